This design comes from an exercise in tuning for small area, a short achievable clock period and few clock cycles per item on the open sky130 flow, not from production work. Where RTL was checked, it was by simulation tests only, not by an equivalence proof against the original. Runs are listed by start time; runs that overlapped did not see each other's results, and the first one shown may already differ from the original design. Not every run is shown, and edits may drop behaviour that the tests do not exercise. No functional check of the RTL was part of runs 2 to 5, 7, 10, 12 and 14. Power figures rest on the tool's default switching activity, not on a simulated workload.

===== flow/design.v =====
module bidc_baudot_rom (
    input  wire [5:0] code,
    output reg  [7:0] ascii,
    output reg        valid
);
    always @(*) begin
        valid = 1'b1;
        case (code)
            6'h01: ascii = "5";
            6'h03: ascii = "9";
            6'h0A: ascii = "4";
            6'h0C: ascii = "8";
            6'h0D: ascii = "0";
            6'h10: ascii = "3";
            6'h15: ascii = "6";
            6'h17: ascii = "/";
            6'h18: ascii = "-";
            6'h19: ascii = "2";
            6'h1C: ascii = "7";
            6'h1D: ascii = "1";
            6'h21: ascii = "T";
            6'h23: ascii = "O";
            6'h24: ascii = " ";
            6'h25: ascii = "H";
            6'h26: ascii = "N";
            6'h27: ascii = "M";
            6'h29: ascii = "L";
            6'h2A: ascii = "R";
            6'h2B: ascii = "G";
            6'h2C: ascii = "I";
            6'h2D: ascii = "P";
            6'h2E: ascii = "C";
            6'h2F: ascii = "V";
            6'h30: ascii = "E";
            6'h31: ascii = "Z";
            6'h32: ascii = "D";
            6'h33: ascii = "B";
            6'h34: ascii = "S";
            6'h35: ascii = "Y";
            6'h36: ascii = "F";
            6'h37: ascii = "X";
            6'h38: ascii = "A";
            6'h39: ascii = "W";
            6'h3A: ascii = "J";
            6'h3C: ascii = "U";
            6'h3D: ascii = "Q";
            6'h3E: ascii = "K";
            default: begin
                ascii = 8'h00;
                valid = 1'b0;
            end
        endcase
    end
endmodule
module bidc_trim7 (
    input  wire [55:0] s,
    output reg  [55:0] t,
    output reg  [2:0]  len
);
    integer k;
    reg [2:0] first, last;
    reg       any;
    reg [7:0] ch;
    reg [55:0] shifted;
    always @(*) begin
        any   = 1'b0;
        first = 3'd0;
        last  = 3'd0;
        for (k = 6; k >= 0; k = k - 1) begin
            ch = s[55 - 8*k -: 8];
            if (ch != 8'h20) begin
                first = k[2:0];
                any   = 1'b1;
            end
        end
        for (k = 0; k <= 6; k = k + 1) begin
            ch = s[55 - 8*k -: 8];
            if (ch != 8'h20) last = k[2:0];
        end
        shifted = s << (8 * first);
        t   = 56'd0;
        len = 3'd0;
        if (any) begin
            len = last - first + 3'd1;
            for (k = 0; k <= 6; k = k + 1) begin
                if (k < len)
                    t[55 - 8*k -: 8] = shifted[55 - 8*k -: 8];
            end
        end
    end
endmodule
module bidc_mmsi (
    input  wire [9:0]  cc,
    input  wire [19:0] suffix,
    output wire [29:0] mmsi
);
    assign mmsi = cc * 30'd1000000 + suffix;
endmodule
module bidc_dec_avu (
    input  wire [0:59]  fb,
    output reg          err,
    output reg  [11:0]  einfo,
    output wire [55:0]  text,
    output wire [2:0]   text_len,
    output wire [1:0]   elt,
    output wire [1:0]   aux
);
    wire [55:0] raw;
    wire [6:0]  ok;
    genvar g;
    generate
        for (g = 0; g < 7; g = g + 1) begin : ch
            bidc_baudot_rom rom (.code(fb[14 + 6*g +: 6]), .ascii(raw[55 - 8*g -: 8]), .valid(ok[g]));
        end
    endgenerate
    integer k;
    always @(*) begin
        err   = 1'b0;
        einfo = 12'd0;
        for (k = 6; k >= 0; k = k - 1) begin
            if (!ok[k]) begin
                err   = 1'b1;
                einfo = {6'd0, fb[14 + 6*k +: 6]};
            end
        end
    end
    bidc_trim7 trim (.s(raw), .t(text), .len(text_len));
    assign elt = fb[56:57];
    assign aux = fb[58:59];
endmodule
module bidc_dec_mau (
    input  wire [0:59]  fb,
    input  wire [9:0]   cc,
    output reg          err,
    output reg  [11:0]  einfo,
    output wire [29:0]  mmsi,
    output wire [55:0]  text,
    output wire [2:0]   text_len,
    output wire [7:0]   sbn,
    output wire [1:0]   aux
);
    wire [47:0] raw;
    wire [5:0]  ok;
    wire        sbn_ok;
    genvar g;
    generate
        for (g = 0; g < 6; g = g + 1) begin : ch
            bidc_baudot_rom rom (.code(fb[14 + 6*g +: 6]), .ascii(raw[47 - 8*g -: 8]), .valid(ok[g]));
        end
    endgenerate
    bidc_baudot_rom sbn_rom (.code(fb[50:55]), .ascii(sbn), .valid(sbn_ok));
    integer k;
    always @(*) begin
        err   = 1'b0;
        einfo = 12'd0;
        if (!sbn_ok) begin
            err   = 1'b1;
            einfo = {6'd0, fb[50:55]};
        end
        for (k = 5; k >= 0; k = k - 1) begin
            if (!ok[k]) begin
                err   = 1'b1;
                einfo = {6'd0, fb[14 + 6*k +: 6]};
            end
        end
    end
    reg        all_digits;
    reg [19:0] value;
    reg [7:0]  c;
    always @(*) begin
        all_digits = 1'b1;
        value      = 20'd0;
        for (k = 0; k < 6; k = k + 1) begin
            c = raw[47 - 8*k -: 8];
            if (c < "0" || c > "9") all_digits = 1'b0;
            value = value * 20'd10 + {16'd0, c[3:0]};
        end
    end
    wire [29:0] combined;
    bidc_mmsi comb (.cc(cc), .suffix(value), .mmsi(combined));
    wire [55:0] cs_text;
    wire [2:0]  cs_len;
    bidc_trim7 trim (.s({raw, 8'h20}), .t(cs_text), .len(cs_len));
    assign mmsi     = all_digits ? combined : 30'd0;
    assign text     = all_digits ? 56'd0 : cs_text;
    assign text_len = all_digits ? 3'd0 : cs_len;
    assign aux      = fb[58:59];
endmodule
module bidc_dec_seru (
    input  wire [0:59]  fb,
    output reg          err,
    output reg  [2:0]   err_status,
    output reg  [11:0]  einfo,
    output wire [2:0]   btype,
    output wire         has_cert,
    output reg  [1:0]   layout,
    output reg  [19:0]  serial,
    output reg  [23:0]  addr,
    output reg  [55:0]  text,
    output reg  [2:0]   text_len,
    output reg  [5:0]   aec,
    output reg  [19:0]  nat_use,
    output reg  [9:0]   cert,
    output wire [1:0]   aux
);
    localparam PLAIN = 2'd0, AIRCRAFT = 2'd1, OPERATOR = 2'd2;
    localparam E_UNHANDLED = 3'd3, E_BAUDOT = 3'd4;
    assign btype    = fb[14:16];
    assign has_cert = fb[17];
    assign aux      = fb[58:59];
    wire [23:0] des;
    wire [2:0]  ok;
    genvar g;
    generate
        for (g = 0; g < 3; g = g + 1) begin : ch
            bidc_baudot_rom rom (.code(fb[18 + 6*g +: 6]), .ascii(des[23 - 8*g -: 8]), .valid(ok[g]));
        end
    endgenerate
    always @(*) begin
        err        = 1'b0;
        err_status = 3'd0;
        einfo      = 12'd0;
        layout     = PLAIN;
        serial     = 20'd0;
        addr       = 24'd0;
        text       = 56'd0;
        text_len   = 3'd0;
        aec        = 6'd0;
        nat_use    = 20'd0;
        cert       = 10'd0;
        case (btype)
            3'd5, 3'd7: begin
                err        = 1'b1;
                err_status = E_UNHANDLED;
                einfo      = {9'h020, btype};
            end
            3'd3: begin
                layout = AIRCRAFT;
                addr   = fb[18:41];
                aec    = fb[42:47];
                if (has_cert) cert = fb[48:57];
                else          nat_use = {10'd0, fb[48:57]};
            end
            3'd1: begin
                layout   = OPERATOR;
                text     = {des, 32'd0};
                text_len = 3'd3;
                serial   = {8'd0, fb[36:47]};
                if (has_cert) cert = fb[48:57];
                else          nat_use = {10'd0, fb[48:57]};
                if (!ok[2]) begin err = 1'b1; einfo = {6'd0, fb[30:35]}; end
                if (!ok[1]) begin err = 1'b1; einfo = {6'd0, fb[24:29]}; end
                if (!ok[0]) begin err = 1'b1; einfo = {6'd0, fb[18:23]}; end
                if (err) err_status = E_BAUDOT;
            end
            default: begin
                layout = PLAIN;
                serial = fb[18:37];
                if (has_cert) begin
                    nat_use = {10'd0, fb[38:47]};
                    cert    = fb[48:57];
                end else begin
                    nat_use = fb[38:57];
                end
            end
        endcase
    end
endmodule
module bidc_dec_rcsu (
    input  wire [0:59]  fb,
    output reg          err,
    output reg  [11:0]  einfo,
    output wire [55:0]  text,
    output wire [2:0]   text_len,
    output wire [7:0]   sbn,
    output wire [1:0]   aux
);
    wire [31:0] raw;
    wire [3:0]  ok;
    wire        sbn_ok;
    genvar g;
    generate
        for (g = 0; g < 4; g = g + 1) begin : ch
            bidc_baudot_rom rom (.code(fb[14 + 6*g +: 6]), .ascii(raw[31 - 8*g -: 8]), .valid(ok[g]));
        end
    endgenerate
    bidc_baudot_rom sbn_rom (.code(fb[50:55]), .ascii(sbn), .valid(sbn_ok));
    wire [3:0] d0 = fb[38:41];
    wire [3:0] d1 = fb[42:45];
    wire [3:0] d2 = fb[46:49];
    wire [7:0] c0 = (d0 == 4'hA) ? 8'h20 : {4'h3, d0};
    wire [7:0] c1 = (d1 == 4'hA) ? 8'h20 : {4'h3, d1};
    wire [7:0] c2 = (d2 == 4'hA) ? 8'h20 : {4'h3, d2};
    integer k;
    always @(*) begin
        err   = 1'b0;
        einfo = 12'd0;
        if (!sbn_ok) begin
            err = 1'b1; einfo = {6'd0, fb[50:55]};
        end
        if (d2 > 4'hA) begin
            err = 1'b1; einfo = {8'h20, d2};
        end
        if (d1 > 4'hA) begin
            err = 1'b1; einfo = {8'h20, d1};
        end
        if (d0 > 4'hA) begin
            err = 1'b1; einfo = {8'h20, d0};
        end
        for (k = 3; k >= 0; k = k - 1) begin
            if (!ok[k]) begin
                err   = 1'b1;
                einfo = {6'd0, fb[14 + 6*k +: 6]};
            end
        end
    end
    bidc_trim7 trim (.s({raw, c0, c1, c2}), .t(text), .len(text_len));
    assign aux = fb[58:59];
endmodule
module bidc_dec_sstd (
    input  wire [0:59]  fb,
    input  wire [3:0]   code,
    output reg          err,
    output reg  [11:0]  einfo,
    output reg  [9:0]   cert,
    output reg  [55:0]  text,
    output reg  [2:0]   text_len,
    output reg  [19:0]  serial
);
    wire [23:0] des;
    wire [2:0]  ok;
    genvar g;
    generate
        for (g = 0; g < 3; g = g + 1) begin : ch
            bidc_baudot_rom rom (.code({1'b1, fb[15 + 5*g +: 5]}), .ascii(des[23 - 8*g -: 8]), .valid(ok[g]));
        end
    endgenerate
    always @(*) begin
        err      = 1'b0;
        einfo    = 12'd0;
        cert     = 10'd0;
        text     = 56'd0;
        text_len = 3'd0;
        serial   = 20'd0;
        if (code == 4'd5) begin
            text     = {des, 32'd0};
            text_len = 3'd3;
            serial   = {11'd0, fb[30:38]};
            if (!ok[2]) begin err = 1'b1; einfo = {7'd1, fb[25:29]}; end
            if (!ok[1]) begin err = 1'b1; einfo = {7'd1, fb[20:24]}; end
            if (!ok[0]) begin err = 1'b1; einfo = {7'd1, fb[15:19]}; end
        end else begin
            cert   = fb[15:24];
            serial = {6'd0, fb[25:38]};
        end
    end
endmodule
module bidc_dec_rls (
    input  wire [0:59]  fb,
    input  wire [9:0]   cc,
    output reg          err,
    output reg  [11:0]  einfo,
    output wire [1:0]   btype,
    output wire         has_mmsi,
    output wire [29:0]  mmsi,
    output reg  [11:0]  tac,
    output reg  [11:0]  nrls,
    output wire [19:0]  serial
);
    assign btype    = fb[15:16];
    assign has_mmsi = (fb[17:20] == 4'hF);
    wire [29:0] combined;
    bidc_mmsi comb (.cc(cc), .suffix(fb[21:40]), .mmsi(combined));
    assign mmsi = has_mmsi ? combined : 30'd0;
    wire [9:0] v = fb[17:26];
    assign serial = has_mmsi ? 20'd0 : {6'd0, fb[27:40]};
    reg [11:0] base;
    always @(*) begin
        err   = 1'b0;
        einfo = 12'd0;
        tac   = 12'd0;
        nrls  = 12'd0;
        case (btype)
            2'd0: base = 12'd1000;
            2'd1: base = 12'd2000;
            2'd2: base = 12'd3000;
            default: base = 12'd0;
        endcase
        if (!has_mmsi) begin
            if (btype == 2'd3) begin
                err   = 1'b1;
                einfo = 12'h203;
            end else if (v < 10'd920) begin
                tac  = base + {2'd0, v};
            end else begin
                nrls = base + {2'd0, v};
            end
        end
    end
endmodule
module bidc_decoder (
    input  wire         clk,
    input  wire         rst,
    input  wire         in_valid,
    output wire         in_ready,
    input  wire [7:0]   in_len,
    input  wire [119:0] in_hex,
    output reg          out_valid,
    input  wire         out_ready,
    output reg  [2:0]   out_status,
    output reg  [11:0]  out_einfo,
    output reg  [9:0]   out_cc,
    output reg  [3:0]   out_tag,
    output reg  [29:0]  out_mmsi,
    output reg  [55:0]  out_text,
    output reg  [2:0]   out_text_len,
    output reg  [7:0]   out_sbn_char,
    output reg  [44:0]  out_data,
    output reg  [19:0]  out_serial,
    output reg  [23:0]  out_addr,
    output reg  [9:0]   out_cert,
    output reg  [3:0]   out_btype,
    output reg  [5:0]   out_num,
    output reg  [1:0]   out_aux,
    output reg          out_has_cert,
    output reg          out_has_mmsi,
    output reg  [1:0]   out_layout,
    output reg  [11:0]  out_tac,
    output reg  [11:0]  out_nrls
);
    localparam ST_OK        = 3'd0;
    localparam ST_LENGTH    = 3'd1;
    localparam ST_HEX       = 3'd2;
    localparam ST_UNHANDLED = 3'd3;
    localparam ST_BAUDOT    = 3'd4;
    localparam T_ORBIT = 4'd0,  T_AVU  = 4'd1,  T_MAU  = 4'd2,  T_SERU = 4'd3;
    localparam T_NATU  = 4'd4,  T_RCSU = 4'd5,  T_TESTU = 4'd6, T_MSTD = 4'd7;
    localparam T_ASTD  = 4'd8,  T_SSTD = 4'd9,  T_SSEC = 4'd10, T_NLOC = 4'd11;
    localparam T_RLS   = 4'd12;
    reg  [0:59] fb;
    reg  [14:0] is_hex;
    reg  [7:0]  ch;
    reg  [3:0]  nib;
    integer k;
    always @(*) begin
        fb = 60'd0;
        for (k = 0; k < 15; k = k + 1) begin
            ch = in_hex[119 - 8*k -: 8];
            is_hex[k] = 1'b1;
            if (ch >= "0" && ch <= "9")      nib = ch[3:0];
            else if (ch >= "A" && ch <= "F") nib = ch[3:0] + 4'd9;
            else if (ch >= "a" && ch <= "f") nib = ch[3:0] + 4'd9;
            else begin
                nib = 4'd0;
                is_hex[k] = 1'b0;
            end
            fb[4*k +: 4] = nib;
        end
    end
    reg        hex_err;
    reg [11:0] hex_info;
    always @(*) begin
        hex_err  = 1'b0;
        hex_info = 12'd0;
        for (k = 14; k >= 0; k = k - 1) begin
            if (!is_hex[k]) begin
                hex_err  = 1'b1;
                hex_info = {k[3:0], in_hex[119 - 8*k -: 8]};
            end
        end
    end
    wire       flag      = fb[0];
    wire [9:0] cc        = fb[1:10];
    wire [2:0] user_code = fb[11:13];
    wire [3:0] loc_code  = fb[11:14];
    wire        avu_err;  wire [11:0] avu_info;
    wire [55:0] avu_text; wire [2:0]  avu_len;  wire [1:0] avu_elt, avu_aux;
    bidc_dec_avu u_avu (.fb(fb), .err(avu_err), .einfo(avu_info), .text(avu_text),
                        .text_len(avu_len), .elt(avu_elt), .aux(avu_aux));
    wire        mau_err;  wire [11:0] mau_info; wire [29:0] mau_mmsi;
    wire [55:0] mau_text; wire [2:0]  mau_len;  wire [7:0]  mau_sbn; wire [1:0] mau_aux;
    bidc_dec_mau u_mau (.fb(fb), .cc(cc), .err(mau_err), .einfo(mau_info), .mmsi(mau_mmsi),
                        .text(mau_text), .text_len(mau_len), .sbn(mau_sbn), .aux(mau_aux));
    wire        seru_err; wire [2:0]  seru_status; wire [11:0] seru_info;
    wire [2:0]  seru_btype; wire seru_hc; wire [1:0] seru_layout;
    wire [19:0] seru_serial; wire [23:0] seru_addr; wire [55:0] seru_text; wire [2:0] seru_len;
    wire [5:0]  seru_aec; wire [19:0] seru_nu; wire [9:0] seru_cert; wire [1:0] seru_aux;
    bidc_dec_seru u_seru (.fb(fb), .err(seru_err), .err_status(seru_status), .einfo(seru_info),
                          .btype(seru_btype), .has_cert(seru_hc), .layout(seru_layout),
                          .serial(seru_serial), .addr(seru_addr), .text(seru_text),
                          .text_len(seru_len), .aec(seru_aec), .nat_use(seru_nu),
                          .cert(seru_cert), .aux(seru_aux));
    wire        rcsu_err;  wire [11:0] rcsu_info;
    wire [55:0] rcsu_text; wire [2:0]  rcsu_len; wire [7:0] rcsu_sbn; wire [1:0] rcsu_aux;
    bidc_dec_rcsu u_rcsu (.fb(fb), .err(rcsu_err), .einfo(rcsu_info), .text(rcsu_text),
                          .text_len(rcsu_len), .sbn(rcsu_sbn), .aux(rcsu_aux));
    wire        sstd_err; wire [11:0] sstd_info; wire [9:0] sstd_cert;
    wire [55:0] sstd_text; wire [2:0] sstd_len; wire [19:0] sstd_serial;
    bidc_dec_sstd u_sstd (.fb(fb), .code(loc_code), .err(sstd_err), .einfo(sstd_info),
                          .cert(sstd_cert), .text(sstd_text), .text_len(sstd_len),
                          .serial(sstd_serial));
    wire [29:0] mstd_mmsi, ssec_mmsi;
    bidc_mmsi u_mstd_mmsi (.cc(cc), .suffix(fb[15:34]), .mmsi(mstd_mmsi));
    bidc_mmsi u_ssec_mmsi (.cc(cc), .suffix(fb[15:34]), .mmsi(ssec_mmsi));
    wire        rls_err; wire [11:0] rls_info; wire [1:0] rls_btype; wire rls_has_mmsi;
    wire [29:0] rls_mmsi; wire [11:0] rls_tac, rls_nrls; wire [19:0] rls_serial;
    bidc_dec_rls u_rls (.fb(fb), .cc(cc), .err(rls_err), .einfo(rls_info), .btype(rls_btype),
                        .has_mmsi(rls_has_mmsi), .mmsi(rls_mmsi), .tac(rls_tac),
                        .nrls(rls_nrls), .serial(rls_serial));
    reg [2:0]  r_status;
    reg [11:0] r_einfo;
    reg [3:0]  r_tag;
    reg [29:0] r_mmsi;
    reg [55:0] r_text;
    reg [2:0]  r_text_len;
    reg [7:0]  r_sbn_char;
    reg [44:0] r_data;
    reg [19:0] r_serial;
    reg [23:0] r_addr;
    reg [9:0]  r_cert;
    reg [3:0]  r_btype;
    reg [5:0]  r_num;
    reg [1:0]  r_aux;
    reg        r_has_cert;
    reg        r_has_mmsi;
    reg [1:0]  r_layout;
    reg [11:0] r_tac;
    reg [11:0] r_nrls;
    always @(*) begin
        r_status   = ST_OK;
        r_einfo    = 12'd0;
        r_tag      = 4'd0;
        r_mmsi     = 30'd0;
        r_text     = 56'd0;
        r_text_len = 3'd0;
        r_sbn_char = 8'd0;
        r_data     = 45'd0;
        r_serial   = 20'd0;
        r_addr     = 24'd0;
        r_cert     = 10'd0;
        r_btype    = 4'd0;
        r_num      = 6'd0;
        r_aux      = 2'd0;
        r_has_cert = 1'b0;
        r_has_mmsi = 1'b0;
        r_layout   = 2'd0;
        r_tac      = 12'd0;
        r_nrls     = 12'd0;
        if (flag) begin
            case (user_code)
                3'd0: begin
                    r_tag  = T_ORBIT;
                    r_data = fb[14:58];
                end
                3'd1: begin
                    r_tag      = T_AVU;
                    r_text     = avu_text;
                    r_text_len = avu_len;
                    r_num      = {4'd0, avu_elt};
                    r_aux      = avu_aux;
                    if (avu_err) begin r_status = ST_BAUDOT; r_einfo = avu_info; end
                end
                3'd2: begin
                    r_tag      = T_MAU;
                    r_mmsi     = mau_mmsi;
                    r_text     = mau_text;
                    r_text_len = mau_len;
                    r_sbn_char = mau_sbn;
                    r_aux      = mau_aux;
                    if (mau_err) begin r_status = ST_BAUDOT; r_einfo = mau_info; end
                end
                3'd3: begin
                    r_tag      = T_SERU;
                    r_btype    = {1'b0, seru_btype};
                    r_has_cert = seru_hc;
                    r_layout   = seru_layout;
                    r_serial   = seru_serial;
                    r_addr     = seru_addr;
                    r_text     = seru_text;
                    r_text_len = seru_len;
                    r_num      = seru_aec;
                    r_data     = {25'd0, seru_nu};
                    r_cert     = seru_cert;
                    r_aux      = seru_aux;
                    if (seru_err) begin r_status = seru_status; r_einfo = seru_info; end
                end
                3'd4: begin
                    r_tag  = T_NATU;
                    r_data = fb[14:58];
                end
                3'd6: begin
                    r_tag      = T_RCSU;
                    r_text     = rcsu_text;
                    r_text_len = rcsu_len;
                    r_sbn_char = rcsu_sbn;
                    r_aux      = rcsu_aux;
                    if (rcsu_err) begin r_status = ST_BAUDOT; r_einfo = rcsu_info; end
                end
                3'd7: begin
                    r_tag  = T_TESTU;
                    r_data = fb[14:58];
                end
                default: begin
                    r_status = ST_UNHANDLED;
                    r_einfo  = {8'h01, 1'b0, user_code};
                end
            endcase
        end else begin
            case (loc_code)
                4'd2: begin
                    r_tag  = T_MSTD;
                    r_mmsi = mstd_mmsi;
                    r_num  = {2'd0, fb[35:38]};
                end
                4'd3: begin
                    r_tag  = T_ASTD;
                    r_addr = fb[15:38];
                end
                4'd4, 4'd5, 4'd6, 4'd7: begin
                    r_tag      = T_SSTD;
                    r_btype    = loc_code;
                    r_cert     = sstd_cert;
                    r_text     = sstd_text;
                    r_text_len = sstd_len;
                    r_serial   = sstd_serial;
                    if (sstd_err) begin r_status = ST_BAUDOT; r_einfo = sstd_info; end
                end
                4'd8, 4'd10, 4'd11: begin
                    r_tag    = T_NLOC;
                    r_btype  = loc_code;
                    r_serial = {2'd0, fb[15:32]};
                end
                4'd12: begin
                    r_tag  = T_SSEC;
                    r_mmsi = ssec_mmsi;
                end
                4'd13: begin
                    r_tag      = T_RLS;
                    r_btype    = {2'd0, rls_btype};
                    r_has_mmsi = rls_has_mmsi;
                    r_mmsi     = rls_mmsi;
                    r_tac      = rls_tac;
                    r_nrls     = rls_nrls;
                    r_serial   = rls_serial;
                    if (rls_err) begin r_status = ST_UNHANDLED; r_einfo = rls_info; end
                end
                default: begin
                    r_status = ST_UNHANDLED;
                    r_einfo  = {8'h00, loc_code};
                end
            endcase
        end
        if (in_len != 8'd15) begin
            r_status = ST_LENGTH;
            r_einfo  = {4'd0, in_len};
        end else if (hex_err) begin
            r_status = ST_HEX;
            r_einfo  = hex_info;
        end
    end
    wire ok     = (r_status == ST_OK);
    wire accept = in_valid && in_ready;
    assign in_ready = !out_valid || out_ready;
    always @(posedge clk) begin
        if (rst) begin
            out_valid <= 1'b0;
        end else if (accept) begin
            out_valid <= 1'b1;
        end else if (out_ready) begin
            out_valid <= 1'b0;
        end
    end
    always @(posedge clk) begin
        if (accept) begin
            out_status   <= r_status;
            out_einfo    <= r_einfo;
            out_cc       <= ok ? cc           : 10'd0;
            out_tag      <= ok ? r_tag        : 4'd0;
            out_mmsi     <= ok ? r_mmsi       : 30'd0;
            out_text     <= ok ? r_text       : 56'd0;
            out_text_len <= ok ? r_text_len   : 3'd0;
            out_sbn_char <= ok ? r_sbn_char   : 8'd0;
            out_data     <= ok ? r_data       : 45'd0;
            out_serial   <= ok ? r_serial     : 20'd0;
            out_addr     <= ok ? r_addr       : 24'd0;
            out_cert     <= ok ? r_cert       : 10'd0;
            out_btype    <= ok ? r_btype      : 4'd0;
            out_num      <= ok ? r_num        : 6'd0;
            out_aux      <= ok ? r_aux        : 2'd0;
            out_has_cert <= ok ? r_has_cert   : 1'b0;
            out_has_mmsi <= ok ? r_has_mmsi   : 1'b0;
            out_layout   <= ok ? r_layout     : 2'd0;
            out_tac      <= ok ? r_tac        : 12'd0;
            out_nrls     <= ok ? r_nrls       : 12'd0;
        end
    end
endmodule

===== flow/run.sh =====
#!/bin/bash
# synth_recipe.tcl (not shown) runs the flow's synth.tcl, then flattens the netlist and writes it again
# the make line also repeats each setting of config.mk as NAME=value (left out here)
make -C /OpenROAD-flow-scripts/flow DESIGN_CONFIG=/design/flow/config.mk WORK_HOME=/design/flow/orfs CLKGATE_MAP_FILE= SYNTH_SCRIPT=/design/flow/synth_recipe.tcl finish

===== flow/config.mk =====
export PLATFORM = sky130hd
export DESIGN_NAME = bidc_decoder
export DESIGN_NICKNAME = bidc_decoder
export VERILOG_FILES = /design/flow/design.v
export SDC_FILE = /design/flow/constraint.sdc
export NUM_CORES = 4
export LEC_CHECK = 0
export CAP_MARGIN = 20
export CORE_MARGIN = 2
export CORE_UTILIZATION = 30
export SLEW_MARGIN = 20

===== flow/constraint.sdc =====
create_clock -name core_clock -period 15.0 [get_ports {clk}]
set_input_delay 3.0000 -clock core_clock [delete_from_list [all_inputs] [get_ports {clk}]]
set_output_delay 3.0000 -clock core_clock [all_outputs]
set_load 0.01 [all_outputs]

==> flow_summary.yaml, run 1 <==
pwr:
  p_per_area_mw_per_mm2: 101.9
  irDropWorstVdd_mv: 0.2326
  power.static_leakage_uw: 0.01980
synthesis:
  yosys_warnings: 9
  synth-compound-area-share_pct: 30.44
  post_synth_num_cell_types: 115
  netlist.top_cell.by_area: "edfxtp_1"
  syn_inst: 4653
  yosys.area.top_type_share_pct: 21.22
  synth-simple-area-share_pct: 20.50
  avgSynthCellArea_um2: 7.816
  yosys_register_bits: 258
  synth_area_mm2: 0.03637
  synth.yosys.seq_area_share_pct: 21.27
  synth-adder-area-share_pct: 15.98
  ys_async_sr_fraction_pct: 0
  synth.area.mux_share_pct: 1.744
  post_synth_xor_area_fraction_pct: 4.479
  postSynth.topFlopCell: "edfxtp_1"
  synth.area.top_cells: "edfxtp_1, ha_1, a21oi_1"
  largest_family_of_logic_cells_by_synthesized_area: "compound AO/OA/AOI/OAI gates"
  number_of_synthesized_flops_with_an_enable_pin: 257
floorplanning:
  die-area_mm2: 0.1240
  row_cnt: 127
  floorplan.initialDensity_pct: 30.28
  die_height_um: 352.2
  die-width_um: 352.2
  coreArea_mm2: 0.1201
  num_io_pins: 399
clocking:
  cts-hold-fix-buffers: 0
  tritoncts: "done"
  clock_path_buffers: 3
  numClockSinks: 258
  worstSkewPairLatency_ns: 0.67
  cts.reportedPaths.clkPinSlew_ns: 0.06
  h_tree_depth: 1
  tritoncts.num_buffers: 31
  clock_tree.root_cell: "clkbuf_16"
layout:
  finalNetCount: 6042
  share_of_layout_cells_above_drive_strength_1_pct: 17.97
  areaGrowthSynthToFinish_pct: 33.78
  post-route-cell-area_mm2: 0.04865
  fillers: 12300
worst_setup_path:
  path_common_cell: "ha_1"
  crit_required_ns: 15.42
  stage_delay_of_the_slowest_cell_on_the_critical_path_ns: 0.61
  reg2reg_from: "out_valid$_SDFFE_PP0P_"
  critical_path.startpoint_type: "input pin"
  timing.critical_path.to_type: "register"
  crit_slowest_cell: "fa_2"
  worst_r2r_end: "out_aux[1]$_SDFFCE_PN0P_"
  critPathArrivalTime_ns: 14.93
  timing.critical_path.fanout_max: 8
  ff2ff_path_depth: 4
  regToRegSetupSlack_ns: 11.74
  critical_path_class: "in -> reg"
sta:
  max_slew.worst_pin.slew_ns: 1.231
  fmax_mhz: 68.92
  final-hold-violation-count: 0
  timing.final.crit_share_pct: 96.73
  pins_over_their_slew_limit: 0
  post-route-min-period_ns: 14.51
  timing.final.ws_setup_ns: 0.4901
  timing.clock.skew_ns: 0.03972
  maxSlewHeadroom_pct: 17.64
  setup-violations-final: 0
global_routing:
  grtUsageMet2_pct: 47.26
  antenna_found_initial: 12
  pin_count_of_the_biggest_net_entering_global_routing: 79
  groute.layer.met1.usage_pct: 40.99
  grt_pass1_vias: 40470
  global_route.usage.total_pct: 30.28
  grt_pass1_wl_um: 282900
  grt_util_met3_pct: 4.926
  gr-max-usage-layer: "met2"
  grt_overflow_total: 0
placement:
  detailed_place.area_mm2: 0.04622
  buffer_ports.inserted: 390
  detailed_place_hpwl_um: 157800
  gp_routability_congestion: 1.017
  place_ws_ns: -1.155
route:
  routed_wl_um: 198400
  post-route-drc-count: 0
  via_per_inst: 6.021
  average_wire_per_standard_cell_um: 27.92
  vias: 42800
  detail_route.iter0.violations: 5168
  ant_nets: 0
  firstDrtPassIters: 9
min_path:
  min_path_type: "reg -> reg"
  whs_endpoint: "out_valid$_SDFFE_PP0P_"
  min_delay_path_depth: 2
  hold_path_startpoint: "out_valid$_SDFFE_PP0P_"
run_status:
  outcome: "no timing/DRC/antenna violations"
job:
  maxCapViolations: 0
[flip-flops by register name (all words and copies together), names as in the netlist, 12 cells and up]
register    cells
out_nrls       12
out_tac        12
out_data       45
out_addr       24
out_serial     20
out_mmsi       30
out_text       49
out_einfo      12
[cell usage after synthesis, types with 51 or more instances]
cell,instances
edfxtp_1,257
nor3_1,115
nor2_1,477
o21ai_0,328
xnor2_1,118
nand2_1,406
inv_1,246
o22ai_1,110
ha_1,402
a21o_1,55
a22oi_1,60
xor2_1,68
o211ai_1,78
a31oi_1,60
clkbuf_1,198
mux2i_1,51
a21oi_1,358
nand3_1,168
a211oi_1,73
[per-layer routing]
layer / routed length (µm) / up-vias
met3: 16810 / 470
met5: 26 / -
met4: 10580 / 4
met2: 86270 / 2361
met1: 84750 / 20740
li1: - / 19220
[timing repair]
| item | 4_1_cts | 5_1_grt |
|---|---|---|
| pin swaps | 26 | 86 |
| gates resized for setup | 53 | 153 |
| gates cloned | 0 | 1 |
| endpoints found under the setup margin | 10 | 13 |
| setup buffers | 11 | 28 |
[power breakdown]
part / switching [µW] / leakage, µW / internal, µW
registers: 12.3 / 0.00255 / 829
logic: 1610 / 0.0168 / 1760
clock network: 334 / 0.000468 / 414
total: 1950 / 0.0198 / 3010
[worst max-delay path by stage]
stage / start / to / slack, ns / cells after the start
after global placement: in_hex[81] / out_mmsi[25]$_SDFFCE_PP0P_ / -0.99 / 55
after floorplan: in_hex[80] / out_mmsi[25]$_SDFFCE_PP0P_ / 0.004 / 59
after detailed placement: in_hex[81] / out_mmsi[25]$_SDFFCE_PP0P_ / -1.16 / 55
after global routing: in_hex[95] / out_mmsi[25]$_SDFFCE_PP0P_ / -0.1 / 59
final: in_hex[95] / out_mmsi[25]$_SDFFCE_PP0P_ / 0.49 / 56
after CTS: in_hex[80] / out_mmsi[25]$_SDFFCE_PP0P_ / 0.003 / 60
[final cells by class]
type                            instances  area, µm²  area share (%)
Clock buffer                           39      805.8           1.656
Tap cell                             1612       2017           4.145
Multi-Input combinational cell       3883      28070           57.68
Timing Repair Buffer                 1034       8879           18.25
Antenna cell                            5      12.51         0.02572
Inverter                              261      982.2           2.019
Clock inverter                         16      155.1          0.3189
Sequential cell                       258       7737           15.90
[logic make-up (layout without fill, tap and decap cells)]
family,after synthesis,count (layout)
xor gates and xnor gates,186,186
and+or+nand+nor,1545,1545
AOI/OAI and AO/OA,1640,1640
adders and majority gates,441,441
buffers and inverters,520,1350
muxes,62,62
other,1,14
DFF,258,258
[through the flow]
step / cells / util, % / power [µW] / TNS (ns) / hold WS (ns)
after floorplan: 4661 / - / 2533 / 0 / 0.5930
after global placement: 7007 / 38.46 / 3941 / -9.069 / 0.5150
after detailed placement: 7007 / 38.47 / 3966 / -10.93 / 0.5215
after CTS: 7073 / 39.60 / 4788 / 0 / 0.5359
after global routing: 7105 / 40.49 / 5334 / -0.2054 / 0.5695
final: 7108 / 40.50 / 4960 / 0 / 0.5324
[cell usage in the layout (no fill, tap or decap), types with 51 or more instances in the layout]
master	instances
buf_4	627
nor2_1	464
nand2_1	406
clkdlybuf4s50_1	381
ha_1	368
a21oi_1	340
o21ai_0	312
edfxtp_1	257
inv_1	237
nand3_1	160
nor3_1	110
o22ai_1	108
xnor2_1	97
o211ai_1	78
a211oi_1	67
a31oi_1	59
a22oi_1	57
a21o_1	54
mux2i_1	51
[critical path, delay by kind of cell]
kind / cells / cell delay, ns
compound gates: 19 / 3.70
xor+xnor: 8 / 1.32
fa+ha+maj: 12 / 3.79
buf+inv: 7 / 1.39
simple gates: 10 / 1.71
Testbench counts, summed over its fixed seeds: cycles 16,008, items 16,000.
==> run 2, diff against run 1 <==
==> flow/design.v (replaced) <==
module bidc_baudot_valid (
    input  wire [5:0] code,
    output wire       valid
);
    localparam [63:0] VALID = 64'h77FFFEFA33A1340A;
    assign valid = VALID[code];
endmodule
module bidc_baudot_ascii (
    input  wire [5:0] code,
    output wire [7:0] ascii
);
    localparam [63:0] A0 = 64'h733158883181000A;
    localparam [63:0] A1 = 64'h465ACC4812A10000;
    localparam [63:0] A2 = 64'h12458ACA11A00402;
    localparam [63:0] A3 = 64'h44A212E801801008;
    localparam [63:0] A4 = 64'h32B2A4023221340A;
    localparam [63:0] A5 = 64'h0000001033A1340A;
    localparam [63:0] A6 = 64'h77FFFEEA00000000;
    assign ascii = {1'b0, A6[code], A5[code], A4[code], A3[code], A2[code], A1[code], A0[code]};
endmodule
module bidc_baudot_digit (
    input  wire [5:0] code,
    output wire       isdig,
    output wire [3:0] value
);
    localparam [63:0] ISDIG = 64'h000000003221340A;
    localparam [63:0] D0    = 64'h000000003001000A;
    localparam [63:0] D1    = 64'h0000000012210000;
    localparam [63:0] D2    = 64'h0000000010200402;
    localparam [63:0] D3    = 64'h0000000000001008;
    assign isdig = ISDIG[code];
    assign value = {D3[code], D2[code], D1[code], D0[code]};
endmodule
module bidc_decode_core (
    input  wire [1:0]   fs,
    input  wire [0:59]  fb,
    output reg  [2:0]   status,
    output reg  [11:0]  einfo,
    output wire [9:0]   cc_o,
    output reg  [3:0]   tag,
    output wire [29:0]  mmsi,
    output wire [55:0]  text,
    output wire [2:0]   text_len,
    output wire [7:0]   sbn_char,
    output wire [44:0]  data,
    output wire [19:0]  serial,
    output wire [23:0]  addr,
    output wire [9:0]   cert,
    output wire [3:0]   btype,
    output wire [5:0]   num,
    output wire [1:0]   aux,
    output wire         has_cert,
    output wire         has_mmsi,
    output wire [1:0]   layout,
    output wire [11:0]  tac,
    output wire [11:0]  nrls
);
    integer k;
    wire       fok  = (fs == 2'd0);
    wire       flag = fb[0];
    wire [9:0] cc   = fb[1:10];
    wire [2:0] uc   = fb[11:13];
    wire [3:0] lc   = fb[11:14];
    wire u_orb  = flag && uc == 3'd0;
    wire u_avu  = flag && uc == 3'd1;
    wire u_mau  = flag && uc == 3'd2;
    wire u_seru = flag && uc == 3'd3;
    wire u_natu = flag && uc == 3'd4;
    wire u_unh  = flag && uc == 3'd5;
    wire u_rcsu = flag && uc == 3'd6;
    wire u_test = flag && uc == 3'd7;
    wire l_mstd = !flag && lc == 4'd2;
    wire l_astd = !flag && lc == 4'd3;
    wire l_sstd = !flag && (lc == 4'd4 || lc == 4'd6 || lc == 4'd7);
    wire l_sst5 = !flag && lc == 4'd5;
    wire l_nloc = !flag && (lc == 4'd8 || lc == 4'd10 || lc == 4'd11);
    wire l_ssec = !flag && lc == 4'd12;
    wire l_rls  = !flag && lc == 4'd13;
    wire l_unh  = !flag && (lc == 4'd0 || lc == 4'd1 || lc == 4'd9 || lc == 4'd14 || lc == 4'd15);
    wire [2:0] s_type = fb[14:16];
    wire       s_hc   = fb[17];
    wire       s_bad  = (s_type == 3'd5 || s_type == 3'd7);
    wire       s_air  = (s_type == 3'd3);
    wire       s_op   = (s_type == 3'd1);
    wire       s_pl   = !s_type[0];
    wire [1:0] r_t  = fb[15:16];
    wire       r_hm = (fb[17:20] == 4'hF);
    wire [9:0] r_v  = fb[17:26];
    wire [5:0] c [0:6];
    genvar g;
    generate
        for (g = 0; g < 7; g = g + 1) begin : cg
            assign c[g] = fb[14 + 6*g +: 6];
        end
    endgenerate
    wire       m3 = u_seru || l_sst5;    
    wire [5:0] a [0:2];
    generate
        for (g = 0; g < 3; g = g + 1) begin : ag
            assign a[g] = u_seru ? fb[18 + 6*g +: 6] :
                          l_sst5 ? {1'b1, fb[15 + 5*g +: 5]} : c[g];
        end
    endgenerate
    wire [3:0] bd [0:2];
    assign bd[0] = fb[38:41];
    assign bd[1] = fb[42:45];
    assign bd[2] = fb[46:49];
    localparam [95:0] BCD_CODE = {6'h24, 6'h24, 6'h24, 6'h24, 6'h24, 6'h24,
                                  6'h03, 6'h0C, 6'h1C, 6'h15, 6'h01, 6'h0A,
                                  6'h10, 6'h19, 6'h1D, 6'h0D};
    function [5:0] bcd_code(input [3:0] d);
        bcd_code = BCD_CODE[6*d +: 6];
    endfunction
    wire [6:0] cv;       
    wire [2:0] av;       
    generate
        for (g = 0; g < 7; g = g + 1) begin : cvg
            if (g >= 3) begin : hi
                bidc_baudot_valid v (.code(c[g]), .valid(cv[g]));
            end else begin : lo
                assign cv[g] = 1'b1;
            end
        end
        for (g = 0; g < 3; g = g + 1) begin : avg
            bidc_baudot_valid v (.code(a[g]), .valid(av[g]));
        end
    endgenerate
    wire am   = u_avu || u_mau;
    wire amr  = am || u_rcsu;
    wire chk3 = amr || (u_seru && s_op) || l_sst5;
    reg        b_err;
    reg [11:0] b_info;
    always @(*) begin
        b_err  = 1'b0;
        b_info = 12'd0;
        if (amr && !cv[6]) begin b_err = 1'b1; b_info = {6'd0, c[6]}; end
        for (k = 2; k >= 0; k = k - 1)
            if (u_rcsu && bd[k] > 4'hA) begin b_err = 1'b1; b_info = {8'h20, bd[k]}; end
        if (am && !cv[5]) begin b_err = 1'b1; b_info = {6'd0, c[5]}; end
        if (am && !cv[4]) begin b_err = 1'b1; b_info = {6'd0, c[4]}; end
        if (amr && !cv[3]) begin b_err = 1'b1; b_info = {6'd0, c[3]}; end
        for (k = 2; k >= 0; k = k - 1)
            if (chk3 && !av[k]) begin b_err = 1'b1; b_info = {6'd0, a[k]}; end
    end
    wire s_err = u_seru && (s_bad || (s_op && b_err));
    wire r_err = l_rls && !r_hm && r_t == 2'd3;
    always @(*) begin
        status = 3'd0;
        einfo  = 12'd0;
        if (!fok) begin
            status = {1'b0, fs};
            einfo  = fb[48:59];
        end else if (u_unh) begin
            status = 3'd3; einfo = 12'h015;
        end else if (l_unh) begin
            status = 3'd3; einfo = {8'd0, lc};
        end else if (u_seru && s_bad) begin
            status = 3'd3; einfo = {9'h020, s_type};
        end else if (r_err) begin
            status = 3'd3; einfo = 12'h203;
        end else if (b_err) begin
            status = 3'd4; einfo = b_info;
        end
    end
    wire ok_orb  = fok && u_orb;
    wire ok_avu  = fok && u_avu  && !b_err;
    wire ok_mau  = fok && u_mau  && !b_err;
    wire ok_seru = fok && u_seru && !s_err;
    wire ok_natu = fok && u_natu;
    wire ok_rcsu = fok && u_rcsu && !b_err;
    wire ok_test = fok && u_test;
    wire ok_mstd = fok && l_mstd;
    wire ok_astd = fok && l_astd;
    wire ok_sstd = fok && l_sstd;
    wire ok_sst5 = fok && l_sst5 && !b_err;
    wire ok_nloc = fok && l_nloc;
    wire ok_ssec = fok && l_ssec;
    wire ok_rls  = fok && l_rls && !r_err;
    wire ok_any  = ok_orb || ok_avu || ok_mau || ok_seru || ok_natu || ok_rcsu || ok_test ||
                   ok_mstd || ok_astd || ok_sstd || ok_sst5 || ok_nloc || ok_ssec || ok_rls;
    always @(*) begin
        tag = 4'd0;
        if (ok_avu)  tag = 4'd1;
        if (ok_mau)  tag = 4'd2;
        if (ok_seru) tag = 4'd3;
        if (ok_natu) tag = 4'd4;
        if (ok_rcsu) tag = 4'd5;
        if (ok_test) tag = 4'd6;
        if (ok_mstd) tag = 4'd7;
        if (ok_astd) tag = 4'd8;
        if (ok_sstd || ok_sst5) tag = 4'd9;
        if (ok_ssec) tag = 4'd10;
        if (ok_nloc) tag = 4'd11;
        if (ok_rls)  tag = 4'd12;
    end
    assign cc_o = ok_any ? cc : 10'd0;
    wire [5:0] dv;
    wire [3:0] dval [0:5];
    generate
        for (g = 0; g < 6; g = g + 1) begin : dg
            bidc_baudot_digit d (.code(c[g]), .isdig(dv[g]), .value(dval[g]));
        end
    endgenerate
    wire alldig = &dv;
    wire [19:0] dec = dval[0] * 20'd100000 + dval[1] * 20'd10000 + dval[2] * 20'd1000 +
                      dval[3] * 20'd100 + dval[4] * 20'd10 + dval[5];
    wire        mm_mau = ok_mau && alldig;
    wire        mm_rls = ok_rls && r_hm;
    wire [19:0] suffix = (u_mau ? dec : 20'd0) |
                         (!flag && !lc[0] ? fb[15:34] : 20'd0) |
                         (!flag && lc[0] ? fb[21:40] : 20'd0);
    wire [29:0] mmsi_v = cc * 30'd1000000 + {10'd0, suffix};
    assign mmsi = (mm_mau || ok_mstd || ok_ssec || mm_rls) ? mmsi_v : 30'd0;
    wire [5:0] x [0:6];
    assign x[0] = a[0];
    assign x[1] = a[1];
    assign x[2] = a[2];
    assign x[3] = c[3];
    assign x[4] = am ? c[4] : bcd_code(bd[0]);
    assign x[5] = am ? c[5] : bcd_code(bd[1]);
    assign x[6] = u_avu ? c[6] : u_mau ? 6'h24 : bcd_code(bd[2]);
    wire trim = !m3;
    reg [6:0] sp;        
    reg [6:0] lead;      
    reg [6:0] keep;      
    reg [2:0] first;
    reg [2:0] len;
    always @(*) begin
        for (k = 0; k < 7; k = k + 1) sp[k] = (x[k] == 6'h24);
        lead[0] = trim && sp[0];
        for (k = 1; k < 7; k = k + 1) lead[k] = lead[k-1] && sp[k];
        keep[6] = !trim ? 1'b0 : !sp[6];
        for (k = 5; k >= 0; k = k - 1) keep[k] = !trim ? (k < 3) : (keep[k+1] || !sp[k]);
        first = 3'd0;
        for (k = 0; k < 7; k = k + 1) first = first + {2'd0, lead[k]};
        len = 3'd0;
        for (k = 0; k < 7; k = k + 1) len = len + {2'd0, keep[k] && !lead[k]};
    end
    wire text_on = ok_avu || (ok_mau && !alldig) || ok_rcsu || (ok_seru && s_op) || ok_sst5;
    reg [41:0] xs, sh;
    always @(*) begin
        for (k = 0; k < 7; k = k + 1) xs[41 - 6*k -: 6] = x[k];
        sh = xs << (6 * first);
    end
    wire [55:0] tx;
    generate
        for (g = 0; g < 7; g = g + 1) begin : tg
            wire [7:0] asc;
            bidc_baudot_ascii rom (.code(sh[41 - 6*g -: 6]), .ascii(asc));
            assign tx[55 - 8*g -: 8] = (text_on && g < len) ? asc : 8'd0;
        end
    endgenerate
    assign text     = tx;
    assign text_len = text_on ? len : 3'd0;
    wire [7:0] sbn_asc;
    bidc_baudot_ascii sbn_rom (.code(c[6]), .ascii(sbn_asc));
    assign sbn_char = (ok_mau || ok_rcsu) ? sbn_asc : 8'd0;
    wire raw45 = ok_orb || ok_natu || ok_test;
    assign data = raw45 ? fb[14:58] :
                  (ok_seru && !s_hc) ? (s_pl ? {25'd0, fb[38:57]} : {35'd0, fb[48:57]}) :
                  (ok_seru && s_hc && s_pl) ? {35'd0, fb[38:47]} : 45'd0;
    assign serial = (ok_seru && s_op) ? {8'd0, fb[36:47]} :
                    (ok_seru && s_pl) ? fb[18:37] :
                    ok_sstd           ? {6'd0, fb[25:38]} :
                    ok_sst5           ? {11'd0, fb[30:38]} :
                    ok_nloc           ? {2'd0, fb[15:32]} :
                    (ok_rls && !r_hm) ? {6'd0, fb[27:40]} : 20'd0;
    assign addr = (ok_seru && s_air) ? fb[18:41] :
                  ok_astd            ? fb[15:38] : 24'd0;
    assign cert = (ok_seru && s_hc) ? fb[48:57] :
                  ok_sstd           ? fb[15:24] : 10'd0;
    assign btype = ok_seru                      ? {1'b0, s_type} :
                   (ok_sstd || ok_sst5 || ok_nloc) ? lc :
                   ok_rls                       ? {2'd0, r_t} : 4'd0;
    assign num = ok_avu              ? {4'd0, fb[56:57]} :
                 (ok_seru && s_air)  ? fb[42:47] :
                 ok_mstd             ? {2'd0, fb[35:38]} : 6'd0;
    assign aux      = (ok_avu || ok_mau || ok_seru || ok_rcsu) ? fb[58:59] : 2'd0;
    assign has_cert = ok_seru && s_hc;
    assign has_mmsi = mm_rls;
    assign layout   = !ok_seru ? 2'd0 : s_air ? 2'd1 : s_op ? 2'd2 : 2'd0;
    reg [11:0] rbase;
    always @(*) begin
        case (r_t)
            2'd0:    rbase = 12'd1000;
            2'd1:    rbase = 12'd2000;
            default: rbase = 12'd3000;
        endcase
    end
    wire [11:0] rsum = rbase + {2'd0, r_v};
    wire        rnum = ok_rls && !r_hm;
    assign tac  = (rnum && r_v <  10'd920) ? rsum : 12'd0;
    assign nrls = (rnum && r_v >= 10'd920) ? rsum : 12'd0;
endmodule
module bidc_decoder (
    input  wire         clk,
    input  wire         rst,
    input  wire         in_valid,
    output wire         in_ready,
    input  wire [7:0]   in_len,
    input  wire [119:0] in_hex,
    output reg          out_valid,
    input  wire         out_ready,
    output wire [2:0]   out_status,
    output wire [11:0]  out_einfo,
    output wire [9:0]   out_cc,
    output wire [3:0]   out_tag,
    output wire [29:0]  out_mmsi,
    output wire [55:0]  out_text,
    output wire [2:0]   out_text_len,
    output wire [7:0]   out_sbn_char,
    output wire [44:0]  out_data,
    output wire [19:0]  out_serial,
    output wire [23:0]  out_addr,
    output wire [9:0]   out_cert,
    output wire [3:0]   out_btype,
    output wire [5:0]   out_num,
    output wire [1:0]   out_aux,
    output wire         out_has_cert,
    output wire         out_has_mmsi,
    output wire [1:0]   out_layout,
    output wire [11:0]  out_tac,
    output wire [11:0]  out_nrls
);
    reg  [0:59] fr;
    reg  [14:0] is_hex;
    reg  [7:0]  ch;
    integer k;
    always @(*) begin
        for (k = 0; k < 15; k = k + 1) begin
            ch = in_hex[119 - 8*k -: 8];
            is_hex[k] = (ch[7:4] == 4'h3 && ch[3:0] <= 4'h9) ||
                        ((ch[7:4] == 4'h4 || ch[7:4] == 4'h6) && ch[3:0] >= 4'h1 && ch[3:0] <= 4'h6);
            fr[4*k +: 4] = ch[6] ? ch[3:0] + 4'd9 : ch[3:0];
        end
    end
    reg        hex_err;
    reg [11:0] hex_info;
    always @(*) begin
        hex_err  = 1'b0;
        hex_info = 12'd0;
        for (k = 14; k >= 0; k = k - 1) begin
            if (!is_hex[k]) begin
                hex_err  = 1'b1;
                hex_info = {k[3:0], in_hex[119 - 8*k -: 8]};
            end
        end
    end
    wire len_err = (in_len != 8'd15);
    reg [1:0]  r_fs;
    reg [0:59] r_fb;
    wire accept = in_valid && in_ready;
    assign in_ready = !out_valid || out_ready;
    always @(posedge clk) begin
        if (rst) begin
            out_valid <= 1'b0;
        end else if (accept) begin
            out_valid <= 1'b1;
        end else if (out_ready) begin
            out_valid <= 1'b0;
        end
    end
    always @(posedge clk) begin
        if (accept) begin
            r_fs        <= len_err ? 2'd1 : hex_err ? 2'd2 : 2'd0;
            r_fb[0:47]  <= fr[0:47];
            r_fb[48:59] <= len_err ? {4'd0, in_len} : hex_err ? hex_info : fr[48:59];
        end
    end
    bidc_decode_core u_core (
        .fs(r_fs), .fb(r_fb),
        .status(out_status), .einfo(out_einfo), .cc_o(out_cc), .tag(out_tag),
        .mmsi(out_mmsi), .text(out_text), .text_len(out_text_len), .sbn_char(out_sbn_char),
        .data(out_data), .serial(out_serial), .addr(out_addr), .cert(out_cert),
        .btype(out_btype), .num(out_num), .aux(out_aux), .has_cert(out_has_cert),
        .has_mmsi(out_has_mmsi), .layout(out_layout), .tac(out_tac), .nrls(out_nrls));
endmodule
==> run 2 against run 1 <==
  * Still clean on timing, DRC and antenna
  * Global-route usage down 4.8 points
  * Combinational power down 47%
  * Maximum frequency up 4.4%
  * Final area down 34%
  * Setup slack better by 0.61 ns
  * Critical endpoint is now out_text[41]
  * Largest cell class unchanged
  * Largest power group unchanged
==> flow_summary.yaml, run 2 <==
placement:
  detailed_place_hpwl_um: 95900
  gp_routability_congestion: 1.022
  buffer_ports.inserted: 390
  placed_cells: 5168
route:
  average_wire_per_standard_cell_um: 23.41
  routed_wl_um: 121400
  detail_route.iter0.violations: 3550
  vias: 30600
  post-route-drc-count: 0
  via_per_inst: 5.901
  firstDrtPassIters: 8
  ant_nets: 0
clocking:
  clock_path_buffers: 2
  cts-resized-gates: 0
  post_cts.repair.setup_buffers: 0
  cts.reportedPaths.clkPinSlew_ns: 0.06
  cts-hold-fix-buffers: 0
  worstSkewPairLatency_ns: 0.34
  clock_tree.root_cell: "clkbuf_16"
  numClockSinks: 63
  h_tree_depth: 3
  tritoncts: "done"
  tritoncts.num_buffers: 9
synthesis:
  synth_area_mm2: 0.02670
  postSynth.topFlopCell: "edfxtp_1"
  number_of_synthesized_flops_with_an_enable_pin: 62
  syn_inst: 3783
  yosys.area.top_type_share_pct: 15.75
  yosys_register_bits: 63
  yosys_warnings: 2
  synth.yosys.seq_area_share_pct: 7.049
  avgSynthCellArea_um2: 7.057
  synth.area.top_cells: "ha_1, edfxtp_1, nand2_1"
  yosysMostFrequentCell: "nand2_1"
  ys_async_sr_fraction_pct: 0
  post_synth_num_cell_types: 109
  netlist.top_cell.by_area: "ha_1"
  netlist_top_cells_count: "nand2_1, nor2_1, ha_1"
layout:
  areaGrowthSynthToFinish_pct: 20.06
  largest_register_ffs: 60
  most-common-layout-cells: "clkdlybuf4s50_1, nand2_1, nor2_1, ha_1, inv_1"
  fin_cells: 5186
  fillers: 9394
  regMostFlops: "r_fb"
  reg.largest.list: "r_fb x60, r_fs x2, out_valid x1"
  commonest_non_fill_non_tap_cell_in_the_layout: "clkdlybuf4s50_1"
  postLayoutCoreUtil_pct: 36.33
  finalNetCount: 4551
  share_of_layout_cells_above_drive_strength_1_pct: 5.275
pwr:
  p_int_uw: 1017
  netSwitchingPower_uw: 1190
  p_per_area_mw_per_mm2: 68.83
  irDropWorstVdd_mv: 0.08640
  comb_power_share_pct: 80.2
  clock_power_share_pct: 8.9
  switching_share_pct: 53.92
  power.static_leakage_uw: 0.01332
  pwr-share-seq_pct: 11.0
worst_setup_path:
  stage_delay_of_the_slowest_cell_on_the_critical_path_ns: 0.72
  timing.critical_path.to_type: "primary output"
  crit_required_ns: 12.00
  cp-endpoint: "out_text[41]"
  worst_r2r_end: "r_fb[38]$_DFFE_PP_"
  crit_start: "r_fb[14]$_DFFE_PP_"
  reg2reg_from: "out_valid$_SDFFE_PP0P_"
  timing.critical_path.fanout_max: 26
  critical_path_class: "reg -> out"
  critPathArrivalTime_ns: 10.90
  crit_slowest_cell: "nand4bb_1"
  regToRegSetupSlack_ns: 13.31
  critical_path.startpoint_type: "register"
  ff2ff_path_depth: 3
sta:
  post-route-min-period_ns: 13.90
  timing.final.crit_share_pct: 92.64
  max_slew.worst_pin.slew_ns: 1.199
  maxSlewHeadroom_pct: 20.08
  pins_over_their_slew_limit: 0
  unrepaired_setup_endpoints_after_global_routing: "no"
  final.setup.tns_ns: 0
  hold-worst-slack_ns: 0.5676
  final-hold-violation-count: 0
  setup-violations-final: 0
  fmax_mhz: 71.96
  timing.clock.skew_ns: 0.01167
global_routing:
  grt_overflow_total: 0
  grt_pass1_wl_um: 180000
  pin_count_of_the_biggest_net_entering_global_routing: 63
  grt_pass1_vias: 28050
  global_route.usage.total_pct: 25.49
  antenna_found_initial: 7
job:
  maxCapViolations: 0
min_path:
  min_path_type: "reg -> reg"
run_status:
  outcome: "no timing/DRC/antenna violations"
floorplanning:
  num_io_pins: 399
  die-area_mm2: 0.09139
  die_height_um: 302.3
  coreArea_mm2: 0.08824
  die-width_um: 302.3
  floorplan.initialDensity_pct: 30.26
  row_cnt: 109
## run 2: changes by cell type after synthesis, moves of 35 or more
cell,change
a22oi_1,-40
edfxtp_1,-195
nand3_1,-76
nor2_1,-107
ha_1,-66
a22o_1,+56
o21ai_0,-117
inv_1,+38
o21bai_1,-35
a21oi_1,-104
o22ai_1,-66
## run 2: power groups by stage
| stage | Sequential, µW | Combinational (µW) | Clock (µW) |
|---|---|---|---|
| finish | 242 | 1770 | 195 |
| detailed placement | 244 | 1730 | 0 |
| floorplan | 227 | 1290 | 0 |
| global placement | 244 | 1740 | 0 |
| global route | 243 | 1970 | 204 |
| CTS | 241 | 1750 | 199 |
## run 2: layer usage
layer	part of all wire [%]	GRT usage (%)
met4	4.5	9.913
met5	0	0
met3	10	5.638
met2	43	39.51
met1	42	34.31
## run 2: final cells by class
cell class | instances | area (µm²) | share of cell area (%)
multi-input combinational | 3165 | 22740 | 70.95
timing repair buffer | 481 | 4587 | 14.31
sequential | 63 | 1882 | 5.871
tap | 1165 | 1458 | 4.548
inverter | 294 | 1104 | 3.443
clock buffer | 9 | 225.2 | 0.7026
clock inverter | 7 | 50.05 | 0.1561
antenna | 2 | 5.005 | 0.01561
## run 2: per-stage QoR
step           cell area (µm²)  power (µW)  setup WS (ns)
2_1_floorplan            26720        1520          4.012
3_5_place_dp             31740        1975          1.823
3_3_place_gp             31740        1988          1.872
6_report                 32050        2206          1.104
4_1_cts                  32020        2188          1.442
5_1_grt                  32050        2418         0.4376
## run 2: logic make-up (layout without fill, tap and decap cells)
kind of cell / count (synthesis) / in the layout / synth area share (%)
and+or+nand+nor: 1301 / 1301 / 23.30
buffers and inverters: 562 / 791 / 8.211
adders and majority gates: 405 / 405 / 20.92
xor gates and xnor gates: 159 / 159 / 5.287
AOI/OAI and AO/OA: 1183 / 1183 / 30.27
other: 1 / 10 / 0.01405
muxes: 109 / 109 / 4.944
DFF: 63 / 63 / 7.049
## run 2: worst min path at each step
stage	from	endpoint	slack (ns)	depth (start not counted)
3_5_place_dp	out_valid$_SDFFE_PP0P_	out_valid$_SDFFE_PP0P_	0.55	2
3_3_place_gp	out_valid$_SDFFE_PP0P_	out_valid$_SDFFE_PP0P_	0.54	2
6_report	out_valid$_SDFFE_PP0P_	out_valid$_SDFFE_PP0P_	0.57	2
4_1_cts	out_valid$_SDFFE_PP0P_	out_valid$_SDFFE_PP0P_	0.57	2
2_1_floorplan	out_valid$_SDFFE_PP0P_	out_valid$_SDFFE_PP0P_	0.59	2
5_1_grt	out_valid$_SDFFE_PP0P_	out_valid$_SDFFE_PP0P_	0.60	2
## run 2: critical path, delay by kind of cell, from the launching register on
kind | cells | cell delay [ns]
simple gates | 8 | 3.06
compound gates | 9 | 2.81
fa+ha+maj | 5 | 2.39
buf+inv | 4 | 1.08
flops | 1 | 0.66
xor+xnor | 1 | 0.50
==> run 3, diff against run 2 <==
--- a/flow/design.v
+++ b/flow/design.v
@@ -9,27 +9,21 @@
     input  wire [5:0] code,
     output wire [7:0] ascii
 );
-    localparam [63:0] A0 = 64'h733158883181000A;
-    localparam [63:0] A1 = 64'h465ACC4812A10000;
-    localparam [63:0] A2 = 64'h12458ACA11A00402;
-    localparam [63:0] A3 = 64'h44A212E801801008;
-    localparam [63:0] A4 = 64'h32B2A4023221340A;
-    localparam [63:0] A5 = 64'h0000001033A1340A;
-    localparam [63:0] A6 = 64'h77FFFEEA00000000;
-    assign ascii = {1'b0, A6[code], A5[code], A4[code], A3[code], A2[code], A1[code], A0[code]};
+    assign ascii[7] = 1'b0;
+    assign ascii[0] = (code[4] && code[3] && code[2]) || (!code[4] && !code[3] && code[1] && code[0]) || (code[5] && code[4] && code[2] && !code[1]) || (code[4] && !code[1] && !code[0]) || (code[5] && code[3] && code[2] && !code[0]) || (!code[5] && !code[4] && !code[3]) || (!code[5] && code[1] && code[0]) || (code[3] && !code[2] && code[1] && code[0]) || (code[5] && code[4] && code[3] && !code[1]);
+    assign ascii[1] = (!code[5] && code[4] && code[2] && !code[0]) || (code[4] && !code[2] && code[0]) || (code[4] && !code[3] && code[2] && !code[0]) || (code[5] && code[3] && code[1]) || (!code[5] && code[4] && !code[3]) || (code[2] && code[1] && !code[0]) || (code[5] && !code[4] && !code[2] && code[1]);
+    assign ascii[2] = (code[5] && !code[3] && !code[2] && !code[0]) || (code[4] && code[3] && code[2] && !code[1] && !code[0]) || (!code[3] && code[1] && !code[0]) || (code[5] && code[3] && !code[2] && code[0]) || (code[5] && !code[4] && code[1] && code[0]) || (!code[5] && !code[3] && code[2]) || (!code[4] && !code[2] && !code[1]) || (!code[5] && code[3] && !code[2] && !code[0]);
+    assign ascii[3] = (!code[4] && !code[3] && code[1]) || (!code[4] && code[3] && !code[2] && !code[1]) || (!code[4] && code[3] && !code[1] && !code[0]) || (code[4] && code[3] && code[1]) || (code[5] && !code[3] && code[2] && code[0]) || (!code[5] && code[1] && code[0]) || (code[4] && !code[3] && !code[2] && !code[1] && code[0]) || (!code[5] && code[4] && code[3] && !code[2] && !code[0]);
+    assign ascii[4] = (!code[4] && !code[2] && !code[0]) || (code[3] && code[2] && code[0]) || (code[4] && code[2] && !code[1]) || (code[5] && code[4] && code[2] && code[0]) || (!code[5] && !code[4]) || (code[4] && !code[1] && code[0]) || (!code[5] && !code[3] && !code[2]) || (!code[3] && !code[2] && !code[1] && code[0]);
+    assign ascii[5] = (!code[5]) || (!code[4] && !code[3] && !code[1] && !code[0]);
+    assign ascii[6] = (code[5] && code[3]) || (code[5] && code[4]) || (code[5] && code[0]) || (code[5] && code[1]);
 endmodule
-module bidc_baudot_digit (
+module bidc_baudot_isdig (
     input  wire [5:0] code,
-    output wire       isdig,
-    output wire [3:0] value
+    output wire       isdig
 );
     localparam [63:0] ISDIG = 64'h000000003221340A;
-    localparam [63:0] D0    = 64'h000000003001000A;
-    localparam [63:0] D1    = 64'h0000000012210000;
-    localparam [63:0] D2    = 64'h0000000010200402;
-    localparam [63:0] D3    = 64'h0000000000001008;
     assign isdig = ISDIG[code];
-    assign value = {D3[code], D2[code], D1[code], D0[code]};
 endmodule
 module bidc_decode_core (
     input  wire [1:0]   fs,
@@ -105,12 +99,6 @@
     assign bd[0] = fb[38:41];
     assign bd[1] = fb[42:45];
     assign bd[2] = fb[46:49];
-    localparam [95:0] BCD_CODE = {6'h24, 6'h24, 6'h24, 6'h24, 6'h24, 6'h24,
-                                  6'h03, 6'h0C, 6'h1C, 6'h15, 6'h01, 6'h0A,
-                                  6'h10, 6'h19, 6'h1D, 6'h0D};
-    function [5:0] bcd_code(input [3:0] d);
-        bcd_code = BCD_CODE[6*d +: 6];
-    endfunction
     wire [6:0] cv;       
     wire [2:0] av;       
     generate
@@ -195,66 +183,90 @@
     end
     assign cc_o = ok_any ? cc : 10'd0;
     wire [5:0] dv;
-    wire [3:0] dval [0:5];
     generate
         for (g = 0; g < 6; g = g + 1) begin : dg
-            bidc_baudot_digit d (.code(c[g]), .isdig(dv[g]), .value(dval[g]));
+            bidc_baudot_isdig d (.code(c[g]), .isdig(dv[g]));
         end
     endgenerate
     wire alldig = &dv;
-    wire [19:0] dec = dval[0] * 20'd100000 + dval[1] * 20'd10000 + dval[2] * 20'd1000 +
-                      dval[3] * 20'd100 + dval[4] * 20'd10 + dval[5];
     wire        mm_mau = ok_mau && alldig;
     wire        mm_rls = ok_rls && r_hm;
-    wire [19:0] suffix = (u_mau ? dec : 20'd0) |
-                         (!flag && !lc[0] ? fb[15:34] : 20'd0) |
-                         (!flag && lc[0] ? fb[21:40] : 20'd0);
-    wire [29:0] mmsi_v = cc * 30'd1000000 + {10'd0, suffix};
+    wire [5:0]  gd [0:5];
+    generate
+        for (g = 0; g < 6; g = g + 1) begin : gdg
+            assign gd[g] = u_mau ? c[g] : 6'd0;
+        end
+    endgenerate
+    wire [19:0] f_sfx = flag ? 20'd0 : lc[0] ? fb[21:40] : fb[15:34];
+    wire [29:0] mmsi_v;
+    bidc_mmsi_sum u_mmsi (.cc(cc), .g0(gd[0]), .g1(gd[1]), .g2(gd[2]), .g3(gd[3]),
+                          .g4(gd[4]), .g5(gd[5]), .f(f_sfx), .y(mmsi_v));
     assign mmsi = (mm_mau || ok_mstd || ok_ssec || mm_rls) ? mmsi_v : 30'd0;
-    wire [5:0] x [0:6];
-    assign x[0] = a[0];
-    assign x[1] = a[1];
-    assign x[2] = a[2];
-    assign x[3] = c[3];
-    assign x[4] = am ? c[4] : bcd_code(bd[0]);
-    assign x[5] = am ? c[5] : bcd_code(bd[1]);
-    assign x[6] = u_avu ? c[6] : u_mau ? 6'h24 : bcd_code(bd[2]);
+    wire [6:0] ra [0:6];     
+    generate
+        for (g = 0; g < 7; g = g + 1) begin : rag
+            wire [7:0] asc;
+            bidc_baudot_ascii rom (.code(g < 3 ? a[g] : c[g]), .ascii(asc));
+            assign ra[g] = asc[6:0];
+        end
+    endgenerate
+    function [6:0] bcd_ascii(input [3:0] d);
+        bcd_ascii = (d == 4'hA) ? 7'h20 : {3'b011, d};
+    endfunction
+    wire [6:0] x [0:6];
+    assign x[0] = ra[0];
+    assign x[1] = ra[1];
+    assign x[2] = ra[2];
+    assign x[3] = ra[3];
+    assign x[4] = am ? ra[4] : bcd_ascii(bd[0]);
+    assign x[5] = am ? ra[5] : bcd_ascii(bd[1]);
+    assign x[6] = u_avu ? ra[6] : u_mau ? 7'h20 : bcd_ascii(bd[2]);
+    wire [6:0] sp;       
+    assign sp[0] = (a[0] == 6'h24);
+    assign sp[1] = (a[1] == 6'h24);
+    assign sp[2] = (a[2] == 6'h24);
+    assign sp[3] = (c[3] == 6'h24);
+    assign sp[4] = am ? (c[4] == 6'h24) : (bd[0] == 4'hA);
+    assign sp[5] = am ? (c[5] == 6'h24) : (bd[1] == 4'hA);
+    assign sp[6] = u_avu ? (c[6] == 6'h24) : u_mau ? 1'b1 : (bd[2] == 4'hA);
     wire trim = !m3;
-    reg [6:0] sp;        
     reg [6:0] lead;      
     reg [6:0] keep;      
-    reg [2:0] first;
-    reg [2:0] len;
     always @(*) begin
-        for (k = 0; k < 7; k = k + 1) sp[k] = (x[k] == 6'h24);
         lead[0] = trim && sp[0];
         for (k = 1; k < 7; k = k + 1) lead[k] = lead[k-1] && sp[k];
-        keep[6] = !trim ? 1'b0 : !sp[6];
+        keep[6] = trim && !sp[6];
         for (k = 5; k >= 0; k = k - 1) keep[k] = !trim ? (k < 3) : (keep[k+1] || !sp[k]);
-        first = 3'd0;
-        for (k = 0; k < 7; k = k + 1) first = first + {2'd0, lead[k]};
-        len = 3'd0;
-        for (k = 0; k < 7; k = k + 1) len = len + {2'd0, keep[k] && !lead[k]};
     end
-    wire text_on = ok_avu || (ok_mau && !alldig) || ok_rcsu || (ok_seru && s_op) || ok_sst5;
-    reg [41:0] xs, sh;
+    wire [2:0] first;
+    assign first[2] = lead[3];
+    assign first[1] = (lead[1] && !lead[3]) || lead[5];
+    assign first[0] = (lead[0] && !lead[1]) || (lead[2] && !lead[3]) ||
+                      (lead[4] && !lead[5]) || lead[6];
+    reg [55:0] s0, s1, s2, s3;
     always @(*) begin
-        for (k = 0; k < 7; k = k + 1) xs[41 - 6*k -: 6] = x[k];
-        sh = xs << (6 * first);
+        for (k = 0; k < 7; k = k + 1) s0[55 - 8*k -: 8] = {keep[k], x[k]};
+        s1 = first[0] ? {s0[47:0], 8'd0}  : s0;
+        s2 = first[1] ? {s1[39:0], 16'd0} : s1;
+        s3 = first[2] ? {s2[23:0], 32'd0} : s2;
     end
+    wire text_on = ok_avu || (ok_mau && !alldig) || ok_rcsu || (ok_seru && s_op) || ok_sst5;
+    wire [6:0] mask;     
     wire [55:0] tx;
     generate
         for (g = 0; g < 7; g = g + 1) begin : tg
-            wire [7:0] asc;
-            bidc_baudot_ascii rom (.code(sh[41 - 6*g -: 6]), .ascii(asc));
-            assign tx[55 - 8*g -: 8] = (text_on && g < len) ? asc : 8'd0;
+            assign mask[g] = s3[55 - 8*g];
+            assign tx[55 - 8*g -: 8] = (text_on && mask[g]) ? {1'b0, s3[54 - 8*g -: 7]} : 8'd0;
         end
     endgenerate
-    assign text     = tx;
+    assign text = tx;
+    wire [2:0] len;
+    assign len[2] = mask[3];
+    assign len[1] = (mask[1] && !mask[3]) || mask[5];
+    assign len[0] = (mask[0] && !mask[1]) || (mask[2] && !mask[3]) ||
+                    (mask[4] && !mask[5]) || mask[6];
     assign text_len = text_on ? len : 3'd0;
-    wire [7:0] sbn_asc;
-    bidc_baudot_ascii sbn_rom (.code(c[6]), .ascii(sbn_asc));
-    assign sbn_char = (ok_mau || ok_rcsu) ? sbn_asc : 8'd0;
+    assign sbn_char = (ok_mau || ok_rcsu) ? {1'b0, ra[6]} : 8'd0;
     wire raw45 = ok_orb || ok_natu || ok_test;
     assign data = raw45 ? fb[14:58] :
                   (ok_seru && !s_hc) ? (s_pl ? {25'd0, fb[38:57]} : {35'd0, fb[48:57]}) :
@@ -292,6 +304,456 @@
     assign tac  = (rnum && r_v <  10'd920) ? rsum : 12'd0;
     assign nrls = (rnum && r_v >= 10'd920) ? rsum : 12'd0;
 endmodule
+module bidc_mmsi_sum (
+    input  wire [9:0]  cc,
+    input  wire [5:0]  g0, g1, g2, g3, g4, g5,
+    input  wire [19:0] f,
+    output wire [29:0] y
+);
+    wire dp1;
+    wire dp2;
+    wire dp3;
+    wire dp4;
+    wire dp5;
+    wire dp6;
+    wire dp7;
+    wire dp8;
+    wire dp9;
+    wire dp10;
+    wire dp11;
+    wire dp12;
+    wire dp13;
+    wire dp14;
+    wire dp15;
+    wire dp16;
+    wire dp17;
+    wire dp18;
+    wire dp19;
+    wire dp20;
+    wire dp21;
+    wire dp22;
+    wire dp23;
+    wire dp24;
+    wire dp25;
+    wire dp26;
+    wire dp27;
+    wire dp28;
+    wire dp29;
+    wire dp30;
+    wire dp31;
+    wire dp32;
+    wire dp33;
+    wire dp34;
+    wire dp35;
+    wire dp36;
+    wire dp37;
+    wire dp38;
+    wire dp39;
+    wire dp40;
+    wire dp41;
+    wire dp42;
+    wire dp43;
+    wire dp44;
+    wire dp45;
+    wire dp46;
+    wire dp47;
+    wire dp48;
+    wire dp49;
+    wire dp50;
+    wire dp51;
+    wire dp52;
+    wire dp53;
+    wire dp54;
+    wire dp55;
+    wire dp56;
+    wire fm57;
+    wire fm58;
+    wire fm59;
+    wire fm60;
+    wire fm61;
+    wire fm62;
+    wire fm63;
+    wire fm64;
+    wire fm65;
+    wire fm66;
+    wire fm67;
+    wire fm68;
+    wire fm69;
+    wire fm70;
+    wire fm71;
+    wire fm72;
+    wire fm73;
+    wire fm74;
+    wire fm75;
+    wire fm76;
+    wire s77;
+    wire co78;
+    wire s79;
+    wire co80;
+    wire s81;
+    wire co82;
+    wire s83;
+    wire co84;
+    wire s85;
+    wire co86;
+    wire s87;
+    wire co88;
+    wire s89;
+    wire co90;
+    wire s91;
+    wire co92;
+    wire s93;
+    wire co94;
+    wire s95;
+    wire co96;
+    wire s97;
+    wire co98;
+    wire s99;
+    wire co100;
+    wire s101;
+    wire co102;
+    wire s103;
+    wire co104;
+    wire s105;
+    wire co106;
+    wire s107;
+    wire co108;
+    wire s109;
+    wire co110;
+    wire s111;
+    wire co112;
+    wire s113;
+    wire co114;
+    wire s115;
+    wire co116;
+    wire s117;
+    wire co118;
+    wire s119;
+    wire co120;
+    wire s121;
+    wire co122;
+    wire s123;
+    wire co124;
+    wire s125;
+    wire co126;
+    wire s127;
+    wire co128;
+    wire s129;
+    wire co130;
+    wire s131;
+    wire co132;
+    wire s133;
+    wire co134;
+    wire s135;
+    wire co136;
+    wire s137;
+    wire co138;
+    wire s139;
+    wire co140;
+    wire s141;
+    wire co142;
+    wire s143;
+    wire co144;
+    wire s145;
+    wire co146;
+    wire s147;
+    wire co148;
+    wire s149;
+    wire co150;
+    wire s151;
+    wire co152;
+    wire s153;
+    wire co154;
+    wire s155;
+    wire co156;
+    wire s157;
+    wire co158;
+    wire s159;
+    wire co160;
+    wire s161;
+    wire co162;
+    wire s163;
+    wire co164;
+    wire s165;
+    wire co166;
+    wire s167;
+    wire co168;
+    wire s169;
+    wire co170;
+    wire s171;
+    wire co172;
+    wire s173;
+    wire co174;
+    wire s175;
+    wire co176;
+    wire s177;
+    wire co178;
+    wire s179;
+    wire co180;
+    wire s181;
+    wire co182;
+    wire s183;
+    wire co184;
+    wire s185;
+    wire co186;
+    wire s187;
+    wire co188;
+    wire s189;
+    wire co190;
+    wire s191;
+    wire co192;
+    wire s193;
+    wire co194;
+    wire s195;
+    wire co196;
+    wire s197;
+    wire co198;
+    wire s199;
+    wire co200;
+    wire s201;
+    wire co202;
+    wire s203;
+    wire co204;
+    wire s205;
+    wire co206;
+    wire s207;
+    wire co208;
+    wire s209;
+    wire co210;
+    wire s211;
+    wire co212;
+    wire s213;
+    wire co214;
+    wire s215;
+    wire co216;
+    wire s217;
+    wire co218;
+    wire s219;
+    wire co220;
+    assign dp1 = (g0[4] && g0[3] && g0[2]) || (!g0[3] && !g0[2] && g0[0]) || (g0[4] && !g0[0]);
+    assign dp2 = (g0[4] && !g0[0]) || (g0[4] && !g0[3]) || (g0[4] && !g0[2]);
+    assign dp3 = (g0[1]) || (g0[4] && g0[2] && g0[0]) || (g0[4] && !g0[3]);
+    assign dp4 = (!g0[2] && g0[0]) || (g0[4] && !g0[3]) || (!g0[4] && g0[2] && !g0[0]);
+    assign dp5 = (g0[1]) || (g0[4] && g0[2]) || (g0[4] && !g0[3]);
+    assign dp6 = (g0[4] && g0[0]) || (g0[2] && !g0[0]);
+    assign dp7 = (g0[1]) || (g0[3] && !g0[2]) || (g0[4] && g0[3] && !g0[0]);
+    assign dp8 = (g0[1]) || (g0[4] && !g0[2] && !g0[0]) || (!g0[4] && g0[2] && !g0[0]);
+    assign dp9 = (!g0[3] && g0[0]) || (g0[2] && !g0[0]);
+    assign dp10 = (g0[4] && g0[3] && g0[2]) || (!g0[3] && !g0[2] && g0[0]) || (g0[4] && !g0[0]);
+    assign dp11 = (g0[4] && g0[0]) || (!g0[2] && g0[0]);
+    assign dp12 = (g0[3] && !g0[2]) || (!g0[2] && !g0[1] && g0[0]) || (g0[4] && g0[2] && !g0[0]);
+    assign dp13 = (g0[1]) || (g0[4] && !g0[2] && !g0[0]) || (!g0[4] && g0[2] && !g0[0]) || (!g0[3] && !g0[2] && g0[0]);
+    assign dp14 = (g0[2] && !g0[0]) || (!g0[3] && g0[2]) || (g0[1] && g0[0]);
+    assign dp15 = (g1[4] && g1[3] && g1[2]) || (!g1[3] && !g1[2] && g1[0]) || (g1[4] && !g1[0]);
+    assign dp16 = (g1[4] && !g1[0]) || (g1[4] && !g1[3]) || (g1[4] && !g1[2]);
+    assign dp17 = (!g1[3] && !g1[1] && g1[0]) || (g1[3] && g1[1]) || (g1[4] && g1[2] && !g1[0]);
+    assign dp18 = (g1[1] && g1[0]) || (!g1[4] && g1[2] && !g1[0]);
+    assign dp19 = (g1[4] && g1[3] && g1[2]) || (!g1[3] && !g1[2] && g1[0]) || (g1[4] && !g1[0]);
+    assign dp20 = (g1[4] && g1[0]) || (!g1[2] && g1[0]);
+    assign dp21 = (g1[1]) || (g1[4] && g1[3] && g1[0]) || (g1[4] && !g1[2]);
+    assign dp22 = (g1[1]) || (g1[3] && !g1[2]) || (!g1[3] && g1[2]) || (!g1[4] && g1[3] && !g1[0]);
+    assign dp23 = (g1[1]) || (g1[3] && !g1[0]) || (g1[4] && !g1[0]);
+    assign dp24 = (g1[4] && g1[2] && g1[0]) || (g1[4] && !g1[3]) || (!g1[4] && g1[2] && !g1[0]);
+    assign dp25 = (!g1[2] && g1[0]) || (g1[4] && !g1[3]);
+    assign dp26 = (!g1[3] && !g1[1] && g1[0]) || (g1[3] && g1[1]);
+    assign dp27 = (g1[2] && !g1[0]) || (g1[1] && g1[0]);
+    assign dp28 = (g2[4] && g2[3] && g2[2]) || (!g2[3] && !g2[2] && g2[0]) || (g2[4] && !g2[0]);
+    assign dp29 = (g2[4] && !g2[0]) || (g2[4] && !g2[3]) || (g2[4] && !g2[2]);
+    assign dp30 = (g2[1]) || (g2[4] && g2[2] && g2[0]) || (g2[4] && !g2[3]);
+    assign dp31 = (g2[4] && g2[0]) || (g2[2] && !g2[0]);
+    assign dp32 = (g2[4] && g2[3] && g2[0]) || (g2[3] && g2[1]) || (g2[4] && !g2[2]) || (!g2[2] && !g2[1] && g2[0]);
+    assign dp33 = (g2[4]) || (g2[1]) || (g2[2] && !g2[0]) || (!g2[2] && g2[0]);
+    assign dp34 = (g2[4]) || (g2[1]) || (g2[2] && !g2[0]) || (!g2[2] && g2[0]);
+    assign dp35 = (g2[3] && !g2[2]) || (!g2[3] && g2[2]) || (!g2[4] && g2[2] && !g2[0]);
+    assign dp36 = (g2[3] && !g2[0]) || (g2[4] && !g2[0]);
+    assign dp37 = (g2[2] && !g2[0]) || (!g2[3] && !g2[1] && g2[0]);
+    assign dp38 = (g2[1] && g2[0]);
+    assign dp39 = (g3[4] && g3[3] && g3[2]) || (!g3[3] && !g3[2] && g3[0]) || (g3[4] && !g3[0]);
+    assign dp40 = (g3[4] && !g3[0]) || (g3[4] && !g3[3]) || (g3[4] && !g3[2]);
+    assign dp41 = (!g3[3] && !g3[1] && g3[0]) || (g3[3] && g3[1]) || (g3[4] && g3[2] && !g3[0]);
+    assign dp42 = (g3[4] && g3[3] && g3[2]) || (g3[2] && !g3[0]) || (g3[4] && !g3[0]) || (!g3[4] && !g3[2] && !g3[1] && g3[0]);
+    assign dp43 = (g3[4] && g3[0]) || (!g3[2] && !g3[1] && g3[0]);
+    assign dp44 = (!g3[2] && g3[0]) || (g3[1]) || (g3[4] && g3[2] && !g3[0]);
+    assign dp45 = (g3[1]) || (g3[4] && !g3[2] && !g3[0]) || (!g3[4] && g3[2] && !g3[0]) || (!g3[3] && !g3[2] && g3[0]);
+    assign dp46 = (g3[2] && !g3[0]) || (!g3[3] && g3[2]) || (g3[1] && g3[0]);
+    assign dp47 = (g4[4] && g4[3] && g4[2]) || (!g4[3] && !g4[2] && g4[0]) || (g4[4] && !g4[0]);
+    assign dp48 = (g4[4] && !g4[0]) || (g4[4] && !g4[3]) || (g4[4] && !g4[2]);
+    assign dp49 = (g4[1]) || (g4[4] && g4[2] && g4[0]) || (g4[4] && !g4[3]);
+    assign dp50 = (!g4[2] && g4[0]) || (g4[4] && !g4[3]) || (!g4[4] && g4[2] && !g4[0]);
+    assign dp51 = (!g4[3] && !g4[1] && g4[0]) || (g4[3] && g4[1]);
+    assign dp52 = (g4[2] && !g4[0]) || (g4[1] && g4[0]);
+    assign dp53 = (g5[4] && g5[3] && g5[2]) || (!g5[3] && !g5[2] && g5[0]) || (g5[4] && !g5[0]);
+    assign dp54 = (g5[4] && !g5[0]) || (g5[4] && !g5[3]) || (g5[4] && !g5[2]);
+    assign dp55 = (!g5[3] && !g5[1] && g5[0]) || (g5[3] && g5[1]) || (g5[4] && g5[2] && !g5[0]);
+    assign dp56 = (g5[1] && g5[0]) || (!g5[4] && g5[2] && !g5[0]);
+    assign fm57 = dp53 | f[0];
+    assign fm58 = dp47 | f[1];
+    assign fm59 = dp39 | f[2];
+    assign fm60 = dp28 | f[3];
+    assign fm61 = dp15 | f[4];
+    assign fm62 = dp1 | f[5];
+    assign fm63 = dp2 | f[6];
+    assign fm64 = dp3 | f[7];
+    assign fm65 = dp4 | f[8];
+    assign fm66 = dp5 | f[9];
+    assign fm67 = dp6 | f[10];
+    assign fm68 = dp7 | f[11];
+    assign fm69 = dp8 | f[12];
+    assign fm70 = dp9 | f[13];
+    assign fm71 = dp25 | f[14];
+    assign fm72 = dp10 | f[15];
+    assign fm73 = dp11 | f[16];
+    assign fm74 = dp12 | f[17];
+    assign fm75 = dp13 | f[18];
+    assign fm76 = dp14 | f[19];
+    assign s77 = fm62 ^ dp16;
+    assign co78 = fm62 & dp16;
+    assign s79 = fm63 ^ dp17 ^ dp31;
+    assign co80 = (fm63 & dp17) | (fm63 & dp31) | (dp17 & dp31);
+    assign s81 = dp43 ^ dp52;
+    assign co82 = dp43 & dp52;
+    assign s83 = fm64 ^ dp18 ^ dp32;
+    assign co84 = (fm64 & dp18) | (fm64 & dp32) | (dp18 & dp32);
+    assign s85 = dp44 ^ cc[1];
+    assign co86 = dp44 & cc[1];
+    assign s87 = fm65 ^ dp19 ^ dp33;
+    assign co88 = (fm65 & dp19) | (fm65 & dp33) | (dp19 & dp33);
+    assign s89 = dp45 ^ cc[2];
+    assign co90 = dp45 & cc[2];
+    assign s91 = fm66 ^ dp20 ^ dp34;
+    assign co92 = (fm66 & dp20) | (fm66 & dp34) | (dp20 & dp34);
+    assign s93 = dp46 ^ cc[0] ^ cc[3];
+    assign co94 = (dp46 & cc[0]) | (dp46 & cc[3]) | (cc[0] & cc[3]);
+    assign s95 = fm67 ^ dp21 ^ dp35;
+    assign co96 = (fm67 & dp21) | (fm67 & dp35) | (dp21 & dp35);
+    assign s97 = cc[1] ^ cc[4];
+    assign co98 = cc[1] & cc[4];
+    assign s99 = fm68 ^ dp22 ^ dp36;
+    assign co100 = (fm68 & dp22) | (fm68 & dp36) | (dp22 & dp36);
+    assign s101 = cc[2] ^ cc[5];
+    assign co102 = cc[2] & cc[5];
+    assign s103 = fm69 ^ dp23 ^ dp37;
+    assign co104 = (fm69 & dp23) | (fm69 & dp37) | (dp23 & dp37);
+    assign s105 = cc[3] ^ cc[6];
+    assign co106 = cc[3] & cc[6];
+    assign s107 = fm70 ^ dp24 ^ dp38;
+    assign co108 = (fm70 & dp24) | (fm70 & dp38) | (dp24 & dp38);
+    assign s109 = cc[4] ^ cc[7];
+    assign co110 = cc[4] & cc[7];
+    assign s111 = fm71 ^ cc[0] ^ cc[5];
+    assign co112 = (fm71 & cc[0]) | (fm71 & cc[5]) | (cc[0] & cc[5]);
+    assign s113 = fm72 ^ dp26 ^ cc[1];
+    assign co114 = (fm72 & dp26) | (fm72 & cc[1]) | (dp26 & cc[1]);
+    assign s115 = fm73 ^ dp27 ^ cc[2];
+    assign co116 = (fm73 & dp27) | (fm73 & cc[2]) | (dp27 & cc[2]);
+    assign s117 = cc[7] ^ !cc[0];
+    assign co118 = cc[7] & !cc[0];
+    assign s119 = fm74 ^ cc[3] ^ cc[8];
+    assign co120 = (fm74 & cc[3]) | (fm74 & cc[8]) | (cc[3] & cc[8]);
+    assign s121 = fm75 ^ cc[4];
+    assign co122 = fm75 & cc[4];
+    assign s123 = fm60 ^ dp40;
+    assign co124 = fm60 & dp40;
+    assign s125 = fm61 ^ dp29 ^ dp41;
+    assign co126 = (fm61 & dp29) | (fm61 & dp41) | (dp29 & dp41);
+    assign s127 = dp30 ^ dp42 ^ dp51;
+    assign co128 = (dp30 & dp42) | (dp30 & dp51) | (dp42 & dp51);
+    assign s129 = cc[0] ^ s79 ^ s81;
+    assign co130 = (cc[0] & s79) | (cc[0] & s81) | (s79 & s81);
+    assign s131 = s83 ^ s85 ^ co80;
+    assign co132 = (s83 & s85) | (s83 & co80) | (s85 & co80);
+    assign s133 = s87 ^ s89 ^ co84;
+    assign co134 = (s87 & s89) | (s87 & co84) | (s89 & co84);
+    assign s135 = s91 ^ s93 ^ co88;
+    assign co136 = (s91 & s93) | (s91 & co88) | (s93 & co88);
+    assign s137 = s95 ^ s97 ^ co92;
+    assign co138 = (s95 & s97) | (s95 & co92) | (s97 & co92);
+    assign s139 = s99 ^ s101 ^ co96;
+    assign co140 = (s99 & s101) | (s99 & co96) | (s101 & co96);
+    assign s141 = s103 ^ s105 ^ co100;
+    assign co142 = (s103 & s105) | (s103 & co100) | (s105 & co100);
+    assign s143 = s107 ^ s109 ^ co104;
+    assign co144 = (s107 & s109) | (s107 & co104) | (s109 & co104);
+    assign s145 = cc[8] ^ s111 ^ co108;
+    assign co146 = (cc[8] & s111) | (cc[8] & co108) | (s111 & co108);
+    assign s147 = cc[6] ^ cc[9] ^ s113;
+    assign co148 = (cc[6] & cc[9]) | (cc[6] & s113) | (cc[9] & s113);
+    assign s149 = 1'b1 ^ s115 ^ s117;
+    assign co150 = (1'b1 & s115) | (1'b1 & s117) | (s115 & s117);
+    assign s151 = !cc[1] ^ s119 ^ co116;
+    assign co152 = (!cc[1] & s119) | (!cc[1] & co116) | (s119 & co116);
+    assign s153 = cc[9] ^ !cc[2] ^ s121;
+    assign co154 = (cc[9] & !cc[2]) | (cc[9] & s121) | (!cc[2] & s121);
+    assign s155 = fm76 ^ cc[5] ^ !cc[3];
+    assign co156 = (fm76 & cc[5]) | (fm76 & !cc[3]) | (cc[5] & !cc[3]);
+    assign s157 = cc[0] ^ cc[6];
+    assign co158 = cc[0] & cc[6];
+    assign s159 = cc[1] ^ cc[7];
+    assign co160 = cc[1] & cc[7];
+    assign s161 = cc[2] ^ cc[8];
+    assign co162 = cc[2] & cc[8];
+    assign s163 = cc[3] ^ cc[9];
+    assign co164 = cc[3] & cc[9];
+    assign s165 = fm59 ^ dp48;
+    assign co166 = fm59 & dp48;
+    assign s167 = dp49 ^ dp56 ^ s123;
+    assign co168 = (dp49 & dp56) | (dp49 & s123) | (dp56 & s123);
+    assign s169 = dp50 ^ s125 ^ co124;
+    assign co170 = (dp50 & s125) | (dp50 & co124) | (s125 & co124);
+    assign s171 = s77 ^ s127 ^ co126;
+    assign co172 = (s77 & s127) | (s77 & co126) | (s127 & co126);
+    assign s173 = co78 ^ s129 ^ co128;
+    assign co174 = (co78 & s129) | (co78 & co128) | (s129 & co128);
+    assign s175 = co82 ^ s131 ^ co130;
+    assign co176 = (co82 & s131) | (co82 & co130) | (s131 & co130);
+    assign s177 = co86 ^ s133 ^ co132;
+    assign co178 = (co86 & s133) | (co86 & co132) | (s133 & co132);
+    assign s179 = co90 ^ s135 ^ co134;
+    assign co180 = (co90 & s135) | (co90 & co134) | (s135 & co134);
+    assign s181 = co94 ^ s137 ^ co136;
+    assign co182 = (co94 & s137) | (co94 & co136) | (s137 & co136);
+    assign s183 = co98 ^ s139 ^ co138;
+    assign co184 = (co98 & s139) | (co98 & co138) | (s139 & co138);
+    assign s185 = co102 ^ s141 ^ co140;
+    assign co186 = (co102 & s141) | (co102 & co140) | (s141 & co140);
+    assign s187 = co106 ^ s143 ^ co142;
+    assign co188 = (co106 & s143) | (co106 & co142) | (s143 & co142);
+    assign s189 = co110 ^ s145 ^ co144;
+    assign co190 = (co110 & s145) | (co110 & co144) | (s145 & co144);
+    assign s191 = co112 ^ s147 ^ co146;
+    assign co192 = (co112 & s147) | (co112 & co146) | (s147 & co146);
+    assign s193 = co114 ^ s149 ^ co148;
+    assign co194 = (co114 & s149) | (co114 & co148) | (s149 & co148);
+    assign s195 = co118 ^ s151 ^ co150;
+    assign co196 = (co118 & s151) | (co118 & co150) | (s151 & co150);
+    assign s197 = co120 ^ s153 ^ co152;
+    assign co198 = (co120 & s153) | (co120 & co152) | (s153 & co152);
+    assign s199 = co122 ^ s155 ^ co154;
+    assign co200 = (co122 & s155) | (co122 & co154) | (s155 & co154);
+    assign s201 = !cc[4] ^ s157 ^ co156;
+    assign co202 = (!cc[4] & s157) | (!cc[4] & co156) | (s157 & co156);
+    assign s203 = !cc[5] ^ s159 ^ co158;
+    assign co204 = (!cc[5] & s159) | (!cc[5] & co158) | (s159 & co158);
+    assign s205 = !cc[6] ^ s161 ^ co160;
+    assign co206 = (!cc[6] & s161) | (!cc[6] & co160) | (s161 & co160);
+    assign s207 = !cc[7] ^ s163 ^ co162;
+    assign co208 = (!cc[7] & s163) | (!cc[7] & co162) | (s163 & co162);
+    assign s209 = cc[4] ^ !cc[8] ^ co164;
+    assign co210 = (cc[4] & !cc[8]) | (cc[4] & co164) | (!cc[8] & co164);
+    assign s211 = cc[5] ^ !cc[9];
+    assign co212 = cc[5] & !cc[9];
+    assign s213 = cc[6] ^ 1'b1;
+    assign co214 = cc[6] & 1'b1;
+    assign s215 = cc[7] ^ 1'b1;
+    assign co216 = cc[7] & 1'b1;
+    assign s217 = cc[8] ^ 1'b1;
+    assign co218 = cc[8] & 1'b1;
+    assign s219 = cc[9] ^ 1'b1;
+    assign co220 = cc[9] & 1'b1;
+    wire [29:0] ra = {s219, s217, s215, s213, s211, s209, s207, s205, s203, s201, s199, s197, s195, s193, s191, s189, s187, s185, s183, s181, s179, s177, s175, s173, s171, s169, s167, dp55, fm58, fm57};
+    wire [29:0] rb = {co218, co216, co214, co212, co210, co208, co206, co204, co202, co200, co198, co196, co194, co192, co190, co188, co186, co184, co182, co180, co178, co176, co174, co172, co170, co168, co166, s165, dp54, 1'b0};
+    assign y = ra + rb;
+endmodule
 module bidc_decoder (
     input  wire         clk,
     input  wire         rst,
@@ -331,20 +793,25 @@
             ch = in_hex[119 - 8*k -: 8];
             is_hex[k] = (ch[7:4] == 4'h3 && ch[3:0] <= 4'h9) ||
                         ((ch[7:4] == 4'h4 || ch[7:4] == 4'h6) && ch[3:0] >= 4'h1 && ch[3:0] <= 4'h6);
-            fr[4*k +: 4] = ch[6] ? ch[3:0] + 4'd9 : ch[3:0];
+            fr[4*k + 3] = ch[0] ^ ch[6];
+            fr[4*k + 2] = ch[1] ^ (ch[6] && ch[0]);
+            fr[4*k + 1] = ch[2] ^ (ch[6] && ch[1] && ch[0]);
+            fr[4*k]     = ch[3] || ch[6];
         end
     end
     reg        hex_err;
     reg [11:0] hex_info;
+    reg        seen;       
     always @(*) begin
         hex_err  = 1'b0;
         hex_info = 12'd0;
-        for (k = 14; k >= 0; k = k - 1) begin
-            if (!is_hex[k]) begin
-                hex_err  = 1'b1;
-                hex_info = {k[3:0], in_hex[119 - 8*k -: 8]};
-            end
+        seen   = 1'b0;
+        for (k = 0; k < 15; k = k + 1) begin
+            if (!is_hex[k] && !seen)
+                hex_info = hex_info | {k[3:0], in_hex[119 - 8*k -: 8]};
+            seen = seen || !is_hex[k];
         end
+        hex_err = seen;
     end
     wire len_err = (in_len != 8'd15);
     reg [1:0]  r_fs;
@@ -361,7 +828,7 @@
         end
     end
     always @(posedge clk) begin
-        if (accept) begin
+        if (in_ready) begin
             r_fs        <= len_err ? 2'd1 : hex_err ? 2'd2 : 2'd0;
             r_fb[0:47]  <= fr[0:47];
             r_fb[48:59] <= len_err ? {4'd0, in_len} : hex_err ? hex_info : fr[48:59];
==> run 3 against run 2 <==
  * Setup slack improved by 3.7 ns
  * Clock-buffer cell count did not move
  * First-iteration DRC count fell by 20%
==> flow_summary.yaml, run 3 <==
clocking:
  tritoncts.num_buffers: 9
  post_cts.repair.setup_buffers: 0
  cts-resized-gates: 0
  cts-hold-fix-buffers: 0
  cts.reportedPaths.clkPinSlew_ns: 0.06
  clock_tree.root_cell: "clkbuf_16"
  numClockSinks: 63
  clock_path_buffers: 2
  worstSkewPairLatency_ns: 0.36
  h_tree_depth: 3
  tritoncts: "done"
route:
  firstDrtPassIters: 9
  average_wire_per_standard_cell_um: 25.37
  post-route-drc-count: 0
  via_per_inst: 6.183
  ant_nets: 0
  vias: 22050
  detail_route.iter0.violations: 2843
  routed_wl_um: 90510
floorplanning:
  row_cnt: 88
  num_io_pins: 399
  die-area_mm2: 0.05960
  die-width_um: 244.1
  die_height_um: 244.1
  floorplan.initialDensity_pct: 30.16
  coreArea_mm2: 0.05737
synthesis:
  synth.yosys.seq_area_share_pct: 10.88
  netlist.top_cell.by_area: "edfxtp_1"
  yosys_register_bits: 63
  ys_async_sr_fraction_pct: 0
  synth_area_mm2: 0.01730
  syn_inst: 2548
  netlist_top_cells_count: "nor2_1, nand2_1, a21oi_1"
  number_of_synthesized_flops_with_an_enable_pin: 62
  yosys_warnings: 2
  synth.area.top_cells: "edfxtp_1, a21oi_1, fa_1"
  postSynth.topFlopCell: "edfxtp_1"
  post_synth_num_cell_types: 103
  yosys.area.top_type_share_pct: 10.76
  yosysMostFrequentCell: "nor2_1"
  avgSynthCellArea_um2: 6.790
placement:
  detailed_place_hpwl_um: 69550
  placed_cells: 3550
  gp_routability_congestion: 0.9821
  detailed_place.area_mm2: 0.02181
  buffer_ports.inserted: 390
  place_ws_ns: 5.259
pwr:
  irDropWorstVdd_mv: 0.06055
  report.power.total_uw: 1598
  p_per_area_mw_per_mm2: 72.19
  power.static_leakage_uw: 0.008468
layout:
  fillers: 6050
  largest_register_ffs: 60
  share_of_layout_cells_above_drive_strength_1_pct: 6.031
  post-route-cell-area_mm2: 0.02213
  reg_area_mm2: 0.001882
  n_antenna_cell: 0
  regMostFlops: "r_fb"
  areaGrowthSynthToFinish_pct: 27.93
  fin_cells: 3567
  commonest_non_fill_non_tap_cell_in_the_layout: "clkdlybuf4s50_1"
  multi_input_comb_area_mm2: 0.01401
  finalNetCount: 3047
  reg.largest.list: "r_fb x60, r_fs x2, out_valid x1"
  most-common-layout-cells: "clkdlybuf4s50_1, nor2_1, nand2_1, a21oi_1, o21ai_0"
worst_setup_path:
  critical_path_class: "reg -> out"
  path_common_cell: "fa_1"
  crit_slowest_cell: "edfxtp_1"
  critical_path.startpoint_type: "register"
  critPathArrivalTime_ns: 7.19
  stage_delay_of_the_slowest_cell_on_the_critical_path_ns: 0.83
  timing.critical_path.fanout_max: 26
  timing.critical_path.to_type: "primary output"
  crit_required_ns: 12.00
  crit_path_cell_trace: "and4bb_2 > nand2_1 > o21ai_0 > fa_1 > fa_1 > fa_1 > ha_1 > or3_1 > o22ai_1 > o311ai_0 > buf_4 > a221oi_1 > o21ai_0 > a21oi_1 > nor2_1 > a31o_2 > nor3_1 > clkdlybuf4s50_1"
sta:
  post-route-min-period_ns: 10.19
  timing.final.crit_share_pct: 67.93
  timing.clock.skew_ns: 0.01236
  setup-violations-final: 0
  pins_over_their_slew_limit: 0
  fmax_mhz: 98.14
  timing.final.ws_setup_ns: 4.810
  maxSlewHeadroom_pct: 25.94
  final.setup.tns_ns: 0
  unrepaired_setup_endpoints_after_global_routing: "no"
  max_slew.worst_pin.slew_ns: 1.107
  final-hold-violation-count: 0
global_routing:
  antenna_found_initial: 0
  global_route.usage.total_pct: 29.08
  grt_pass1_wl_um: 134000
  grt_pass1_vias: 20770
  grt_overflow_total: 0
  pin_count_of_the_biggest_net_entering_global_routing: 48
job:
  maxCapViolations: 0
min_path:
  min_path_type: "reg -> reg"
run_status:
  outcome: "no timing/DRC/antenna violations"
## run 3: cell types whose count changed in the layout (fill, tap and decap cells not counted), sizes merged, moves of 27 or more
| cell | delta |
|---|---|
| inv | -161 |
| a21oi | -34 |
| mux2i | -36 |
| o21ai | -52 |
| ha | -270 |
| xor2 | -27 |
| nor2 | -109 |
| nor3 | -34 |
| xnor2 | -65 |
| o211ai | -36 |
| nand2 | -121 |
## run 3: power breakdown
group | leakage (µW) | switching, µW | internal [µW]
clock network | 0.000143 | 88.4 | 130
logic | 0.00768 | 720 | 422
registers | 0.000642 | 25.7 | 212
## run 3: critical path: cells and delay by family, from the launching register on
family                   cells  cell delay (ns)
flip-flops                   1             0.83
adder cells (fa/ha/maj)      4             1.69
AO/OA/AOI/OAI                7             2.13
buffers and inverters        2             0.76
AND/OR/NAND/NOR              5             1.44
## run 3: routing by layer
metal	vias up	part of all wire (%)	track usage, %
met5	-	0	0
met4	0	3.8	10.67
met3	187	9.7	4.928
met2	1364	45	46.11
met1	10610	42	39.46
li1	9889	-	-
## run 3: cell type report
| class | instances | share of cell area [%] |
|---|---|---|
| Sequential cell | 63 | 8.502 |
| Inverter | 133 | 2.256 |
| Clock buffer | 9 | 1.018 |
| Timing Repair Buffer | 466 | 20.22 |
| Multi-Input combinational cell | 2124 | 63.32 |
| Tap cell | 765 | 4.325 |
| Clock inverter | 7 | 0.3618 |
## run 3: final timing paths
| path | depth (start not counted) | from | to | slack, ns |
|---|---|---|---|---|
| setup / recovery | 18 | r_fb[12]$_DFFE_PN_ | out_mmsi[28] | 4.81 |
| hold / removal | 3 | out_valid$_SDFFE_PP0P_ | out_valid$_SDFFE_PP0P_ | 0.89 |
| setup reg to reg | 3 | out_valid$_SDFFE_PP0P_ | r_fb[13]$_DFFE_PN_ | 13.35 |
| hold reg to reg | 3 | out_valid$_SDFFE_PP0P_ | out_valid$_SDFFE_PP0P_ | 0.89 |
## run 3: cell families after synthesis
logic type      synth area share (%)
compound gates                 35.00
xor+xnor                       3.392
fa+ha+maj                      10.79
buf+inv                        8.563
flops                          10.88
mux                            2.958
other cells                  0.02168
simple gates                   28.40
## run 3: through the flow
step	hold slack [ns]	util, %
finish	0.8946	38.58
global route	0.9470	38.58
CTS	0.9176	38.56
detailed placement	0.8986	38.03
global placement	0.8952	38.02
floorplan	1.952	-
==> run 4, diff against run 3 <==
--- a/flow/config.mk
+++ b/flow/config.mk
@@ -8,4 +8,5 @@
 export CAP_MARGIN = 20
 export CORE_MARGIN = 2
 export CORE_UTILIZATION = 30
+export SETUP_SLACK_MARGIN = 5
 export SLEW_MARGIN = 20
==> run 4 against run 3 <==
  * Still clean
  * Sequential cell count unchanged
  * Synthesized cell count unchanged
  * Total power increased by 0.81%
  * Clock-buffer cell count unchanged
  * Via count increased by 0.41%
  * Sequential share of layout area decreased by 0.053 points
  * Maximum frequency increased by 6.6%
  * First-iteration DRC count increased by 3.6%
  * Critical endpoint unchanged
  * Largest power group unchanged
==> flow_summary.yaml, run 4 <==
run_status:
  outcome: "no timing/DRC/antenna violations"
worst_setup_path:
  critPathArrivalTime_ns: 6.56
  crit_required_ns: 12.00
  crit_path_cell_trace: "inv_1 > nor2_1 > o21ai_0 > a21oi_1 > nor2_1 > fa_1 > inv_1 > fa_1 > inv_1 > fa_1 > ha_1 > o21ai_0 > o21ai_0 > a31oi_1 > o311ai_0 > buf_4 > a221oi_1 > o21ai_0 > a21oi_2 > nor2_1 > a31o_2 > nor3_1 > clkdlybuf4s50_1"
  critical_path.startpoint_type: "register"
  ff2ff_path_depth: 3
  critical_path_class: "reg -> out"
  timing.critical_path.to_type: "primary output"
  regToRegSetupSlack_ns: 13.34
  worst_r2r_end: "r_fb[13]$_DFFE_PN_"
  crit_slowest_cell: "edfxtp_1"
  timing.critical_path.fanout_max: 13
  path_common_cell: "o21ai_0"
  reg2reg_from: "out_valid$_SDFFE_PP0P_"
  stage_delay_of_the_slowest_cell_on_the_critical_path_ns: 0.68
layout:
  fin_cells: 3581
  commonest_non_fill_non_tap_cell_in_the_layout: "clkdlybuf4s50_1"
  regMostFlops: "r_fb"
  finalNetCount: 3059
  most-common-layout-cells: "clkdlybuf4s50_1, nor2_1, nand2_1, a21oi_1, o21ai_0"
  largest_register_ffs: 60
  share_of_layout_cells_above_drive_strength_1_pct: 6.539
  reg.largest.list: "r_fb x60, r_fs x2, out_valid x1"
  areaGrowthSynthToFinish_pct: 28.74
route:
  detail_route.iter0.violations: 2946
  average_wire_per_standard_cell_um: 25.48
  routed_wl_um: 91260
  via_per_inst: 6.183
  vias: 22140
  ant_nets: 0
  firstDrtPassIters: 9
  post-route-drc-count: 0
pwr:
  switching_share_pct: 52.24
  netSwitchingPower_uw: 841.4
  irDropWorstVdd_mv: 0.06069
  clock_power_share_pct: 13.6
  p_int_uw: 769.3
  comb_power_share_pct: 71.9
  p_per_area_mw_per_mm2: 72.32
  pwr-share-seq_pct: 14.5
  power.static_leakage_uw: 0.008546
synthesis:
  postSynth.topFlopCell: "edfxtp_1"
  number_of_synthesized_flops_with_an_enable_pin: 62
  post_synth_xor_area_fraction_pct: 3.392
  yosysMostFrequentCell: "nor2_1"
  syn_inst: 2548
  synth.area.top_cells: "edfxtp_1, a21oi_1, fa_1"
  avgSynthCellArea_um2: 6.790
  netlist.top_cell.by_area: "edfxtp_1"
  yosys_register_bits: 63
  post_synth_num_cell_types: 103
  yosys_warnings: 2
  ys_async_sr_fraction_pct: 0
  synth-compound-area-share_pct: 35.00
  synth-simple-area-share_pct: 28.40
  largest_family_of_logic_cells_by_synthesized_area: "compound AO/OA/AOI/OAI gates"
  synth_area_mm2: 0.01730
  netlist_top_cells_count: "nor2_1, nand2_1, a21oi_1"
  yosys.area.top_type_share_pct: 10.76
  synth.yosys.seq_area_share_pct: 10.88
  synth.area.mux_share_pct: 2.958
  synth-adder-area-share_pct: 10.79
placement:
  placed_cells: 3550
  gp_routability_congestion: 0.9821
  buffer_ports.inserted: 390
  detailed_place_hpwl_um: 69550
min_path:
  min_delay_path_depth: 3
  min_path_type: "reg -> reg"
  hold_path_startpoint: "out_valid$_SDFFE_PP0P_"
  whs_endpoint: "out_valid$_SDFFE_PP0P_"
clocking:
  clock_tree.root_cell: "clkbuf_16"
  clock_path_buffers: 2
  tritoncts: "done"
  cts.reportedPaths.clkPinSlew_ns: 0.06
  tritoncts.num_buffers: 9
  worstSkewPairLatency_ns: 0.36
  h_tree_depth: 3
  numClockSinks: 63
  cts-hold-fix-buffers: 0
sta:
  timing.final.crit_share_pct: 63.70
  post-route-min-period_ns: 9.555
  timing.clock.skew_ns: 0.01269
  pins_over_their_slew_limit: 0
  final-hold-violation-count: 0
  max_slew.worst_pin.slew_ns: 1.060
  maxSlewHeadroom_pct: 29.08
  fmax_mhz: 104.7
  setup-violations-final: 0
  final.setup.tns_ns: 0
  unrepaired_setup_endpoints_after_global_routing: "no"
global_routing:
  pin_count_of_the_biggest_net_entering_global_routing: 48
  grt_pass1_vias: 20770
  antenna_found_initial: 0
  grt_pass1_wl_um: 133900
  global_route.usage.total_pct: 29.07
  grt_overflow_total: 0
floorplanning:
  die-width_um: 244.1
  row_cnt: 88
  die_height_um: 244.1
  floorplan.initialDensity_pct: 30.16
  num_io_pins: 399
  die-area_mm2: 0.05960
  coreArea_mm2: 0.05737
job:
  maxCapViolations: 0
run 4: cell counts after synthesis:
No cell type changed its count.
run 4: metrics by stage:
step | hold WS [ns] | utilization [%] | worst slack (ns) | area (µm²) | power, µW
floorplan | 1.952 | - | 6.086 | 17330 | 1003
global placement | 0.8952 | 38.02 | 5.313 | 21810 | 1344
detailed placement | 0.8986 | 38.03 | 5.259 | 21810 | 1356
CTS | 0.9176 | 38.56 | 5.014 | 22120 | 1582
global route | 0.9469 | 38.82 | 5.027 | 22270 | 1727
finish | 0.9005 | 38.83 | 5.445 | 22270 | 1611
run 4: timing repair:
| action | CTS | global route |
|---|---|---|
| setup endpoints to repair | 2 | 2 |
| setup buffers | 0 | 11 |
| resized for setup | 1 | 8 |
| pin swaps | 0 | 2 |
| gates cloned | 0 | 1 |
| endpoints found under the hold margin | 0 | 0 |
run 4: critical path: cells and delay by family (launching register included):
family,cells,cell delay [ns]
buffers and inverters,5,1.17
adders and majority gates,4,1.86
DFF,1,0.68
AOI/OAI and AO/OA,10,1.97
and+or+nand+nor,4,0.56
run 4: logic make-up after synthesis:
group	after synthesis
AND/OR/NAND/NOR	986
AO/OA/AOI/OAI	895
buffers and inverters	368
adder cells (fa/ha/maj)	118
XOR/XNOR	67
flip-flops	63
multiplexers	50
other	1
run 4: power groups by stage:
stage	Combinational [µW]	Clock, µW	Sequential [µW]
after floorplan	775	0	228
after global placement	1100	0	239
after detailed placement	1120	0	240
after CTS	1120	224	237
after global routing	1260	233	236
final	1160	219	234
run 4: cell type report:
cell class | instances | area (µm²)
fill | 6047 | 35090
multi-input combinational | 2125 | 14040
timing repair buffer | 477 | 4579
sequential | 63 | 1882
tap | 765 | 957.2
inverter | 133 | 503.0
clock buffer | 9 | 225.2
clock inverter | 7 | 80.08
antenna | 2 | 5.005
run 4: worst max-delay path by stage:
stage,start,endpoint,slack (ns),depth (start not counted)
2_1_floorplan,r_fb[14]$_DFFE_PN_,out_mmsi[28],6.09,20
6_report,r_fb[22]$_DFFE_PN_,out_mmsi[28],5.44,23
4_1_cts,r_fb[22]$_DFFE_PN_,out_mmsi[28],5.01,23
3_3_place_gp,r_fb[12]$_DFFE_PN_,out_mmsi[28],5.31,23
3_5_place_dp,r_fb[12]$_DFFE_PN_,out_mmsi[28],5.26,18
5_1_grt,r_fb[11]$_DFFE_PN_,out_mmsi[28],5.03,22
run 4: layer usage:
layer	GRT usage, %	part of all wire [%]	vias up
li1	-	-	9919
met1	39.56	42	10670
met2	45.95	44	1368
met3	4.796	9.9	186
met4	10.90	4.0	0
met5	0	0	-
==> run 5, diff against run 4 <==
==> flow/flow/run.sh (new file) <==
#!/bin/bash
# Own layout flow: the standard flow (standard synthesis and ORFS steps) with
#  - port buffers of the plain buf_1 cell instead of the delay cell ORFS picks, and
#  - timing repair aiming at a setup slack of SETUP_SLACK_MARGIN ns.
# Each tool's full output goes to the ORFS logs under orfs/logs; make's own output
# goes to standard.log here.
set -euo pipefail
MARGIN=$(cat flow/margin.txt 2>/dev/null || echo 8)
bash standard.sh \
  "BUFFER_PORTS_ARGS=-buffer_cell sky130_fd_sc_hd__buf_1" \
  "SETUP_SLACK_MARGIN=$MARGIN" \
  finish > standard.log 2>&1
==> flow/flow/margin.txt (new file) <==
8
==> flow/standard.sh (new file) <==
#!/bin/bash
# synth_recipe.tcl (not shown) runs the flow's synth.tcl, then flattens the netlist and writes it again
# the make line also repeats each setting of config.mk as NAME=value (left out here)
make -C /OpenROAD-flow-scripts/flow DESIGN_CONFIG=/design/flow/config.mk WORK_HOME=/design/flow/orfs CLKGATE_MAP_FILE= SYNTH_SCRIPT=/design/flow/synth_recipe.tcl "${@:-finish}"
--- a/flow/config.mk
+++ b/flow/config.mk
@@ -8,5 +8,4 @@
 export CAP_MARGIN = 20
 export CORE_MARGIN = 2
 export CORE_UTILIZATION = 30
-export SETUP_SLACK_MARGIN = 5
 export SLEW_MARGIN = 20
removed: flow/run.sh
==> run 5 against run 4 <==
  * Clock skew fell by 0.0074 ns
  * Register-to-register slack improved by 0.03 ns
  * Still clean
  * Core utilization rose by 6.1 points
  * Sequential power barely moved
  * Cell count rose by 9.0%
  * Setup slack improved by 1.1 ns
  * Synthesized cell count did not move
  * Largest cell class unchanged
  * Critical path depth fell by 1
  * Worst hold slack got worse by 0.24 ns
  * Die area did not move
  * Global-route usage rose by 0.28 points
  * Maximum frequency rose by 13%
==> flow_summary.yaml, run 5 <==
synthesis:
  postSynth.topFlopCell: "edfxtp_1"
  yosys.area.top_type_share_pct: 10.76
  ys_async_sr_fraction_pct: 0
  yosysMostFrequentCell: "nor2_1"
  syn_inst: 2548
  avgSynthCellArea_um2: 6.790
  synth.area.top_cells: "edfxtp_1, a21oi_1, fa_1"
  post_synth_num_cell_types: 103
  synth.yosys.seq_area_share_pct: 10.88
  yosys_register_bits: 63
  synth_area_mm2: 0.01730
  netlist.top_cell.by_area: "edfxtp_1"
  netlist_top_cells_count: "nor2_1, nand2_1, a21oi_1"
  yosys_warnings: 2
  number_of_synthesized_flops_with_an_enable_pin: 62
layout:
  largest_register_ffs: 60
  postLayoutCoreUtil_pct: 44.91
  fillers: 5651
  finalNetCount: 3382
  share_of_layout_cells_above_drive_strength_1_pct: 30.22
  commonest_non_fill_non_tap_cell_in_the_layout: "buf_4"
  regMostFlops: "r_fb"
  multi_input_comb_area_mm2: 0.01650
  reg_area_mm2: 0.001882
  areaGrowthSynthToFinish_pct: 48.92
  most-common-layout-cells: "buf_4, buf_1, nand2_1, nor2_1, a21oi_1"
  reg.largest.list: "r_fb x60, r_fs x2, out_valid x1"
floorplanning:
  floorplan.initialDensity_pct: 30.16
  die-area_mm2: 0.05960
  coreArea_mm2: 0.05737
  die-width_um: 244.1
  die_height_um: 244.1
  row_cnt: 88
  num_io_pins: 399
min_path:
  min_path_type: "reg -> reg"
  min_delay_path_depth: 2
  hold_path_startpoint: "out_valid$_SDFFE_PP0P_"
  whs_endpoint: "out_valid$_SDFFE_PP0P_"
clocking:
  h_tree_depth: 3
  numClockSinks: 63
  worstSkewPairLatency_ns: 0.33
  clock_tree.root_cell: "clkbuf_16"
  tritoncts: "done"
  tritoncts.num_buffers: 9
  clock_path_buffers: 2
  cts.reportedPaths.clkPinSlew_ns: 0.06
worst_setup_path:
  worst_r2r_end: "r_fb[6]$_DFFE_PN_"
  ff2ff_path_depth: 2
  timing.critical_path.to_type: "primary output"
  path_common_cell: "fa_1"
  crit_slowest_cell: "fa_1"
  critical_path.startpoint_type: "register"
  reg2reg_from: "out_valid$_SDFFE_PP0P_"
  timing.critical_path.fanout_max: 5
  critPathArrivalTime_ns: 5.43
  stage_delay_of_the_slowest_cell_on_the_critical_path_ns: 0.54
  crit_path_cell_trace: "buf_4 > and4bb_2 > buf_4 > nand2_1 > o21ai_1 > fa_1 > inv_1 > fa_1 > inv_1 > fa_1 > ha_4 > nor3_1 > nor2_1 > a31oi_2 > o311ai_4 > a221oi_2 > o21ai_2 > a21oi_2 > nor2_1 > a31o_2 > nor3_4 > buf_2"
  critical_path_class: "reg -> out"
  crit_required_ns: 12.00
  regToRegSetupSlack_ns: 13.37
route:
  via_per_inst: 6.287
  post-route-drc-count: 0
  average_wire_per_standard_cell_um: 25.17
  vias: 24540
  ant_nets: 0
  firstDrtPassIters: 8
  routed_wl_um: 98250
  detail_route.iter0.violations: 3804
sta:
  unrepaired_setup_endpoints_after_global_routing: "yes"
  timing.final.crit_share_pct: 56.23
  fmax_mhz: 118.6
  final-hold-violation-count: 0
  setup-violations-final: 0
  final.setup.tns_ns: 0
  max_slew.worst_pin.slew_ns: 1.283
  timing.clock.skew_ns: 0.005258
  post-route-min-period_ns: 8.435
  pins_over_their_slew_limit: 0
  maxSlewHeadroom_pct: 14.48
placement:
  detailed_place_hpwl_um: 63980
  gp_routability_congestion: 0.9808
  buffer_ports.inserted: 390
global_routing:
  grt_pass1_wl_um: 135200
  grt_overflow_total: 0
  global_route.usage.total_pct: 29.34
  antenna_found_initial: 3
  grt_pass1_vias: 21290
  pin_count_of_the_biggest_net_entering_global_routing: 60
pwr:
  netSwitchingPower_uw: 1062
  comb_power_share_pct: 79.7
  power.static_leakage_uw: 0.01048
  p_per_area_mw_per_mm2: 81.05
  p_int_uw: 1026
  clock_power_share_pct: 9.2
  switching_share_pct: 50.85
  irDropWorstVdd_mv: 0.05664
  pwr-share-seq_pct: 11.0
run_status:
  outcome: "no timing/DRC/antenna violations"
job:
  maxCapViolations: 0
==> run 5: cell count changes in the layout (fill, tap and decap cells not counted), moves of 25 or more <==
cell,before,now
clkdlybuf4s50_1,390,0
buf_1,0,250
buf_4,81,292
buf_2,0,79
buf_6,4,78
a21oi_1,221,170
clkbuf_2,0,46
a21oi_2,2,44
nor2_1,257,224
o21ai_0,170,140
buf_12,0,25
==> run 5: how the worst max path moves through the flow <==
stage                             from      endpoint  slack, ns
floorplan           r_fb[13]$_DFFE_PN_  out_mmsi[28]       7.08
global placement    r_fb[11]$_DFFE_PN_  out_mmsi[28]       6.11
detailed placement  r_fb[12]$_DFFE_PN_  out_mmsi[28]       6.03
CTS                 r_fb[12]$_DFFE_PN_  out_mmsi[28]       6.63
global route        r_fb[13]$_DFFE_PN_  out_mmsi[28]       6.38
finish              r_fb[11]$_DFFE_PN_  out_mmsi[28]       6.57
==> run 5: what timing repair did <==
action / CTS / global route
pin swaps: 71 / 155
hold endpoints to repair: 0 / 0
resized for setup: 283 / 505
hold buffers: 0 / 0
gates cloned: 20 / 9
setup buffers: 161 / 154
endpoints found under the setup margin: 162 / 162
==> run 5: layout make-up <==
type                    instances  share of cell area [%]
well taps                     765                   3.715
repair buffers                788                   21.82
clock buffers                   9                  0.8742
multi-input cells            2137                   64.03
diodes                          1                0.009713
flip-flops and latches         63                   7.304
clock inverters                 7                  0.1894
inverters                     133                   2.059
==> run 5: worst max-delay path, delay by kind of cell (launching register included) <==
| family | cells | cell delay (ns) |
|---|---|---|
| compound gates | 7 | 1.40 |
| fa+ha+maj | 4 | 1.81 |
| buf+inv | 5 | 0.60 |
| flops | 1 | 0.45 |
| simple gates | 6 | 0.83 |
==> run 5: per-layer routing <==
metal | routed length (µm) | global-route usage, % | vias up
li1 | - | - | 10630
met1 | 36230 | 38.30 | 11370
met2 | 42030 | 45.78 | 2039
met3 | 12850 | 5.893 | 498
met4 | 7122 | 14.94 | 2
met5 | 12 | 0 | -
==> run 5: cells by family (layout without fill, tap and decap cells) <==
group | count (synthesis) | after routing | share of synthesized area, %
AND/OR/NAND/NOR | 986 | 994 | 28.40
AO/OA/AOI/OAI | 895 | 900 | 35.00
buffers and inverters | 368 | 937 | 8.563
adder cells (fa/ha/maj) | 118 | 118 | 10.79
XOR/XNOR | 67 | 67 | 3.392
flip-flops | 63 | 63 | 10.88
multiplexers | 50 | 50 | 2.958
other | 1 | 9 | 0.02168
==> run 5: power by group through the flow <==
stage | Sequential (µW) | Clock (µW) | Combinational, µW
3_3_place_gp | 240 | 0 | 1110
2_1_floorplan | 228 | 0 | 822
6_report | 231 | 193 | 1660
3_5_place_dp | 241 | 0 | 1110
5_1_grt | 232 | 206 | 1760
4_1_cts | 232 | 199 | 1360
==> run 5: through the flow <==
stage | total power (µW) | instance area, µm² | instances | setup WS, ns | hold slack [ns]
global placement | 1346 | 19480 | 3542 | 6.114 | 0.6979
global route | 2196 | 25760 | 3902 | 6.379 | 0.7235
floorplan | 1051 | 17680 | 2555 | 7.078 | 1.347
CTS | 1794 | 22830 | 3739 | 6.635 | 0.7149
finish | 2088 | 25760 | 3903 | 6.565 | 0.6575
detailed placement | 1348 | 19480 | 3542 | 6.032 | 0.7060
==> run 6, diff against run 5 <==
==> flow/design.v (replaced) <==
module bidc_baudot_valid (
    input  wire [5:0] code,
    output wire       valid
);
    localparam [63:0] VALID = 64'h77FFFEFA33A1340A;
    assign valid = VALID[code];
endmodule
module bidc_baudot_ascii (
    input  wire [5:0] code,
    output wire [7:0] ascii
);
    assign ascii[7] = 1'b0;
    assign ascii[0] = (code[4] && code[3] && code[2]) || (!code[4] && !code[3] && code[1] && code[0]) || (code[5] && code[4] && code[2] && !code[1]) || (code[4] && !code[1] && !code[0]) || (code[5] && code[3] && code[2] && !code[0]) || (!code[5] && !code[4] && !code[3]) || (!code[5] && code[1] && code[0]) || (code[3] && !code[2] && code[1] && code[0]) || (code[5] && code[4] && code[3] && !code[1]);
    assign ascii[1] = (!code[5] && code[4] && code[2] && !code[0]) || (code[4] && !code[2] && code[0]) || (code[4] && !code[3] && code[2] && !code[0]) || (code[5] && code[3] && code[1]) || (!code[5] && code[4] && !code[3]) || (code[2] && code[1] && !code[0]) || (code[5] && !code[4] && !code[2] && code[1]);
    assign ascii[2] = (code[5] && !code[3] && !code[2] && !code[0]) || (code[4] && code[3] && code[2] && !code[1] && !code[0]) || (!code[3] && code[1] && !code[0]) || (code[5] && code[3] && !code[2] && code[0]) || (code[5] && !code[4] && code[1] && code[0]) || (!code[5] && !code[3] && code[2]) || (!code[4] && !code[2] && !code[1]) || (!code[5] && code[3] && !code[2] && !code[0]);
    assign ascii[3] = (!code[4] && !code[3] && code[1]) || (!code[4] && code[3] && !code[2] && !code[1]) || (!code[4] && code[3] && !code[1] && !code[0]) || (code[4] && code[3] && code[1]) || (code[5] && !code[3] && code[2] && code[0]) || (!code[5] && code[1] && code[0]) || (code[4] && !code[3] && !code[2] && !code[1] && code[0]) || (!code[5] && code[4] && code[3] && !code[2] && !code[0]);
    assign ascii[4] = (!code[4] && !code[2] && !code[0]) || (code[3] && code[2] && code[0]) || (code[4] && code[2] && !code[1]) || (code[5] && code[4] && code[2] && code[0]) || (!code[5] && !code[4]) || (code[4] && !code[1] && code[0]) || (!code[5] && !code[3] && !code[2]) || (!code[3] && !code[2] && !code[1] && code[0]);
    assign ascii[5] = (!code[5]) || (!code[4] && !code[3] && !code[1] && !code[0]);
    assign ascii[6] = (code[5] && code[3]) || (code[5] && code[4]) || (code[5] && code[0]) || (code[5] && code[1]);
endmodule
module bidc_baudot_isdig (
    input  wire [5:0] code,
    output wire       isdig
);
    localparam [63:0] ISDIG = 64'h000000003221340A;
    assign isdig = ISDIG[code];
endmodule
module bidc_decode_in (
    input  wire [0:59]  fb,
    input  wire [1:0]   fs,          
    input  wire [11:0]  finfo,       
    output reg  [2:0]   status,
    output reg  [11:0]  einfo,
    output reg  [3:0]   tag,
    output wire [2:0]   first,       
    output wire [6:0]   tkeep,       
    output wire [19:0]  sfx,         
    output wire         mmsi_on      
);
    integer k;
    genvar g;
    wire       flag = fb[0];
    wire [2:0] uc   = fb[11:13];
    wire [3:0] lc   = fb[11:14];
    wire u_orb  = flag && uc == 3'd0;
    wire u_avu  = flag && uc == 3'd1;
    wire u_mau  = flag && uc == 3'd2;
    wire u_seru = flag && uc == 3'd3;
    wire u_natu = flag && uc == 3'd4;
    wire u_unh  = flag && uc == 3'd5;
    wire u_rcsu = flag && uc == 3'd6;
    wire u_test = flag && uc == 3'd7;
    wire l_mstd = !flag && lc == 4'd2;
    wire l_astd = !flag && lc == 4'd3;
    wire l_sstd = !flag && (lc == 4'd4 || lc == 4'd6 || lc == 4'd7);
    wire l_sst5 = !flag && lc == 4'd5;
    wire l_nloc = !flag && (lc == 4'd8 || lc == 4'd10 || lc == 4'd11);
    wire l_ssec = !flag && lc == 4'd12;
    wire l_rls  = !flag && lc == 4'd13;
    wire l_unh  = !flag && (lc == 4'd0 || lc == 4'd1 || lc == 4'd9 || lc == 4'd14 || lc == 4'd15);
    wire [2:0] s_type = fb[14:16];
    wire       s_bad  = (s_type == 3'd5 || s_type == 3'd7);
    wire       s_op   = (s_type == 3'd1);
    wire [1:0] r_t  = fb[15:16];
    wire       r_hm = (fb[17:20] == 4'hF);
    wire [5:0] c [0:6];
    wire [5:0] a [0:2];
    wire [3:0] bd [0:2];
    generate
        for (g = 0; g < 7; g = g + 1) begin : cg
            assign c[g] = fb[14 + 6*g +: 6];
        end
        for (g = 0; g < 3; g = g + 1) begin : ag
            assign a[g] = u_seru ? fb[18 + 6*g +: 6] :
                          l_sst5 ? {1'b1, fb[15 + 5*g +: 5]} : c[g];
            assign bd[g] = fb[38 + 4*g +: 4];
        end
    endgenerate
    wire [6:0] cv;
    wire [2:0] av;
    generate
        for (g = 0; g < 7; g = g + 1) begin : cvg
            if (g >= 3) begin : hi
                bidc_baudot_valid v (.code(c[g]), .valid(cv[g]));
            end else begin : lo
                assign cv[g] = 1'b1;
            end
        end
        for (g = 0; g < 3; g = g + 1) begin : avg
            bidc_baudot_valid v (.code(a[g]), .valid(av[g]));
        end
    endgenerate
    wire am   = u_avu || u_mau;
    wire amr  = am || u_rcsu;
    wire m3   = (u_seru && s_op) || l_sst5;      
    wire chk3 = amr || m3;
    wire [2:0] bbad;
    generate
        for (g = 0; g < 3; g = g + 1) begin : bbg
            assign bbad[g] = bd[g] > 4'hA;
        end
    endgenerate
    wire b_err = (chk3 && !(&av)) || (amr && !cv[3]) || (am && !(cv[4] && cv[5])) ||
                 (u_rcsu && |bbad) || (amr && !cv[6]);
    reg [11:0] b_info;
    always @(*) begin
        b_info = {6'd0, c[6]};
        for (k = 2; k >= 0; k = k - 1)
            if (u_rcsu && bbad[k]) b_info = {8'h20, bd[k]};
        if (am && !cv[5]) b_info = {6'd0, c[5]};
        if (am && !cv[4]) b_info = {6'd0, c[4]};
        if (amr && !cv[3]) b_info = {6'd0, c[3]};
        for (k = 2; k >= 0; k = k - 1)
            if (chk3 && !av[k]) b_info = {6'd0, a[k]};
    end
    wire r_err = l_rls && !r_hm && r_t == 2'd3;
    wire d_err = u_unh || l_unh || (u_seru && s_bad) || r_err || b_err;
    wire ok    = (fs == 2'd0) && !d_err;
    always @(*) begin
        status = 3'd0;
        einfo  = 12'd0;
        if (fs != 2'd0) begin
            status = {1'b0, fs};
            einfo  = finfo;
        end else if (u_unh) begin
            status = 3'd3; einfo = 12'h015;
        end else if (l_unh) begin
            status = 3'd3; einfo = {8'd0, lc};
        end else if (u_seru && s_bad) begin
            status = 3'd3; einfo = {9'h020, s_type};
        end else if (r_err) begin
            status = 3'd3; einfo = 12'h203;
        end else if (b_err) begin
            status = 3'd4; einfo = b_info;
        end
    end
    always @(*) begin
        tag = 4'd0;
        if (u_avu)  tag = 4'd1;
        if (u_mau)  tag = 4'd2;
        if (u_seru) tag = 4'd3;
        if (u_natu) tag = 4'd4;
        if (u_rcsu) tag = 4'd5;
        if (u_test) tag = 4'd6;
        if (l_mstd) tag = 4'd7;
        if (l_astd) tag = 4'd8;
        if (l_sstd || l_sst5) tag = 4'd9;
        if (l_ssec) tag = 4'd10;
        if (l_nloc) tag = 4'd11;
        if (l_rls)  tag = 4'd12;
    end
    wire [5:0] dv;
    generate
        for (g = 0; g < 6; g = g + 1) begin : dg
            bidc_baudot_isdig d (.code(c[g]), .isdig(dv[g]));
        end
    endgenerate
    wire alldig = &dv;
    wire [6:0] sp;
    assign sp[0] = (a[0] == 6'h24);
    assign sp[1] = (a[1] == 6'h24);
    assign sp[2] = (a[2] == 6'h24);
    assign sp[3] = (c[3] == 6'h24);
    assign sp[4] = am ? (c[4] == 6'h24) : (bd[0] == 4'hA);
    assign sp[5] = am ? (c[5] == 6'h24) : (bd[1] == 4'hA);
    assign sp[6] = u_avu ? (c[6] == 6'h24) : u_mau ? 1'b1 : (bd[2] == 4'hA);
    wire trim = !m3;
    reg [6:0] lead;      
    reg [6:0] keep;      
    reg [6:0] tail;      
    always @(*) begin
        lead[0] = trim && sp[0];
        for (k = 1; k < 7; k = k + 1) lead[k] = lead[k-1] && sp[k];
        tail[6] = trim && !sp[6];
        for (k = 5; k >= 0; k = k - 1) tail[k] = !trim ? (k < 3) : (tail[k+1] || !sp[k]);
        keep = tail & ~lead;
    end
    assign first[2] = lead[3];
    assign first[1] = (lead[1] && !lead[3]) || lead[5];
    assign first[0] = (lead[0] && !lead[1]) || (lead[2] && !lead[3]) ||
                      (lead[4] && !lead[5]) || lead[6];
    wire text_on = ok && (u_avu || (u_mau && !alldig) || u_rcsu || m3);
    assign tkeep = text_on ? keep : 7'd0;
    wire [19:0] dec;
    bidc_dsum u_dsum (.g0(c[0]), .g1(c[1]), .g2(c[2]), .g3(c[3]), .g4(c[4]), .g5(c[5]), .y(dec));
    assign sfx     = u_mau ? dec : lc[0] ? fb[21:40] : fb[15:34];
    assign mmsi_on = ok && ((u_mau && alldig) || l_mstd || l_ssec || (l_rls && r_hm));
endmodule
module bidc_decode_out (
    input  wire [0:59]  fb,
    input  wire [2:0]   status,
    input  wire [3:0]   rtag,
    input  wire [2:0]   first,
    input  wire [6:0]   tkeep,
    input  wire [19:0]  sfx,
    input  wire         mmsi_on,
    output wire [9:0]   cc_o,
    output wire [3:0]   tag,
    output wire [29:0]  mmsi,
    output wire [55:0]  text,
    output wire [2:0]   text_len,
    output wire [7:0]   sbn_char,
    output wire [44:0]  data,
    output wire [19:0]  serial,
    output wire [23:0]  addr,
    output wire [9:0]   cert,
    output wire [3:0]   btype,
    output wire [5:0]   num,
    output wire [1:0]   aux,
    output wire         has_cert,
    output wire         has_mmsi,
    output wire [1:0]   layout,
    output wire [11:0]  tac,
    output wire [11:0]  nrls
);
    integer k;
    genvar g;
    wire       ok = (status == 3'd0);
    wire [9:0] cc = fb[1:10];
    wire [3:0] lc = fb[11:14];
    wire t_orb  = ok && rtag == 4'd0;
    wire t_avu  = ok && rtag == 4'd1;
    wire t_mau  = ok && rtag == 4'd2;
    wire t_seru = ok && rtag == 4'd3;
    wire t_natu = ok && rtag == 4'd4;
    wire t_rcsu = ok && rtag == 4'd5;
    wire t_test = ok && rtag == 4'd6;
    wire t_mstd = ok && rtag == 4'd7;
    wire t_astd = ok && rtag == 4'd8;
    wire t_sstd = ok && rtag == 4'd9;
    wire t_nloc = ok && rtag == 4'd11;
    wire t_rls  = ok && rtag == 4'd12;
    assign tag  = ok ? rtag : 4'd0;
    assign cc_o = ok ? cc : 10'd0;
    wire [29:0] mmsi_v;
    bidc_mmsi u_mmsi (.cc(cc), .s(sfx), .y(mmsi_v));
    assign mmsi = mmsi_on ? mmsi_v : 30'd0;
    wire s_seru = rtag == 4'd3;
    wire s_sstd = rtag == 4'd9;
    wire s_avu  = rtag == 4'd1;
    wire s_mau  = rtag == 4'd2;
    wire s_am   = s_avu || s_mau;
    wire [5:0] c [0:6];
    wire [5:0] a [0:2];
    wire [3:0] bd [0:2];
    generate
        for (g = 0; g < 7; g = g + 1) begin : cg
            assign c[g] = fb[14 + 6*g +: 6];
        end
        for (g = 0; g < 3; g = g + 1) begin : ag
            assign a[g] = s_seru ? fb[18 + 6*g +: 6] :
                          s_sstd ? {1'b1, fb[15 + 5*g +: 5]} : c[g];
            assign bd[g] = fb[38 + 4*g +: 4];
        end
    endgenerate
    wire [6:0] ra [0:6];     
    generate
        for (g = 0; g < 7; g = g + 1) begin : rag
            wire [7:0] asc;
            bidc_baudot_ascii rom (.code(g < 3 ? a[g] : c[g]), .ascii(asc));
            assign ra[g] = asc[6:0];
        end
    endgenerate
    function [6:0] bcd_ascii(input [3:0] d);
        bcd_ascii = (d == 4'hA) ? 7'h20 : {3'b011, d};
    endfunction
    wire [6:0] x [0:6];
    assign x[0] = ra[0];
    assign x[1] = ra[1];
    assign x[2] = ra[2];
    assign x[3] = ra[3];
    assign x[4] = s_am ? ra[4] : bcd_ascii(bd[0]);
    assign x[5] = s_am ? ra[5] : bcd_ascii(bd[1]);
    assign x[6] = s_avu ? ra[6] : s_mau ? 7'h20 : bcd_ascii(bd[2]);
    reg [55:0] s0, s1, s2, s3;
    always @(*) begin
        for (k = 0; k < 7; k = k + 1) s0[55 - 8*k -: 8] = {tkeep[k], x[k]};
        s1 = first[0] ? {s0[47:0], 8'd0}  : s0;
        s2 = first[1] ? {s1[39:0], 16'd0} : s1;
        s3 = first[2] ? {s2[23:0], 32'd0} : s2;
    end
    wire [6:0] mask;     
    generate
        for (g = 0; g < 7; g = g + 1) begin : tg
            assign mask[g] = s3[55 - 8*g];
            assign text[55 - 8*g -: 8] = mask[g] ? {1'b0, s3[54 - 8*g -: 7]} : 8'd0;
        end
    endgenerate
    assign text_len[2] = mask[3];
    assign text_len[1] = (mask[1] && !mask[3]) || mask[5];
    assign text_len[0] = (mask[0] && !mask[1]) || (mask[2] && !mask[3]) ||
                         (mask[4] && !mask[5]) || mask[6];
    assign sbn_char = (t_mau || t_rcsu) ? {1'b0, ra[6]} : 8'd0;
    wire       s_hc  = fb[17];
    wire [2:0] stype = fb[14:16];
    wire       s_air = (stype == 3'd3);
    wire       s_op  = (stype == 3'd1);
    wire       s_pl  = !stype[0];
    wire [1:0] r_t  = fb[15:16];
    wire       r_hm = (fb[17:20] == 4'hF);
    wire [9:0] r_v  = fb[17:26];
    wire       st5  = (lc == 4'd5);
    wire raw45 = t_orb || t_natu || t_test;
    assign data = raw45 ? fb[14:58] :
                  (t_seru && !s_hc) ? (s_pl ? {25'd0, fb[38:57]} : {35'd0, fb[48:57]}) :
                  (t_seru && s_hc && s_pl) ? {35'd0, fb[38:47]} : 45'd0;
    assign serial = (t_seru && s_op)   ? {8'd0, fb[36:47]} :
                    (t_seru && s_pl)   ? fb[18:37] :
                    (t_sstd && !st5)   ? {6'd0, fb[25:38]} :
                    (t_sstd && st5)    ? {11'd0, fb[30:38]} :
                    t_nloc             ? {2'd0, fb[15:32]} :
                    (t_rls && !r_hm)   ? {6'd0, fb[27:40]} : 20'd0;
    assign addr = (t_seru && s_air) ? fb[18:41] :
                  t_astd            ? fb[15:38] : 24'd0;
    assign cert = (t_seru && s_hc)  ? fb[48:57] :
                  (t_sstd && !st5)  ? fb[15:24] : 10'd0;
    assign btype = t_seru             ? {1'b0, stype} :
                   (t_sstd || t_nloc) ? lc :
                   t_rls              ? {2'd0, r_t} : 4'd0;
    assign num = t_avu             ? {4'd0, fb[56:57]} :
                 (t_seru && s_air) ? fb[42:47] :
                 t_mstd            ? {2'd0, fb[35:38]} : 6'd0;
    assign aux      = (t_avu || t_mau || t_seru || t_rcsu) ? fb[58:59] : 2'd0;
    assign has_cert = t_seru && s_hc;
    assign has_mmsi = t_rls && r_hm;
    assign layout   = !t_seru ? 2'd0 : s_air ? 2'd1 : s_op ? 2'd2 : 2'd0;
    reg [11:0] rbase;
    always @(*) begin
        case (r_t)
            2'd0:    rbase = 12'd1000;
            2'd1:    rbase = 12'd2000;
            default: rbase = 12'd3000;
        endcase
    end
    wire [11:0] rsum = rbase + {2'd0, r_v};
    wire        rnum = t_rls && !r_hm;
    assign tac  = (rnum && r_v <  10'd920) ? rsum : 12'd0;
    assign nrls = (rnum && r_v >= 10'd920) ? rsum : 12'd0;
endmodule
module bidc_dsum (
    input  wire [5:0]  g0, g1, g2, g3, g4, g5,
    output wire [19:0] y
);
    wire dp1;
    wire dp2;
    wire dp3;
    wire dp4;
    wire dp5;
    wire dp6;
    wire dp7;
    wire dp8;
    wire dp9;
    wire dp10;
    wire dp11;
    wire dp12;
    wire dp13;
    wire dp14;
    wire dp15;
    wire dp16;
    wire dp17;
    wire dp18;
    wire dp19;
    wire dp20;
    wire dp21;
    wire dp22;
    wire dp23;
    wire dp24;
    wire dp25;
    wire dp26;
    wire dp27;
    wire dp28;
    wire dp29;
    wire dp30;
    wire dp31;
    wire dp32;
    wire dp33;
    wire dp34;
    wire dp35;
    wire dp36;
    wire dp37;
    wire dp38;
    wire dp39;
    wire dp40;
    wire dp41;
    wire dp42;
    wire dp43;
    wire dp44;
    wire dp45;
    wire dp46;
    wire dp47;
    wire dp48;
    wire dp49;
    wire dp50;
    wire dp51;
    wire dp52;
    wire dp53;
    wire dp54;
    wire dp55;
    wire dp56;
    wire s57;
    wire c58;
    wire s59;
    wire c60;
    wire s61;
    wire c62;
    wire s63;
    wire c64;
    wire s65;
    wire c66;
    wire s67;
    wire c68;
    wire s69;
    wire c70;
    wire s71;
    wire c72;
    wire s73;
    wire c74;
    wire s75;
    wire c76;
    wire s77;
    wire c78;
    wire s79;
    wire c80;
    wire s81;
    wire c82;
    wire s83;
    wire c84;
    wire s85;
    wire c86;
    wire s87;
    wire c88;
    wire s89;
    wire c90;
    wire s91;
    wire c92;
    wire s93;
    wire c94;
    wire s95;
    wire c96;
    wire s97;
    wire c98;
    wire s99;
    wire c100;
    wire s101;
    wire c102;
    wire s103;
    wire c104;
    wire s105;
    wire c106;
    wire s107;
    wire c108;
    wire s109;
    wire c110;
    wire s111;
    wire c112;
    wire s113;
    wire c114;
    wire s115;
    wire c116;
    wire s117;
    wire c118;
    assign dp1 = (g0[4] && g0[3] && g0[2]) || (!g0[3] && !g0[2]);
    assign dp2 = (g0[4] && !g0[0]) || (g0[4] && !g0[3]) || (g0[4] && !g0[2]);
    assign dp3 = (g0[1]) || (g0[4] && g0[2] && g0[0]) || (g0[4] && !g0[3]);
    assign dp4 = (!g0[3]) || (!g0[2] && !g0[1]) || (!g0[4] && g0[2] && !g0[0]);
    assign dp5 = (g0[1]) || (g0[4] && g0[2]) || (g0[4] && !g0[3]);
    assign dp6 = (g0[4] && g0[0]) || (g0[2] && !g0[0]);
    assign dp7 = (g0[1]) || (g0[3] && !g0[2]) || (g0[4] && g0[2] && !g0[0]);
    assign dp8 = (g0[1]) || (!g0[4] && !g0[0]) || (!g0[2] && !g0[0]);
    assign dp9 = (!g0[3] && g0[0]) || (g0[2] && !g0[0]);
    assign dp10 = (g0[4] && g0[3] && g0[2]) || (!g0[3] && !g0[2]);
    assign dp11 = (g0[4] && g0[0]) || (!g0[4] && !g0[3]);
    assign dp12 = (g0[3] && !g0[2]) || (!g0[2] && !g0[1] && g0[0]) || (g0[4] && g0[2] && !g0[0]);
    assign dp13 = (!g0[4] && !g0[0]) || (!g0[3] && !g0[2]);
    assign dp14 = (g0[2] && !g0[0]) || (!g0[3] && g0[2]) || (g0[1] && g0[0]);
    assign dp15 = (g1[4] && g1[3] && g1[2]) || (!g1[3] && !g1[2]);
    assign dp16 = (g1[4] && !g1[0]) || (g1[4] && !g1[3]) || (g1[4] && !g1[2]);
    assign dp17 = (!g1[3] && !g1[1] && g1[0]) || (g1[3] && g1[1]) || (g1[4] && g1[2] && !g1[0]);
    assign dp18 = (g1[1] && g1[0]) || (!g1[4] && g1[2] && !g1[0]);
    assign dp19 = (g1[4] && g1[3] && g1[2]) || (!g1[3] && !g1[2]);
    assign dp20 = (g1[4] && g1[0]) || (!g1[4] && !g1[3]);
    assign dp21 = (g1[1]) || (g1[4] && g1[3] && g1[0]) || (!g1[2] && !g1[0]);
    assign dp22 = (g1[1]) || (!g1[4] && !g1[0]) || (g1[3] && !g1[2]) || (!g1[3] && g1[2]);
    assign dp23 = (g1[1]) || (!g1[0]);
    assign dp24 = (g1[4] && g1[2] && g1[0]) || (g1[4] && !g1[3]) || (!g1[4] && g1[2] && !g1[0]);
    assign dp25 = (!g1[3]) || (!g1[2] && !g1[1]);
    assign dp26 = (!g1[3] && !g1[1] && g1[0]) || (g1[3] && g1[1]);
    assign dp27 = (g1[2] && !g1[0]) || (g1[1] && g1[0]);
    assign dp28 = (g2[4] && g2[3] && g2[2]) || (!g2[3] && !g2[2]);
    assign dp29 = (g2[4] && !g2[0]) || (g2[4] && !g2[3]) || (g2[4] && !g2[2]);
    assign dp30 = (g2[1]) || (g2[4] && g2[2] && g2[0]) || (g2[4] && !g2[3]);
    assign dp31 = (g2[4] && g2[0]) || (g2[2] && !g2[0]);
    assign dp32 = (g2[4] && g2[3] && g2[0]) || (!g2[2] && !g2[0]) || (!g2[2] && !g2[1]);
    assign dp33 = (!g2[0]) || (g2[4]) || (!g2[3]);
    assign dp34 = (!g2[0]) || (g2[4]) || (!g2[3]);
    assign dp35 = (!g2[4] && !g2[0]) || (!g2[3] && g2[2]) || (g2[3] && !g2[2]);
    assign dp36 = (!g2[0]);
    assign dp37 = (g2[2] && !g2[0]) || (!g2[3] && !g2[1] && g2[0]);
    assign dp38 = (g2[1] && g2[0]);
    assign dp39 = (g3[4] && g3[3] && g3[2]) || (!g3[3] && !g3[2]);
    assign dp40 = (g3[4] && !g3[0]) || (g3[4] && !g3[3]) || (g3[4] && !g3[2]);
    assign dp41 = (!g3[3] && !g3[1] && g3[0]) || (g3[3] && g3[1]) || (g3[4] && g3[2] && !g3[0]);
    assign dp42 = (g3[4] && g3[3] && g3[2]) || (!g3[1] && !g3[0]) || (!g3[3] && !g3[2] && !g3[1]);
    assign dp43 = (g3[4] && g3[0]) || (!g3[2] && !g3[1] && g3[0]);
    assign dp44 = (!g3[2] && g3[0]) || (g3[1]) || (g3[4] && g3[2] && !g3[0]);
    assign dp45 = (!g3[4] && !g3[0]) || (!g3[3] && !g3[2]);
    assign dp46 = (g3[2] && !g3[0]) || (!g3[3] && g3[2]) || (g3[1] && g3[0]);
    assign dp47 = (g4[4] && g4[3] && g4[2]) || (!g4[3] && !g4[2]);
    assign dp48 = (g4[4] && !g4[0]) || (g4[4] && !g4[3]) || (g4[4] && !g4[2]);
    assign dp49 = (g4[1]) || (g4[4] && g4[2] && g4[0]) || (g4[4] && !g4[3]);
    assign dp50 = (!g4[3]) || (!g4[2] && !g4[1]) || (!g4[4] && g4[2] && !g4[0]);
    assign dp51 = (!g4[3] && !g4[1] && g4[0]) || (g4[3] && g4[1]);
    assign dp52 = (g4[2] && !g4[0]) || (g4[1] && g4[0]);
    assign dp53 = (g5[4] && g5[3] && g5[2]) || (!g5[3] && !g5[2]);
    assign dp54 = (g5[4] && !g5[0]) || (g5[4] && !g5[3]) || (g5[4] && !g5[2]);
    assign dp55 = (!g5[3] && !g5[1] && g5[0]) || (g5[3] && g5[1]) || (g5[4] && g5[2] && !g5[0]);
    assign dp56 = (g5[1] && g5[0]) || (!g5[4] && g5[2] && !g5[0]);
    assign s57 = dp1 ^ dp16;
    assign c58 = dp1 & dp16;
    assign s59 = dp2 ^ dp17 ^ dp31;
    assign c60 = (dp2 & dp17) | (dp2 & dp31) | (dp17 & dp31);
    assign s61 = dp3 ^ dp18;
    assign c62 = dp3 & dp18;
    assign s63 = dp4 ^ dp19;
    assign c64 = dp4 & dp19;
    assign s65 = dp5 ^ dp20;
    assign c66 = dp5 & dp20;
    assign s67 = dp28 ^ dp40;
    assign c68 = dp28 & dp40;
    assign s69 = dp15 ^ dp29 ^ dp41;
    assign c70 = (dp15 & dp29) | (dp15 & dp41) | (dp29 & dp41);
    assign s71 = dp30 ^ dp42 ^ dp51;
    assign c72 = (dp30 & dp42) | (dp30 & dp51) | (dp42 & dp51);
    assign s73 = dp43 ^ dp52 ^ s59;
    assign c74 = (dp43 & dp52) | (dp43 & s59) | (dp52 & s59);
    assign s75 = dp32 ^ dp44 ^ s61;
    assign c76 = (dp32 & dp44) | (dp32 & s61) | (dp44 & s61);
    assign s77 = dp33 ^ dp45 ^ s63;
    assign c78 = (dp33 & dp45) | (dp33 & s63) | (dp45 & s63);
    assign s79 = dp34 ^ dp46 ^ s65;
    assign c80 = (dp34 & dp46) | (dp34 & s65) | (dp46 & s65);
    assign s81 = dp6 ^ dp21 ^ dp35;
    assign c82 = (dp6 & dp21) | (dp6 & dp35) | (dp21 & dp35);
    assign s83 = dp7 ^ dp22;
    assign c84 = dp7 & dp22;
    assign s85 = dp8 ^ dp23;
    assign c86 = dp8 & dp23;
    assign s87 = dp9 ^ dp24;
    assign c88 = dp9 & dp24;
    assign s89 = dp39 ^ dp48;
    assign c90 = dp39 & dp48;
    assign s91 = dp49 ^ dp56 ^ s67;
    assign c92 = (dp49 & dp56) | (dp49 & s67) | (dp56 & s67);
    assign s93 = dp50 ^ s69 ^ c68;
    assign c94 = (dp50 & s69) | (dp50 & c68) | (s69 & c68);
    assign s95 = s57 ^ s71 ^ c70;
    assign c96 = (s57 & s71) | (s57 & c70) | (s71 & c70);
    assign s97 = c58 ^ s73 ^ c72;
    assign c98 = (c58 & s73) | (c58 & c72) | (s73 & c72);
    assign s99 = c60 ^ s75 ^ c74;
    assign c100 = (c60 & s75) | (c60 & c74) | (s75 & c74);
    assign s101 = c62 ^ s77 ^ c76;
    assign c102 = (c62 & s77) | (c62 & c76) | (s77 & c76);
    assign s103 = c64 ^ s79 ^ c78;
    assign c104 = (c64 & s79) | (c64 & c78) | (s79 & c78);
    assign s105 = c66 ^ s81 ^ c80;
    assign c106 = (c66 & s81) | (c66 & c80) | (s81 & c80);
    assign s107 = dp36 ^ s83 ^ c82;
    assign c108 = (dp36 & s83) | (dp36 & c82) | (s83 & c82);
    assign s109 = dp37 ^ s85 ^ c84;
    assign c110 = (dp37 & s85) | (dp37 & c84) | (s85 & c84);
    assign s111 = dp38 ^ s87 ^ c86;
    assign c112 = (dp38 & s87) | (dp38 & c86) | (s87 & c86);
    assign s113 = dp25 ^ c88;
    assign c114 = dp25 & c88;
    assign s115 = dp10 ^ dp26;
    assign c116 = dp10 & dp26;
    assign s117 = dp11 ^ dp27;
    assign c118 = dp11 & dp27;
    wire [19:0] ra = {dp14, dp13, dp12, s117, s115, s113, s111, s109, s107, s105, s103, s101, s99, s97, s95, s93, s91, dp55, dp47, dp53};
    wire [19:0] rb = {1'b0, 1'b0, c118, c116, c114, c112, c110, c108, c106, c104, c102, c100, c98, c96, c94, c92, c90, s89, dp54, 1'b0};
    assign y = ra + rb;
endmodule
module bidc_mmsi (
    input  wire [9:0]  cc,
    input  wire [19:0] s,
    output wire [29:0] y
);
    wire s1;
    wire c2;
    wire s3;
    wire c4;
    wire s5;
    wire c6;
    wire s7;
    wire c8;
    wire s9;
    wire c10;
    wire s11;
    wire c12;
    wire s13;
    wire c14;
    wire s15;
    wire c16;
    wire s17;
    wire c18;
    wire s19;
    wire c20;
    wire s21;
    wire c22;
    wire s23;
    wire c24;
    wire s25;
    wire c26;
    wire s27;
    wire c28;
    wire s29;
    wire c30;
    wire s31;
    wire c32;
    wire s33;
    wire c34;
    wire s35;
    wire c36;
    wire s37;
    wire c38;
    wire s39;
    wire c40;
    wire s41;
    wire c42;
    wire s43;
    wire c44;
    wire s45;
    wire c46;
    wire s47;
    wire c48;
    wire s49;
    wire c50;
    wire s51;
    wire c52;
    wire s53;
    wire c54;
    wire s55;
    wire c56;
    wire s57;
    wire c58;
    wire s59;
    wire c60;
    wire s61;
    wire c62;
    wire s63;
    wire c64;
    wire s65;
    wire c66;
    wire s67;
    wire c68;
    assign s1 = cc[2] ^ cc[7];
    assign c2 = cc[2] & cc[7];
    assign s3 = cc[3] ^ cc[8];
    assign c4 = cc[3] & cc[8];
    assign s5 = cc[4] ^ cc[9];
    assign c6 = cc[4] & cc[9];
    assign s7 = cc[0] ^ cc[5];
    assign c8 = cc[0] & cc[5];
    assign s9 = cc[1] ^ cc[6] ^ cc[9];
    assign c10 = (cc[1] & cc[6]) | (cc[1] & cc[9]) | (cc[6] & cc[9]);
    assign s11 = !cc[0] ^ s[16] ^ 1'b1;
    assign c12 = (!cc[0] & s[16]) | (!cc[0] & 1'b1) | (s[16] & 1'b1);
    assign s13 = !cc[1] ^ s[17] ^ s3;
    assign c14 = (!cc[1] & s[17]) | (!cc[1] & s3) | (s[17] & s3);
    assign s15 = !cc[2] ^ s[18] ^ s5;
    assign c16 = (!cc[2] & s[18]) | (!cc[2] & s5) | (s[18] & s5);
    assign s17 = cc[5] ^ !cc[3] ^ s[19];
    assign c18 = (cc[5] & !cc[3]) | (cc[5] & s[19]) | (!cc[3] & s[19]);
    assign s19 = cc[0] ^ cc[6];
    assign c20 = cc[0] & cc[6];
    assign s21 = cc[1] ^ cc[7];
    assign c22 = cc[1] & cc[7];
    assign s23 = cc[2] ^ cc[8];
    assign c24 = cc[2] & cc[8];
    assign s25 = cc[3] ^ cc[9];
    assign c26 = cc[3] & cc[9];
    assign s27 = cc[0] ^ cc[3];
    assign c28 = cc[0] & cc[3];
    assign s29 = cc[1] ^ cc[4] ^ s[10];
    assign c30 = (cc[1] & cc[4]) | (cc[1] & s[10]) | (cc[4] & s[10]);
    assign s31 = cc[2] ^ cc[5] ^ s[11];
    assign c32 = (cc[2] & cc[5]) | (cc[2] & s[11]) | (cc[5] & s[11]);
    assign s33 = cc[3] ^ cc[6] ^ s[12];
    assign c34 = (cc[3] & cc[6]) | (cc[3] & s[12]) | (cc[6] & s[12]);
    assign s35 = cc[4] ^ cc[7] ^ s[13];
    assign c36 = (cc[4] & cc[7]) | (cc[4] & s[13]) | (cc[7] & s[13]);
    assign s37 = cc[8] ^ s[14] ^ s7;
    assign c38 = (cc[8] & s[14]) | (cc[8] & s7) | (s[14] & s7);
    assign s39 = s[15] ^ s9 ^ c8;
    assign c40 = (s[15] & s9) | (s[15] & c8) | (s9 & c8);
    assign s41 = s1 ^ s11 ^ c10;
    assign c42 = (s1 & s11) | (s1 & c10) | (s11 & c10);
    assign s43 = c2 ^ s13 ^ c12;
    assign c44 = (c2 & s13) | (c2 & c12) | (s13 & c12);
    assign s45 = c4 ^ s15 ^ c14;
    assign c46 = (c4 & s15) | (c4 & c14) | (s15 & c14);
    assign s47 = c6 ^ s17 ^ c16;
    assign c48 = (c6 & s17) | (c6 & c16) | (s17 & c16);
    assign s49 = !cc[4] ^ s19 ^ c18;
    assign c50 = (!cc[4] & s19) | (!cc[4] & c18) | (s19 & c18);
    assign s51 = !cc[5] ^ s21 ^ c20;
    assign c52 = (!cc[5] & s21) | (!cc[5] & c20) | (s21 & c20);
    assign s53 = !cc[6] ^ s23 ^ c22;
    assign c54 = (!cc[6] & s23) | (!cc[6] & c22) | (s23 & c22);
    assign s55 = !cc[7] ^ s25 ^ c24;
    assign c56 = (!cc[7] & s25) | (!cc[7] & c24) | (s25 & c24);
    assign s57 = cc[4] ^ !cc[8] ^ c26;
    assign c58 = (cc[4] & !cc[8]) | (cc[4] & c26) | (!cc[8] & c26);
    assign s59 = cc[5] ^ !cc[9];
    assign c60 = cc[5] & !cc[9];
    assign s61 = cc[6] ^ 1'b1;
    assign c62 = cc[6] & 1'b1;
    assign s63 = cc[7] ^ 1'b1;
    assign c64 = cc[7] & 1'b1;
    assign s65 = cc[8] ^ 1'b1;
    assign c66 = cc[8] & 1'b1;
    assign s67 = cc[9] ^ 1'b1;
    assign c68 = cc[9] & 1'b1;
    wire [29:0] ra = {s67, s65, s63, s61, s59, s57, s55, s53, s51, s49, s47, s45, s43, s41, s39, s37, s35, s33, s31, s29, s[9], cc[2], cc[1], cc[0], s[5], s[4], s[3], s[2], s[1], s[0]};
    wire [29:0] rb = {c66, c64, c62, c60, c58, c56, c54, c52, c50, c48, c46, c44, c42, c40, c38, c36, c34, c32, c30, c28, s27, s[8], s[7], s[6], 1'b0, 1'b0, 1'b0, 1'b0, 1'b0, 1'b0};
    assign y = ra + rb;
endmodule
module bidc_decoder (
    input  wire         clk,
    input  wire         rst,
    input  wire         in_valid,
    output wire         in_ready,
    input  wire [7:0]   in_len,
    input  wire [119:0] in_hex,
    output reg          out_valid,
    input  wire         out_ready,
    output wire [2:0]   out_status,
    output wire [11:0]  out_einfo,
    output wire [9:0]   out_cc,
    output wire [3:0]   out_tag,
    output wire [29:0]  out_mmsi,
    output wire [55:0]  out_text,
    output wire [2:0]   out_text_len,
    output wire [7:0]   out_sbn_char,
    output wire [44:0]  out_data,
    output wire [19:0]  out_serial,
    output wire [23:0]  out_addr,
    output wire [9:0]   out_cert,
    output wire [3:0]   out_btype,
    output wire [5:0]   out_num,
    output wire [1:0]   out_aux,
    output wire         out_has_cert,
    output wire         out_has_mmsi,
    output wire [1:0]   out_layout,
    output wire [11:0]  out_tac,
    output wire [11:0]  out_nrls
);
    reg  [0:59] fr;
    reg  [14:0] is_hex;
    reg  [7:0]  ch;
    integer k;
    always @(*) begin
        for (k = 0; k < 15; k = k + 1) begin
            ch = in_hex[119 - 8*k -: 8];
            is_hex[k] = (ch[7:4] == 4'h3 && ch[3:0] <= 4'h9) ||
                        ((ch[7:4] == 4'h4 || ch[7:4] == 4'h6) && ch[3:0] >= 4'h1 && ch[3:0] <= 4'h6);
            fr[4*k + 3] = ch[0] ^ ch[6];
            fr[4*k + 2] = ch[1] ^ (ch[6] && ch[0]);
            fr[4*k + 1] = ch[2] ^ (ch[6] && ch[1] && ch[0]);
            fr[4*k]     = ch[3] || ch[6];
        end
    end
    reg        hex_err;
    reg [11:0] hex_info;
    reg        seen;         
    always @(*) begin
        hex_info = 12'd0;
        seen     = 1'b0;
        for (k = 0; k < 15; k = k + 1) begin
            if (!is_hex[k] && !seen)
                hex_info = hex_info | {k[3:0], in_hex[119 - 8*k -: 8]};
            seen = seen || !is_hex[k];
        end
        hex_err = seen;
    end
    wire        len_err = (in_len != 8'd15);
    wire [1:0]  fs      = len_err ? 2'd1 : hex_err ? 2'd2 : 2'd0;
    wire [11:0] finfo   = len_err ? {4'd0, in_len} : hex_info;
    wire [2:0]  d_status;
    wire [11:0] d_einfo;
    wire [3:0]  d_tag;
    wire [2:0]  d_first;
    wire [6:0]  d_tkeep;
    wire [19:0] d_sfx;
    wire        d_mmsi_on;
    bidc_decode_in u_in (
        .fb(fr), .fs(fs), .finfo(finfo),
        .status(d_status), .einfo(d_einfo), .tag(d_tag), .first(d_first), .tkeep(d_tkeep),
        .sfx(d_sfx), .mmsi_on(d_mmsi_on));
    reg [0:59] r_fb;
    reg [2:0]  r_status;
    reg [11:0] r_einfo;
    reg [3:0]  r_tag;
    reg [2:0]  r_first;
    reg [6:0]  r_tkeep;
    reg [19:0] r_sfx;
    reg        r_mmsi_on;
    wire accept = in_valid && in_ready;
    assign in_ready = !out_valid || out_ready;
    always @(posedge clk) begin
        if (rst) begin
            out_valid <= 1'b0;
        end else if (accept) begin
            out_valid <= 1'b1;
        end else if (out_ready) begin
            out_valid <= 1'b0;
        end
    end
    always @(posedge clk) begin
        if (in_ready) begin
            r_fb      <= fr;
            r_status  <= d_status;
            r_einfo   <= d_einfo;
            r_tag     <= d_tag;
            r_first   <= d_first;
            r_tkeep   <= d_tkeep;
            r_sfx     <= d_sfx;
            r_mmsi_on <= d_mmsi_on;
        end
    end
    assign out_status = r_status;
    assign out_einfo  = r_einfo;
    bidc_decode_out u_out (
        .fb(r_fb), .status(r_status), .rtag(r_tag), .first(r_first), .tkeep(r_tkeep),
        .sfx(r_sfx), .mmsi_on(r_mmsi_on),
        .cc_o(out_cc), .tag(out_tag), .mmsi(out_mmsi), .text(out_text),
        .text_len(out_text_len), .sbn_char(out_sbn_char), .data(out_data),
        .serial(out_serial), .addr(out_addr), .cert(out_cert), .btype(out_btype),
        .num(out_num), .aux(out_aux), .has_cert(out_has_cert), .has_mmsi(out_has_mmsi),
        .layout(out_layout), .tac(out_tac), .nrls(out_nrls));
endmodule
==> run 6 against run 5 <==
  * Critical path type is now in -> reg
  * Clock skew rose by 0.015 ns
  * Still clean on timing, DRC and antenna
  * Combinational power fell by 7%
  * Cell count down 0.95%
  * Largest cell class unchanged
==> flow_summary.yaml, run 6 <==
floorplanning:
  num_io_pins: 399
  floorplan.initialDensity_pct: 30.49
  die_height_um: 257.7
  die-area_mm2: 0.06639
  coreArea_mm2: 0.06331
  die-width_um: 257.7
  row_cnt: 92
synthesis:
  synth-simple-area-share_pct: 26.73
  yosysMostFrequentCell: "nor2_1"
  avgSynthCellArea_um2: 7.149
  synth_area_mm2: 0.01930
  number_of_synthesized_flops_with_an_enable_pin: 109
  ys_async_sr_fraction_pct: 0
  yosys.area.top_type_share_pct: 16.96
  syn_inst: 2700
  synth.yosys.seq_area_share_pct: 17.06
  largest_family_of_logic_cells_by_synthesized_area: "compound AO/OA/AOI/OAI gates"
  postSynth.topFlopCell: "edfxtp_1"
  post_synth_xor_area_fraction_pct: 3.487
  synth-adder-area-share_pct: 9.619
  synth.area.top_cells: "edfxtp_1, nor2_1, o21ai_0"
  yosys_warnings: 3
  post_synth_num_cell_types: 108
  synth.area.mux_share_pct: 3.734
  netlist_top_cells_count: "nor2_1, nand2_1, o21ai_0"
  netlist.top_cell.by_area: "edfxtp_1"
  yosys_register_bits: 110
  synth-compound-area-share_pct: 31.85
layout:
  finalNetCount: 3269
  multi_input_comb_area_mm2: 0.01549
  reg_area_mm2: 0.003293
  fin_cells: 3866
  most-common-layout-cells: "buf_1, nor2_1, nand2_1, o21ai_0, a21oi_1"
  largest_register_ffs: 59
  postLayoutCoreUtil_pct: 36.62
  areaGrowthSynthToFinish_pct: 20.11
  regMostFlops: "r_fb"
  share_of_layout_cells_above_drive_strength_1_pct: 11.33
  commonest_non_fill_non_tap_cell_in_the_layout: "buf_1"
  fillers: 6791
  reg.largest.list: "r_fb x59, r_sfx x20, r_einfo x12"
worst_setup_path:
  critical_path.top_delay_family: "adder cells"
  critical_path.n_buffers_inverters: 3
  critical_path.startpoint_type: "input pin"
  critPathArrivalTime_ns: 7.09
  path_common_cell: "fa_1"
  timing.critical_path.to_type: "register"
  crit_slowest_cell: "fa_1"
  crit_required_ns: 15.10
  critical_path_class: "in -> reg"
  timing.critical_path.fanout_max: 7
  ff2ff_path_depth: 3
  worstSetupPathDepth: 20
  stage_delay_of_the_slowest_cell_on_the_critical_path_ns: 0.54
  crit_path_cell_trace: "buf_2 > ha_4 > xnor2_4 > buf_12 > nor2_1 > a21oi_2 > a31oi_2 > fa_1 > inv_1 > fa_1 > fa_1 > ha_4 > nor2_4 > a211oi_2 > o31ai_4 > o21ai_2 > or4_1 > a31oi_1 > xor2_1 > a21oi_1"
route:
  vias: 22940
  firstDrtPassIters: 10
  average_wire_per_standard_cell_um: 22.80
  routed_wl_um: 88130
  detail_route.iter0.violations: 2991
  ant_nets: 0
  via_per_inst: 5.932
  post-route-drc-count: 0
sta:
  max_slew.worst_pin.slew_ns: 1.170
  final-hold-violation-count: 0
  setup-violations-final: 0
  unrepaired_setup_endpoints_after_global_routing: "yes"
  final.setup.tns_ns: 0
  maxSlewHeadroom_pct: 21.30
  timing.final.ws_setup_ns: 8.008
  timing.clock.skew_ns: 0.01977
  post-route-min-period_ns: 6.992
  fmax_mhz: 143.0
  timing.final.crit_share_pct: 46.61
  pins_over_their_slew_limit: 0
placement:
  detailed_place_hpwl_um: 67900
  buffer_ports.inserted: 390
  gp_routability_congestion: 0.9726
  placed_cells: 3780
  place_ws_ns: 6.677
min_path:
  min_delay_path_depth: 1
  min_path_type: "reg -> reg"
global_routing:
  grt_pass1_wl_um: 129600
  grt_util_met3_pct: 3.867
  grt_pass1_vias: 20310
  global_route.usage.total_pct: 25.05
  gr-max-usage-layer: "met2"
  grtUsageMet2_pct: 39.93
  antenna_found_initial: 2
  grt_overflow_total: 0
  groute.layer.met1.usage_pct: 34.42
  pin_count_of_the_biggest_net_entering_global_routing: 61
clocking:
  worstSkewPairLatency_ns: 0.39
  numClockSinks: 110
  tritoncts.num_buffers: 9
  clock_tree.root_cell: "clkbuf_16"
  clock_path_buffers: 2
  tritoncts: "done"
  h_tree_depth: 3
  cts.reportedPaths.clkPinSlew_ns: 0.10
job:
  maxCapViolations: 0
pwr:
  power.static_leakage_uw: 0.008743
  p_per_area_mw_per_mm2: 98.43
  irDropWorstVdd_mv: 0.06364
run_status:
  outcome: "no timing/DRC/antenna violations"
run 6: cell types whose count changed after synthesis, sizes merged, moves of 22 or more:
cell / previous run / this run
o21ai: 178 / 221
inv: 126 / 148
buf: 74 / 37
edfxtp: 62 / 109
nor2: 262 / 284
and2: 57 / 81
o22ai: 53 / 29
a21oi: 223 / 194
run 6: cell type report:
cell class,instances,share of cell area [%]
inverters,161,2.785
clock buffers,9,0.9714
well taps,846,4.566
multi-input cells,2232,66.80
diodes,1,0.01079
clock inverters,7,0.4047
flip-flops and latches,110,14.20
repair buffers,500,10.26
run 6: where the power goes:
part           switching [µW]  internal [µW]
logic                     888            663
clock network             138            122
registers                90.2            382
run 6: metrics by stage:
step	total power (µW)	hold slack, ns	instance area [µm²]
after CTS	2151	0.6309	22590
after floorplan	1431	1.353	19550
after global placement	1778	0.6213	21530
after detailed placement	1780	0.6246	21530
after global routing	2455	0.6224	23180
final	2282	0.6056	23180
run 6: layer usage:
layer | vias to the layer above | wire length [µm]
met5 | - | 10
met4 | 2 | 3024
met3 | 161 | 8666
met2 | 1330 | 39790
met1 | 10790 | 36640
li1 | 10650 | -
run 6: final timing paths:
check	from	end	slack [ns]
worst max register to register	out_valid$_SDFFE_PP0P_	r_first[1]$_DFFE_PN_	12.71
worst min-delay path	out_valid$_SDFFE_PP0P_	r_einfo[11]$_SDFFCE_PP0N_	0.61
worst min register to register	out_valid$_SDFFE_PP0P_	r_einfo[11]$_SDFFCE_PP0N_	0.61
worst max-delay path	in_hex[78]	r_sfx[18]$_DFFE_PN_	8.01
run 6: repair_timing:
action / 4_1_cts / 5_1_grt
cloned: 0 / 1
hold buffers: 0 / 0
endpoints found under the hold margin: 0 / 0
setup endpoints to repair: 45 / 36
pin swaps: 23 / 22
setup buffers: 37 / 31
gates resized for setup: 109 / 77
run 6: kinds of logic (layout without fill, tap and decap cells):
logic type                 Yosys count  in the layout
and+or+nand+nor                   1050           1050
muxes                               69             69
xor gates and xnor gates            76             76
adders and majority gates          124            124
buffers and inverters              365            677
AOI/OAI and AO/OA                  905            905
other                                1              9
DFF                                110            110
run 6: worst register-to-register path: cells and delay by family (launching register included):
kind | cells | cell delay (ns)
DFF | 1 | 0.34
buffers and inverters | 2 | 1.41
and+or+nand+nor | 1 | 0.15
Testbench counts for the RTL of run 6, summed over its fixed seeds: cycles 16,008, items 16,000.
==> run 7, diff against run 6 <==
--- a/flow/design.v
+++ b/flow/design.v
@@ -34,7 +34,8 @@
     output reg  [3:0]   tag,
     output wire [2:0]   first,       
     output wire [6:0]   tkeep,       
-    output wire [19:0]  sfx,         
+    output wire [19:0]  sfx_a,       
+    output wire [17:1]  sfx_b,
     output wire         mmsi_on      
 );
     integer k;
@@ -157,9 +158,12 @@
     endgenerate
     wire alldig = &dv;
     wire [6:0] sp;
-    assign sp[0] = (a[0] == 6'h24);
-    assign sp[1] = (a[1] == 6'h24);
-    assign sp[2] = (a[2] == 6'h24);
+    generate
+        for (g = 0; g < 3; g = g + 1) begin : spg
+            assign sp[g] = u_seru ? (fb[18 + 6*g +: 6] == 6'h24) :
+                           l_sst5 ? (fb[15 + 5*g +: 5] == 5'h04) : (c[g] == 6'h24);
+        end
+    endgenerate
     assign sp[3] = (c[3] == 6'h24);
     assign sp[4] = am ? (c[4] == 6'h24) : (bd[0] == 4'hA);
     assign sp[5] = am ? (c[5] == 6'h24) : (bd[1] == 4'hA);
@@ -179,11 +183,13 @@
     assign first[1] = (lead[1] && !lead[3]) || lead[5];
     assign first[0] = (lead[0] && !lead[1]) || (lead[2] && !lead[3]) ||
                       (lead[4] && !lead[5]) || lead[6];
-    wire text_on = ok && (u_avu || (u_mau && !alldig) || u_rcsu || m3);
+    wire text_on = u_avu || (u_mau && !alldig) || u_rcsu || m3;
     assign tkeep = text_on ? keep : 7'd0;
-    wire [19:0] dec;
-    bidc_dsum u_dsum (.g0(c[0]), .g1(c[1]), .g2(c[2]), .g3(c[3]), .g4(c[4]), .g5(c[5]), .y(dec));
-    assign sfx     = u_mau ? dec : lc[0] ? fb[21:40] : fb[15:34];
+    wire [19:0] dec_a, dec_b;
+    bidc_dsum u_dsum (.g0(c[0]), .g1(c[1]), .g2(c[2]), .g3(c[3]), .g4(c[4]), .g5(c[5]),
+                      .ya(dec_a), .yb(dec_b));
+    assign sfx_a   = u_mau ? dec_a : lc[0] ? fb[21:40] : fb[15:34];
+    assign sfx_b   = u_mau ? dec_b[17:1] : 17'd0;
     assign mmsi_on = ok && ((u_mau && alldig) || l_mstd || l_ssec || (l_rls && r_hm));
 endmodule
 module bidc_decode_out (
@@ -192,7 +198,8 @@
     input  wire [3:0]   rtag,
     input  wire [2:0]   first,
     input  wire [6:0]   tkeep,
-    input  wire [19:0]  sfx,
+    input  wire [19:0]  sfx_a,
+    input  wire [17:1]  sfx_b,
     input  wire         mmsi_on,
     output wire [9:0]   cc_o,
     output wire [3:0]   tag,
@@ -233,7 +240,7 @@
     assign tag  = ok ? rtag : 4'd0;
     assign cc_o = ok ? cc : 10'd0;
     wire [29:0] mmsi_v;
-    bidc_mmsi u_mmsi (.cc(cc), .s(sfx), .y(mmsi_v));
+    bidc_mmsi u_mmsi (.cc(cc), .sa(sfx_a), .sb({2'd0, sfx_b, 1'b0}), .y(mmsi_v));
     assign mmsi = mmsi_on ? mmsi_v : 30'd0;
     wire s_seru = rtag == 4'd3;
     wire s_sstd = rtag == 4'd9;
@@ -282,7 +289,7 @@
     wire [6:0] mask;     
     generate
         for (g = 0; g < 7; g = g + 1) begin : tg
-            assign mask[g] = s3[55 - 8*g];
+            assign mask[g] = ok && s3[55 - 8*g];
             assign text[55 - 8*g -: 8] = mask[g] ? {1'b0, s3[54 - 8*g -: 7]} : 8'd0;
         end
     endgenerate
@@ -339,7 +346,8 @@
 endmodule
 module bidc_dsum (
     input  wire [5:0]  g0, g1, g2, g3, g4, g5,
-    output wire [19:0] y
+    output wire [19:0] ya,
+    output wire [19:0] yb
 );
     wire dp1;
     wire dp2;
@@ -577,53 +585,53 @@
     assign c116 = dp10 & dp26;
     assign s117 = dp11 ^ dp27;
     assign c118 = dp11 & dp27;
-    wire [19:0] ra = {dp14, dp13, dp12, s117, s115, s113, s111, s109, s107, s105, s103, s101, s99, s97, s95, s93, s91, dp55, dp47, dp53};
-    wire [19:0] rb = {1'b0, 1'b0, c118, c116, c114, c112, c110, c108, c106, c104, c102, c100, c98, c96, c94, c92, c90, s89, dp54, 1'b0};
-    assign y = ra + rb;
+    assign ya = {dp14, dp13, dp12, s117, s115, s113, s111, s109, s107, s105, s103, s101, s99, s97, s95, s93, s91, dp55, dp47, dp53};
+    assign yb = {1'b0, 1'b0, c118, c116, c114, c112, c110, c108, c106, c104, c102, c100, c98, c96, c94, c92, c90, s89, dp54, 1'b0};
 endmodule
 module bidc_mmsi (
     input  wire [9:0]  cc,
-    input  wire [19:0] s,
+    input  wire [19:0] sa,
+    input  wire [19:0] sb,
     output wire [29:0] y
 );
-    wire s1;
-    wire c2;
-    wire s3;
-    wire c4;
-    wire s5;
-    wire c6;
-    wire s7;
-    wire c8;
-    wire s9;
-    wire c10;
-    wire s11;
-    wire c12;
-    wire s13;
-    wire c14;
-    wire s15;
-    wire c16;
-    wire s17;
-    wire c18;
-    wire s19;
-    wire c20;
-    wire s21;
-    wire c22;
-    wire s23;
-    wire c24;
-    wire s25;
-    wire c26;
-    wire s27;
-    wire c28;
-    wire s29;
-    wire c30;
-    wire s31;
-    wire c32;
-    wire s33;
-    wire c34;
-    wire s35;
-    wire c36;
-    wire s37;
-    wire c38;
+    wire cp1;
+    wire cp2;
+    wire cp3;
+    wire cp4;
+    wire cp5;
+    wire cp6;
+    wire cp7;
+    wire cp8;
+    wire cp9;
+    wire cp10;
+    wire cp11;
+    wire cp12;
+    wire cp13;
+    wire cp14;
+    wire cp15;
+    wire cp16;
+    wire cp17;
+    wire cp18;
+    wire cp19;
+    wire cp20;
+    wire cp21;
+    wire cp22;
+    wire cp23;
+    wire cp24;
+    wire cp25;
+    wire cp26;
+    wire cp27;
+    wire cp28;
+    wire cp29;
+    wire cp30;
+    wire cp31;
+    wire cp32;
+    wire cp33;
+    wire cp34;
+    wire cp35;
+    wire cp36;
+    wire cp37;
+    wire cp38;
     wire s39;
     wire c40;
     wire s41;
@@ -654,76 +662,128 @@
     wire c66;
     wire s67;
     wire c68;
-    assign s1 = cc[2] ^ cc[7];
-    assign c2 = cc[2] & cc[7];
-    assign s3 = cc[3] ^ cc[8];
-    assign c4 = cc[3] & cc[8];
-    assign s5 = cc[4] ^ cc[9];
-    assign c6 = cc[4] & cc[9];
-    assign s7 = cc[0] ^ cc[5];
-    assign c8 = cc[0] & cc[5];
-    assign s9 = cc[1] ^ cc[6] ^ cc[9];
-    assign c10 = (cc[1] & cc[6]) | (cc[1] & cc[9]) | (cc[6] & cc[9]);
-    assign s11 = !cc[0] ^ s[16] ^ 1'b1;
-    assign c12 = (!cc[0] & s[16]) | (!cc[0] & 1'b1) | (s[16] & 1'b1);
-    assign s13 = !cc[1] ^ s[17] ^ s3;
-    assign c14 = (!cc[1] & s[17]) | (!cc[1] & s3) | (s[17] & s3);
-    assign s15 = !cc[2] ^ s[18] ^ s5;
-    assign c16 = (!cc[2] & s[18]) | (!cc[2] & s5) | (s[18] & s5);
-    assign s17 = cc[5] ^ !cc[3] ^ s[19];
-    assign c18 = (cc[5] & !cc[3]) | (cc[5] & s[19]) | (!cc[3] & s[19]);
-    assign s19 = cc[0] ^ cc[6];
-    assign c20 = cc[0] & cc[6];
-    assign s21 = cc[1] ^ cc[7];
-    assign c22 = cc[1] & cc[7];
-    assign s23 = cc[2] ^ cc[8];
-    assign c24 = cc[2] & cc[8];
-    assign s25 = cc[3] ^ cc[9];
-    assign c26 = cc[3] & cc[9];
-    assign s27 = cc[0] ^ cc[3];
-    assign c28 = cc[0] & cc[3];
-    assign s29 = cc[1] ^ cc[4] ^ s[10];
-    assign c30 = (cc[1] & cc[4]) | (cc[1] & s[10]) | (cc[4] & s[10]);
-    assign s31 = cc[2] ^ cc[5] ^ s[11];
-    assign c32 = (cc[2] & cc[5]) | (cc[2] & s[11]) | (cc[5] & s[11]);
-    assign s33 = cc[3] ^ cc[6] ^ s[12];
-    assign c34 = (cc[3] & cc[6]) | (cc[3] & s[12]) | (cc[6] & s[12]);
-    assign s35 = cc[4] ^ cc[7] ^ s[13];
-    assign c36 = (cc[4] & cc[7]) | (cc[4] & s[13]) | (cc[7] & s[13]);
-    assign s37 = cc[8] ^ s[14] ^ s7;
-    assign c38 = (cc[8] & s[14]) | (cc[8] & s7) | (s[14] & s7);
-    assign s39 = s[15] ^ s9 ^ c8;
-    assign c40 = (s[15] & s9) | (s[15] & c8) | (s9 & c8);
-    assign s41 = s1 ^ s11 ^ c10;
-    assign c42 = (s1 & s11) | (s1 & c10) | (s11 & c10);
-    assign s43 = c2 ^ s13 ^ c12;
-    assign c44 = (c2 & s13) | (c2 & c12) | (s13 & c12);
-    assign s45 = c4 ^ s15 ^ c14;
-    assign c46 = (c4 & s15) | (c4 & c14) | (s15 & c14);
-    assign s47 = c6 ^ s17 ^ c16;
-    assign c48 = (c6 & s17) | (c6 & c16) | (s17 & c16);
-    assign s49 = !cc[4] ^ s19 ^ c18;
-    assign c50 = (!cc[4] & s19) | (!cc[4] & c18) | (s19 & c18);
-    assign s51 = !cc[5] ^ s21 ^ c20;
-    assign c52 = (!cc[5] & s21) | (!cc[5] & c20) | (s21 & c20);
-    assign s53 = !cc[6] ^ s23 ^ c22;
-    assign c54 = (!cc[6] & s23) | (!cc[6] & c22) | (s23 & c22);
-    assign s55 = !cc[7] ^ s25 ^ c24;
-    assign c56 = (!cc[7] & s25) | (!cc[7] & c24) | (s25 & c24);
-    assign s57 = cc[4] ^ !cc[8] ^ c26;
-    assign c58 = (cc[4] & !cc[8]) | (cc[4] & c26) | (!cc[8] & c26);
-    assign s59 = cc[5] ^ !cc[9];
-    assign c60 = cc[5] & !cc[9];
-    assign s61 = cc[6] ^ 1'b1;
-    assign c62 = cc[6] & 1'b1;
-    assign s63 = cc[7] ^ 1'b1;
-    assign c64 = cc[7] & 1'b1;
-    assign s65 = cc[8] ^ 1'b1;
-    assign c66 = cc[8] & 1'b1;
-    assign s67 = cc[9] ^ 1'b1;
-    assign c68 = cc[9] & 1'b1;
-    wire [29:0] ra = {s67, s65, s63, s61, s59, s57, s55, s53, s51, s49, s47, s45, s43, s41, s39, s37, s35, s33, s31, s29, s[9], cc[2], cc[1], cc[0], s[5], s[4], s[3], s[2], s[1], s[0]};
-    wire [29:0] rb = {c66, c64, c62, c60, c58, c56, c54, c52, c50, c48, c46, c44, c42, c40, c38, c36, c34, c32, c30, c28, s27, s[8], s[7], s[6], 1'b0, 1'b0, 1'b0, 1'b0, 1'b0, 1'b0};
+    wire s69;
+    wire c70;
+    wire s71;
+    wire c72;
+    wire s73;
+    wire c74;
+    wire s75;
+    wire c76;
+    wire s77;
+    wire c78;
+    wire s79;
+    wire c80;
+    wire s81;
+    wire c82;
+    wire s83;
+    wire c84;
+    wire s85;
+    wire c86;
+    wire s87;
+    wire c88;
+    wire s89;
+    wire c90;
+    wire s91;
+    wire c92;
+    wire s93;
+    wire c94;
+    assign cp1 = (cc[0]);
+    assign cp2 = (cc[1]);
+    assign cp3 = (cc[2]);
+    assign cp4 = (!cc[3] && cc[0]) || (cc[3] && !cc[0]);
+    assign cp5 = (!cc[4] && !cc[3] && cc[1]) || (!cc[4] && cc[3] && !cc[1] && cc[0]) || (!cc[4] && cc[1] && !cc[0]) || (cc[4] && !cc[3] && !cc[1]) || (cc[4] && !cc[1] && !cc[0]) || (cc[4] && cc[3] && cc[1] && cc[0]);
+    assign cp6 = (!cc[4] && !cc[3] && cc[2]) || (cc[3] && !cc[2] && cc[1] && cc[0]) || (!cc[4] && cc[2] && !cc[1]) || (!cc[4] && cc[2] && !cc[0]) || (cc[4] && !cc[2] && cc[1]) || (cc[4] && cc[3] && !cc[2] && cc[0]) || (!cc[3] && cc[2] && !cc[1]) || (cc[2] && !cc[1] && !cc[0]);
+    assign cp7 = (cc[3] && !cc[2]) || (!cc[4] && cc[3] && !cc[1]) || (cc[4] && !cc[3] && cc[2] && cc[1]) || (cc[3] && !cc[1] && !cc[0]) || (!cc[4] && cc[3] && !cc[0]);
+    assign cp8 = (!cc[4] && cc[3] && cc[2] && cc[1] && cc[0]) || (cc[4] && !cc[3]) || (cc[4] && !cc[2]) || (cc[4] && !cc[1] && !cc[0]);
+    assign cp9 = (!cc[4] && cc[0]) || (!cc[3] && cc[0]) || (!cc[2] && cc[0]) || (cc[4] && cc[3] && cc[2] && cc[1] && !cc[0]);
+    assign cp10 = (!cc[4] && cc[1]) || (!cc[3] && cc[1]) || (!cc[2] && cc[1]) || (cc[4] && cc[3] && cc[2] && !cc[1] && cc[0]) || (cc[1] && !cc[0]);
+    assign cp11 = (!cc[2] && cc[0]) || (cc[2] && !cc[0]) || (cc[4] && cc[3] && cc[1] && cc[0]);
+    assign cp12 = (!cc[3] && !cc[2] && !cc[1] && cc[0]) || (!cc[3] && cc[1] && !cc[0]) || (!cc[3] && cc[2] && cc[1]) || (cc[3] && !cc[1] && !cc[0]) || (cc[3] && !cc[2] && cc[1] && cc[0]) || (cc[3] && cc[2] && !cc[1]);
+    assign cp13 = (!cc[4] && !cc[3] && !cc[2] && cc[1]) || (!cc[4] && cc[2] && !cc[1]) || (!cc[4] && cc[3] && cc[2]) || (cc[4] && !cc[2] && !cc[1] && !cc[0]) || (cc[4] && !cc[3] && cc[2] && cc[1]) || (cc[4] && cc[3] && !cc[2] && !cc[0]) || (cc[4] && cc[3] && !cc[2] && !cc[1]) || (!cc[4] && !cc[2] && cc[1] && cc[0]) || (!cc[4] && !cc[3] && !cc[2] && cc[0]);
+    assign cp14 = (!cc[4] && !cc[3] && cc[2]) || (cc[4] && cc[3]) || (cc[3] && !cc[2] && !cc[1]) || (cc[4] && cc[2] && cc[1]) || (!cc[4] && !cc[3] && cc[0]) || (!cc[4] && !cc[2] && cc[1] && !cc[0]);
+    assign cp15 = (!cc[4] && cc[3] && !cc[0]) || (cc[4] && cc[2] && cc[1] && cc[0]) || (cc[4] && cc[3] && cc[0]) || (!cc[4] && cc[2] && !cc[0]) || (!cc[3] && !cc[2] && cc[1] && !cc[0]) || (cc[4] && !cc[3] && !cc[1] && !cc[0]);
+    assign cp16 = (cc[2] && !cc[1] && !cc[0]) || (!cc[4] && cc[1] && cc[0]) || (cc[3] && !cc[1] && !cc[0]) || (cc[4] && !cc[1] && !cc[0]) || (cc[4] && cc[3] && !cc[1]) || (!cc[3] && !cc[2] && cc[1] && cc[0]);
+    assign cp17 = (cc[2] && cc[1]) || (cc[3] && !cc[2] && !cc[1] && !cc[0]) || (!cc[4] && cc[2] && cc[0]) || (cc[4] && !cc[2] && !cc[1] && !cc[0]) || (cc[4] && cc[3] && !cc[2] && !cc[1]) || (!cc[3] && cc[2] && cc[0]);
+    assign cp18 = (!cc[4] && cc[3] && cc[0]) || (cc[3] && cc[1]) || (cc[4] && !cc[3] && !cc[2] && !cc[1] && !cc[0]) || (cc[3] && cc[2]);
+    assign cp19 = (cc[4] && cc[0]) || (cc[4] && cc[1]) || (cc[4] && cc[3]) || (cc[4] && cc[2]);
+    assign cp20 = (cc[5]);
+    assign cp21 = (cc[6]);
+    assign cp22 = (cc[7]);
+    assign cp23 = (!cc[8] && cc[5]) || (cc[8] && !cc[5]);
+    assign cp24 = (!cc[9] && !cc[8] && cc[6]) || (!cc[9] && cc[8] && !cc[6] && cc[5]) || (!cc[9] && cc[6] && !cc[5]) || (cc[9] && !cc[8] && !cc[6]) || (cc[9] && !cc[6] && !cc[5]) || (cc[9] && cc[8] && cc[6] && cc[5]);
+    assign cp25 = (!cc[9] && !cc[8] && cc[7]) || (cc[8] && !cc[7] && cc[6] && cc[5]) || (!cc[9] && cc[7] && !cc[6]) || (!cc[9] && cc[7] && !cc[5]) || (cc[9] && !cc[7] && cc[6]) || (cc[9] && cc[8] && !cc[7] && cc[5]) || (!cc[8] && cc[7] && !cc[6]) || (cc[7] && !cc[6] && !cc[5]);
+    assign cp26 = (cc[8] && !cc[7]) || (!cc[9] && cc[8] && !cc[6]) || (cc[9] && !cc[8] && cc[7] && cc[6]) || (cc[8] && !cc[6] && !cc[5]) || (!cc[9] && cc[8] && !cc[5]);
+    assign cp27 = (!cc[9] && cc[8] && cc[7] && cc[6] && cc[5]) || (cc[9] && !cc[8]) || (cc[9] && !cc[7]) || (cc[9] && !cc[6] && !cc[5]);
+    assign cp28 = (!cc[9] && cc[5]) || (!cc[8] && cc[5]) || (!cc[7] && cc[5]) || (cc[9] && cc[8] && cc[7] && cc[6] && !cc[5]);
+    assign cp29 = (!cc[9] && cc[6]) || (!cc[8] && cc[6]) || (!cc[7] && cc[6]) || (cc[9] && cc[8] && cc[7] && !cc[6] && cc[5]) || (cc[6] && !cc[5]);
+    assign cp30 = (!cc[7] && cc[5]) || (cc[7] && !cc[5]) || (cc[9] && cc[8] && cc[6] && cc[5]);
+    assign cp31 = (!cc[8] && !cc[7] && !cc[6] && cc[5]) || (!cc[8] && cc[6] && !cc[5]) || (!cc[8] && cc[7] && cc[6]) || (cc[8] && !cc[6] && !cc[5]) || (cc[8] && !cc[7] && cc[6] && cc[5]) || (cc[8] && cc[7] && !cc[6]);
+    assign cp32 = (!cc[9] && !cc[8] && !cc[7] && cc[6]) || (!cc[9] && cc[7] && !cc[6]) || (!cc[9] && cc[8] && cc[7]) || (cc[9] && !cc[7] && !cc[6] && !cc[5]) || (cc[9] && !cc[8] && cc[7] && cc[6]) || (cc[9] && cc[8] && !cc[7] && !cc[5]) || (cc[9] && cc[8] && !cc[7] && !cc[6]) || (!cc[9] && !cc[7] && cc[6] && cc[5]) || (!cc[9] && !cc[8] && !cc[7] && cc[5]);
+    assign cp33 = (!cc[9] && !cc[8] && cc[7]) || (cc[9] && cc[8]) || (cc[8] && !cc[7] && !cc[6]) || (cc[9] && cc[7] && cc[6]) || (!cc[9] && !cc[8] && cc[5]) || (!cc[9] && !cc[7] && cc[6] && !cc[5]);
+    assign cp34 = (!cc[9] && cc[8] && !cc[5]) || (cc[9] && cc[7] && cc[6] && cc[5]) || (cc[9] && cc[8] && cc[5]) || (!cc[9] && cc[7] && !cc[5]) || (!cc[8] && !cc[7] && cc[6] && !cc[5]) || (cc[9] && !cc[8] && !cc[6] && !cc[5]);
+    assign cp35 = (cc[7] && !cc[6] && !cc[5]) || (!cc[9] && cc[6] && cc[5]) || (cc[8] && !cc[6] && !cc[5]) || (cc[9] && !cc[6] && !cc[5]) || (cc[9] && cc[8] && !cc[6]) || (!cc[8] && !cc[7] && cc[6] && cc[5]);
+    assign cp36 = (cc[7] && cc[6]) || (cc[8] && !cc[7] && !cc[6] && !cc[5]) || (!cc[9] && cc[7] && cc[5]) || (cc[9] && !cc[7] && !cc[6] && !cc[5]) || (cc[9] && cc[8] && !cc[7] && !cc[6]) || (!cc[8] && cc[7] && cc[5]);
+    assign cp37 = (!cc[9] && cc[8] && cc[5]) || (cc[8] && cc[6]) || (cc[9] && !cc[8] && !cc[7] && !cc[6] && !cc[5]) || (cc[8] && cc[7]);
+    assign cp38 = (cc[9] && cc[5]) || (cc[9] && cc[6]) || (cc[9] && cc[8]) || (cc[9] && cc[7]);
+    assign s39 = cp6 ^ cp20;
+    assign c40 = cp6 & cp20;
+    assign s41 = cp7 ^ cp21 ^ sa[12];
+    assign c42 = (cp7 & cp21) | (cp7 & sa[12]) | (cp21 & sa[12]);
+    assign s43 = cp8 ^ cp22 ^ sa[13];
+    assign c44 = (cp8 & cp22) | (cp8 & sa[13]) | (cp22 & sa[13]);
+    assign s45 = cp9 ^ cp23 ^ sa[14];
+    assign c46 = (cp9 & cp23) | (cp9 & sa[14]) | (cp23 & sa[14]);
+    assign s47 = cp10 ^ cp24 ^ sa[15];
+    assign c48 = (cp10 & cp24) | (cp10 & sa[15]) | (cp24 & sa[15]);
+    assign s49 = cp11 ^ cp25 ^ sa[16];
+    assign c50 = (cp11 & cp25) | (cp11 & sa[16]) | (cp25 & sa[16]);
+    assign s51 = cp12 ^ cp26 ^ sa[17];
+    assign c52 = (cp12 & cp26) | (cp12 & sa[17]) | (cp26 & sa[17]);
+    assign s53 = cp13 ^ cp27 ^ sa[18];
+    assign c54 = (cp13 & cp27) | (cp13 & sa[18]) | (cp27 & sa[18]);
+    assign s55 = cp14 ^ cp28 ^ sa[19];
+    assign c56 = (cp14 & cp28) | (cp14 & sa[19]) | (cp28 & sa[19]);
+    assign s57 = cp1 ^ sa[6];
+    assign c58 = cp1 & sa[6];
+    assign s59 = cp2 ^ sa[7] ^ sb[7];
+    assign c60 = (cp2 & sa[7]) | (cp2 & sb[7]) | (sa[7] & sb[7]);
+    assign s61 = cp3 ^ sa[8] ^ sb[8];
+    assign c62 = (cp3 & sa[8]) | (cp3 & sb[8]) | (sa[8] & sb[8]);
+    assign s63 = cp4 ^ sa[9] ^ sb[9];
+    assign c64 = (cp4 & sa[9]) | (cp4 & sb[9]) | (sa[9] & sb[9]);
+    assign s65 = cp5 ^ sa[10] ^ sb[10];
+    assign c66 = (cp5 & sa[10]) | (cp5 & sb[10]) | (sa[10] & sb[10]);
+    assign s67 = sa[11] ^ sb[11] ^ s39;
+    assign c68 = (sa[11] & sb[11]) | (sa[11] & s39) | (sb[11] & s39);
+    assign s69 = sb[12] ^ s41 ^ c40;
+    assign c70 = (sb[12] & s41) | (sb[12] & c40) | (s41 & c40);
+    assign s71 = sb[13] ^ s43 ^ c42;
+    assign c72 = (sb[13] & s43) | (sb[13] & c42) | (s43 & c42);
+    assign s73 = sb[14] ^ s45 ^ c44;
+    assign c74 = (sb[14] & s45) | (sb[14] & c44) | (s45 & c44);
+    assign s75 = sb[15] ^ s47 ^ c46;
+    assign c76 = (sb[15] & s47) | (sb[15] & c46) | (s47 & c46);
+    assign s77 = sb[16] ^ s49 ^ c48;
+    assign c78 = (sb[16] & s49) | (sb[16] & c48) | (s49 & c48);
+    assign s79 = sb[17] ^ s51 ^ c50;
+    assign c80 = (sb[17] & s51) | (sb[17] & c50) | (s51 & c50);
+    assign s81 = sb[18] ^ s53 ^ c52;
+    assign c82 = (sb[18] & s53) | (sb[18] & c52) | (s53 & c52);
+    assign s83 = sb[19] ^ s55 ^ c54;
+    assign c84 = (sb[19] & s55) | (sb[19] & c54) | (s55 & c54);
+    assign s85 = cp15 ^ cp29 ^ c56;
+    assign c86 = (cp15 & cp29) | (cp15 & c56) | (cp29 & c56);
+    assign s87 = cp16 ^ cp30;
+    assign c88 = cp16 & cp30;
+    assign s89 = cp17 ^ cp31;
+    assign c90 = cp17 & cp31;
+    assign s91 = cp18 ^ cp32;
+    assign c92 = cp18 & cp32;
+    assign s93 = cp19 ^ cp33;
+    assign c94 = cp19 & cp33;
+    wire [29:0] ra = {cp38, cp37, cp36, cp35, cp34, s93, s91, s89, s87, s85, s83, s81, s79, s77, s75, s73, s71, s69, s67, s65, s63, s61, s59, sb[6], sa[5], sa[4], sa[3], sa[2], sa[1], sa[0]};
+    wire [29:0] rb = {1'b0, 1'b0, 1'b0, 1'b0, c94, c92, c90, c88, c86, c84, c82, c80, c78, c76, c74, c72, c70, c68, c66, c64, c62, c60, c58, s57, sb[5], sb[4], sb[3], sb[2], sb[1], sb[0]};
     assign y = ra + rb;
 endmodule
 module bidc_decoder (
@@ -766,8 +826,8 @@
             is_hex[k] = (ch[7:4] == 4'h3 && ch[3:0] <= 4'h9) ||
                         ((ch[7:4] == 4'h4 || ch[7:4] == 4'h6) && ch[3:0] >= 4'h1 && ch[3:0] <= 4'h6);
             fr[4*k + 3] = ch[0] ^ ch[6];
-            fr[4*k + 2] = ch[1] ^ (ch[6] && ch[0]);
-            fr[4*k + 1] = ch[2] ^ (ch[6] && ch[1] && ch[0]);
+            fr[4*k + 2] = ch[6] ? ch[1] ^ ch[0] : ch[1];
+            fr[4*k + 1] = ch[2] || (ch[6] && ch[1] && ch[0]);
             fr[4*k]     = ch[3] || ch[6];
         end
     end
@@ -792,19 +852,21 @@
     wire [3:0]  d_tag;
     wire [2:0]  d_first;
     wire [6:0]  d_tkeep;
-    wire [19:0] d_sfx;
+    wire [19:0] d_sfx_a;
+    wire [17:1] d_sfx_b;
     wire        d_mmsi_on;
     bidc_decode_in u_in (
         .fb(fr), .fs(fs), .finfo(finfo),
         .status(d_status), .einfo(d_einfo), .tag(d_tag), .first(d_first), .tkeep(d_tkeep),
-        .sfx(d_sfx), .mmsi_on(d_mmsi_on));
+        .sfx_a(d_sfx_a), .sfx_b(d_sfx_b), .mmsi_on(d_mmsi_on));
     reg [0:59] r_fb;
     reg [2:0]  r_status;
     reg [11:0] r_einfo;
     reg [3:0]  r_tag;
     reg [2:0]  r_first;
     reg [6:0]  r_tkeep;
-    reg [19:0] r_sfx;
+    reg [19:0] r_sfx_a;
+    reg [17:1] r_sfx_b;
     reg        r_mmsi_on;
     wire accept = in_valid && in_ready;
     assign in_ready = !out_valid || out_ready;
@@ -825,7 +887,8 @@
             r_tag     <= d_tag;
             r_first   <= d_first;
             r_tkeep   <= d_tkeep;
-            r_sfx     <= d_sfx;
+            r_sfx_a   <= d_sfx_a;
+            r_sfx_b   <= d_sfx_b;
             r_mmsi_on <= d_mmsi_on;
         end
     end
@@ -833,7 +896,7 @@
     assign out_einfo  = r_einfo;
     bidc_decode_out u_out (
         .fb(r_fb), .status(r_status), .rtag(r_tag), .first(r_first), .tkeep(r_tkeep),
-        .sfx(r_sfx), .mmsi_on(r_mmsi_on),
+        .sfx_a(r_sfx_a), .sfx_b(r_sfx_b), .mmsi_on(r_mmsi_on),
         .cc_o(out_cc), .tag(out_tag), .mmsi(out_mmsi), .text(out_text),
         .text_len(out_text_len), .sbn_char(out_sbn_char), .data(out_data),
         .serial(out_serial), .addr(out_addr), .cert(out_cert), .btype(out_btype),
==> run 7 against run 6 <==
  * Area after synthesis up 8.2%
  * Clock-buffer cell count up 9
  * Critical path depth down 2
  * Setup slack worse by 0.48 ns
  * Combinational power down 13%
  * Register-to-register slack better by 0.18 ns
  * Maximum frequency down 6.5%
  * Wire length up 3.9%
  * Sequential cell count up 17
  * Largest cell class unchanged
  * Clock skew down 0.011 ns
==> flow_summary.yaml, run 7 <==
layout:
  fillers: 7408
  finalNetCount: 3518
  regMostFlops: "r_fb"
  postLayoutCoreUtil_pct: 35.80
  commonest_non_fill_non_tap_cell_in_the_layout: "buf_1"
  share_of_layout_cells_above_drive_strength_1_pct: 9.847
  largest_register_ffs: 59
  most-common-layout-cells: "buf_1, nor2_1, nand2_1, o21ai_0, a21oi_1"
  reg.largest.list: "r_fb x59, r_sfx_a x20, r_sfx_b x17"
  areaGrowthSynthToFinish_pct: 17.79
placement:
  buffer_ports.inserted: 390
  gp_routability_congestion: 0.9744
  detailed_place_hpwl_um: 69420
floorplanning:
  die-width_um: 267.8
  num_io_pins: 399
  die_height_um: 267.8
  die-area_mm2: 0.07173
  row_cnt: 96
  floorplan.initialDensity_pct: 30.39
  coreArea_mm2: 0.06871
synthesis:
  postSynth.topFlopCell: "edfxtp_1"
  number_of_synthesized_flops_with_an_enable_pin: 126
  avgSynthCellArea_um2: 7.081
  yosys_register_bits: 127
  yosys_warnings: 3
  netlist_top_cells_count: "nor2_1, nand2_1, o21ai_0"
  synth.yosys.seq_area_share_pct: 18.22
  yosys.area.top_type_share_pct: 18.12
  post_synth_num_cell_types: 107
  synth_area_mm2: 0.02088
  synth.area.top_cells: "edfxtp_1, nor2_1, nand2_1"
  ys_async_sr_fraction_pct: 0
  yosysMostFrequentCell: "nor2_1"
  syn_inst: 2949
  netlist.top_cell.by_area: "edfxtp_1"
sta:
  hold-worst-slack_ns: 1.064
  timing.final.crit_share_pct: 49.83
  setup-violations-final: 0
  pins_over_their_slew_limit: 0
  final-hold-violation-count: 0
  maxSlewHeadroom_pct: 16.08
  timing.clock.skew_ns: 0.009256
  max_slew.worst_pin.slew_ns: 1.249
  final.setup.tns_ns: 0
  fmax_mhz: 133.8
  post-route-min-period_ns: 7.475
  unrepaired_setup_endpoints_after_global_routing: "yes"
worst_setup_path:
  crit_slowest_cell: "edfxtp_1"
  crit_required_ns: 12.00
  timing.critical_path.fanout_max: 6
  critical_path.startpoint_type: "register"
  path_common_cell: "a21oi_2"
  crit_path_cell_trace: "buf_6 > o211ai_1 > a21oi_2 > fa_1 > inv_1 > fa_1 > ha_4 > a21oi_2 > o21ai_1 > a31o_2 > o311ai_4 > a31oi_2 > a21o_1 > a21o_1 > a21oi_2 > xor2_1 > nor2_1 > buf_2"
  timing.critical_path.to_type: "primary output"
  critPathArrivalTime_ns: 4.48
  stage_delay_of_the_slowest_cell_on_the_critical_path_ns: 0.53
  critical_path_class: "reg -> out"
route:
  ant_nets: 0
  vias: 24660
  detail_route.iter0.violations: 3399
  routed_wl_um: 91540
  firstDrtPassIters: 9
  via_per_inst: 5.876
  post-route-drc-count: 0
  average_wire_per_standard_cell_um: 21.82
global_routing:
  antenna_found_initial: 5
  grt_pass1_vias: 21880
  pin_count_of_the_biggest_net_entering_global_routing: 80
  global_route.usage.total_pct: 24.18
  grt_pass1_wl_um: 135200
  grt_overflow_total: 0
pwr:
  power.static_leakage_uw: 0.009495
  irDropWorstVdd_mv: 0.08912
  p_per_area_mw_per_mm2: 92.47
clocking:
  tritoncts: "done"
  cts.reportedPaths.clkPinSlew_ns: 0.07
  tritoncts.num_buffers: 17
  clock_tree.root_cell: "clkbuf_16"
  worstSkewPairLatency_ns: 0.46
  numClockSinks: 127
  clock_path_buffers: 2
  h_tree_depth: 4
run_status:
  outcome: "no timing/DRC/antenna violations"
job:
  maxCapViolations: 0
min_path:
  min_path_type: "reg -> reg"
[run 7: changes by cell type in the layout (fill, tap and decap cells not counted), sizes merged, moves of 16 or more]
cell    change
ha         +16
and3       +17
o21ai      +26
nor2       +59
nor3       +19
nand2      +69
a211oi     +18
inv        +19
xor2       -19
edfxtp     +17
a21oi      +19
nand3      -26
or3        -25
and2       -24
[run 7: repair_timing]
item                       in CTS  in global routing
hold buffers                    0                  0
gates resized for setup        68                 59
setup buffers                  39                 18
pin swaps                      32                 38
setup endpoints to repair      24                 46
gates cloned                    0                  1
[run 7: through the flow]
stage / area (µm²) / setup WS [ns] / cells / power (µW)
3_3_place_gp: 23040 / 7.306 / 4100 / 1647
4_1_cts: 24210 / 7.527 / 4172 / 2203
6_report: 24600 / 7.525 / 4196 / 2274
3_5_place_dp: 23050 / 7.310 / 4101 / 1646
2_1_floorplan: 20930 / 8.013 / 2956 / 1319
5_1_grt: 24590 / 7.326 / 4195 / 2424
[run 7: worst paths after layout]
check	startpoint	to	slack [ns]	cells after the start
worst max register to register	out_valid$_SDFFE_PP0P_	r_fb[53]$_DFFE_PN_	12.89	2
worst max-delay path	r_fb[49]$_DFFE_PN_	out_mmsi[24]	7.52	18
worst min register to register	out_valid$_SDFFE_PP0P_	r_fb[2]$_DFFE_PN_	1.06	1
worst min-delay path	out_valid$_SDFFE_PP0P_	r_fb[2]$_DFFE_PN_	1.06	1
[run 7: per-layer routing]
metal / wire (µm) / GRT usage, % / vias to the layer above
met4: 3058 / 8.380 / 2
met3: 7689 / 2.914 / 185
li1: - / - / 11410
met2: 41670 / 38.26 / 1369
met1: 39100 / 33.89 / 11690
met5: 13 / 0 / -
[run 7: cell families after synthesis]
group | synth area share (%)
simple gates | 26.68
flops | 18.22
fa+ha+maj | 9.947
mux | 3.535
xor+xnor | 2.517
other cells | 0.01796
compound gates | 31.42
buf+inv | 7.670
[run 7: where the power goes]
| group | leakage (µW) | internal [µW] | total [µW] | switching (µW) |
|---|---|---|---|---|
| clock network | 0.000268 | 230 | 402 | 172 |
| registers | 0.00133 | 435 | 521 | 85.7 |
| logic | 0.00790 | 564 | 1350 | 787 |
| total | 0.00949 | 1230 | 2270 | 1040 |
[run 7: area by class of cell]
class                           instances  area (µm²)  share of cell area [%]
Antenna cell                            5       12.51                 0.05087
Clock buffer                           18       429.2                   1.745
Clock inverter                         14       132.6                  0.5392
Inverter                              180       684.4                   2.783
Multi-Input combinational cell       2424       16040                   65.23
Sequential cell                       127        3804                   15.46
Tap cell                              931        1165                   4.736
Timing Repair Buffer                  497        2325                   9.452
[run 7: worst max-delay path: cells and delay by family, from the launching register on]
| kind | cells | cell delay [ns] |
|---|---|---|
| and+or+nand+nor | 1 | 0.05 |
| xor gates and xnor gates | 1 | 0.15 |
| buffers and inverters | 3 | 0.40 |
| AOI/OAI and AO/OA | 10 | 1.66 |
| adders and majority gates | 3 | 1.23 |
| DFF | 1 | 0.53 |
==> run 8, diff against run 7 <==
==> flow/design.v: back to that of run 6 <==
--- a/flow/config.mk
+++ b/flow/config.mk
@@ -7,5 +7,5 @@
 export LEC_CHECK = 0
 export CAP_MARGIN = 20
 export CORE_MARGIN = 2
-export CORE_UTILIZATION = 30
+export CORE_UTILIZATION = 50
 export SLEW_MARGIN = 20
==> run 8 against run 7 <==
  * Area after synthesis decreased by 7.6%
  * First-iteration DRC count shrank 8.6%
  * Via count down 4.6%
  * Still clean on timing, DRC and antenna
  * Largest cell class unchanged
==> flow_summary.yaml, run 8 <==
route:
  detail_route.iter0.violations: 3105
  average_wire_per_standard_cell_um: 23.66
  via_per_inst: 6.657
  ant_nets: 0
  firstDrtPassIters: 9
  routed_wl_um: 83570
  post-route-drc-count: 0
  vias: 23510
job:
  maxCapViolations: 0
sta:
  fmax_mhz: 141.0
  final-hold-violation-count: 0
  post-route-min-period_ns: 7.094
  pins_over_their_slew_limit: 0
  unrepaired_setup_endpoints_after_global_routing: "yes"
  timing.final.crit_share_pct: 47.29
  final.setup.tns_ns: 0
  timing.clock.skew_ns: 0.01629
  max_slew.worst_pin.slew_ns: 1.095
  hold-worst-slack_ns: 1.010
  setup-violations-final: 0
  maxSlewHeadroom_pct: 26.49
synthesis:
  netlist_top_cells_count: "nor2_1, nand2_1, o21ai_0"
  ys_async_sr_fraction_pct: 0
  yosys.area.top_type_share_pct: 16.96
  yosys_warnings: 3
  syn_inst: 2700
  postSynth.topFlopCell: "edfxtp_1"
  synth.yosys.seq_area_share_pct: 17.06
  yosys_register_bits: 110
  number_of_synthesized_flops_with_an_enable_pin: 109
  post_synth_num_cell_types: 108
  netlist.top_cell.by_area: "edfxtp_1"
  synth.area.top_cells: "edfxtp_1, nor2_1, o21ai_0"
  avgSynthCellArea_um2: 7.149
  yosysMostFrequentCell: "nor2_1"
  synth_area_mm2: 0.01930
global_routing:
  antenna_found_initial: 0
  global_route.usage.total_pct: 39.40
  pin_count_of_the_biggest_net_entering_global_routing: 70
  grt_pass1_wl_um: 125100
  grt_overflow_total: 0
  grt_pass1_vias: 21130
worst_setup_path:
  crit_required_ns: 12.00
  critical_path.startpoint_type: "register"
  critPathArrivalTime_ns: 4.09
  timing.critical_path.fanout_max: 5
  stage_delay_of_the_slowest_cell_on_the_critical_path_ns: 0.55
  regToRegSetupSlack_ns: 12.93
  ff2ff_path_depth: 2
  crit_path_cell_trace: "buf_4 > fa_1 > inv_1 > fa_1 > inv_2 > ha_4 > and3_4 > nand3_4 > a311oi_4 > o21ai_2 > a31oi_2 > o21ai_2 > nor2b_2 > xnor2_1 > and2_1 > buf_2"
  critical_path_class: "reg -> out"
  timing.critical_path.to_type: "primary output"
  crit_slowest_cell: "fa_1"
layout:
  fillers: 3606
  areaGrowthSynthToFinish_pct: 17.92
  n_antenna_cell: 0
  commonest_non_fill_non_tap_cell_in_the_layout: "buf_1"
  postLayoutCoreUtil_pct: 60.15
  regMostFlops: "r_fb"
  finalNetCount: 3271
  largest_register_ffs: 59
  share_of_layout_cells_above_drive_strength_1_pct: 11.42
  most-common-layout-cells: "buf_1, nor2_1, nand2_1, o21ai_0, a21oi_1"
  reg.largest.list: "r_fb x59, r_sfx x20, r_einfo x12"
clocking:
  numClockSinks: 110
  clock_path_buffers: 2
  cts.reportedPaths.clkPinSlew_ns: 0.09
  worstSkewPairLatency_ns: 0.39
  cts-hold-fix-buffers: 0
  tritoncts.num_buffers: 9
  tritoncts: "done"
  h_tree_depth: 3
  clock_tree.root_cell: "clkbuf_16"
floorplanning:
  die_height_um: 200.5
  coreArea_mm2: 0.03784
  num_io_pins: 399
  floorplan.initialDensity_pct: 51.01
  die-area_mm2: 0.04019
  row_cnt: 71
  die-width_um: 200.5
pwr:
  power.static_leakage_uw: 0.008746
  irDropWorstVdd_mv: 0.06385
  p_per_area_mw_per_mm2: 99.52
min_path:
  min_delay_path_depth: 2
  min_path_type: "reg -> reg"
placement:
  gp_routability_congestion: 1.019
  buffer_ports.inserted: 390
  detailed_place_hpwl_um: 62460
run_status:
  outcome: "no timing/DRC/antenna violations"
==> run 8: changes by cell type after synthesis, moves of 17 or more <==
cell	delta
nand2_1	-69
nor2_1	-60
nand3_1	+25
or3_1	+25
and2_1	+22
clkbuf_1	-22
o21ai_0	-22
xor2_1	+20
nor3_1	-18
a211oi_1	-17
edfxtp_1	-17
==> run 8: logic make-up after synthesis <==
group | Yosys count | synth area share [%]
flip-flops | 110 | 17.06
buffers and inverters | 365 | 7.493
adder cells (fa/ha/maj) | 124 | 9.619
XOR/XNOR | 76 | 3.487
multiplexers | 69 | 3.734
other | 1 | 0.01943
AO/OA/AOI/OAI | 905 | 31.85
AND/OR/NAND/NOR | 1050 | 26.73
==> run 8: area by class of cell <==
| class | instances | area [µm²] | share of cell area [%] |
|---|---|---|---|
| multi-input cells | 2233 | 15510 | 68.15 |
| inverters | 161 | 641.9 | 2.820 |
| clock buffers | 10 | 229.0 | 1.006 |
| flip-flops and latches | 110 | 3293 | 14.47 |
| repair buffers | 501 | 2385 | 10.48 |
| clock inverters | 6 | 62.56 | 0.2748 |
| well taps | 511 | 639.4 | 2.809 |
==> run 8: layer usage <==
metal | global-route usage [%] | wire [µm] | vias up
li1 | - | - | 10650
met1 | 52.04 | 32830 | 10980
met2 | 61.52 | 36630 | 1607
met3 | 6.964 | 9084 | 271
met4 | 20.98 | 5025 | 0
met5 | 0 | 0 | -
==> run 8: report_power, final <==
part	internal (µW)	total (µW)	switching [µW]	leakage, µW
sequential	382	469	87.3	0.00114
combinational	644	1550	904	0.00747
clock	117	248	131	0.000142
total	1140	2270	1120	0.00875
==> run 8: worst paths after layout <==
kind,start,end
worst max-delay path,r_fb[58]$_DFFE_PN_,out_mmsi[26]
worst min-delay path,out_valid$_SDFFE_PP0P_,out_valid$_SDFFE_PP0P_
worst max register to register,out_valid$_SDFFE_PP0P_,r_fb[18]$_DFFE_PN_
worst min register to register,out_valid$_SDFFE_PP0P_,out_valid$_SDFFE_PP0P_
==> run 8: critical path, delay by kind of cell (launching register included) <==
kind	cells	cell delay (ns)
adder cells (fa/ha/maj)	3	1.34
AO/OA/AOI/OAI	4	0.79
AND/OR/NAND/NOR	4	0.62
flip-flops	1	0.43
buffers and inverters	4	0.42
XOR/XNOR	1	0.12
==> run 8: per-stage QoR <==
stage,total power [µW],cell area [µm²],cells,setup slack [ns]
after floorplan,1431,19550,2707,7.980
after global placement,1752,21030,3433,6.998
after detailed placement,1777,21030,3433,6.894
after CTS,2122,21930,3474,7.868
after global routing,2414,22760,3532,7.769
final,2265,22760,3532,7.906
==> run 8: timing repair <==
item                                    4_1_cts  5_1_grt
gates resized for setup                      97       90
setup buffers                                25       57
pin swaps                                    19       28
endpoints found under the setup margin       49       37
gates cloned                                  0        1
endpoints found under the hold margin         0        0
Testbench counts for the RTL of run 8, summed over its fixed seeds: cycles 16,008, items 16,000.
==> run 9, diff against run 8 <==
==> flow/flow/margin.txt (replaced) <==
8.5
--- a/flow/config.mk
+++ b/flow/config.mk
@@ -7,5 +7,5 @@
 export LEC_CHECK = 0
 export CAP_MARGIN = 20
 export CORE_MARGIN = 2
-export CORE_UTILIZATION = 50
+export CORE_UTILIZATION = 30
 export SLEW_MARGIN = 20
==> run 9 against run 8 <==
  * Still clean on timing, DRC and antenna
  * First-iteration DRC count grew 0.42%
  * Sequential share of layout area shrank 1.2 points
  * Worst hold slack gained 0.051 ns
  * Final area grew 9.1%
  * Setup slack gained 0.16 ns
  * Critical path type unchanged
  * Largest cell class unchanged
  * Highest routed layer unchanged
==> flow_summary.yaml, run 9 <==
run_status:
  outcome: "no timing/DRC/antenna violations"
sta:
  setup-violations-final: 0
  unrepaired_setup_endpoints_after_global_routing: "yes"
  timing.clock.skew_ns: 0.01446
  maxSlewHeadroom_pct: 27.23
  pins_over_their_slew_limit: 0
  final-hold-violation-count: 0
  max_slew.worst_pin.slew_ns: 1.082
  post-route-min-period_ns: 6.931
  fmax_mhz: 144.3
  final.setup.tns_ns: 0
  timing.final.crit_share_pct: 46.21
layout:
  regMostFlops: "r_fb"
  post-route-cell-area_mm2: 0.02483
  reg.largest.list: "r_fb x59, r_sfx x20, r_einfo x12"
  postLayoutCoreUtil_pct: 39.23
  areaGrowthSynthToFinish_pct: 28.66
  commonest_non_fill_non_tap_cell_in_the_layout: "buf_1"
  largest_register_ffs: 59
  finalNetCount: 3376
  share_of_layout_cells_above_drive_strength_1_pct: 18.14
  most-common-layout-cells: "buf_1, nor2_1, nand2_1, buf_4, a21oi_1"
worst_setup_path:
  timing.critical_path.to_type: "primary output"
  critical_path_class: "reg -> out"
  critPathArrivalTime_ns: 3.93
  crit_slowest_cell: "fa_1"
  crit_path_cell_trace: "fa_1 > inv_1 > fa_1 > inv_2 > ha_4 > and3_4 > nand3_4 > a311oi_4 > o21ai_2 > a31oi_4 > o21ai_2 > a21oi_2 > xor2_1 > and2_1 > buf_2"
  timing.critical_path.fanout_max: 5
  crit_required_ns: 12.00
  critical_path.startpoint_type: "register"
  stage_delay_of_the_slowest_cell_on_the_critical_path_ns: 0.57
global_routing:
  pin_count_of_the_biggest_net_entering_global_routing: 72
  grt_pass1_vias: 21010
  gr-max-usage-layer: "met2"
  grt_overflow_total: 0
  antenna_found_initial: 3
  global_route.usage.total_pct: 25.67
  grt_pass1_wl_um: 132700
  grtUsageMet2_pct: 41.40
  grt_util_met3_pct: 4.083
  groute.layer.met1.usage_pct: 34.52
floorplanning:
  row_cnt: 92
  die-width_um: 257.7
  coreArea_mm2: 0.06331
  die_height_um: 257.7
  floorplan.initialDensity_pct: 30.49
  die-area_mm2: 0.06639
  num_io_pins: 399
route:
  routed_wl_um: 92040
  detail_route.iter0.violations: 3118
  firstDrtPassIters: 8
  via_per_inst: 6.005
  vias: 23870
  post-route-drc-count: 0
  ant_nets: 0
  average_wire_per_standard_cell_um: 23.15
synthesis:
  syn_inst: 2700
  synth.area.top_cells: "edfxtp_1, nor2_1, o21ai_0"
  netlist.top_cell.by_area: "edfxtp_1"
  postSynth.topFlopCell: "edfxtp_1"
  post_synth_num_cell_types: 108
  netlist_top_cells_count: "nor2_1, nand2_1, o21ai_0"
  yosys_register_bits: 110
  yosysMostFrequentCell: "nor2_1"
  avgSynthCellArea_um2: 7.149
  ys_async_sr_fraction_pct: 0
  yosys.area.top_type_share_pct: 16.96
  number_of_synthesized_flops_with_an_enable_pin: 109
  yosys_warnings: 3
  synth_area_mm2: 0.01930
  synth.yosys.seq_area_share_pct: 17.06
job:
  maxCapViolations: 0
pwr:
  p_per_area_mw_per_mm2: 98.98
  switching_share_pct: 48.60
  pwr-share-seq_pct: 18.8
  report.power.total_uw: 2458
  clock_power_share_pct: 10.7
  p_int_uw: 1263
  power.static_leakage_uw: 0.009560
  comb_power_share_pct: 70.5
  netSwitchingPower_uw: 1195
  irDropWorstVdd_mv: 0.06523
clocking:
  numClockSinks: 110
  cts.reportedPaths.clkPinSlew_ns: 0.09
  tritoncts: "done"
  worstSkewPairLatency_ns: 0.38
  clock_path_buffers: 2
  tritoncts.num_buffers: 9
  h_tree_depth: 3
  clock_tree.root_cell: "clkbuf_16"
placement:
  detailed_place.area_mm2: 0.02159
  gp_routability_congestion: 0.9488
  buffer_ports.inserted: 390
  detailed_place_hpwl_um: 68130
min_path:
  min_path_type: "reg -> reg"
-- run 9: path summary, 6_finish.rpt --
kind / start / end / slack [ns] / cells past startpoint
setup / recovery: r_fb[58]$_DFFE_PN_ / out_mmsi[28] / 8.07 / 15
hold / removal: out_valid$_SDFFE_PP0P_ / out_valid$_SDFFE_PP0P_ / 1.06 / 3
setup reg to reg: out_valid$_SDFFE_PP0P_ / r_fb[11]$_DFFE_PN_ / 12.74 / 3
hold reg to reg: out_valid$_SDFFE_PP0P_ / out_valid$_SDFFE_PP0P_ / 1.06 / 3
-- run 9: layer usage --
layer  part of all wire [%]  routed length [µm]  up-vias
met1                     41               37390    11300
met4                    4.1                3789        0
li1                       -                   -    10850
met3                     10                9290      222
met5                      0                   0        -
met2                     45               41570     1498
-- run 9: metrics by stage --
step	hold WS (ns)	setup slack [ns]	cells
2_1_floorplan	1.353	7.999	2707
3_3_place_gp	1.097	6.984	3780
3_5_place_dp	1.104	6.915	3780
4_1_cts	1.119	8.032	3897
5_1_grt	1.136	7.959	3974
6_report	1.061	8.069	3975
-- run 9: critical path, delay by kind of cell, from the launching register on --
| family | cells | cell delay, ns |
|---|---|---|
| fa+ha+maj | 3 | 1.34 |
| simple gates | 3 | 0.42 |
| buf+inv | 3 | 0.22 |
| compound gates | 5 | 0.90 |
| flops | 1 | 0.52 |
| xor+xnor | 1 | 0.15 |
-- run 9: final cells by class --
cell class	instances	area (µm²)
Multi-Input combinational cell	2235	16100
Timing Repair Buffer	604	3383
Clock inverter	7	93.84
Tap cell	846	1059
Sequential cell	110	3293
Antenna cell	3	7.507
Inverter	161	674.4
Fill cell	6678	38480
Clock buffer	9	225.2
-- run 9: power groups by stage --
stage | combinational (µW) | clock [µW] | sequential [µW]
floorplan | 1050 | 0 | 406
global placement | 1320 | 0 | 483
detailed placement | 1320 | 0 | 482
CTS | 1570 | 266 | 468
global route | 1870 | 276 | 467
finish | 1730 | 263 | 462
-- run 9: cell families after synthesis --
| group | count (synthesis) | share of synthesized area [%] |
|---|---|---|
| DFF | 110 | 17.06 |
| adders and majority gates | 124 | 9.619 |
| xor gates and xnor gates | 76 | 3.487 |
| and+or+nand+nor | 1050 | 26.73 |
| AOI/OAI and AO/OA | 905 | 31.85 |
| muxes | 69 | 3.734 |
| buffers and inverters | 365 | 7.493 |
| other | 1 | 0.01943 |
-- run 9: timing repair --
item / 4_1_cts / 5_1_grt
pin swaps: 72 / 69
resized for setup: 257 / 141
setup buffers: 99 / 72
hold buffers: 0 / 0
setup endpoints to repair: 115 / 64
cloned: 2 / 2
==> run 10, diff against run 9 <==
--- a/flow/design.v
+++ b/flow/design.v
@@ -157,9 +157,12 @@
     endgenerate
     wire alldig = &dv;
     wire [6:0] sp;
-    assign sp[0] = (a[0] == 6'h24);
-    assign sp[1] = (a[1] == 6'h24);
-    assign sp[2] = (a[2] == 6'h24);
+    generate
+        for (g = 0; g < 3; g = g + 1) begin : spg
+            assign sp[g] = u_seru ? (fb[18 + 6*g +: 6] == 6'h24) :
+                           l_sst5 ? (fb[15 + 5*g +: 5] == 5'h04) : (c[g] == 6'h24);
+        end
+    endgenerate
     assign sp[3] = (c[3] == 6'h24);
     assign sp[4] = am ? (c[4] == 6'h24) : (bd[0] == 4'hA);
     assign sp[5] = am ? (c[5] == 6'h24) : (bd[1] == 4'hA);
==> flow/flow/margin.txt (replaced) <==
8
==> run 10 against run 9 <==
  * Largest power group unchanged
  * Sequential cell count unchanged
  * Setup slack worse by 0.17 ns
  * Highest routed layer unchanged
  * Sequential power is 1% higher
  * Die area fell by 0.75%
  * Core utilization is 2.7 points lower
  * Final area fell by 7.3%
  * Global-route usage is 0.58 points lower
  * Total power fell by 8.1%
  * Sequential share of layout area grew 1.0 points
==> flow_summary.yaml, run 10 <==
run_status:
  outcome: "no timing/DRC/antenna violations"
route:
  ant_nets: 0
  firstDrtPassIters: 9
  via_per_inst: 6.022
  routed_wl_um: 87840
  average_wire_per_standard_cell_um: 22.63
  vias: 23370
  detail_route.iter0.violations: 3047
  post-route-drc-count: 0
synthesis:
  synth-adder-area-share_pct: 9.745
  synth.area.top_cells: "edfxtp_1, nor2_1, nand2_1"
  synth.area.mux_share_pct: 3.201
  ys_async_sr_fraction_pct: 0
  number_of_synthesized_flops_with_an_enable_pin: 109
  netlist_top_cells_count: "nor2_1, nand2_1, o21ai_0"
  largest_family_of_logic_cells_by_synthesized_area: "compound AO/OA/AOI/OAI gates"
  postSynth.topFlopCell: "edfxtp_1"
  yosys_register_bits: 110
  synth-simple-area-share_pct: 26.63
  avgSynthCellArea_um2: 7.069
  yosys_warnings: 3
  synth.yosys.seq_area_share_pct: 17.19
  netlist.top_cell.by_area: "edfxtp_1"
  synth-compound-area-share_pct: 32.62
  post_synth_xor_area_fraction_pct: 3.285
  synth_area_mm2: 0.01916
  yosys.area.top_type_share_pct: 17.09
  post_synth_num_cell_types: 96
  yosysMostFrequentCell: "nor2_1"
  syn_inst: 2710
sta:
  fmax_mhz: 140.8
  maxSlewHeadroom_pct: 28.10
  setup-violations-final: 0
  unrepaired_setup_endpoints_after_global_routing: "yes"
  pins_over_their_slew_limit: 0
  hold-worst-slack_ns: 0.9922
  final-hold-violation-count: 0
  max_slew.worst_pin.slew_ns: 1.074
  timing.final.crit_share_pct: 47.35
  final.setup.tns_ns: 0
  timing.clock.skew_ns: 0.01315
  post-route-min-period_ns: 7.102
clocking:
  h_tree_depth: 3
  tritoncts: "done"
  clock_tree.root_cell: "clkbuf_16"
  worstSkewPairLatency_ns: 0.38
  cts.reportedPaths.clkPinSlew_ns: 0.08
  cts-hold-fix-buffers: 0
  numClockSinks: 110
  clock_path_buffers: 2
  tritoncts.num_buffers: 9
worst_setup_path:
  worst_r2r_end: "r_fb[24]$_DFFE_PN_"
  crit_required_ns: 15.11
  cp-endpoint: "r_sfx[17]$_DFFE_PN_"
  regToRegSetupSlack_ns: 12.80
  timing.critical_path.to_type: "register"
  path_common_cell: "a21oi_2"
  crit_path_cell_trace: "buf_1 > ha_2 > clkinvlp_4 > a21oi_2 > fa_1 > fa_1 > ha_4 > or2_4 > a21oi_2 > a21oi_2 > a41oi_2 > a21oi_2 > a211o_1 > buf_4 > buf_6 > a21oi_2 > xor2_1 > o21ai_1"
  ff2ff_path_depth: 3
  crit_slowest_cell: "ha_2"
  critical_path.startpoint_type: "input pin"
  reg2reg_from: "out_valid$_SDFFE_PP0P_"
  critPathArrivalTime_ns: 7.22
  timing.critical_path.fanout_max: 12
  critical_path_class: "in -> reg"
  crit_start: "in_hex[32]"
  stage_delay_of_the_slowest_cell_on_the_critical_path_ns: 0.57
pwr:
  irDropWorstVdd_mv: 0.07615
  report.power.total_uw: 2259
  netSwitchingPower_uw: 1126
  clock_power_share_pct: 11.5
  comb_power_share_pct: 67.8
  p_int_uw: 1133
  pwr-share-seq_pct: 20.7
  switching_share_pct: 49.85
  power.static_leakage_uw: 0.008617
  p_per_area_mw_per_mm2: 98.18
global_routing:
  antenna_found_initial: 1
  global_route.usage.total_pct: 25.09
  pin_count_of_the_biggest_net_entering_global_routing: 79
  grt_pass1_wl_um: 129800
  grt_overflow_total: 0
  grt_pass1_vias: 20610
floorplanning:
  row_cnt: 92
  die_height_um: 256.7
  coreArea_mm2: 0.06308
  die-area_mm2: 0.06589
  floorplan.initialDensity_pct: 30.37
  die-width_um: 256.7
  num_io_pins: 399
layout:
  finalNetCount: 3285
  share_of_layout_cells_above_drive_strength_1_pct: 11.37
  regMostFlops: "r_fb"
  most-common-layout-cells: "buf_1, nor2_1, nand2_1, o21ai_0, a21oi_1"
  largest_register_ffs: 59
  reg.largest.list: "r_fb x59, r_sfx x20, r_einfo x12"
  fillers: 6885
  areaGrowthSynthToFinish_pct: 20.14
  commonest_non_fill_non_tap_cell_in_the_layout: "buf_1"
  n_antenna_cell: 0
min_path:
  min_path_type: "reg -> reg"
job:
  maxCapViolations: 0
placement:
  gp_routability_congestion: 0.9827
  detailed_place_hpwl_um: 67150
  buffer_ports.inserted: 390
## run 10: cell count changes after synthesis, sizes merged, moves of 10 or more
cell	previous run	this run
nor2b	41	29
clkbuf	167	183
mux2i	54	41
nand4	19	29
o22ai	29	42
a22o	56	68
and2	81	66
a211oi	34	49
nand2b	33	21
nor3	67	87
nand2	265	280
## run 10: worst max-delay path: cells and delay by family
kind | cells | cell delay [ns]
adders and majority gates | 4 | 1.78
xor gates and xnor gates | 1 | 0.16
and+or+nand+nor | 1 | 0.22
AOI/OAI and AO/OA | 8 | 1.32
buffers and inverters | 4 | 0.72
## run 10: stage by stage
stage / cells / setup WS [ns] / cell area [µm²] / util [%]
6_report: 3881 / 7.898 / 23010 / 36.48
3_3_place_gp: 3782 / 6.622 / 21380 / 33.89
4_1_cts: 3843 / 7.870 / 22470 / 35.63
2_1_floorplan: 2717 / 7.685 / 19360 / -
3_5_place_dp: 3782 / 6.531 / 21380 / 33.89
5_1_grt: 3881 / 7.743 / 23010 / 36.48
## run 10: power by group through the flow
stage,logic [µW],registers [µW],clock network (µW)
after global routing,1680,471,274
after detailed placement,1300,479,0
after floorplan,1030,405,0
final,1530,467,259
after global placement,1300,479,0
after CTS,1430,465,264
## run 10: kinds of logic after synthesis
kind of cell,Yosys count
flip-flops,110
XOR/XNOR,71
AO/OA/AOI/OAI,928
adder cells (fa/ha/maj),125
multiplexers,56
AND/OR/NAND/NOR,1058
other,1
buffers and inverters,361
## run 10: metal layers
| metal | part of all wire (%) | track usage [%] | vias to the layer above | wire length (µm) |
|---|---|---|---|---|
| met5 | 0 | 0 | - | 0 |
| met2 | 45 | 39.82 | 1404 | 39450 |
| met3 | 9.5 | 3.084 | 174 | 8316 |
| met1 | 42 | 35.26 | 11060 | 37330 |
| met4 | 3.1 | 7.930 | 0 | 2741 |
| li1 | - | - | 10740 | - |
## run 10: cell type report
class / count / area, µm² / area share, %
Clock buffer: 9 / 225.2 / 0.9786
Clock inverter: 7 / 86.33 / 0.3751
Inverter: 148 / 594.3 / 2.583
Multi-Input combinational cell: 2246 / 15210 / 66.11
Sequential cell: 110 / 3293 / 14.31
Tap cell: 846 / 1059 / 4.600
Timing Repair Buffer: 515 / 2541 / 11.04
## run 10: repair_timing
| action | CTS | global route |
|---|---|---|
| setup buffers | 45 | 38 |
| endpoints found under the hold margin | 0 | 0 |
| pin swaps | 30 | 29 |
| resized for setup | 110 | 79 |
| setup endpoints to repair | 60 | 52 |
## run 10: how the worst min path moves through the flow
stage	cells after the start	start	to	slack, ns
2_1_floorplan	2	out_valid$_SDFFE_PP0P_	out_valid$_SDFFE_PP0P_	1.35
4_1_cts	2	out_valid$_SDFFE_PP0P_	r_fb[54]$_DFFE_PN_	1.04
3_5_place_dp	2	out_valid$_SDFFE_PP0P_	r_fb[54]$_DFFE_PN_	1.02
5_1_grt	2	out_valid$_SDFFE_PP0P_	r_fb[54]$_DFFE_PN_	1.06
3_3_place_gp	3	out_valid$_SDFFE_PP0P_	out_valid$_SDFFE_PP0P_	1.03
6_report	2	out_valid$_SDFFE_PP0P_	r_fb[54]$_DFFE_PN_	0.99
==> run 11, diff against run 10 <==
--- a/flow/design.v
+++ b/flow/design.v
@@ -157,12 +157,9 @@
     endgenerate
     wire alldig = &dv;
     wire [6:0] sp;
-    generate
-        for (g = 0; g < 3; g = g + 1) begin : spg
-            assign sp[g] = u_seru ? (fb[18 + 6*g +: 6] == 6'h24) :
-                           l_sst5 ? (fb[15 + 5*g +: 5] == 5'h04) : (c[g] == 6'h24);
-        end
-    endgenerate
+    assign sp[0] = (a[0] == 6'h24);
+    assign sp[1] = (a[1] == 6'h24);
+    assign sp[2] = (a[2] == 6'h24);
     assign sp[3] = (c[3] == 6'h24);
     assign sp[4] = am ? (c[4] == 6'h24) : (bd[0] == 4'hA);
     assign sp[5] = am ? (c[5] == 6'h24) : (bd[1] == 4'hA);
==> flow/flow/margin.txt (replaced) <==
7.5
==> run 11 against run 10 <==
  * Clock skew grew 0.0015 ns
  * Clock-buffer cell count is the same
  * Via count shrank 2.5%
  * Area after synthesis grew 0.76%
  * Critical path depth is the same
  * Cell count shrank 1.8%
  * Total power shrank 7.7%
  * Largest cell class unchanged
==> flow_summary.yaml, run 11 <==
sta:
  fmax_mhz: 136.4
  pins_over_their_slew_limit: 0
  final.setup.tns_ns: 0
  unrepaired_setup_endpoints_after_global_routing: "yes"
  final-hold-violation-count: 0
  maxSlewHeadroom_pct: 20.58
  hold-worst-slack_ns: 1.024
  max_slew.worst_pin.slew_ns: 1.175
  setup-violations-final: 0
  timing.clock.skew_ns: 0.01466
  post-route-min-period_ns: 7.331
  timing.final.crit_share_pct: 48.88
clocking:
  h_tree_depth: 3
  cts-hold-fix-buffers: 0
  tritoncts.num_buffers: 9
  cts.reportedPaths.clkPinSlew_ns: 0.08
  clock_tree.root_cell: "clkbuf_16"
  worstSkewPairLatency_ns: 0.38
  tritoncts: "done"
  numClockSinks: 110
  clock_path_buffers: 2
placement:
  detailed_place_hpwl_um: 67440
  buffer_ports.inserted: 390
  gp_routability_congestion: 0.9902
worst_setup_path:
  timing.critical_path.fanout_max: 10
  worst_r2r_end: "r_fb[19]$_DFFE_PN_"
  critical_path_class: "in -> reg"
  critical_path.n_buffers_inverters: 3
  critical_path.startpoint_type: "input pin"
  crit_required_ns: 15.11
  timing.critical_path.to_type: "register"
  crit_slowest_cell: "o21ai_0"
  stage_delay_of_the_slowest_cell_on_the_critical_path_ns: 0.48
  reg2reg_from: "out_valid$_SDFFE_PP0P_"
  worstSetupPathDepth: 18
  crit_path_cell_trace: "clkbuf_2 > nor2_1 > buf_4 > clkinv_1 > o21ai_0 > ha_1 > fa_1 > ha_1 > nor2b_1 > o21ai_0 > a21boi_0 > o211ai_1 > a21oi_1 > o31ai_4 > o211ai_1 > o311a_1 > xor2_1 > o21ai_0"
  crit_start: "in_hex[62]"
  path_common_cell: "o21ai_0"
  ff2ff_path_depth: 2
  critPathArrivalTime_ns: 7.44
  regToRegSetupSlack_ns: 12.88
  critical_path.top_delay_family: "compound AO/OA/AOI/OAI gates"
  cp-endpoint: "r_sfx[19]$_DFFE_PN_"
floorplanning:
  die-area_mm2: 0.06639
  die_height_um: 257.7
  num_io_pins: 399
  coreArea_mm2: 0.06331
  die-width_um: 257.7
  floorplan.initialDensity_pct: 30.49
  row_cnt: 92
global_routing:
  pin_count_of_the_biggest_net_entering_global_routing: 70
  antenna_found_initial: 3
  grt_pass1_vias: 20490
  global_route.usage.total_pct: 24.87
  grt_pass1_wl_um: 129200
  grt_overflow_total: 0
min_path:
  min_path_type: "reg -> reg"
  min_delay_path_depth: 2
layout:
  finalNetCount: 3213
  largest_register_ffs: 59
  reg.largest.list: "r_fb x59, r_sfx x20, r_einfo x12"
  regMostFlops: "r_fb"
  most-common-layout-cells: "buf_1, nor2_1, nand2_1, o21ai_0, a21oi_1"
  share_of_layout_cells_above_drive_strength_1_pct: 6.986
  areaGrowthSynthToFinish_pct: 14.84
  postLayoutCoreUtil_pct: 35.01
  commonest_non_fill_non_tap_cell_in_the_layout: "buf_1"
job:
  maxCapViolations: 0
run_status:
  outcome: "no timing/DRC/antenna violations"
pwr:
  p_per_area_mw_per_mm2: 94.09
  power.static_leakage_uw: 0.008316
  irDropWorstVdd_mv: 0.05758
route:
  dr.max_layer_used: "met4"
  vias: 22790
  via_per_inst: 5.978
  wl_met2_um: 39180
  post-route-drc-count: 0
  wirelength_met1_um: 36050
  routed_wl_um: 86610
  ant_nets: 0
  detailroute.wirelength.met3_um: 7885
  average_wire_per_standard_cell_um: 22.72
  detail_route.iter0.violations: 2828
  firstDrtPassIters: 8
synthesis:
  ys_async_sr_fraction_pct: 0
  netlist.top_cell.by_area: "edfxtp_1"
  yosys_register_bits: 110
  synth.yosys.seq_area_share_pct: 17.06
  syn_inst: 2700
  yosysMostFrequentCell: "nor2_1"
  synth_area_mm2: 0.01930
  yosys_warnings: 3
  avgSynthCellArea_um2: 7.149
  postSynth.topFlopCell: "edfxtp_1"
  yosys.area.top_type_share_pct: 16.96
  synth.area.top_cells: "edfxtp_1, nor2_1, o21ai_0"
  post_synth_num_cell_types: 108
  netlist_top_cells_count: "nor2_1, nand2_1, o21ai_0"
  number_of_synthesized_flops_with_an_enable_pin: 109
## run 11: changes by cell type after synthesis, moves of 10 or more
cell      previous run  this run
nand2b_1            21        33
a22o_1              68        55
inv_1              138       148
a211oi_1            47        34
nor3_1              87        66
clkbuf_1           183       167
o22ai_1             42        28
and2_1              65        79
nand2_1            280       263
nor2_1             292       282
mux2i_1             41        54
nor2b_1             29        41
## run 11: repair_timing
item	in CTS	in global routing
cloned	0	0
setup endpoints to repair	8	38
setup buffers	6	10
gates resized for setup	24	60
pin swaps	2	9
## run 11: through the flow
stage / std cells / setup slack, ns / power [µW] / area [µm²]
after floorplan: 2707 / 7.538 / 1395 / 19350
after global placement: 3777 / 6.636 / 1749 / 21370
after detailed placement: 3777 / 6.544 / 1745 / 21370
after CTS: 3799 / 7.478 / 2026 / 21820
after global routing: 3810 / 7.443 / 2251 / 22160
final: 3812 / 7.669 / 2086 / 22170
## run 11: kinds of logic after synthesis
family	after synthesis	synth area share, %
other	1	0.01943
DFF	110	17.06
AOI/OAI and AO/OA	905	31.85
buffers and inverters	365	7.493
xor gates and xnor gates	76	3.487
and+or+nand+nor	1050	26.73
muxes	69	3.734
adders and majority gates	124	9.619
## run 11: final cells by class
cell class / instances / area, µm²
diodes: 3 / 7.507
repair buffers: 444 / 1899
well taps: 846 / 1059
clock buffers: 9 / 225.2
flip-flops and latches: 110 / 3293
clock inverters: 7 / 85.08
inverters: 161 / 629.4
multi-input cells: 2232 / 14970
fillers: 6914 / 41140
## run 11: power breakdown
group / leakage [µW] / internal (µW) / total [µW] / switching [µW]
Combinational: 0.00703 / 536 / 1350 / 817
Sequential: 0.00114 / 382 / 479 / 96.6
Clock: 0.000147 / 120 / 254 / 134
Total: 0.00832 / 1040 / 2090 / 1050
## run 11: tightest hold or removal path: cells and delay by family (launching register included)
| family | cells | cell delay (ns) |
|---|---|---|
| DFF | 1 | 0.34 |
| AOI/OAI and AO/OA | 1 | 0.14 |
| and+or+nand+nor | 1 | 0.51 |
## run 11: how the worst min path moves through the flow
stage	startpoint	slack, ns	to
final	out_valid$_SDFFE_PP0P_	1.02	out_valid$_SDFFE_PP0P_
after global placement	out_valid$_SDFFE_PP0P_	1.03	out_valid$_SDFFE_PP0P_
after CTS	out_valid$_SDFFE_PP0P_	1.05	out_valid$_SDFFE_PP0P_
after global routing	out_valid$_SDFFE_PP0P_	1.10	out_valid$_SDFFE_PP0P_
after detailed placement	out_valid$_SDFFE_PP0P_	1.04	out_valid$_SDFFE_PP0P_
after floorplan	out_valid$_SDFFE_PP0P_	1.87	out_valid$_SDFFE_PP0P_
## run 11: metal layers
layer  global-route usage, %  up-vias
li1                        -    10530
met1                   33.88    10720
met2                   39.93     1344
met3                   3.818      202
met4                   8.606        0
met5                       0        -
Testbench counts for the RTL of run 11, summed over its fixed seeds: cycles 16,008, items 16,000.
==> run 12, diff against run 11 <==
--- a/flow/design.v
+++ b/flow/design.v
@@ -157,9 +157,12 @@
     endgenerate
     wire alldig = &dv;
     wire [6:0] sp;
-    assign sp[0] = (a[0] == 6'h24);
-    assign sp[1] = (a[1] == 6'h24);
-    assign sp[2] = (a[2] == 6'h24);
+    generate
+        for (g = 0; g < 3; g = g + 1) begin : spg
+            assign sp[g] = u_seru ? (fb[18 + 6*g +: 6] == 6'h24) :
+                           l_sst5 ? (fb[15 + 5*g +: 5] == 5'h04) : (c[g] == 6'h24);
+        end
+    endgenerate
     assign sp[3] = (c[3] == 6'h24);
     assign sp[4] = am ? (c[4] == 6'h24) : (bd[0] == 4'hA);
     assign sp[5] = am ? (c[5] == 6'h24) : (bd[1] == 4'hA);
@@ -175,15 +178,15 @@
         for (k = 5; k >= 0; k = k - 1) tail[k] = !trim ? (k < 3) : (tail[k+1] || !sp[k]);
         keep = tail & ~lead;
     end
-    assign first[2] = lead[3];
-    assign first[1] = (lead[1] && !lead[3]) || lead[5];
-    assign first[0] = (lead[0] && !lead[1]) || (lead[2] && !lead[3]) ||
-                      (lead[4] && !lead[5]) || lead[6];
+    assign first[2] = l_rls ? r_hm   : lead[3];
+    assign first[1] = l_rls ? r_t[1] : (lead[1] && !lead[3]) || lead[5];
+    assign first[0] = l_rls ? r_t[0] : (lead[0] && !lead[1]) || (lead[2] && !lead[3]) ||
+                                       (lead[4] && !lead[5]) || lead[6];
     wire text_on = ok && (u_avu || (u_mau && !alldig) || u_rcsu || m3);
     assign tkeep = text_on ? keep : 7'd0;
     wire [19:0] dec;
     bidc_dsum u_dsum (.g0(c[0]), .g1(c[1]), .g2(c[2]), .g3(c[3]), .g4(c[4]), .g5(c[5]), .y(dec));
-    assign sfx     = u_mau ? dec : lc[0] ? fb[21:40] : fb[15:34];
+    assign sfx     = (u_mau && alldig) ? dec : (l_rls && r_hm) ? fb[21:40] : fb[15:34];
     assign mmsi_on = ok && ((u_mau && alldig) || l_mstd || l_ssec || (l_rls && r_hm));
 endmodule
 module bidc_decode_out (
@@ -192,7 +195,6 @@
     input  wire [3:0]   rtag,
     input  wire [2:0]   first,
     input  wire [6:0]   tkeep,
-    input  wire [19:0]  sfx,
     input  wire         mmsi_on,
     output wire [9:0]   cc_o,
     output wire [3:0]   tag,
@@ -233,7 +235,7 @@
     assign tag  = ok ? rtag : 4'd0;
     assign cc_o = ok ? cc : 10'd0;
     wire [29:0] mmsi_v;
-    bidc_mmsi u_mmsi (.cc(cc), .s(sfx), .y(mmsi_v));
+    bidc_mmsi u_mmsi (.cc(cc), .s(fb[15:34]), .y(mmsi_v));
     assign mmsi = mmsi_on ? mmsi_v : 30'd0;
     wire s_seru = rtag == 4'd3;
     wire s_sstd = rtag == 4'd9;
@@ -296,8 +298,8 @@
     wire       s_air = (stype == 3'd3);
     wire       s_op  = (stype == 3'd1);
     wire       s_pl  = !stype[0];
-    wire [1:0] r_t  = fb[15:16];
-    wire       r_hm = (fb[17:20] == 4'hF);
+    wire [1:0] r_t  = first[1:0];
+    wire       r_hm = first[2];
     wire [9:0] r_v  = fb[17:26];
     wire       st5  = (lc == 4'd5);
     wire raw45 = t_orb || t_natu || t_test;
@@ -804,7 +806,6 @@
     reg [3:0]  r_tag;
     reg [2:0]  r_first;
     reg [6:0]  r_tkeep;
-    reg [19:0] r_sfx;
     reg        r_mmsi_on;
     wire accept = in_valid && in_ready;
     assign in_ready = !out_valid || out_ready;
@@ -819,13 +820,12 @@
     end
     always @(posedge clk) begin
         if (in_ready) begin
-            r_fb      <= fr;
+            r_fb      <= {fr[0:14], d_sfx, fr[35:59]};
             r_status  <= d_status;
             r_einfo   <= d_einfo;
             r_tag     <= d_tag;
             r_first   <= d_first;
             r_tkeep   <= d_tkeep;
-            r_sfx     <= d_sfx;
             r_mmsi_on <= d_mmsi_on;
         end
     end
@@ -833,7 +833,7 @@
     assign out_einfo  = r_einfo;
     bidc_decode_out u_out (
         .fb(r_fb), .status(r_status), .rtag(r_tag), .first(r_first), .tkeep(r_tkeep),
-        .sfx(r_sfx), .mmsi_on(r_mmsi_on),
+        .mmsi_on(r_mmsi_on),
         .cc_o(out_cc), .tag(out_tag), .mmsi(out_mmsi), .text(out_text),
         .text_len(out_text_len), .sbn_char(out_sbn_char), .data(out_data),
         .serial(out_serial), .addr(out_addr), .cert(out_cert), .btype(out_btype),
==> flow/flow/margin.txt (replaced) <==
8
==> run 12 against run 11 <==
  * Still clean on timing, DRC and antenna
  * Core utilization increased by 1.9 points
  * Combinational power increased by 15%
  * Clock skew about the same
  * Critical endpoint is now out_mmsi[24]
==> flow_summary.yaml, run 12 <==
global_routing:
  pin_count_of_the_biggest_net_entering_global_routing: 47
  antenna_found_initial: 3
  grt_pass1_vias: 20660
  global_route.usage.total_pct: 25.64
  grt_pass1_wl_um: 132100
  grt_overflow_total: 0
synthesis:
  netlist.top_cell.by_area: "edfxtp_1"
  yosys_register_bits: 90
  synth.area.top_cells: "edfxtp_1, nor2_1, o21ai_0"
  number_of_synthesized_flops_with_an_enable_pin: 89
  netlist_top_cells_count: "nor2_1, nand2_1, o21ai_0"
  yosys_warnings: 3
  post_synth_num_cell_types: 121
  ys_async_sr_fraction_pct: 0
  syn_inst: 2719
  synth_area_mm2: 0.01917
  synth.yosys.seq_area_share_pct: 14.05
  avgSynthCellArea_um2: 7.051
  yosys.area.top_type_share_pct: 13.94
  postSynth.topFlopCell: "edfxtp_1"
  yosysMostFrequentCell: "nor2_1"
floorplanning:
  coreArea_mm2: 0.06308
  num_io_pins: 399
  die-width_um: 256.8
  die-area_mm2: 0.06594
  floorplan.initialDensity_pct: 30.39
  die_height_um: 256.8
  row_cnt: 92
route:
  average_wire_per_standard_cell_um: 23.15
  firstDrtPassIters: 10
  ant_nets: 0
  via_per_inst: 6.054
  post-route-drc-count: 0
  detail_route.iter0.violations: 3155
  vias: 23620
  routed_wl_um: 90320
layout:
  share_of_layout_cells_above_drive_strength_1_pct: 13.45
  finalNetCount: 3306
  n_antenna_cell: 0
  areaGrowthSynthToFinish_pct: 21.41
  most-common-layout-cells: "buf_1, nor2_1, nand2_1, o21ai_0, a21oi_1"
  regMostFlops: "r_fb"
  largest_register_ffs: 59
  reg.largest.list: "r_fb x59, r_einfo x12, r_tkeep x7"
  commonest_non_fill_non_tap_cell_in_the_layout: "buf_1"
  fin_cells: 3902
  fillers: 6834
sta:
  final.setup.tns_ns: 0
  unrepaired_setup_endpoints_after_global_routing: "yes"
  final-hold-violation-count: 0
  setup-violations-final: 0
  maxSlewHeadroom_pct: 27.57
  hold-worst-slack_ns: 1.096
  max_slew.worst_pin.slew_ns: 1.056
  pins_over_their_slew_limit: 0
  timing.final.crit_share_pct: 48.75
  timing.clock.skew_ns: 0.01447
  fmax_mhz: 136.8
  post-route-min-period_ns: 7.312
clocking:
  tritoncts.num_buffers: 9
  worstSkewPairLatency_ns: 0.37
  numClockSinks: 90
  tritoncts: "done"
  h_tree_depth: 3
  cts.reportedPaths.clkPinSlew_ns: 0.08
  cts-hold-fix-buffers: 0
  clock_path_buffers: 2
  clock_tree.root_cell: "clkbuf_16"
worst_setup_path:
  reg2reg_from: "out_valid$_SDFFE_PP0P_"
  critical_path.startpoint_type: "register"
  regToRegSetupSlack_ns: 13.05
  critPathArrivalTime_ns: 4.31
  crit_required_ns: 12.00
  crit_start: "r_fb[53]$_DFFE_PN_"
  cp-endpoint: "out_mmsi[24]"
  critical_path_class: "reg -> out"
  ff2ff_path_depth: 2
  timing.critical_path.to_type: "primary output"
  worst_r2r_end: "r_tkeep[2]$_SDFFCE_PN0N_"
  timing.critical_path.fanout_max: 5
min_path:
  min_path_type: "reg -> reg"
pwr:
  power.static_leakage_uw: 0.008621
  irDropWorstVdd_mv: 0.07126
  p_per_area_mw_per_mm2: 93.08
placement:
  gp_routability_congestion: 0.9808
  buffer_ports.inserted: 390
  placed_cells: 3781
  detailed_place_hpwl_um: 68710
run_status:
  outcome: "no timing/DRC/antenna violations"
job:
  maxCapViolations: 0
==> run 12: kinds of logic (layout without fill, tap and decap cells) <==
| group | count (synthesis) | in the layout | share of synthesized area (%) |
|---|---|---|---|
| DFF | 90 | 90 | 14.05 |
| and+or+nand+nor | 1055 | 1056 | 27.46 |
| xor gates and xnor gates | 76 | 78 | 3.844 |
| muxes | 56 | 56 | 3.107 |
| buffers and inverters | 358 | 685 | 7.747 |
| other | 1 | 8 | 0.01956 |
| AOI/OAI and AO/OA | 959 | 959 | 34.09 |
| adders and majority gates | 124 | 124 | 9.685 |
==> run 12: critical path, cell delays in order, from the launching register on <==
cell      delay [ns]
edfxtp_1        0.52
ha_4            0.29
fa_1            0.48
fa_1            0.52
ha_4            0.32
o211ai_1        0.13
buf_4           0.18
nor3_2          0.17
o21bai_4        0.17
a211oi_4        0.07
buf_4           0.18
buf_4           0.13
nor2_4          0.09
and2_4          0.16
o21ai_2         0.05
a211oi_2        0.27
buf_2           0.20
==> run 12: report_power, final <==
group	leakage, µW	switching, µW	total [µW]	internal [µW]
clock	0.000150	122	241	119
sequential	0.000935	75.0	378	303
combinational	0.00754	899	1550	647
total	0.00862	1100	2170	1070
==> run 12: routing by layer <==
| metal | track usage, % | wire, µm | part of all wire, % |
|---|---|---|---|
| met5 | 0 | 0 | 0 |
| met4 | 8.882 | 3374 | 3.7 |
| met3 | 3.578 | 8905 | 9.9 |
| met2 | 40.53 | 40430 | 45 |
| met1 | 35.57 | 37620 | 42 |
==> run 12: repair_timing <==
action,CTS,global route
endpoints found under the setup margin,34,42
gates resized for setup,89,138
pin swaps,18,54
cloned,0,3
setup buffers,33,68
==> run 12: how the worst min path moves through the flow <==
stage	from	endpoint	slack, ns	cells past startpoint
after global placement	out_valid$_SDFFE_PP0P_	out_valid$_SDFFE_PP0P_	1.11	2
final	out_valid$_SDFFE_PP0P_	out_valid$_SDFFE_PP0P_	1.10	2
after detailed placement	out_valid$_SDFFE_PP0P_	out_valid$_SDFFE_PP0P_	1.13	2
after CTS	out_valid$_SDFFE_PP0P_	out_valid$_SDFFE_PP0P_	1.14	2
after global routing	out_valid$_SDFFE_PP0P_	out_valid$_SDFFE_PP0P_	1.18	2
after floorplan	out_valid$_SDFFE_PP0P_	out_valid$_SDFFE_PP0P_	1.22	2
==> run 12: through the flow <==
| step | setup WS (ns) | power (µW) | instance area [µm²] | util, % |
|---|---|---|---|---|
| final | 7.688 | 2167 | 23280 | 36.90 |
| after global routing | 7.555 | 2323 | 23280 | 36.90 |
| after CTS | 7.717 | 2012 | 22210 | 35.21 |
| after detailed placement | 7.095 | 1657 | 21250 | 33.68 |
| after global placement | 7.183 | 1658 | 21250 | 33.68 |
| after floorplan | 7.939 | 1323 | 19380 | - |
==> run 12: final cells by class <==
class	count	area, µm²	area share [%]
inverters	135	530.5	2.279
flip-flops and latches	90	2693	11.57
well taps	846	1059	4.548
multi-input cells	2281	15930	68.44
repair buffers	534	2758	11.85
clock inverters	7	81.33	0.3494
clock buffers	9	225.2	0.9676
==> run 13, diff against run 12 <==
==> flow/design.v: back to that of run 6 <==
--- a/flow/config.mk
+++ b/flow/config.mk
@@ -5,7 +5,7 @@
 export SDC_FILE = /design/flow/constraint.sdc
 export NUM_CORES = 4
 export LEC_CHECK = 0
-export CAP_MARGIN = 20
+export CAP_MARGIN = 5
 export CORE_MARGIN = 2
 export CORE_UTILIZATION = 30
-export SLEW_MARGIN = 20
+export SLEW_MARGIN = 5
==> run 13 against run 12 <==
  * Still clean
  * Setup slack better by 0.32 ns
  * Sequential cell count is 20 higher
  * Worst hold slack worse by 0.49 ns
  * Sequential power is 25% higher
  * Area after synthesis is 0.69% higher
  * Largest cell class unchanged
==> flow_summary.yaml, run 13 <==
pwr:
  pwr-share-seq_pct: 20.5
  comb_power_share_pct: 68.2
  clock_power_share_pct: 11.3
  p_per_area_mw_per_mm2: 98.66
  power.static_leakage_uw: 0.008845
  irDropWorstVdd_mv: 0.06476
  netSwitchingPower_uw: 1129
  switching_share_pct: 48.91
  p_int_uw: 1179
global_routing:
  global_route.usage.total_pct: 25.05
  grt_overflow_total: 0
  grt_pass1_wl_um: 129600
  grt_pass1_vias: 20310
  pin_count_of_the_biggest_net_entering_global_routing: 61
  antenna_found_initial: 2
worst_setup_path:
  regToRegSetupSlack_ns: 12.70
  timing.critical_path.fanout_max: 5
  timing.critical_path.to_type: "primary output"
  critPathArrivalTime_ns: 3.99
  critical_path_class: "reg -> out"
  crit_path_cell_trace: "fa_1 > inv_2 > fa_1 > inv_2 > ha_4 > and3_4 > nand3_4 > a311oi_4 > o21ai_2 > a31oi_4 > o21ai_2 > a21oi_2 > xor2_1 > and2_1 > buf_2"
  stage_delay_of_the_slowest_cell_on_the_critical_path_ns: 0.56
  reg2reg_from: "out_valid$_SDFFE_PP0P_"
  crit_required_ns: 12.00
  worst_r2r_end: "r_first[1]$_DFFE_PN_"
  crit_slowest_cell: "fa_1"
  critical_path.startpoint_type: "register"
  ff2ff_path_depth: 3
floorplanning:
  coreArea_mm2: 0.06331
  die-area_mm2: 0.06639
  die_height_um: 257.7
  floorplan.initialDensity_pct: 30.49
  num_io_pins: 399
  die-width_um: 257.7
  row_cnt: 92
layout:
  commonest_non_fill_non_tap_cell_in_the_layout: "buf_1"
  reg.largest.list: "r_fb x59, r_sfx x20, r_einfo x12"
  regMostFlops: "r_fb"
  post-route-cell-area_mm2: 0.02339
  most-common-layout-cells: "buf_1, nor2_1, nand2_1, o21ai_0, a21oi_1"
  multi_input_comb_area_mm2: 0.01552
  fillers: 6772
  share_of_layout_cells_above_drive_strength_1_pct: 11.89
  finalNetCount: 3286
  areaGrowthSynthToFinish_pct: 21.19
  largest_register_ffs: 59
  reg_area_mm2: 0.003293
synthesis:
  yosys_register_bits: 110
  syn_inst: 2700
  netlist.top_cell.by_area: "edfxtp_1"
  netlist_top_cells_count: "nor2_1, nand2_1, o21ai_0"
  post_synth_num_cell_types: 108
  synth_area_mm2: 0.01930
  yosys.area.top_type_share_pct: 16.96
  avgSynthCellArea_um2: 7.149
  ys_async_sr_fraction_pct: 0
  yosys_warnings: 3
  synth.area.top_cells: "edfxtp_1, nor2_1, o21ai_0"
  number_of_synthesized_flops_with_an_enable_pin: 109
  synth.yosys.seq_area_share_pct: 17.06
  yosysMostFrequentCell: "nor2_1"
  postSynth.topFlopCell: "edfxtp_1"
min_path:
  min_delay_path_depth: 1
  hold_path_startpoint: "out_valid$_SDFFE_PP0P_"
  whs_endpoint: "r_einfo[11]$_SDFFCE_PP0N_"
  min_path_type: "reg -> reg"
clocking:
  tritoncts.num_buffers: 9
  worstSkewPairLatency_ns: 0.39
  clock_tree.root_cell: "clkbuf_16"
  cts.reportedPaths.clkPinSlew_ns: 0.11
  clock_path_buffers: 2
  h_tree_depth: 3
  cts-hold-fix-buffers: 0
  tritoncts: "done"
  numClockSinks: 110
sta:
  unrepaired_setup_endpoints_after_global_routing: "yes"
  max_slew.worst_pin.slew_ns: 1.159
  pins_over_their_slew_limit: 0
  timing.final.crit_share_pct: 46.61
  timing.final.ws_setup_ns: 8.008
  maxSlewHeadroom_pct: 22.05
  setup-violations-final: 0
  final-hold-violation-count: 0
  fmax_mhz: 143.0
  post-route-min-period_ns: 6.992
  timing.clock.skew_ns: 0.02176
  final.setup.tns_ns: 0
  hold-worst-slack_ns: 0.6031
run_status:
  outcome: "no timing/DRC/antenna violations"
route:
  ant_nets: 0
  firstDrtPassIters: 9
  average_wire_per_standard_cell_um: 22.86
  routed_wl_um: 88760
  via_per_inst: 5.933
  post-route-drc-count: 0
  detail_route.iter0.violations: 2816
  vias: 23040
placement:
  detailed_place.area_mm2: 0.02153
  gp_routability_congestion: 0.9726
  place_ws_ns: 6.677
  buffer_ports.inserted: 390
  detailed_place_hpwl_um: 67900
job:
  maxCapViolations: 0
run 13: cell types whose count changed after synthesis, moves of 10 or more:
cell / before / now
nand2_1: 250 / 263
and2_1: 63 / 79
o22ai_1: 42 / 28
o21a_1: 31 / 20
clkinv_1: 1 / 13
a21oi_1: 181 / 194
nand4_1: 29 / 19
inv_1: 128 / 148
edfxtp_1: 89 / 109
run 13: kinds of logic after synthesis:
| kind of cell | count (synthesis) | share of synthesized area (%) |
|---|---|---|
| flops | 110 | 17.06 |
| compound gates | 905 | 31.85 |
| other cells | 1 | 0.01943 |
| fa+ha+maj | 124 | 9.619 |
| xor+xnor | 76 | 3.487 |
| mux | 69 | 3.734 |
| simple gates | 1050 | 26.73 |
| buf+inv | 365 | 7.493 |
run 13: worst max-delay path, delay by kind of cell (launching register included):
family	cells	cell delay (ns)
buf+inv	3	0.21
simple gates	3	0.43
compound gates	5	0.98
xor+xnor	1	0.15
flops	1	0.51
fa+ha+maj	3	1.33
run 13: worst max-delay path by stage:
stage                            start                   to  slack (ns)  cells past startpoint
finish              r_fb[58]$_DFFE_PN_         out_mmsi[28]        8.01                     15
global route        r_fb[58]$_DFFE_PN_         out_mmsi[28]        7.88                     15
CTS                 r_fb[58]$_DFFE_PN_         out_mmsi[28]        7.98                     15
detailed placement          in_hex[78]  r_sfx[18]$_DFFE_PN_        6.68                     18
global placement            in_hex[78]  r_sfx[18]$_DFFE_PN_        6.74                     18
floorplan                   in_hex[64]  r_sfx[18]$_DFFE_PN_        7.98                     20
run 13: routing by layer:
metal / wire length (µm) / global-route usage, % / share of wire [%] / vias to the layer above
met2: 40090 / 39.93 / 45 / 1369
li1: - / - / - / 10680
met5: 10 / 0 / 0.011 / -
met4: 3081 / 8.510 / 3.5 / 2
met3: 8560 / 3.867 / 9.6 / 164
met1: 37020 / 34.42 / 42 / 10830
run 13: layout make-up:
| class | instances | share of cell area [%] |
|---|---|---|
| diodes | 1 | 0.01070 |
| clock buffers | 9 | 0.9628 |
| clock inverters | 7 | 0.4012 |
| inverters | 161 | 2.803 |
| multi-input cells | 2232 | 66.34 |
| flip-flops and latches | 110 | 14.08 |
| well taps | 846 | 4.525 |
| repair buffers | 517 | 10.88 |
run 13: repair_timing:
item                       in CTS  in global routing
cloned                          0                  1
setup buffers                  37                 48
resized for setup             109                109
setup endpoints to repair      45                 36
pin swaps                      23                 34
run 13: per-stage QoR:
stage          std cells  power [µW]  utilization, %
2_1_floorplan       2707        1431               -
3_3_place_gp        3780        1778           34.00
3_5_place_dp        3780        1780           34.00
4_1_cts             3833        2151           35.67
5_1_grt             3882        2476           36.94
6_report            3883        2308           36.95
run 13: power by group through the flow:
stage | sequential (µW) | clock (µW) | combinational, µW
detailed placement | 484 | 0 | 1300
CTS | 470 | 266 | 1420
finish | 472 | 261 | 1570
global route | 477 | 277 | 1720
floorplan | 406 | 0 | 1020
global placement | 484 | 0 | 1290
Testbench counts for the RTL of run 13, summed over its fixed seeds: cycles 16,008, items 16,000.
==> run 14, diff against run 13 <==
--- a/flow/design.v
+++ b/flow/design.v
@@ -157,9 +157,12 @@
     endgenerate
     wire alldig = &dv;
     wire [6:0] sp;
-    assign sp[0] = (a[0] == 6'h24);
-    assign sp[1] = (a[1] == 6'h24);
-    assign sp[2] = (a[2] == 6'h24);
+    generate
+        for (g = 0; g < 3; g = g + 1) begin : spg
+            assign sp[g] = u_seru ? (fb[18 + 6*g +: 6] == 6'h24) :
+                           l_sst5 ? (fb[15 + 5*g +: 5] == 5'h04) : (c[g] == 6'h24);
+        end
+    endgenerate
     assign sp[3] = (c[3] == 6'h24);
     assign sp[4] = am ? (c[4] == 6'h24) : (bd[0] == 4'hA);
     assign sp[5] = am ? (c[5] == 6'h24) : (bd[1] == 4'hA);
@@ -800,7 +803,6 @@
         .sfx(d_sfx), .mmsi_on(d_mmsi_on));
     reg [0:59] r_fb;
     reg [2:0]  r_status;
-    reg [11:0] r_einfo;
     reg [3:0]  r_tag;
     reg [2:0]  r_first;
     reg [6:0]  r_tkeep;
@@ -819,9 +821,8 @@
     end
     always @(posedge clk) begin
         if (in_ready) begin
-            r_fb      <= fr;
+            r_fb      <= {fr[0:47], (d_status != 3'd0) ? d_einfo : fr[48:59]};
             r_status  <= d_status;
-            r_einfo   <= d_einfo;
             r_tag     <= d_tag;
             r_first   <= d_first;
             r_tkeep   <= d_tkeep;
@@ -830,7 +831,7 @@
         end
     end
     assign out_status = r_status;
-    assign out_einfo  = r_einfo;
+    assign out_einfo  = (r_status != 3'd0) ? r_fb[48:59] : 12'd0;
     bidc_decode_out u_out (
         .fb(r_fb), .status(r_status), .rtag(r_tag), .first(r_first), .tkeep(r_tkeep),
         .sfx(r_sfx), .mmsi_on(r_mmsi_on),
--- a/flow/config.mk
+++ b/flow/config.mk
@@ -5,7 +5,7 @@
 export SDC_FILE = /design/flow/constraint.sdc
 export NUM_CORES = 4
 export LEC_CHECK = 0
-export CAP_MARGIN = 5
+export CAP_MARGIN = 20
 export CORE_MARGIN = 2
 export CORE_UTILIZATION = 30
-export SLEW_MARGIN = 5
+export SLEW_MARGIN = 20
==> run 14 against run 13 <==
  * Area after synthesis is 0.76% lower
  * Clock skew is 0.0093 ns lower
  * Largest power group unchanged
  * Global-route usage is 0.53 points higher
  * First-iteration DRC count is 1.9% higher
  * Critical endpoint is now out_mmsi[29]
  * Core utilization is 0.34 points lower
  * Sequential power is 8.9% lower
==> flow_summary.yaml, run 14 <==
sta:
  timing.clock.skew_ns: 0.01244
  maxSlewHeadroom_pct: 21.23
  post-route-min-period_ns: 7.119
  pins_over_their_slew_limit: 0
  max_slew.worst_pin.slew_ns: 1.181
  hold-worst-slack_ns: 0.9198
  setup-violations-final: 0
  final-hold-violation-count: 0
  fmax_mhz: 140.5
  unrepaired_setup_endpoints_after_global_routing: "yes"
  final.setup.tns_ns: 0
  timing.final.crit_share_pct: 47.46
  timing.final.ws_setup_ns: 7.881
placement:
  gp_routability_congestion: 0.9782
  buffer_ports.inserted: 390
  place_ws_ns: 6.994
  detailed_place_hpwl_um: 68950
global_routing:
  global_route.usage.total_pct: 25.58
  pin_count_of_the_biggest_net_entering_global_routing: 52
  grt_pass1_vias: 20670
  grt_overflow_total: 0
  grt_pass1_wl_um: 131400
  antenna_found_initial: 1
route:
  routed_wl_um: 89630
  detail_route.iter0.violations: 2869
  average_wire_per_standard_cell_um: 23.05
  firstDrtPassIters: 10
  vias: 23190
  post-route-drc-count: 0
  ant_nets: 0
  via_per_inst: 5.963
layout:
  share_of_layout_cells_above_drive_strength_1_pct: 12.26
  multi_input_comb_area_mm2: 0.01564
  postLayoutCoreUtil_pct: 36.61
  n_antenna_cell: 0
  largest_register_ffs: 59
  most-common-layout-cells: "buf_1, nor2_1, nand2_1, o21ai_0, a21oi_1"
  reg.largest.list: "r_fb x59, r_sfx x20, r_tkeep x7"
  fillers: 6825
  reg_area_mm2: 0.002933
  commonest_non_fill_non_tap_cell_in_the_layout: "buf_1"
  regMostFlops: "r_fb"
  finalNetCount: 3292
  areaGrowthSynthToFinish_pct: 20.55
worst_setup_path:
  regToRegSetupSlack_ns: 13.04
  stage_delay_of_the_slowest_cell_on_the_critical_path_ns: 0.57
  reg2reg_from: "out_valid$_SDFFE_PP0P_"
  critPathArrivalTime_ns: 4.12
  critical_path_class: "reg -> out"
  timing.critical_path.fanout_max: 6
  critical_path.n_buffers_inverters: 1
  crit_slowest_cell: "fa_2"
  worst_r2r_end: "r_fb[44]$_DFFE_PN_"
  crit_required_ns: 12.00
  crit_path_cell_trace: "ha_4 > fa_2 > fa_2 > ha_4 > a31o_4 > a41oi_4 > o311ai_2 > a21o_1 > a221oi_2 > o21ai_1 > xnor2_1 > and2_1 > buf_2"
  timing.critical_path.to_type: "primary output"
  crit_start: "r_fb[58]$_DFFE_PN_"
  critical_path.top_delay_family: "adder cells"
  ff2ff_path_depth: 3
  critical_path.startpoint_type: "register"
clocking:
  numClockSinks: 98
  worstSkewPairLatency_ns: 0.37
  clock_path_buffers: 2
  tritoncts.num_buffers: 9
  cts.reportedPaths.clkPinSlew_ns: 0.07
  clock_tree.root_cell: "clkbuf_16"
  tritoncts: "done"
  h_tree_depth: 3
floorplanning:
  num_io_pins: 399
  die_height_um: 256.7
  die-area_mm2: 0.06589
  coreArea_mm2: 0.06308
  die-width_um: 256.7
  floorplan.initialDensity_pct: 30.37
  row_cnt: 92
pwr:
  p_per_area_mw_per_mm2: 94.96
  report.power.total_uw: 2193
  power.static_leakage_uw: 0.008675
  irDropWorstVdd_mv: 0.09237
synthesis:
  number_of_synthesized_flops_with_an_enable_pin: 97
  syn_inst: 2717
  netlist_top_cells_count: "nor2_1, nand2_1, o21ai_0"
  synth.yosys.seq_area_share_pct: 15.31
  post_synth_num_cell_types: 110
  ys_async_sr_fraction_pct: 0
  netlist.top_cell.by_area: "edfxtp_1"
  postSynth.topFlopCell: "edfxtp_1"
  yosys.area.top_type_share_pct: 15.21
  yosysMostFrequentCell: "nor2_1"
  yosys_warnings: 3
  yosys_register_bits: 98
  synth.area.top_cells: "edfxtp_1, o21ai_0, a21oi_1"
  synth_area_mm2: 0.01915
  avgSynthCellArea_um2: 7.050
run_status:
  outcome: "no timing/DRC/antenna violations"
min_path:
  min_path_type: "reg -> reg"
  hold_path_startpoint: "out_valid$_SDFFE_PP0P_"
  min_delay_path_depth: 2
  whs_endpoint: "r_fb[41]$_DFFE_PN_"
job:
  maxCapViolations: 0
-- run 14: logic make-up (layout without fill, tap and decap cells) --
group / Yosys count / in the layout / share of synthesized area (%)
AOI/OAI and AO/OA: 942 / 942 / 32.93
xor gates and xnor gates: 75 / 76 / 3.664
adders and majority gates: 124 / 124 / 9.694
buffers and inverters: 366 / 683 / 7.675
DFF: 98 / 98 / 15.31
muxes: 70 / 70 / 3.808
other: 1 / 8 / 0.01958
and+or+nand+nor: 1041 / 1041 / 26.90
-- run 14: worst max-delay path by stage --
stage,depth (start not counted),end
3_3_place_gp,15,r_sfx[17]$_DFFE_PN_
4_1_cts,14,out_mmsi[29]
5_1_grt,15,out_mmsi[29]
3_5_place_dp,15,r_sfx[17]$_DFFE_PN_
6_report,13,out_mmsi[29]
2_1_floorplan,20,r_sfx[17]$_DFFE_PN_
-- run 14: final cells by class --
cell class / count / share of cell area (%)
Sequential cell: 98 / 12.70
Clock buffer: 9 / 0.9753
Clock inverter: 7 / 0.2601
Tap cell: 846 / 4.584
Multi-Input combinational cell: 2261 / 67.74
Inverter: 149 / 2.661
Timing Repair Buffer: 518 / 11.08
-- run 14: tightest hold or removal path, stage by stage (launching register included) --
cell	delay, ns
dfxtp_1	0.38
nand2b_4	0.06
buf_6	0.21
-- run 14: metal layers --
| layer | vias to the layer above | global-route usage (%) | wire length, µm |
|---|---|---|---|
| met5 | - | 0 | 0 |
| met4 | 0 | 8.640 | 3067 |
| met3 | 152 | 4.300 | 8663 |
| met2 | 1383 | 41.04 | 40980 |
| met1 | 10960 | 34.66 | 36920 |
| li1 | 10690 | - | - |
-- run 14: report_power, final --
part | switching, µW | internal (µW) | total [µW]
Sequential | 87.7 | 342 | 430
Clock | 115 | 115 | 230
Combinational | 881 | 652 | 1530
Total | 1080 | 1110 | 2190
-- run 14: stage by stage --
| step | instance area, µm² | std cells |
|---|---|---|
| floorplan | 19230 | 2724 |
| global placement | 21150 | 3782 |
| detailed placement | 21150 | 3782 |
| CTS | 22240 | 3836 |
| global route | 23090 | 3888 |
| finish | 23090 | 3888 |
-- run 14: what timing repair did --
action	in CTS	in global routing
setup buffers	38	51
cloned	0	1
endpoints found under the setup margin	60	65
pin swaps	23	46
resized for setup	114	110
hold buffers	0	0

==> afterwards: timing with drivers on the ports <==
No port has a modelled driver above. Below, the same layouts with a new extraction and two added sets of constraints.
Step 1 assumes that a clkbuf_16 drives the clock port and a buf_2 every other input.
Step 2 moves the port delays by t, midway between the first and last clock arrival at a register: inputs arrive t later, outputs are due t later. That takes back most of the time a late clock gives input paths.
Three values: ideal, step 1, step 2; two values: the first two.
run	shift t [ns]	setup WS [ns]	slew at the worst register clock pin (ns)
run 1	0.728	0.490 / 0.548 / -0.180	0.06 / 0.06
run 2	0.390	1.104 / 1.049 / 1.439	0.06 / 0.06
run 3	0.396	4.810 / 4.760 / 5.156	0.07 / 0.07
run 4	0.396	5.445 / 5.395 / 5.790	0.07 / 0.07
run 5	0.378	6.565 / 6.515 / 6.893	0.06 / 0.06
run 6	0.432	8.008 / 7.974 / 7.612	0.10 / 0.10
run 7	0.499	7.525 / 7.474 / 7.689	0.07 / 0.07
run 8	0.436	7.906 / 7.854 / 7.571	0.09 / 0.09
run 9	0.430	8.069 / 8.015 / 7.679	0.10 / 0.10
run 10	0.423	7.898 / 7.907 / 7.484	0.10 / 0.10
run 11	0.428	7.669 / 7.678 / 7.272	0.10 / 0.10
run 12	0.420	7.688 / 7.635 / 7.622	0.09 / 0.09
run 13	0.433	8.008 / 7.954 / 7.638	0.11 / 0.11
run 14	0.421	7.881 / 7.826 / 7.606	0.08 / 0.08
Met with ideal ports but missed after step 2: setup timing in run 1. For run 1, which loses most, drivers alone change the setup slack by +0.058 ns; drivers and shift together by -0.670 ns.
